Background: an optimization exercise with open tools, aiming at small area. Do not read the settings as production practice. Where RTL was checked, it was by simulation tests only, not by an equivalence proof against the original. Runs are listed by start time; runs that overlapped did not see each other's results, and the first one shown may already differ from the original design. Some runs may be left out. An edit can pass the tests and still lose a function that they never use. Only the layout flow was run in runs 3, 4, 8 and 13; the RTL was not checked for function there.

==> flow/design.v <==
module rgbi_capture #(
    parameter H_BUF_W      = 64,           
    parameter V_BUF_H      = 240,          
    parameter VS_MIN_TICKS = 32,           
    parameter FREQ_MIN     = 1000000,
    parameter FREQ_MAX     = 20000000,
    parameter EXT_DIV_MAX  = 255,
    parameter SHX_MAX      = 1023,
    parameter SHY_MAX      = 1023,
    parameter DELAY_MAX    = 1023
) (
    input  wire                   clk,
    input  wire                   rst,
    input  wire                   cmd_valid,
    input  wire [31:0]            cmd_word,
    output reg                    resp_valid,
    output reg  [31:0]            resp_word,
    input  wire [26:0]            sys_clk_hz,
    input  wire                   csync,
    input  wire                   pclk,
    input  wire [3:0]             rgbi,
    output reg                    row_we,
    output reg  [7:0]             row_idx,
    output reg  [H_BUF_W*4-1:0]   row_data,
    output reg                    frame_done,
    output reg  [31:0]            frame_count,
    output wire                   cap_running,
    output wire                   in_frame
);
    localparam PLW = $clog2(VS_MIN_TICKS + 1);
    localparam [4:0] OP_START      = 5'h03;
    localparam [4:0] OP_STOP       = 5'h04;
    localparam [4:0] OP_SET_FREQ   = 5'h05;
    localparam [4:0] OP_SET_DIV    = 5'h06;
    localparam [4:0] OP_SET_SHX    = 5'h07;
    localparam [4:0] OP_SET_SHY    = 5'h08;
    localparam [4:0] OP_SET_DELAY  = 5'h09;
    localparam [4:0] OP_SET_SYNC   = 5'h0A;
    localparam [4:0] OP_SET_INV    = 5'h0B;
    localparam [4:0] OP_GET_FCOUNT = 5'h10;
    localparam [4:0] OP_GET_CONFIG = 5'h17;
    localparam [4:0] OP_GET_STATUS = 5'h18;
    reg [26:0] cfg_freq;
    reg [26:0] cfg_ndiv;
    reg [26:0] cfg_shx;
    reg [15:0] cfg_shy;
    reg [26:0] cfg_delay;
    reg        cfg_src;
    reg [4:0]  cfg_inv;
    reg        cap_src;
    reg [26:0] cap_freq;
    reg [26:0] cap_ndiv;
    reg [26:0] cap_delay;
    reg [26:0] cap_shx;
    reg [15:0] cap_shy;
    reg [26:0] cap_sysclk;
    reg        inv_sync;
    reg [3:0]  inv_col;
    reg            cap_run;
    reg            cap_state;       
    reg            prev_act;
    reg [PLW-1:0]  pulse_len;
    reg            vs_fired;
    reg            vs_armed;
    reg [15:0]     line_idx;
    reg            anc;
    reg [31:0]     k;
    reg [31:0]     tr;
    reg            prev_pclk;
    reg [26:0]     self_wait;       
    reg [27:0]     self_err;        
    reg [31:0]     ext_due;         
    reg [3:0]      lb [0:H_BUF_W-1];
    wire act   = ((csync ^ inv_sync) == 1'b0);
    wire lead  = act & ~prev_act;
    wire trail = ~act & prev_act;
    wire ptran = (pclk != prev_pclk);
    wire            anc_l       = lead ? 1'b1 : anc;
    wire [31:0]     k_l         = lead ? 32'd0 : k;
    wire [31:0]     tr_l        = lead ? 32'd0 :
                                  (anc && cap_src && ptran) ? tr + 32'd1 : tr;
    wire [PLW-1:0]  pulse_len_l = lead ? {{(PLW-1){1'b0}}, 1'b1} :
                                  (act && pulse_len < VS_MIN_TICKS) ? pulse_len + 1'b1 :
                                  pulse_len;
    wire            vs_fired_l  = lead ? 1'b0 : vs_fired;
    wire [15:0]     line_idx_l  = (lead && cap_state && line_idx != 16'hFFFF) ?
                                  line_idx + 16'd1 : line_idx;
    wire [26:0]     self_wait_l = lead ? cap_delay : self_wait;
    wire [27:0]     self_err_l  = lead ? 28'd0 : self_err;
    wire [31:0]     ext_due_l   = lead ? {5'd0, cap_delay} + 32'd1 : ext_due;
    wire vs_armed_t = (trail && pulse_len < VS_MIN_TICKS) ? 1'b1 : vs_armed;
    wire vs_detect  = act && (pulse_len_l == VS_MIN_TICKS) && !vs_fired_l;
    wire boundary   = vs_detect && (!cap_state || vs_armed_t);
    wire complete   = boundary && cap_state;
    wire anc_b      = boundary ? 1'b0 : anc_l;
    wire self_due   = (self_wait_l == 27'd0) && (self_err_l < {1'b0, cap_freq});
    wire ext_due_hit = ptran && !lead && (tr_l == ext_due_l);
    wire strobe     = anc_b && (cap_src ? ext_due_hit : self_due);
    wire [3:0]  pix      = rgbi ^ inv_col;
    wire [31:0] x        = k_l - {5'd0, cap_shx};
    wire        x_ok     = (k_l >= {5'd0, cap_shx}) && (x < H_BUF_W);
    wire [15:0] n        = line_idx_l - 16'd1;
    wire [15:0] r        = n - cap_shy;
    wire        r_ok     = cap_state && (line_idx_l != 16'd0) &&
                           (n >= cap_shy) && (r < V_BUF_H);
    wire        store    = strobe && x_ok && r_ok;
    wire        commit   = store && (x == H_BUF_W - 1);
    reg [H_BUF_W*4-1:0] row_now;
    integer i;
    always @* begin
        for (i = 0; i < H_BUF_W; i = i + 1)
            row_now[i*4 +: 4] = lb[i];
        row_now[(H_BUF_W-1)*4 +: 4] = pix;
    end
    wire [4:0]  op  = cmd_word[31:27];
    wire [26:0] arg = cmd_word[26:0];
    wire [26:0] v_freq  = (arg < FREQ_MIN) ? FREQ_MIN :
                          (arg > FREQ_MAX) ? FREQ_MAX : arg;
    wire [26:0] v_ndiv  = (arg < 1) ? 27'd1 :
                          (arg > EXT_DIV_MAX) ? EXT_DIV_MAX : arg;
    wire [26:0] v_shx   = (arg > SHX_MAX) ? SHX_MAX : arg;
    wire [15:0] v_shy   = (arg > SHY_MAX) ? SHY_MAX : arg[15:0];
    wire [26:0] v_delay = (arg > DELAY_MAX) ? DELAY_MAX : arg;
    wire        v_src   = (arg != 27'd0);
    wire [4:0]  v_inv   = arg[4:0];
    wire is_cmd   = cmd_valid;
    wire do_start = is_cmd && (op == OP_START);
    wire do_stop  = is_cmd && (op == OP_STOP);
    wire is_set   = is_cmd && (op == OP_SET_FREQ || op == OP_SET_DIV ||
                               op == OP_SET_SHX  || op == OP_SET_SHY ||
                               op == OP_SET_DELAY || op == OP_SET_SYNC);
    wire is_inv   = is_cmd && (op == OP_SET_INV);
    wire restart  = do_start || (cap_run && is_set) ||
                    (cap_run && is_inv && (v_inv[4] != inv_sync));
    wire [26:0] nx_freq  = (is_cmd && op == OP_SET_FREQ)  ? v_freq  : cfg_freq;
    wire [26:0] nx_ndiv  = (is_cmd && op == OP_SET_DIV)   ? v_ndiv  : cfg_ndiv;
    wire [26:0] nx_shx   = (is_cmd && op == OP_SET_SHX)   ? v_shx   : cfg_shx;
    wire [15:0] nx_shy   = (is_cmd && op == OP_SET_SHY)   ? v_shy   : cfg_shy;
    wire [26:0] nx_delay = (is_cmd && op == OP_SET_DELAY) ? v_delay : cfg_delay;
    wire        nx_src   = (is_cmd && op == OP_SET_SYNC)  ? v_src   : cfg_src;
    wire [4:0]  nx_inv   = is_inv ? v_inv : cfg_inv;
    wire [31:0] fcount_t = (cap_run && complete) ? frame_count + 32'd1 : frame_count;
    wire        cstate_t = (cap_run && boundary) ? 1'b1 : cap_state;
    reg [31:0] resp_v;
    always @* begin
        case (op)
            OP_SET_FREQ:   resp_v = {5'd0, v_freq};
            OP_SET_DIV:    resp_v = {5'd0, v_ndiv};
            OP_SET_SHX:    resp_v = {5'd0, v_shx};
            OP_SET_SHY:    resp_v = {16'd0, v_shy};
            OP_SET_DELAY:  resp_v = {5'd0, v_delay};
            OP_SET_SYNC:   resp_v = {31'd0, v_src};
            OP_SET_INV:    resp_v = {27'd0, v_inv};
            OP_GET_FCOUNT: resp_v = fcount_t;
            OP_GET_CONFIG: begin
                case (cmd_word[3:0])
                    4'd2:    resp_v = {5'd0, cfg_freq};
                    4'd3:    resp_v = {5'd0, cfg_ndiv};
                    4'd4:    resp_v = {5'd0, cfg_shx};
                    4'd5:    resp_v = {16'd0, cfg_shy};
                    4'd6:    resp_v = {5'd0, cfg_delay};
                    4'd7:    resp_v = {31'd0, cfg_src};
                    4'd9:    resp_v = {27'd0, cfg_inv};
                    4'd0, 4'd1, 4'd8, 4'd10, 4'd11:
                             resp_v = 32'd0;
                    default: resp_v = 32'hFFFFFFFF;
                endcase
            end
            OP_GET_STATUS: resp_v = {28'd0, cap_run & cstate_t, 1'b0, cap_run, 1'b0};
            5'h19, 5'h1A, 5'h1B, 5'h1C, 5'h1D, 5'h1E, 5'h1F:
                           resp_v = 32'hFFFFFFFF;
            default:       resp_v = 32'd0;
        endcase
    end
    always @(posedge clk) begin
        if (rst) begin
            cfg_freq    <= FREQ_MIN;
            cfg_ndiv    <= 27'd1;
            cfg_shx     <= 27'd0;
            cfg_shy     <= 16'd0;
            cfg_delay   <= 27'd0;
            cfg_src     <= 1'b0;
            cfg_inv     <= 5'd0;
            cap_run     <= 1'b0;
            frame_count <= 32'd0;
            frame_done  <= 1'b0;
            row_we      <= 1'b0;
            resp_valid  <= 1'b0;
            resp_word   <= 32'd0;
        end else begin
            cfg_freq  <= nx_freq;
            cfg_ndiv  <= nx_ndiv;
            cfg_shx   <= nx_shx;
            cfg_shy   <= nx_shy;
            cfg_delay <= nx_delay;
            cfg_src   <= nx_src;
            cfg_inv   <= nx_inv;
            resp_valid <= is_cmd;
            if (is_cmd)
                resp_word <= resp_v;
            frame_done <= cap_run && complete;
            row_we     <= cap_run && commit;
            if (cap_run && complete)
                frame_count <= frame_count + 32'd1;
            if (do_stop)
                cap_run <= 1'b0;
            else if (restart)
                cap_run <= 1'b1;
        end
    end
    always @(posedge clk) begin
        if (cap_run && commit) begin
            row_idx  <= r[7:0];
            row_data <= row_now;
        end
    end
    always @(posedge clk) begin
        if (!rst && restart && !do_stop) begin
            cap_src    <= nx_src;
            cap_freq   <= nx_freq;
            cap_ndiv   <= nx_ndiv;
            cap_delay  <= nx_delay;
            cap_shx    <= nx_shx;
            cap_shy    <= nx_shy;
            cap_sysclk <= sys_clk_hz;
            inv_sync   <= nx_inv[4];
            inv_col    <= nx_inv[3:0];
            cap_state  <= 1'b0;
            prev_act   <= 1'b1;
            pulse_len  <= VS_MIN_TICKS;
            vs_fired   <= 1'b1;
            vs_armed   <= 1'b0;
            line_idx   <= 16'd0;
            anc        <= 1'b0;
            k          <= 32'd0;
            tr         <= 32'd0;
            prev_pclk  <= 1'b0;
            self_wait  <= 27'd0;
            self_err   <= 28'd0;
            ext_due    <= 32'd0;
        end else if (!rst && cap_run) begin
            prev_act  <= act;
            prev_pclk <= pclk;
            pulse_len <= pulse_len_l;
            vs_fired  <= vs_fired_l | vs_detect;
            tr        <= tr_l;
            ext_due   <= strobe ? ext_due_l + {5'd0, cap_ndiv} : ext_due_l;
            k         <= strobe ? k_l + 32'd1 : k_l;
            anc       <= anc_b;
            if (self_wait_l != 27'd0) begin
                self_wait <= self_wait_l - 27'd1;
                self_err  <= self_err_l;
            end else begin
                self_wait <= self_wait_l;
                self_err  <= self_err_l + (strobe ? {1'b0, cap_sysclk} : 28'd0)
                                        - {1'b0, cap_freq};
            end
            if (boundary) begin
                cap_state <= 1'b1;
                line_idx  <= 16'd0;
                vs_armed  <= 1'b0;
                inv_col   <= cfg_inv[3:0];
            end else begin
                line_idx  <= line_idx_l;
                vs_armed  <= vs_armed_t;
            end
        end
    end
    always @(posedge clk) begin
        if (!rst && cap_run && !restart && store)
            lb[x[$clog2(H_BUF_W)-1:0]] <= pix;
    end
    assign cap_running = cap_run;
    assign in_frame    = cap_run & cap_state;
endmodule
==> flow/run.sh <==
#!/bin/bash
# synth_recipe.tcl (not shown) runs the flow's synth.tcl, then flattens the netlist and writes it again
# the make line also repeats each setting of config.mk as NAME=value (left out here)
make -C /OpenROAD-flow-scripts/flow DESIGN_CONFIG=/design/flow/config.mk WORK_HOME=/design/flow/orfs CLKGATE_MAP_FILE= SYNTH_SCRIPT=/design/flow/synth_recipe.tcl finish
==> flow/config.mk <==
export PLATFORM = sky130hd
export DESIGN_NAME = rgbi_capture
export DESIGN_NICKNAME = rgbi_capture
export VERILOG_FILES = /design/flow/design.v
export SDC_FILE = /design/flow/constraint.sdc
export NUM_CORES = 4
export LEC_CHECK = 0
export CAP_MARGIN = 20
export CORE_MARGIN = 2
export CORE_UTILIZATION = 40
export SLEW_MARGIN = 20
==> flow/constraint.sdc <==
create_clock -name core_clock -period 10.0 [get_ports {clk}]
set_input_delay 2.0000 -clock core_clock [delete_from_list [all_inputs] [get_ports {clk}]]
set_output_delay 2.0000 -clock core_clock [all_outputs]
set_load 0.01 [all_outputs]
==> results.txt, run 1 <==
* Critical path peak fanout at 58
* DR WL met2 at approximately 70000 um
* Synthesized flop and latch total at 1050
* Metal3 WL at 8730 um
* DP Wirelength at roughly 110000 um
* DRT met1 WL at 62400 um
* Syn_nets at 4777
* Placer Congestion at ~0.9
* Total Nets Final at ~5200
* Vias in the first global route at 34700
* Hold endpoint: row_data[159]
* Uppermost routed layer: met4
* Drt via density at between 5 and 6
* Worst setup EP type: register
* Clock slew at reported path FFs at 0.06 ns
* Syn_area_per_cell at 10.8 um^2
* Setup Viol. Count Final at 0
* Grt total ovfl at 0
* I/O Buffers at 400
* Drt pass-1 iters at 6
* Commonest non-fill, non-tap cell in the layout: edfxtp_1
* Largest net degree at the start of global routing at 140
* Fmax at roughly 110 MHz
* Hold Crit Class: register to register
* Core Footprint at 122000 um^2
* R2R Path Start: line_idx[9]
* Slew of the pin with the lowest slew margin at ~1.1 ns
* Max Root-Sink Buffers at 3
* Total die area at 125000 um^2
* Post-synth top area cell: edfxtp_1
* Setup Skew at about 0.05 ns
* Ys flop type: edfxtp_1
* Die Y at 354 um
* Initial DRC Count at 3142
* EDFF count, synth at 673
* Hold Buf Count CTS at 0
* Crit path time final at 9.21 ns
* Ratio of cells with drive above 1 in the final layout at 7.39%
* Cell area after synthesis at about 49000 um^2
* Commonest cells after routing, fill and taps aside: 673 x edfxtp_1, 411 x nand2_1, 399 x clkdlybuf4s50_1
* Final hold violations at 0
* Crit path launch type: primary input
* Initial antenna violation count at 3
* Ys async rst share at 0%
* CTS tree: built
* Routed len/inst at 22.4 um
* Fin. max-slew vios at 0
* Root Buffer Master: clkbuf_16
* Chip width at between 300 and 400 um
* Top post-synthesis cells by area: edfxtp_1 41%, dfxtp_1 15%, ha_1 3.4%
* Fin crit share at 92.1%
* Starting Density at slightly above 40%
* # rows at 128
* Crit path required time at 10.37 ns
* Synth top area share at 41.3%
* Slew headroom at 28.3%
* Area Overhead vs Synth at 20.3%
* Synthesized instance count at around 4500
* Setup TNS at 0 ns
* H-tree depth at 3
* Drt total wl at 149000 um
* DRC violations left at 0
* Hold Crit Depth at 0
* Max cap viols at 0
* Via count at 36500
* Reg2reg end: lb[13][3]
* GRT Util Overall at a little under a quarter
* Reg-to-reg slack, setup at 1.48 ns
* Post-synthesis sequential area ratio at 56.7%
* Antenna-violating nets left at 0
* IO Pins at approximately 400
* CTS buffer count at 111
* RSZ-0062 raised after global routing: yes
* CTS Sinks at 1050
* Clock Latency Late Sink at 0.75 ns
* Global-route wire length before repair at around 220000 um
* YS warnings at 1
* Status: timing/DRC/antenna clean
* Netlist cell types at 97
* R2R depth at 26
* Worst Setup SP: csync
* Crit path DAT at 9.58 ns
* Crit Path Class: primary input to register
* Hold path start: lb[39][3]
==> cell type report <==
cell class	count	area (um^2)
fill	10900	62700
sequential	1050	27800
multi-input combinational	3057	19600
timing repair buffer	490	4800
clock buffer	147	3020
tap	1625	2030
clock inverter	64	832
inverter	213	807
antenna	3	7.51
==> registers in the layout, indices dropped and copies added (netlist names), 28 cells and up <==
register and cells:
row_data 256, lb 252, ext_due 32, frame_count 32, k 32, resp_word 32, tr 32, self_err 28
==> critical path, cell delays in order <==
cell	delay (ns)
clkdlybuf4s50_1	0.50
xor2_2	0.24
nor2_4	0.13
and3_1	0.33
mux2i_1	0.30
ha_1	0.22
inv_1	0.06
nor4_1	0.26
a21oi_1	0.15
nor4b_1	0.73
o221ai_2	0.26
nor2_1	0.18
xnor2_1	0.10
ha_1	0.32
o21ai_0	0.08
a2111oi_0	0.54
o2111ai_1	0.18
a2111oi_0	0.45
nand4b_1	0.15
nor4_1	0.33
nand4_1	0.14
nor4_1	0.26
and4_1	0.29
nand4_4	0.08
buf_4	0.40
nor4_1	0.84
==> layer usage <==
metal | track usage [%] | up-vias
li1 | - | 17300
met1 | 30.1 | 17700
met2 | 38.6 | 1244
met3 | 3.95 | 226
met4 | 9.02 | 0
met5 | 0 | -
==> cell usage after synthesis, types with 69 or more instances <==
cell / n
a21oi_1: 249
and2_1: 159
clkbuf_1: 179
nand3_1: 112
nor3_1: 112
nor2b_1: 106
xor2_1: 86
nand2_1: 413
nor2_1: 372
xnor2_1: 161
nor4_1: 69
dfxtp_1: 377
o21ai_0: 253
ha_1: 132
edfxtp_1: 673
inv_1: 212
==> through the flow <==
step           hold slack (ns)  util [%]  cell area (um^2)  instances  setup WS, ns
6_report                 0.410      48.5             58900       6649         0.785
5_1_grt                  0.416      48.5             58900       6648      -0.00609
4_1_cts                  0.412      48.4             58900       6646         0.891
3_5_place_dp             0.405      45.3             55000       6435         0.113
3_3_place_gp             0.402      45.3             55000       6434         0.383
2_1_floorplan            0.400         -             49000       4547        0.0284
==> worst max path at each step <==
stage	to	slack, ns	depth (start not counted)
3_5_place_dp	lb[53][2]	0.11	27
3_3_place_gp	lb[22][2]	0.38	27
6_report	lb[13][3]	0.79	26
2_1_floorplan	row_data[0]	0.03	28
4_1_cts	lb[13][2]	0.89	26
5_1_grt	lb[13][2]	-0.006	26
==> cell families after synthesis <==
| group | count (synthesis) | synth area share [%] |
|---|---|---|
| AOI/OAI and AO/OA | 955 | 12.6 |
| xor gates and xnor gates | 248 | 4.45 |
| adders and majority gates | 162 | 4.60 |
| buffers and inverters | 440 | 3.51 |
| DFF | 1050 | 56.7 |
| muxes | 63 | 1.32 |
| and+or+nand+nor | 1629 | 16.8 |
==> timing repair <==
item,in CTS,in global routing
endpoints found under the setup margin,0,8
endpoints found under the hold margin,0,0
setup buffers,0,0
gates resized for setup,0,2
Power of run 1 is not shown: the default activity estimate is doubtful for this run.
==> run 2: changes to the inputs <==
==> flow/design.v (replaced) <==
module rgbi_capture (
    input  wire         clk,
    input  wire         rst,
    input  wire         cmd_valid,
    input  wire [31:0]  cmd_word,
    output reg          resp_valid,
    output reg  [31:0]  resp_word,
    input  wire [26:0]  sys_clk_hz,
    input  wire         csync,
    input  wire         pclk,
    input  wire [3:0]   rgbi,
    output reg          row_we,
    output wire [7:0]   row_idx,
    output reg  [255:0] row_data,
    output reg          frame_done,
    output reg  [31:0]  frame_count,
    output wire         cap_running,
    output wire         in_frame
);
    localparam [4:0] OP_START      = 5'h03;
    localparam [4:0] OP_STOP       = 5'h04;
    localparam [4:0] OP_SET_FREQ   = 5'h05;
    localparam [4:0] OP_SET_DIV    = 5'h06;
    localparam [4:0] OP_SET_SHX    = 5'h07;
    localparam [4:0] OP_SET_SHY    = 5'h08;
    localparam [4:0] OP_SET_DELAY  = 5'h09;
    localparam [4:0] OP_SET_SYNC   = 5'h0A;
    localparam [4:0] OP_SET_INV    = 5'h0B;
    localparam [4:0] OP_GET_FCOUNT = 5'h10;
    localparam [4:0] OP_GET_CONFIG = 5'h17;
    localparam [4:0] OP_GET_STATUS = 5'h18;
    localparam [3:0] R_ZERO   = 4'd0;
    localparam [3:0] R_FREQ   = 4'd2;
    localparam [3:0] R_NDIV   = 4'd3;
    localparam [3:0] R_SHX    = 4'd4;
    localparam [3:0] R_SHY    = 4'd5;
    localparam [3:0] R_DELAY  = 4'd6;
    localparam [3:0] R_SRC    = 4'd7;
    localparam [3:0] R_INV    = 4'd9;
    localparam [3:0] R_FCOUNT = 4'd10;
    localparam [3:0] R_STATUS = 4'd11;
    localparam [3:0] R_ONES   = 4'd12;
    reg [24:0] cfg_freq;
    reg [7:0]  cfg_ndiv;
    reg [9:0]  cfg_shx;
    reg [9:0]  cfg_shy;
    reg [9:0]  cfg_delay;
    reg        cfg_src;
    reg [4:0]  cfg_inv;
    reg [26:0] cap_sysclk;
    reg [3:0]  inv_col;
    reg        cap_run;
    reg        cap_state;
    reg        prev_act;
    reg [4:0]  plen;         
    reg        vs_fired;
    reg        vs_armed;
    reg [10:0] ycnt;         
    reg        anc;
    reg        prev_pclk;
    reg [9:0]  wcnt;         
    reg [26:0] err;          
    reg [10:0] xcnt;         
    reg [3:0]  rsel;
    wire act   = (csync == cfg_inv[4]);
    wire lead  = act & ~prev_act;
    wire trail = ~act & prev_act;
    wire ptran = pclk ^ prev_pclk;
    wire plen_max = &plen;
    wire vs_detect = act & ~lead & (&plen[4:1]) & ~vs_fired;
    wire armed_t   = vs_armed | (trail & ~plen_max);
    wire boundary  = vs_detect & (~cap_state | armed_t);
    wire complete  = boundary & cap_state;
    wire anc_b     = (lead | anc) & ~boundary;
    wire [9:0]  wcnt_l = lead ? cfg_delay : wcnt;
    wire        w_zero = (wcnt_l == 10'd0);
    wire [26:0] err_l  = lead ? 27'd0 : err;
    wire        lt_f   = (err_l < {2'b00, cfg_freq});
    wire        self_due = w_zero & lt_f;
    wire        ext_zero = (wcnt == 10'd0);
    wire        ext_hit  = ptran & ~lead & ext_zero;
    wire        strobe   = anc_b & (cfg_src ? ext_hit : self_due);
    wire        ext_ev = ptran & ~lead & anc;
    wire        w_dec  = cfg_src ? ext_ev : ~w_zero;
    wire [9:0]  w_in   = (cfg_src & ext_zero) ? {2'b00, cfg_ndiv} : wcnt_l;
    wire [9:0]  wcnt_n = w_dec ? w_in - 10'd1 : wcnt_l;
    wire [26:0] err_n  = w_zero ? (err_l + (lt_f ? cap_sysclk : 27'd0) - {2'b00, cfg_freq})
                                : 27'd0;
    wire [10:0] xcnt_l = lead ? {1'b1, ~cfg_shx} : xcnt;
    wire        x_sat  = ~xcnt_l[10] & ((|xcnt_l[9:6]) | (&xcnt_l[5:0]));
    wire [10:0] xcnt_n = (strobe & ~x_sat) ? xcnt_l + 11'd1 : xcnt_l;
    wire        y_lo   = ~ycnt[10] & ~ycnt[9] & ~ycnt[8] & ~(&ycnt[7:4]);   
    wire        y_sat  = ~ycnt[10] & ~y_lo;
    wire        commit = strobe & ~lead & (xcnt == 11'd62) & cap_state & y_lo;
    wire [3:0]  pix = rgbi ^ inv_col;
    wire [4:0]  op  = cmd_word[31:27];
    wire [26:0] arg = cmd_word[26:0];
    wire [24:0] v_freq  = (arg < 27'd1000000)  ? 25'd1000000 :
                          (arg > 27'd20000000) ? 25'd20000000 : arg[24:0];
    wire [7:0]  v_ndiv  = (|arg[26:8]) ? 8'd255 : (arg[7:0] == 8'd0) ? 8'd1 : arg[7:0];
    wire [9:0]  v_shx   = (|arg[26:10]) ? 10'h3FF : arg[9:0];
    wire        v_src   = |arg;
    wire set_freq  = cmd_valid & (op == OP_SET_FREQ);
    wire set_ndiv  = cmd_valid & (op == OP_SET_DIV);
    wire set_shx   = cmd_valid & (op == OP_SET_SHX);
    wire set_shy   = cmd_valid & (op == OP_SET_SHY);
    wire set_delay = cmd_valid & (op == OP_SET_DELAY);
    wire set_src   = cmd_valid & (op == OP_SET_SYNC);
    wire set_inv   = cmd_valid & (op == OP_SET_INV);
    wire do_start  = cmd_valid & (op == OP_START);
    wire do_stop   = cmd_valid & (op == OP_STOP);
    wire is_set    = set_freq | set_ndiv | set_shx | set_shy | set_delay | set_src;
    wire restart   = do_start | (cap_run & (is_set | (set_inv & (arg[4] != cfg_inv[4]))));
    reg [3:0] rsel_n;
    always @* begin
        case (op)
            OP_SET_FREQ:   rsel_n = R_FREQ;
            OP_SET_DIV:    rsel_n = R_NDIV;
            OP_SET_SHX:    rsel_n = R_SHX;
            OP_SET_SHY:    rsel_n = R_SHY;
            OP_SET_DELAY:  rsel_n = R_DELAY;
            OP_SET_SYNC:   rsel_n = R_SRC;
            OP_SET_INV:    rsel_n = R_INV;
            OP_GET_FCOUNT: rsel_n = R_FCOUNT;
            OP_GET_CONFIG: begin
                case (arg[3:0])
                    4'd2, 4'd3, 4'd4, 4'd5, 4'd6, 4'd7, 4'd9,
                    4'd12, 4'd13, 4'd14, 4'd15:
                             rsel_n = arg[3:0];
                    default: rsel_n = R_ZERO;
                endcase
            end
            OP_GET_STATUS: rsel_n = R_STATUS;
            5'h19, 5'h1A, 5'h1B, 5'h1C, 5'h1D, 5'h1E, 5'h1F:
                           rsel_n = R_ONES;
            default:       rsel_n = R_ZERO;
        endcase
    end
    always @* begin
        case (rsel)
            R_FREQ:   resp_word = {7'd0, cfg_freq};
            R_NDIV:   resp_word = {24'd0, cfg_ndiv};
            R_SHX:    resp_word = {22'd0, cfg_shx};
            R_SHY:    resp_word = {22'd0, cfg_shy};
            R_DELAY:  resp_word = {22'd0, cfg_delay};
            R_SRC:    resp_word = {31'd0, cfg_src};
            R_INV:    resp_word = {27'd0, cfg_inv};
            R_FCOUNT: resp_word = frame_count;
            R_STATUS: resp_word = {28'd0, cap_run & cap_state, 1'b0, cap_run, 1'b0};
            4'd12, 4'd13, 4'd14, 4'd15:
                      resp_word = 32'hFFFFFFFF;
            default:  resp_word = 32'd0;
        endcase
    end
    always @(posedge clk) begin
        if (rst) begin
            cfg_freq    <= 25'd1000000;
            cfg_ndiv    <= 8'd1;
            cfg_shx     <= 10'd0;
            cfg_shy     <= 10'd0;
            cfg_delay   <= 10'd0;
            cfg_src     <= 1'b0;
            cfg_inv     <= 5'd0;
            cap_run     <= 1'b0;
            frame_count <= 32'd0;
            frame_done  <= 1'b0;
            row_we      <= 1'b0;
            resp_valid  <= 1'b0;
        end else begin
            if (set_freq)  cfg_freq  <= v_freq;
            if (set_ndiv)  cfg_ndiv  <= v_ndiv;
            if (set_shx)   cfg_shx   <= v_shx;
            if (set_shy)   cfg_shy   <= v_shx;
            if (set_delay) cfg_delay <= v_shx;
            if (set_src)   cfg_src   <= v_src;
            if (set_inv)   cfg_inv   <= arg[4:0];
            if (cap_run & complete)
                frame_count <= frame_count + 32'd1;
            frame_done <= cap_run & complete;
            row_we     <= cap_run & commit;
            resp_valid <= cmd_valid;
            if (do_stop)
                cap_run <= 1'b0;
            else if (restart)
                cap_run <= 1'b1;
        end
    end
    always @(posedge clk) begin
        rsel      <= rsel_n;
        prev_pclk <= pclk;
        plen      <= lead ? 5'd0 : (act & ~plen_max) ? plen + 5'd1 : plen;
        wcnt      <= wcnt_n;
        err       <= err_n;
        xcnt      <= xcnt_n;
        if (strobe)
            row_data <= {pix, row_data[255:4]};
        if (boundary)
            ycnt <= {1'b1, ~cfg_shy};
        else if (lead & cap_state & ~y_sat)
            ycnt <= ycnt + 11'd1;
        vs_armed <= boundary ? 1'b0 : armed_t;
        if (restart) begin
            cap_sysclk <= sys_clk_hz;
            inv_col    <= set_inv ? arg[3:0] : cfg_inv[3:0];
            cap_state  <= 1'b0;
            prev_act   <= 1'b1;
            vs_fired   <= 1'b1;
            anc        <= 1'b0;
        end else begin
            if (boundary) begin
                inv_col   <= cfg_inv[3:0];
                cap_state <= 1'b1;
            end
            prev_act <= act;
            vs_fired <= (vs_fired & ~lead) | vs_detect;
            anc      <= anc_b;
        end
    end
    assign row_idx     = ycnt[7:0];
    assign cap_running = cap_run;
    assign in_frame    = cap_run & cap_state;
endmodule
==> run 2 against run 1 <==
  * Clock skew decreased by 0.011 ns
  * Fmax rose by 9.2%
  * Via count shrank 59%
  * Cell count shrank 57%
  * Global-route usage down 0.64 points
  * Die area shrank 58%
  * Register-to-register slack better by 1.4 ns
  * Highest routed layer unchanged
==> results.txt, run 2 <==
* Status: timing/DRC/antenna clean
* DRC violations left at 0
* Slew of the pin with the lowest slew margin at 1.05 ns
* Setup Viol. Count Final at 0
* Slowest-stage cell, CP: xor2_1
* Fin. max-slew vios at 0
* Total Nets Final at 2288
* Top post-synthesis cells by area: edfxtp_1 44%, dfxtp_1 17%, ha_1 3.6%
* EDFF count, synth at slightly below 300
* Vias in the first global route at 14700
* Worst path max stage delay at 0.66 ns
* I/O Buffers at 400
* CP top delay family: compound AO/OA/AOI/OAI gates
* Ratio of cells with drive above 1 in the final layout at 5.92%
* # rows at 82
* Area Overhead vs Synth at 31.5%
* Fill cells at 4255
* Cell area after synthesis at 20400 um^2
* Fmax at 119 MHz
* Setup TNS at 0 ns
* Initial antenna violation count at 0
* Placer Congestion at ~0.89
* CTS Sinks at about 470
* Critical path peak fanout at 17
* Routed len/inst at 21.3 um
* Ys flop type: edfxtp_1
* Grt total ovfl at 0
* H-tree depth at 2
* Buf+Inv Stages, Crit Path at 5
* Most common cell in the netlist: edfxtp_1
* Root Buffer Master: clkbuf_16
* Final instance area at around 27000 um^2
* Total die area at ~53000 um^2
* Crit path required time at 10.43 ns
* Synth top area share at 43.8%
* Largest Register: row_data
* Crit path launch type: primary input
* Hold Crit Class: register to register
* Drt total wl at 60800 um
* Post-synthesis sequential area ratio at 60.4%
* Global-route wire length before repair at 91100 um
* YS warnings at 1
* Max cap viols at 0
* Initial DRC Count at approximately 1100
* Drt via density at 5.29
* Worst setup EP type: register
* Starting Density at ~40%
* Commonest cells after routing, fill and taps aside: 399 x clkdlybuf4s50_1, 297 x edfxtp_1, 191 x nor2_1
* Post-synth top area cell: edfxtp_1
* Core Footprint at ~50000 um^2
* Post-CTS setup buffers at 0
* DP Wirelength at 46000 um
* Antenna-violating nets left at 0
* Post-Layout Cell Count at 2852
* Crit path time final at 8.44 ns
* Via count at between 15000 and 20000
* Chip width at about 230 um
* Placed Area at 25000 um^2
* Flip-flop count of the largest register after layout at 256
* GRT Util Overall at 22.6%
* Slew headroom at 30.3%
* Die Y at approximately 230 um
* Drt pass-1 iters at 7
* Largest net degree at the start of global routing at 181
* Reg-to-reg slack, setup at 2.85 ns
* IO Pins at 401
* Hold Buf Count CTS at 0
* Ys async rst share at 0%
* Max Root-Sink Buffers at 3
* Synth top cells by count: 297 x edfxtp_1, 191 x nor2_1, 169 x dfxtp_1
* Clock slew at reported path FFs at about 0.06 ns
* Post_cts resized at 0
* Synthesized instance count at 1756
* Crit path DAT at 8.87 ns
* Total instance count after detailed placement at 2756
* RSZ-0062 raised after global routing: no
* Clock Latency Late Sink at 0.61 ns
* Setup Skew at between 0.03 and 0.04 ns
* Synthesized flop and latch total at 466
* Netlist cell types at 76
* Final hold violations at 0
* Commonest non-fill, non-tap cell in the layout: clkdlybuf4s50_1
* N_diodes at 0
* CP dominant cell by count: nand2_1
* Syn_nets at 1907
* Syn_area_per_cell at around 12 um^2
* CTS buffer count at 51
* CTS tree: built
* Fin crit share at 84.4%
* Crit Path Class: primary input to register
run 2: per-layer routing:
metal / share of wire, % / up-vias / track usage, %
met5: 0 / - / 0
met4: 2.9 / 0 / 7.53
met3: 8.9 / 97 / 6.87
met2: 46 / 605 / 35.9
met1: 42 / 7310 / 29.3
li1: - / 7085 / -
run 2: through the flow:
step	util (%)	hold WS [ns]	setup slack, ns
floorplan	-	0.429	0.674
global placement	49.7	0.430	1.15
detailed placement	49.7	0.433	1.04
CTS	53.3	0.439	1.63
global route	53.3	0.456	1.18
finish	53.3	0.445	1.56
run 2: cell families after synthesis:
family                     synth area share [%]
and+or+nand+nor                            12.5
adders and majority gates                  6.02
buffers and inverters                      4.03
AOI/OAI and AO/OA                          11.4
xor gates and xnor gates                   3.53
DFF                                        60.4
muxes                                      2.18
run 2: path summary, 6_finish.rpt:
| check | from | to | cells after the start |
|---|---|---|---|
| setup / recovery | csync | err[24] | 25 |
| hold reg to reg | row_data[148] | row_data[144] | 0 |
| setup reg to reg | cfg_inv[4] | err[24] | 24 |
| hold / removal | row_data[148] | row_data[144] | 0 |
run 2: area by class of cell:
type / count / area [um^2] / area share [%]
Tap cell: 672 / 841 / 3.14
Clock buffer: 68 / 1440 / 5.39
Inverter: 112 / 424 / 1.58
Timing Repair Buffer: 417 / 4150 / 15.5
Clock inverter: 28 / 353 / 1.32
Multi-Input combinational cell: 1089 / 7250 / 27.1
Sequential cell: 466 / 12300 / 46.0
run 2: worst register-to-register path, stage by stage (launching register included):
cell,delay [ns]
dfxtp_1,0.55
xor2_1,0.70
or2_2,0.45
buf_4,0.28
nand2_1,0.12
inv_1,0.08
ha_1,0.25
a21oi_1,0.15
nand2_1,0.06
a21o_1,0.17
a2111oi_0,0.60
o31a_1,0.58
buf_4,0.33
nand2_1,0.10
fa_1,0.48
inv_1,0.04
ha_1,0.37
and4_1,0.20
o21ai_0,0.08
a31oi_1,0.20
o21ai_0,0.24
a211oi_1,0.48
o211ai_1,0.18
a21boi_0,0.19
nor3b_1,0.07
Power of run 2 is not shown: the default activity estimate is doubtful for this run.
==> run 3: changes to the inputs <==
--- a/flow/design.v
+++ b/flow/design.v
@@ -59,7 +59,7 @@
     reg        anc;
     reg        prev_pclk;
     reg [9:0]  wcnt;         
-    reg [26:0] err;          
+    reg [27:0] err;          
     reg [10:0] xcnt;         
     reg [3:0]  rsel;
     wire act   = (csync == cfg_inv[4]);
@@ -74,8 +74,8 @@
     wire anc_b     = (lead | anc) & ~boundary;
     wire [9:0]  wcnt_l = lead ? cfg_delay : wcnt;
     wire        w_zero = (wcnt_l == 10'd0);
-    wire [26:0] err_l  = lead ? 27'd0 : err;
-    wire        lt_f   = (err_l < {2'b00, cfg_freq});
+    wire [27:0] err_l  = lead ? {3'b111, ~cfg_freq} : err;
+    wire        lt_f   = lead | (err[27] & ~(&err));    
     wire        self_due = w_zero & lt_f;
     wire        ext_zero = (wcnt == 10'd0);
     wire        ext_hit  = ptran & ~lead & ext_zero;
@@ -83,16 +83,51 @@
     wire        ext_ev = ptran & ~lead & anc;
     wire        w_dec  = cfg_src ? ext_ev : ~w_zero;
     wire [9:0]  w_in   = (cfg_src & ext_zero) ? {2'b00, cfg_ndiv} : wcnt_l;
-    wire [9:0]  wcnt_n = w_dec ? w_in - 10'd1 : wcnt_l;
-    wire [26:0] err_n  = w_zero ? (err_l + (lt_f ? cap_sysclk : 27'd0) - {2'b00, cfg_freq})
-                                : 27'd0;
+    wire [9:0]  w_bor;
+    assign w_bor[0] = 1'b1;
+    genvar gi;
+    generate for (gi = 1; gi < 10; gi = gi + 1) begin : g_wdec
+        assign w_bor[gi] = w_bor[gi-1] & ~w_in[gi-1];
+    end endgenerate
+    wire [9:0]  wcnt_n = w_dec ? (w_in ^ w_bor) : wcnt_l;
+    wire [27:0] cs_a = err_l;
+    wire [27:0] cs_b = lt_f ? {1'b0, cap_sysclk} : 28'd0;
+    wire [27:0] cs_c = {3'b111, ~cfg_freq};
+    wire [27:0] cs_s = cs_a ^ cs_b ^ cs_c;
+    wire [27:0] cs_k = (cs_a & cs_b) | (cs_a & cs_c) | (cs_b & cs_c);
+    wire [27:0] add_a = cs_s;
+    wire [27:0] add_b = {cs_k[26:0], 1'b1};
+    wire [27:0] err_sum;
+    csel_add #(.W(28)) u_add (.a(add_a), .b(add_b), .s(err_sum));
+    wire [27:0] err_n  = w_zero ? err_sum : err_l;
     wire [10:0] xcnt_l = lead ? {1'b1, ~cfg_shx} : xcnt;
     wire        x_sat  = ~xcnt_l[10] & ((|xcnt_l[9:6]) | (&xcnt_l[5:0]));
-    wire [10:0] xcnt_n = (strobe & ~x_sat) ? xcnt_l + 11'd1 : xcnt_l;
+    wire [10:0] xcnt_n = (strobe & ~x_sat) ? inc11(xcnt_l) : xcnt_l;
     wire        y_lo   = ~ycnt[10] & ~ycnt[9] & ~ycnt[8] & ~(&ycnt[7:4]);   
     wire        y_sat  = ~ycnt[10] & ~y_lo;
     wire        commit = strobe & ~lead & (xcnt == 11'd62) & cap_state & y_lo;
     wire [3:0]  pix = rgbi ^ inv_col;
+    function [10:0] inc11(input [10:0] v);
+        integer j;
+        reg c;
+        begin
+            c = 1'b1;
+            for (j = 0; j < 11; j = j + 1) begin
+                inc11[j] = v[j] ^ c;
+                c = c & v[j];
+            end
+        end
+    endfunction
+    reg [31:0] fc_inc;
+    integer fj;
+    reg fcc;
+    always @* begin
+        fcc = 1'b1;
+        for (fj = 0; fj < 32; fj = fj + 1) begin
+            fc_inc[fj] = frame_count[fj] ^ fcc;
+            fcc = fcc & frame_count[fj];
+        end
+    end
     wire [4:0]  op  = cmd_word[31:27];
     wire [26:0] arg = cmd_word[26:0];
     wire [24:0] v_freq  = (arg < 27'd1000000)  ? 25'd1000000 :
@@ -175,7 +210,7 @@
             if (set_src)   cfg_src   <= v_src;
             if (set_inv)   cfg_inv   <= arg[4:0];
             if (cap_run & complete)
-                frame_count <= frame_count + 32'd1;
+                frame_count <= fc_inc;
             frame_done <= cap_run & complete;
             row_we     <= cap_run & commit;
             resp_valid <= cmd_valid;
@@ -188,7 +223,7 @@
     always @(posedge clk) begin
         rsel      <= rsel_n;
         prev_pclk <= pclk;
-        plen      <= lead ? 5'd0 : (act & ~plen_max) ? plen + 5'd1 : plen;
+        plen      <= lead ? 5'd0 : (act & ~plen_max) ? (plen ^ {&plen[3:0], &plen[2:0], &plen[1:0], plen[0], 1'b1}) : plen;
         wcnt      <= wcnt_n;
         err       <= err_n;
         xcnt      <= xcnt_n;
@@ -197,7 +232,7 @@
         if (boundary)
             ycnt <= {1'b1, ~cfg_shy};
         else if (lead & cap_state & ~y_sat)
-            ycnt <= ycnt + 11'd1;
+            ycnt <= inc11(ycnt);
         vs_armed <= boundary ? 1'b0 : armed_t;
         if (restart) begin
             cap_sysclk <= sys_clk_hz;
@@ -220,3 +255,57 @@
     assign cap_running = cap_run;
     assign in_frame    = cap_run & cap_state;
 endmodule
+module csel_add #(parameter W = 28) (
+    input  wire [W-1:0] a,
+    input  wire [W-1:0] b,
+    output wire [W-1:0] s
+);
+    localparam B0 = 10;
+    localparam B1 = 9;
+    localparam B2 = W - B0 - B1;
+    function [B0:0] radd0(input [B0-1:0] x, input [B0-1:0] y, input ci);
+        integer j;
+        reg c;
+        begin
+            c = ci;
+            for (j = 0; j < B0; j = j + 1) begin
+                radd0[j] = x[j] ^ y[j] ^ c;
+                c = (x[j] & y[j]) | (c & (x[j] ^ y[j]));
+            end
+            radd0[B0] = c;
+        end
+    endfunction
+    function [B1:0] radd1(input [B1-1:0] x, input [B1-1:0] y, input ci);
+        integer j;
+        reg c;
+        begin
+            c = ci;
+            for (j = 0; j < B1; j = j + 1) begin
+                radd1[j] = x[j] ^ y[j] ^ c;
+                c = (x[j] & y[j]) | (c & (x[j] ^ y[j]));
+            end
+            radd1[B1] = c;
+        end
+    endfunction
+    function [B2:0] radd2(input [B2-1:0] x, input [B2-1:0] y, input ci);
+        integer j;
+        reg c;
+        begin
+            c = ci;
+            for (j = 0; j < B2; j = j + 1) begin
+                radd2[j] = x[j] ^ y[j] ^ c;
+                c = (x[j] & y[j]) | (c & (x[j] ^ y[j]));
+            end
+            radd2[B2] = c;
+        end
+    endfunction
+    wire [B0:0] r0  = radd0(a[B0-1:0], b[B0-1:0], 1'b0);
+    wire [B1:0] r10 = radd1(a[B0+B1-1:B0], b[B0+B1-1:B0], 1'b0);
+    wire [B1:0] r11 = radd1(a[B0+B1-1:B0], b[B0+B1-1:B0], 1'b1);
+    wire [B2:0] r20 = radd2(a[W-1:B0+B1], b[W-1:B0+B1], 1'b0);
+    wire [B2:0] r21 = radd2(a[W-1:B0+B1], b[W-1:B0+B1], 1'b1);
+    wire        c1  = r0[B0];
+    wire [B1:0] r1  = c1 ? r11 : r10;
+    wire        c2  = r1[B1];
+    assign s = {c2 ? r21[B2-1:0] : r20[B2-1:0], r1[B1-1:0], r0[B0-1:0]};
+endmodule
==> flow/flow/run.sh (new file) <==
#!/bin/bash
# Layout flow: the standard ORFS flow, with
#  - port buffers of the smallest buffer cell (buf_1) instead of the
#    default choice, one buffer on every input and output port as before;
#  - clock tree built from smaller clock buffers, without dummy loads.
# Every tool's output goes to the ORFS logs under orfs/logs and the make
# output to flow_make.log in this folder.
set -euo pipefail
CTS="-sink_clustering_enable -repair_clock_nets -dont_use_dummy_load"
CTS="$CTS -buf_list {sky130_fd_sc_hd__clkbuf_4 sky130_fd_sc_hd__clkbuf_8}"
bash standard.sh \
    "BUFFER_PORTS_ARGS=-buffer_cell sky130_fd_sc_hd__buf_1" \
    "CTS_ARGS=$CTS" \
    finish > flow_make.log 2>&1
==> flow/standard.sh (new file) <==
#!/bin/bash
# synth_recipe.tcl (not shown) runs the flow's synth.tcl, then flattens the netlist and writes it again
# the make line also repeats each setting of config.mk as NAME=value (left out here)
make -C /OpenROAD-flow-scripts/flow DESIGN_CONFIG=/design/flow/config.mk WORK_HOME=/design/flow/orfs CLKGATE_MAP_FILE= SYNTH_SCRIPT=/design/flow/synth_recipe.tcl "${@:-finish}"
removed: flow/run.sh
==> run 3 against run 2 <==
  * Now fails the layout checks on negative setup slack
  * Flip-flop and latch count increased by 1
  * Register-to-register slack got worse by 2.5 ns
  * Area after synthesis is 5.0% lower
  * Fmax shrank 21%
  * Hold slack worse by 0.028 ns
  * Highest routed layer unchanged
==> results.txt, run 3 <==
* RSZ-0062 raised after global routing: yes
* Crit path launch type: primary input
* Drt pass-1 iters at 5
* # rows at 80
* Largest net degree at the start of global routing at 145
* R2R depth at 41
* Via count at 13200
* Slew of the pin with the lowest slew margin at ~1.1 ns
* Crit Path Class: primary input to register
* Hold endpoint: row_data[204]
* Routed len/inst at 19.9 um
* CP dominant cell by count: fa_2
* Hold path start: row_data[208]
* Post-Layout Cell Count at 2539
* Reg-to-reg slack, setup at 0.40 ns
* Gr busiest metal: met2
* Total Nets Final at around 2100
* Slew headroom at 26.8%
* IO Pins at ~400
* Fill cells at 4339
* Crit path required time at 10.49 ns
* Place WS at -1.44 ns
* Fmax at 93.6 MHz
* R2R Path Start: err[21]
* Syn_nets at 1679
* CTS tree: built
* Min setup slack post-route at -0.685 ns
* H-tree depth at 3
* Largest Register: row_data
* Drt via density at 5.18
* GRT Util Overall at between 10% and 20%
* Hold Buf Count CTS at 0
* Crit path DAT at approximately 11 ns
* Hold Crit Class: register to register
* Total die area at 50100 um^2
* Commonest non-fill, non-tap cell in the layout: buf_1
* Clock Latency Late Sink at 0.68 ns
* Clock slew at reported path FFs at 0.05 ns
* Top post-synthesis cells by area: edfxtp_1 46%, dfxtp_1 18%, fa_1 5.1%
* Reg2reg end: err[27]
* Register area at 12300 um^2
* Ratio of cells with drive above 1 in the final layout at a little under a tenth
* Worst setup EP type: register
* Area Overhead vs Synth at 17.5%
* Grt total ovfl at 0
* Commonest cells after routing, fill and taps aside: 398 x buf_1, 297 x edfxtp_1, 170 x nor2_1
* Max cap viols at 0
* Root Buffer Master: clkbuf_8
* Drt total wl at 50400 um
* Flip-flop count of the largest register after layout at 256
* Initial antenna violation count at 2
* I/O Buffers at 400
* Max Root-Sink Buffers at 3
* Critical path peak fanout at 6
* Violated checks: negative setup slack
* Core Footprint at 47700 um^2
* Met1 Use GR at between 20% and 30%
* Global-route wire length before repair at 75800 um
* Starting Density at 40.5%
* Vias in the first global route at 13000
* Buf+Inv Stages, Crit Path at 5
* Multi-input logic area at 6590 um^2
* Chip width at 224 um
* Final hold violations at 0
* Setup Viol. Count Final at 4
* CP top delay family: adder cells
* Ys flop type: edfxtp_1
* Post-synth top area cell: edfxtp_1
* EDFF count, synth at 297
* Placed Area at about 22000 um^2
* Fin crit share at 107%
* GR Layer Usage met3 at 5.69%
* Status: finished with violations
* Slowest-stage cell, CP: fa_1
* Netlist cell types at 71
* Die Y at 224 um
* Synth top area share at 46.1%
* CTS Sinks at 467
* Total instance count after detailed placement at 2452
* Worst path max stage delay at approximately 0.53 ns
* YS warnings at 2
* Synthesized instance count at approximately 1500
* Initial DRC Count at roughly 1000
* GR Layer Usage met2 at 32.3%
* Setup Skew at 0.0875 ns
* Synth top cells by count: 297 x edfxtp_1, 174 x nor2_1, 170 x dfxtp_1
* Hold Crit Depth at 0
* Util after Layout at between 40% and 50%
* Crit path time final at ~11 ns
* Cell area after synthesis at 19300 um^2
* Placer Congestion at 0.910
* DRC violations left at 0
* Ys async rst share at 0%
* Synthesized flop and latch total at 467
* DP Wirelength at 37000 um
* CTS buffer count at 81
* Final instance area at 22700 um^2
* Syn_area_per_cell at 12.9 um^2
* Post-synthesis sequential area ratio at 63.7%
* Fin. max-slew vios at 0
* Antenna-violating nets left at 0
* Most common cell in the netlist: edfxtp_1
-- run 3: cell count changes in the layout (fill, tap and decap cells not counted), sizes merged, moves of 19 or more --
cell	before	now
mux2i	33	64
a21oi	90	68
nor3	52	21
clkdlybuf4s50	399	0
xor2	46	13
buf	18	427
xnor2	36	6
fa	25	49
nand3	34	8
and3	21	2
inv	111	53
a21o	40	20
-- run 3: per-layer routing --
layer  up-vias  share of wire (%)
li1       6205                  -
met1      6352                 41
met2       516                 47
met3        83                8.0
met4         0                3.4
met5         -                  0
-- run 3: logic make-up (layout without fill, tap and decap cells) --
group | Yosys count | in the layout | synth area share, %
buffers and inverters | 136 | 561 | 2.96
muxes | 76 | 76 | 4.18
and+or+nand+nor | 412 | 412 | 9.65
AOI/OAI and AO/OA | 273 | 273 | 9.34
adders and majority gates | 114 | 114 | 9.27
other | 0 | 2 | 0
DFF | 467 | 467 | 63.7
xor gates and xnor gates | 19 | 19 | 0.899
-- run 3: worst max-delay path by stage --
stage               endpoint  slack, ns   from  cells after the start
floorplan            err[27]      -1.15  csync                     40
global placement     err[27]      -1.33  csync                     39
detailed placement   err[27]      -1.44  csync                     39
CTS                  err[27]      -0.64  csync                     39
global route         err[27]      -0.95  csync                     39
finish               err[27]      -0.68  csync                     39
-- run 3: per-stage QoR --
stage               setup TNS, ns  hold WS, ns
floorplan                   -4.57        0.428
global placement            -5.45        0.427
detailed placement          -6.22        0.430
CTS                         -1.91        0.410
global route                -3.24        0.428
finish                      -2.08        0.416
-- run 3: final cells by class --
type / count / share of cell area, %
diodes: 2 / 0.0220
clock buffers: 81 / 4.90
inverters: 53 / 0.875
multi-input cells: 894 / 29.0
flip-flops and latches: 467 / 54.2
well taps: 615 / 3.39
repair buffers: 427 / 7.61
-- run 3: timing repair --
action,in CTS,in global routing
resized for setup,10,0
pin swaps,1,0
cloned,0,0
setup buffers,3,1
setup endpoints to repair,5,5
hold endpoints to repair,0,0
Power of run 3 is not shown: the default activity estimate is doubtful for this run.
==> run 4: changes to the inputs <==
--- a/flow/design.v
+++ b/flow/design.v
@@ -98,7 +98,7 @@
     wire [27:0] add_a = cs_s;
     wire [27:0] add_b = {cs_k[26:0], 1'b1};
     wire [27:0] err_sum;
-    csel_add #(.W(28)) u_add (.a(add_a), .b(add_b), .s(err_sum));
+    assign err_sum = add_a + add_b;
     wire [27:0] err_n  = w_zero ? err_sum : err_l;
     wire [10:0] xcnt_l = lead ? {1'b1, ~cfg_shx} : xcnt;
     wire        x_sat  = ~xcnt_l[10] & ((|xcnt_l[9:6]) | (&xcnt_l[5:0]));
@@ -255,57 +255,3 @@
     assign cap_running = cap_run;
     assign in_frame    = cap_run & cap_state;
 endmodule
-module csel_add #(parameter W = 28) (
-    input  wire [W-1:0] a,
-    input  wire [W-1:0] b,
-    output wire [W-1:0] s
-);
-    localparam B0 = 10;
-    localparam B1 = 9;
-    localparam B2 = W - B0 - B1;
-    function [B0:0] radd0(input [B0-1:0] x, input [B0-1:0] y, input ci);
-        integer j;
-        reg c;
-        begin
-            c = ci;
-            for (j = 0; j < B0; j = j + 1) begin
-                radd0[j] = x[j] ^ y[j] ^ c;
-                c = (x[j] & y[j]) | (c & (x[j] ^ y[j]));
-            end
-            radd0[B0] = c;
-        end
-    endfunction
-    function [B1:0] radd1(input [B1-1:0] x, input [B1-1:0] y, input ci);
-        integer j;
-        reg c;
-        begin
-            c = ci;
-            for (j = 0; j < B1; j = j + 1) begin
-                radd1[j] = x[j] ^ y[j] ^ c;
-                c = (x[j] & y[j]) | (c & (x[j] ^ y[j]));
-            end
-            radd1[B1] = c;
-        end
-    endfunction
-    function [B2:0] radd2(input [B2-1:0] x, input [B2-1:0] y, input ci);
-        integer j;
-        reg c;
-        begin
-            c = ci;
-            for (j = 0; j < B2; j = j + 1) begin
-                radd2[j] = x[j] ^ y[j] ^ c;
-                c = (x[j] & y[j]) | (c & (x[j] ^ y[j]));
-            end
-            radd2[B2] = c;
-        end
-    endfunction
-    wire [B0:0] r0  = radd0(a[B0-1:0], b[B0-1:0], 1'b0);
-    wire [B1:0] r10 = radd1(a[B0+B1-1:B0], b[B0+B1-1:B0], 1'b0);
-    wire [B1:0] r11 = radd1(a[B0+B1-1:B0], b[B0+B1-1:B0], 1'b1);
-    wire [B2:0] r20 = radd2(a[W-1:B0+B1], b[W-1:B0+B1], 1'b0);
-    wire [B2:0] r21 = radd2(a[W-1:B0+B1], b[W-1:B0+B1], 1'b1);
-    wire        c1  = r0[B0];
-    wire [B1:0] r1  = c1 ? r11 : r10;
-    wire        c2  = r1[B1];
-    assign s = {c2 ? r21[B2-1:0] : r20[B2-1:0], r1[B1-1:0], r0[B0-1:0]};
-endmodule
==> run 4 against run 3 <==
  * Now clean on timing, DRC and antenna
  * Highest routed layer is now met5
  * Hold slack lost 0.017 ns
  * First-iteration DRC count grew 9.4%
  * Wire length grew 8.9%
  * Register-to-register slack gained 3.3 ns
  * Worst setup slack gained 4.4 ns
  * Final area grew 1.7%
  * Flip-flop and latch count is the same
  * Clock skew shrank 0.029 ns
  * Global-route usage grew 1.2 points
  * Utilization shrank 0.37 points
==> results.txt, run 4 <==
* Status: timing/DRC/antenna clean
* Post_cts resized at 0
* Synth top cells by count: 297 x edfxtp_1, 247 x nand2_1, 170 x dfxtp_1
* Starting Density at around 41%
* Fmax at 158 MHz
* GRT Util Overall at about a fifth
* Slew of the pin with the lowest slew margin at between 1 and 1.5 ns
* Vias in the first global route at 14200
* Crit Path Class: register to register
* Worst path max stage delay at roughly 0.36 ns
* Clock slew at reported path FFs at around 0.050 ns
* Slew headroom at 24.6%
* Routed len/inst at about 20 um
* Fin. max-slew vios at 0
* Register area at 12300 um^2
* Fill cells at approximately 4600
* Commonest non-fill, non-tap cell in the layout: buf_1
* Crit path launch type: register
* Drt pass-1 iters at 5
* N_diodes at 0
* Drt total wl at 54900 um
* Hold Crit Depth at 0
* Post-synth top area cell: edfxtp_1
* Multi-input logic area at 6950 um^2
* I/O Buffers at 400
* Setup Skew at 0.0581 ns
* Post-synthesis sequential area ratio at slightly above 60%
* Chip width at 227 um
* IO Pins at 401
* Max cap viols at 0
* H-tree depth at 3
* Root Buffer Master: clkbuf_8
* Top post-synthesis cells by area: edfxtp_1 45%, dfxtp_1 17%, ha_1 5.5%
* CP dominant cell by count: ha_1
* Setup TNS at 0 ns
* Area Overhead vs Synth at 16.6%
* CTS buffer count at 81
* Syn_nets at 1860
* Via count at 14600
* Most common cell in the netlist: edfxtp_1
* YS warnings at 1
* CP top delay family: adder cells
* Slowest-stage cell, CP: dfxtp_1
* Largest net degree at the start of global routing at between 150 and 200
* CP Depth at 33
* Worst setup EP type: register
* Post-CTS setup buffers at 0
* Fin crit share at 63.2%
* Grt total ovfl at 0
* Ys flop type: edfxtp_1
* Die Y at 227 um
* Antenna-violating nets left at 0
* Syn_area_per_cell at 11.8 um^2
* Core Footprint at 49000 um^2
* Synth top area share at 45.0%
* Ys async rst share at 0%
* Drt via density at around 5.3
* Commonest cells after routing, fill and taps aside: 399 x buf_1, 297 x edfxtp_1, 247 x nand2_1
* Setup Viol. Count Final at 0
* Hold Crit Class: register to register
* Largest Register: row_data
* DRC violations left at 0
* Clock Latency Late Sink at 0.66 ns
* Global-route wire length before repair at slightly above 80000 um
* Total Nets Final at 2284
* Crit path time final at 6.32 ns
* DP Wirelength at 40600 um
* Cell area after synthesis at 19800 um^2
* Crit path DAT at 6.77 ns
* Buf+Inv Stages, Crit Path at 0
* Ratio of cells with drive above 1 in the final layout at ~5.7%
* Crit path required time at 10.45 ns
* RSZ-0062 raised after global routing: no
* # rows at 81
* Netlist cell types at 70
* Synthesized instance count at approximately 1700
* CTS tree: built
* Initial antenna violation count at 1
* Critical path peak fanout at 4
* Placer Congestion at between 0.9 and 1
* Final hold violations at 0
* Max Root-Sink Buffers at 3
* Initial DRC Count at 1106
* CTS Sinks at 467
* R2R depth at 33
* EDFF count, synth at 297
* Total die area at 51400 um^2
* Flip-flop count of the largest register after layout at between 200 and 300
* Synthesized flop and latch total at between 400 and 500
* Hold Buf Count CTS at 0
[run 4: changes by cell type after synthesis, moves of 10 or more]
cell,delta
ha_1,+22
nand4_1,+14
a21o_1,-10
a21oi_1,+42
nand3_1,+11
mux2i_1,-29
inv_1,+19
buf_2,-11
nor2_1,-31
fa_1,-23
nand2_1,+122
[run 4: kinds of logic after synthesis]
kind of cell | Yosys count | synth area share [%]
simple gates | 534 | 11.9
flops | 467 | 62.1
compound gates | 337 | 10.8
buf+inv | 148 | 3.01
fa+ha+maj | 113 | 8.11
mux | 49 | 2.62
xor+xnor | 31 | 1.41
[run 4: path summary, 6_finish.rpt]
kind,start,endpoint,slack (ns)
setup / recovery,frame_count[0],frame_count[31],3.68
hold / removal,row_data[241],row_data[237],0.40
setup reg to reg,frame_count[0],frame_count[31],3.68
hold reg to reg,row_data[241],row_data[237],0.40
[run 4: cell type report]
cell class / instances / area share (%)
Tap cell: 664 / 3.59
Sequential cell: 467 / 53.3
Inverter: 73 / 1.18
Clock buffer: 81 / 4.82
Multi-Input combinational cell: 1064 / 30.0
Timing Repair Buffer: 416 / 7.07
[run 4: per-stage QoR]
stage	setup slack (ns)	area, um^2	util, %	std cells	hold WS [ns]
after floorplan	1.75	19800	-	1679	0.429
after global placement	3.17	22000	44.9	2684	0.428
after detailed placement	3.16	22000	45.0	2684	0.430
after CTS	3.63	23100	47.2	2765	0.413
after global routing	3.32	23100	47.2	2765	0.416
final	3.68	23100	47.2	2765	0.399
[run 4: layer usage]
metal | wire [um] | up-vias | global-route usage (%)
met4 | 1660 | 2 | 7.75
met3 | 5180 | 116 | 6.73
met2 | 25400 | 643 | 33.8
li1 | - | 6875 | -
met1 | 22700 | 6937 | 26.1
met5 | 13 | - | 0
[run 4: worst register-to-register path, delay by kind of cell (launching register included)]
kind	cells	cell delay (ns)
adders and majority gates	30	5.54
and+or+nand+nor	2	0.11
xor gates and xnor gates	1	0.15
DFF	1	0.36
Power of run 4 is not shown: the default activity estimate is doubtful for this run.
==> run 5: changes to the inputs <==
--- a/flow/design.v
+++ b/flow/design.v
@@ -98,7 +98,18 @@
     wire [27:0] add_a = cs_s;
     wire [27:0] add_b = {cs_k[26:0], 1'b1};
     wire [27:0] err_sum;
-    assign err_sum = add_a + add_b;
+    localparam LB = 8;
+    reg  [LB-1:0] lo_s;
+    reg           lo_c;
+    integer li;
+    always @* begin
+        lo_c = 1'b0;
+        for (li = 0; li < LB; li = li + 1) begin
+            lo_s[li] = add_a[li] ^ add_b[li] ^ lo_c;
+            lo_c = (add_a[li] & add_b[li]) | (lo_c & (add_a[li] ^ add_b[li]));
+        end
+    end
+    assign err_sum = {add_a[27:LB] + add_b[27:LB] + {{(27-LB){1'b0}}, lo_c}, lo_s};
     wire [27:0] err_n  = w_zero ? err_sum : err_l;
     wire [10:0] xcnt_l = lead ? {1'b1, ~cfg_shx} : xcnt;
     wire        x_sat  = ~xcnt_l[10] & ((|xcnt_l[9:6]) | (&xcnt_l[5:0]));
==> flow/flow/run.sh (replaced) <==
#!/bin/bash
# Layout flow: the standard ORFS flow (standard.sh, unchanged synthesis,
# floorplan, power grid, placement, routing), with two settings changed:
#  - each input and output port gets a buffer of the smallest buffer cell
#    (sky130_fd_sc_hd__buf_1) instead of the default choice;
#  - the clock tree is built from clkbuf_4 cells in clusters of at most
#    10 sinks, without dummy loads.
# make's output goes to flow_make.log in this folder; each ORFS step
# writes its own full log under orfs/logs/.
set -euo pipefail
CTS="-sink_clustering_enable -repair_clock_nets -dont_use_dummy_load"
CTS="$CTS -buf_list {sky130_fd_sc_hd__clkbuf_4}"
CTS="$CTS -sink_clustering_size 10 -sink_clustering_max_diameter 40"
bash standard.sh \
    "BUFFER_PORTS_ARGS=-buffer_cell sky130_fd_sc_hd__buf_1" \
    "CTS_ARGS=$CTS" \
    finish > flow_make.log 2>&1
==> run 5 against run 4 <==
  * Still clean on timing, DRC and antenna
  * Cell count shrank 3.5%
  * Register-to-register slack got worse by 0.67 ns
  * Hold slack worse by 0.031 ns
  * Non-clock buffer count decreased by 1
  * Global-route usage is 0.84 points lower
  * Flip-flop and latch count did not move
==> results.txt, run 5 <==
* Top post-synthesis cells by area: edfxtp_1 46%, dfxtp_1 17%, ha_1 5.1%
* Grt total ovfl at 0
* Hold Crit Depth at 0
* Post-synth top area cell: edfxtp_1
* Hold Buf Count CTS at 0
* I/O Buffers at 400
* Initial antenna violation count at 2
* Multi-input logic area at 6690 um^2
* Die Y at 225 um
* Commonest cells after routing, fill and taps aside: 399 x buf_1, 297 x edfxtp_1, 197 x nand2_1
* Total Nets Final at about 2200
* Placer Congestion at 0.915
* Cell area after synthesis at 19500 um^2
* Fin. max-slew vios at 0
* Fill cells at 4554
* Status: timing/DRC/antenna clean
* Ratio of cells with drive above 1 in the final layout at 6.32%
* DP Wirelength at 37600 um
* Ys async rst share at 0%
* Util after Layout at 45.8%
* Drt total wl at 51600 um
* Initial DRC Count at 965
* Hold Crit Class: register to register
* CTS tree: built
* GRT Util Overall at between 20% and 30%
* CTS Sinks at approximately 470
* Crit path required time at between 10 and 15 ns
* Synthesized flop and latch total at 467
* Routed len/inst at 19.3 um
* Flip-flop count of the largest register after layout at 256
* Syn_nets at 1810
* R2R depth at 23
* Crit path DAT at 8.47 ns
* Synth top cells by count: 297 x edfxtp_1, 197 x nand2_1, 170 x dfxtp_1
* CTS buffer count at about 80
* Largest Register: row_data
* DRC violations left at 0
* H-tree depth at 3
* Clock Latency Late Sink at 0.85 ns
* # rows at 81
* Fmax at 129 MHz
* Total die area at 50600 um^2
* Post_cts resized at 0
* Setup Skew at between 0.1 and 0.15 ns
* Via count at 14100
* Commonest non-fill, non-tap cell in the layout: buf_1
* Synthesized instance count at 1629
* Crit path time final at 7.74 ns
* Setup Viol. Count Final at 0
* Slew headroom at 24.9%
* Ys flop type: edfxtp_1
* Post-synthesis sequential area ratio at between 60 and 70%
* Global-route wire length before repair at 78200 um
* Root Buffer Master: clkbuf_4
* Area Overhead vs Synth at 13.9%
* Antenna-violating nets left at 0
* YS warnings at 1
* Syn_area_per_cell at 12.0 um^2
* Netlist cell types at 69
* Starting Density at 40.3%
* Final hold violations at 0
* Max Root-Sink Buffers at 3
* Drt pass-1 iters at 5
* Post-CTS setup buffers at 0
* Fin crit share at 77.4%
* Synth top area share at 45.6%
* Setup TNS at 0 ns
* RSZ-0062 raised after global routing: no
* Slew of the pin with the lowest slew margin at about 1.1 ns
* Largest net degree at the start of global routing at ~190
* Chip width at 225 um
* Worst setup EP type: register
* Crit Path Class: primary input to register
* Core Footprint at 48500 um^2
* Clock slew at reported path FFs at 0.09 ns
* Register area at 12300 um^2
* Drt via density at 5.28
* Vias in the first global route at ~14000
* IO Pins at 401
* Most common cell in the netlist: edfxtp_1
* EDFF count, synth at 297
* Crit path launch type: primary input
* Max cap viols at 0
* Critical path peak fanout at 31
-- run 5: cell types whose count changed after synthesis, sizes merged, moves of 11 or more --
cell   previous run  this run
a22o             28        13
a21oi           111       140
o21ai            71        82
nor3             20        31
inv              72        61
nand2           247       197
nor2            144       160
-- run 5: routing by layer --
layer  part of all wire [%]  routed length, um  GRT usage (%)
met4                    4.1               2130           9.19
met3                    8.9               4590           6.05
met2                     47              24200           32.4
met5                      0                  0              0
met1                     40              20700           24.7
-- run 5: area by class of cell --
type	count	share of cell area [%]
Sequential cell	467	55.4
Multi-Input combinational cell	1018	30.1
Inverter	62	1.05
Antenna cell	5	0.0562
Timing Repair Buffer	415	7.31
Tap cell	622	3.50
Clock buffer	79	2.66
-- run 5: final timing paths --
check / startpoint / slack [ns] / end
max: csync / 2.26 / err[26]
min: row_data[227] / 0.37 / row_data[223]
max reg2reg: cfg_inv[4] / 3.01 / err[26]
min reg2reg: row_data[227] / 0.37 / row_data[223]
-- run 5: worst max-delay path, stage by stage --
cell and delay, ns:
buf_1 0.09, xor2_1 0.63, or2_2 0.61, nor2_1 0.07, a21oi_1 0.23, fa_1 0.49, fa_1 0.44, fa_1 0.37
inv_1 0.07, fa_1 0.18, fa_1 0.19, fa_1 0.19, fa_1 0.16, inv_1 0.05, fa_1 0.37, fa_1 0.42
fa_1 0.44, nor2b_1 0.12, o21ai_0 0.10, a21o_1 0.23, a21oi_1 0.35, a21oi_1 0.14, or3_1 0.36, a31oi_1 0.16
-- run 5: cell families after synthesis --
family	share of synthesized area, %
simple gates	10.9
flops	63.0
compound gates	10.1
buf+inv	2.96
fa+ha+maj	8.54
mux	3.14
xor+xnor	1.25
-- run 5: through the flow --
| step | hold slack (ns) | std cells | setup slack (ns) | instance area (um^2) |
|---|---|---|---|---|
| 2_1_floorplan | 0.429 | 1629 | 2.30 | 19600 |
| 3_3_place_gp | 0.426 | 2584 | 1.55 | 21600 |
| 3_5_place_dp | 0.431 | 2584 | 1.43 | 21600 |
| 4_1_cts | 0.378 | 2663 | 2.33 | 22200 |
| 5_1_grt | 0.382 | 2668 | 1.85 | 22300 |
| 6_report | 0.368 | 2668 | 2.26 | 22300 |
Power of run 5 is not shown: the default activity estimate is doubtful for this run.
==> run 6: changes to the inputs <==
--- a/flow/design.v
+++ b/flow/design.v
@@ -61,7 +61,6 @@
     reg [9:0]  wcnt;         
     reg [27:0] err;          
     reg [10:0] xcnt;         
-    reg [3:0]  rsel;
     wire act   = (csync == cfg_inv[4]);
     wire lead  = act & ~prev_act;
     wire trail = ~act & prev_act;
@@ -182,21 +181,30 @@
             default:       rsel_n = R_ZERO;
         endcase
     end
-    always @* begin
-        case (rsel)
-            R_FREQ:   resp_word = {7'd0, cfg_freq};
-            R_NDIV:   resp_word = {24'd0, cfg_ndiv};
-            R_SHX:    resp_word = {22'd0, cfg_shx};
-            R_SHY:    resp_word = {22'd0, cfg_shy};
-            R_DELAY:  resp_word = {22'd0, cfg_delay};
-            R_SRC:    resp_word = {31'd0, cfg_src};
-            R_INV:    resp_word = {27'd0, cfg_inv};
-            R_FCOUNT: resp_word = frame_count;
-            R_STATUS: resp_word = {28'd0, cap_run & cap_state, 1'b0, cap_run, 1'b0};
-            4'd12, 4'd13, 4'd14, 4'd15:
-                      resp_word = 32'hFFFFFFFF;
-            default:  resp_word = 32'd0;
-        endcase
+    reg [9:0] rq;    
+    always @(posedge clk) begin
+        rq[0] <= (rsel_n == R_FREQ);
+        rq[1] <= (rsel_n == R_NDIV);
+        rq[2] <= (rsel_n == R_SHX);
+        rq[3] <= (rsel_n == R_SHY);
+        rq[4] <= (rsel_n == R_DELAY);
+        rq[5] <= (rsel_n == R_SRC);
+        rq[6] <= (rsel_n == R_INV);
+        rq[7] <= (rsel_n == R_FCOUNT);
+        rq[8] <= (rsel_n == R_STATUS);
+        rq[9] <= rsel_n[3] & rsel_n[2];
+    end
+    always @* begin
+        resp_word = ({32{rq[7]}} & frame_count)
+                  | {32{rq[9]}}
+                  | ({32{rq[0]}} & {7'd0, cfg_freq})
+                  | ({32{rq[1]}} & {24'd0, cfg_ndiv})
+                  | ({32{rq[2]}} & {22'd0, cfg_shx})
+                  | ({32{rq[3]}} & {22'd0, cfg_shy})
+                  | ({32{rq[4]}} & {22'd0, cfg_delay})
+                  | ({32{rq[5]}} & {31'd0, cfg_src})
+                  | ({32{rq[6]}} & {27'd0, cfg_inv})
+                  | ({32{rq[8]}} & {28'd0, cap_run & cap_state, 1'b0, cap_run, 1'b0});
     end
     always @(posedge clk) begin
         if (rst) begin
@@ -232,7 +240,6 @@
         end
     end
     always @(posedge clk) begin
-        rsel      <= rsel_n;
         prev_pclk <= pclk;
         plen      <= lead ? 5'd0 : (act & ~plen_max) ? (plen ^ {&plen[3:0], &plen[2:0], &plen[1:0], plen[0], 1'b1}) : plen;
         wcnt      <= wcnt_n;
==> flow/flow/run.sh (replaced) <==
#!/bin/bash
# Layout flow: the standard ORFS flow (standard.sh, unchanged synthesis,
# floorplan, power grid, placement, routing), with two settings changed:
#  - each input and output port gets a buffer of the smallest buffer cell
#    (sky130_fd_sc_hd__buf_1) instead of the default choice;
#  - the clock tree is built from clkbuf_8 cells in clusters of at most
#    16 sinks, without dummy loads.
# make's output goes to flow_make.log in this folder; each ORFS step
# writes its own full log under orfs/logs/.
set -euo pipefail
CTS="-sink_clustering_enable -repair_clock_nets -dont_use_dummy_load"
CTS="$CTS -buf_list {sky130_fd_sc_hd__clkbuf_8}"
CTS="$CTS -sink_clustering_size 16 -sink_clustering_max_diameter 100"
bash standard.sh \
    "BUFFER_PORTS_ARGS=-buffer_cell sky130_fd_sc_hd__buf_1" \
    "CTS_ARGS=$CTS" \
    finish > flow_make.log 2>&1
==> run 6 against run 5 <==
  * Still clean on timing, DRC and antenna
  * Hold slack better by 0.053 ns
  * Fmax is 0.18% lower
  * Cell count is 4.5% lower
  * Sequential share of layout area is 1.2 points higher
  * Worst setup slack worse by 0.014 ns
  * Area after synthesis is 0.73% lower
  * Utilization is 0.092 points higher
  * Critical path depth is 1 higher
  * Final area is 1.2% lower
  * Die area is 0.72% lower
  * Via count is 3.5% lower
  * Critical path type unchanged
==> results.txt, run 6 <==
* Post-Layout Cell Count at around 2500
* Chip width at 224 um
* Synthesized instance count at 1558
* Worst setup EP type: register
* Drt via density at 5.33
* Core Footprint at 47800 um^2
* Fin. max-slew vios at 0
* Most common cell in the netlist: edfxtp_1
* Total instance count after detailed placement at 2513
* Hold Buf Count CTS at 0
* Post_cts resized at 0
* Commonest cells after routing, fill and taps aside: 399 x buf_1, 297 x edfxtp_1, 189 x nand2_1
* CP endpoint: err[24]
* Max Root-Sink Buffers at 3
* Crit path DAT at 8.28 ns
* Fill cells at 4441
* Post-CTS setup buffers at 0
* Syn_area_per_cell at about 12 um^2
* Top post-synthesis cells by area: edfxtp_1 46%, dfxtp_1 18%, ha_1 5.1%
* Commonest non-fill, non-tap cell in the layout: buf_1
* CTS Sinks at between 400 and 500
* Status: timing/DRC/antenna clean
* Drt total wl at around 53000 um
* IO Pins at ~400
* Area Overhead vs Synth at 13.3%
* Crit path required time at around 11 ns
* Hold Crit Class: register to register
* RSZ-0062 raised after global routing: no
* Global-route wire length before repair at 77900 um
* Hold path start: row_data[190]
* Synthesized flop and latch total at 473
* Place WS at 1.65 ns
* R2R depth at 24
* Die Y at 224 um
* Crit Path Class: primary input to register
* Initial DRC Count at 1116
* Min setup slack post-route at 2.24 ns
* Slowest-stage cell, CP: fa_1
* Crit path time final at 7.76 ns
* DRC violations left at 0
* Final hold violations at 0
* Flip-flop count of the largest register after layout at about 260
* Total Nets Final at approximately 2100
* Ratio of cells with drive above 1 in the final layout at about 4.0%
* Reg-to-reg slack, setup at approximately 3.0 ns
* Setup Viol. Count Final at 0
* CTS buffer count at 35
* Largest Register: row_data
* Netlist cell types at 66
* YS warnings at 1
* DP Wirelength at 39500 um
* Max cap viols at 0
* Antenna-violating nets left at 0
* I/O Buffers at 400
* GR Layer Usage met2 at about a third
* Via count at 13600
* CP dominant cell by count: fa_1
* Largest net degree at the start of global routing at roughly 180
* Drt pass-1 iters at 5
* Initial antenna violation count at 0
* Slew headroom at 20.2%
* Critical path peak fanout at 53
* Starting Density at 40.6%
* CTS tree: built
* Cell area after synthesis at 19400 um^2
* Placer Congestion at 0.856
* Vias in the first global route at around 13000
* Post-synthesis sequential area ratio at 64.1%
* Post-synth top area cell: edfxtp_1
* Worst Setup SP: csync
* Ys async rst share at 0%
* R2R Path Start: err[3]
* Clock slew at reported path FFs at ~0.11 ns
* Ys flop type: edfxtp_1
* Routed len/inst at between 20 and 25 um
* Worst path max stage delay at 0.49 ns
* Total die area at 50300 um^2
* Synth top cells by count: 297 x edfxtp_1, 189 x nand2_1, 176 x dfxtp_1
* Util after Layout at between 40% and 50%
* Slew of the pin with the lowest slew margin at 1.19 ns
* EDFF count, synth at 297
* N_diodes at 0
* Clock Latency Late Sink at between 0.6 and 0.7 ns
* Setup TNS at 0 ns
* Fmax at 129 MHz
* Syn_nets at 1739
* # rows at 80
* GR Layer Usage met3 at 4.40%
* GRT Util Overall at between 20 and 25%
* Synth top area share at 46.0%
* Reg2reg end: err[24]
* Gr busiest metal: met2
* Crit path launch type: primary input
* Fin crit share at 77.6%
* Grt total ovfl at 0
* H-tree depth at 2
* Root Buffer Master: clkbuf_8
* Setup Skew at 0.0482 ns
* Met1 Use GR at 28.0%
[run 6: changes by cell type in the layout (fill, tap and decap cells not counted), sizes merged, moves of 8 or more]
cell    change
o21ai      -18
nor3        -8
a21oi      -37
a221o      +16
nor2       -15
clkbuf     -44
[run 6: kinds of logic (layout without fill, tap and decap cells)]
group	after synthesis	in the layout	share of synthesized area, %
xor+xnor	28	28	1.30
fa+ha+maj	113	113	8.60
simple gates	450	450	10.1
flops	473	473	64.1
compound gates	305	305	10.2
buf+inv	137	512	2.86
mux	52	52	2.77
[run 6: area by class of cell]
type / instances / area (um^2) / area share, %
clock buffers: 35 / 482 / 2.19
inverters: 61 / 229 / 1.04
multi-input cells: 948 / 6420 / 29.2
flip-flops and latches: 473 / 12400 / 56.6
well taps: 615 / 769 / 3.50
repair buffers: 416 / 1640 / 7.44
[run 6: metal layers]
metal / share of wire, % / wire length, um / vias to the layer above
met2: 46 / 24400 / 558
met5: 0 / 0 / -
li1: - / - / 6356
met1: 44 / 23200 / 6609
met3: 8.4 / 4480 / 64
met4: 2.1 / 1120 / 0
[run 6: how the worst min path moves through the flow]
stage | to | cells after the start
floorplan | vs_fired | 2
global placement | row_data[241] | 0
detailed placement | row_data[223] | 0
CTS | row_data[186] | 0
global route | row_data[186] | 0
finish | row_data[186] | 0
[run 6: critical path, delay by kind of cell]
| family | cells | cell delay, ns |
|---|---|---|
| buffers and inverters | 4 | 0.74 |
| adder cells (fa/ha/maj) | 10 | 3.27 |
| AO/OA/AOI/OAI | 6 | 1.31 |
| AND/OR/NAND/NOR | 4 | 0.61 |
| XOR/XNOR | 1 | 0.33 |
[run 6: per-stage QoR]
step | area (um^2) | hold WS, ns
2_1_floorplan | 19400 | 0.429
3_3_place_gp | 21500 | 0.428
3_5_place_dp | 21500 | 0.429
4_1_cts | 22000 | 0.419
5_1_grt | 22000 | 0.441
6_report | 22000 | 0.421
Power of run 6 is not shown: the default activity estimate is doubtful for this run.
==> run 7: changes to the inputs <==
==> flow/flow/run.sh (replaced) <==
#!/bin/bash
# Layout flow: the standard ORFS flow (standard.sh: the standard yosys
# synthesis script, floorplan, power grid, placement, CTS, routing) with
# three settings changed:
#  - synthesis maps the logic with an area-oriented ABC script
#    (flow/abc_area.script) in place of ORFS's abc_speed.script; ORFS's
#    scripts are copied to orfs_scripts/ and only that file is replaced,
#    so the flip-flops and every other synthesis step are unchanged;
#  - each input and output port gets a buffer of the smallest buffer cell
#    (sky130_fd_sc_hd__buf_1) instead of the default choice;
#  - the clock tree is built from clkbuf_8 cells in clusters of at most
#    16 sinks, without dummy loads.
# make's output goes to flow_make.log in this folder; each ORFS step
# writes its own full log under orfs/logs/.
set -euo pipefail
rm -rf orfs_scripts
cp -r "$FLOW_HOME/scripts" orfs_scripts
cp flow/abc_area.script orfs_scripts/abc_speed.script
CTS="-sink_clustering_enable -repair_clock_nets -dont_use_dummy_load"
CTS="$CTS -buf_list {sky130_fd_sc_hd__clkbuf_8}"
CTS="$CTS -sink_clustering_size 16 -sink_clustering_max_diameter 100"
bash standard.sh \
    "SCRIPTS_DIR=$PWD/orfs_scripts" \
    "BUFFER_PORTS_ARGS=-buffer_cell sky130_fd_sc_hd__buf_1" \
    "CTS_ARGS=$CTS" \
    finish > flow_make.log 2>&1
==> flow/flow/abc_area.script (new file) <==
&get -n
&st
&syn3
&dch -f
&nf -R 1000 -p
&st
&syn2
&if -g -K 6
&synch2
&nf -R 1000 -p
&st
&dch -f
&nf -R 1000 -p
&put
==> run 7 against run 6 <==
  * Area after synthesis shrank 2.7%
  * Wire length decreased by 3.1%
  * Hold slack worse by 0.0027 ns
  * Fmax decreased by 7.2%
  * Critical path depth increased by 6
  * Flip-flop and latch count stayed put
  * Largest cell class unchanged
==> results.txt, run 7 <==
* Worst Setup SP: csync
* DRC violations left at 0
* Fill cells at between 4000 and 5000
* Synthesized instance count at ~1500
* Initial antenna violation count at 0
* Crit path required time at between 10 and 15 ns
* Setup Skew at 0.0637 ns
* Top post-synthesis cells by area: edfxtp_1 47%, dfxtp_1 19%, ha_1 5.2%
* Worst setup EP type: register
* Fin. max-slew vios at 0
* Core Footprint at 46600 um^2
* Multi-input logic area at 6220 um^2
* Ys flop type: edfxtp_1
* Fmax at 120 MHz
* Ys async rst share at 0%
* Worst path max stage delay at approximately 0.53 ns
* Post-CTS setup buffers at 0
* Slowest-stage cell, CP: fa_1
* Commonest non-fill, non-tap cell in the layout: buf_1
* Synth top cells by count: 297 x edfxtp_1, 176 x dfxtp_1, 176 x nand2_1
* Syn_nets at 1648
* Commonest cells after routing, fill and taps aside: 399 x buf_1, 297 x edfxtp_1, 176 x nand2_1, 176 x dfxtp_1, 162 x nor2_1
* Synth top area share at 47.2%
* Chip width at 221 um
* Syn_area_per_cell at 12.9 um^2
* CP endpoint: err[26]
* RSZ-0062 raised after global routing: no
* Max cap viols at 0
* Hold Buf Count CTS at 0
* CTS buffer count at 35
* Drt pass-1 iters at 8
* CP dominant cell by count: fa_1
* R2R depth at 30
* Post-synth top area cell: edfxtp_1
* Crit path DAT at 8.80 ns
* Synthesized flop and latch total at around 470
* Largest Register: row_data
* Slew headroom at 23.3%
* Post_cts resized at 0
* # rows at 79
* Slew of the pin with the lowest slew margin at roughly 1.1 ns
* Place WS at slightly above 1 ns
* CTS Sinks at 473
* DP Wirelength at 38700 um
* Area Overhead vs Synth at 15.4%
* Cell area after synthesis at 18900 um^2
* Post-synthesis sequential area ratio at 65.9%
* CP top delay family: adder cells
* Hold Crit Class: register to register
* Drt via density at ~5.3
* GRT Util Overall at between 20% and 30%
* Most common cell in the netlist: edfxtp_1
* Setup Viol. Count Final at 0
* Post-Layout Cell Count at 2519
* Grt total ovfl at 0
* Critical path peak fanout at 19
* IO Pins at 401
* Root Buffer Master: clkbuf_8
* H-tree depth at 2
* YS warnings at 1
* Die Y at between 200 and 250 um
* Total instance count after detailed placement at 2483
* Clock slew at reported path FFs at 0.10 ns
* CTS tree: built
* Global-route wire length before repair at ~78000 um
* Buf+Inv Stages, Crit Path at 3
* Final hold violations at 0
* Antenna-violating nets left at 0
* Register area at 12400 um^2
* Reg-to-reg slack, setup at 2.68 ns
* Fin crit share at 83.5%
* Status: timing/DRC/antenna clean
* R2R Path Start: cfg_inv[4]
* I/O Buffers at 400
* Setup TNS at 0 ns
* EDFF count, synth at roughly 300
* Crit path time final at 8.35 ns
* Placer Congestion at 0.863
* Via count at 13300
* Crit path launch type: primary input
* Total die area at 49000 um^2
* Netlist cell types at 50
* Starting Density at between 40% and 50%
* Flip-flop count of the largest register after layout at 256
* Min setup slack post-route at 1.65 ns
* Largest net degree at the start of global routing at 189
* Drt total wl at 51500 um
* Max Root-Sink Buffers at 3
* Vias in the first global route at around 13000
* Crit Path Class: primary input to register
* Total Nets Final at 2094
* Reg2reg end: err[26]
* Ratio of cells with drive above 1 in the final layout at 3.24%
* Initial DRC Count at 1138
* CP Depth at 31
* Routed len/inst at 20.5 um
* Clock Latency Late Sink at 0.61 ns
run 7: metal layers:
| layer | vias to the layer above | share of wire, % | global-route usage (%) |
|---|---|---|---|
| li1 | 6255 | - | - |
| met1 | 6507 | 42 | 27.0 |
| met2 | 472 | 50 | 35.1 |
| met3 | 63 | 6.7 | 3.78 |
| met4 | 0 | 2.0 | 4.81 |
| met5 | - | 0 | 0 |
run 7: metrics by stage:
| stage | cell area (um^2) | hold WS (ns) | util, % |
|---|---|---|---|
| final | 21800 | 0.418 | 46.8 |
| after global placement | 21300 | 0.430 | 45.7 |
| after CTS | 21800 | 0.434 | 46.8 |
| after floorplan | 18900 | 0.428 | - |
| after detailed placement | 21300 | 0.432 | 45.8 |
| after global routing | 21800 | 0.452 | 46.8 |
run 7: logic make-up after synthesis:
group | count (synthesis) | share of synthesized area [%]
AO/OA/AOI/OAI | 312 | 10.6
XOR/XNOR | 26 | 1.21
adder cells (fa/ha/maj) | 113 | 8.84
buffers and inverters | 67 | 1.49
flip-flops | 473 | 65.9
multiplexers | 34 | 1.88
AND/OR/NAND/NOR | 442 | 10.0
run 7: worst register-to-register path: cells and delay by family (launching register included):
family / cells / cell delay, ns
adder cells (fa/ha/maj): 10 / 3.02
AO/OA/AOI/OAI: 11 / 2.36
AND/OR/NAND/NOR: 5 / 0.80
flip-flops: 1 / 0.44
XOR/XNOR: 2 / 0.40
buffers and inverters: 2 / 0.14
run 7: worst min-delay path by stage:
stage / start / slack, ns / to / cells past startpoint
5_1_grt: row_data[50] / 0.45 / row_data[46] / 0
2_1_floorplan: vs_fired / 0.43 / vs_fired / 2
3_5_place_dp: row_data[172] / 0.43 / row_data[168] / 0
3_3_place_gp: row_data[9] / 0.43 / row_data[5] / 0
4_1_cts: row_data[213] / 0.43 / row_data[209] / 0
6_report: row_data[213] / 0.42 / row_data[209] / 0
run 7: area by class of cell:
| type | instances | share of cell area [%] |
|---|---|---|
| Tap cell | 607 | 3.49 |
| Inverter | 59 | 1.02 |
| Multi-Input combinational cell | 927 | 28.5 |
| Antenna cell | 1 | 0.0115 |
| Sequential cell | 473 | 57.1 |
| Clock buffer | 35 | 2.21 |
| Timing Repair Buffer | 417 | 7.64 |
Power of run 7 is not shown: the default activity estimate is doubtful for this run.
==> run 8: changes to the inputs <==
--- a/flow/design.v
+++ b/flow/design.v
@@ -47,7 +47,8 @@
     reg [9:0]  cfg_delay;
     reg        cfg_src;
     reg [4:0]  cfg_inv;
-    reg [26:0] cap_sysclk;
+    reg [26:0] sdiff;        
+    reg        fresh;        
     reg [3:0]  inv_col;
     reg        cap_run;
     reg        cap_state;
@@ -89,20 +90,16 @@
         assign w_bor[gi] = w_bor[gi-1] & ~w_in[gi-1];
     end endgenerate
     wire [9:0]  wcnt_n = w_dec ? (w_in ^ w_bor) : wcnt_l;
-    wire [27:0] cs_a = err_l;
-    wire [27:0] cs_b = lt_f ? {1'b0, cap_sysclk} : 28'd0;
-    wire [27:0] cs_c = {3'b111, ~cfg_freq};
-    wire [27:0] cs_s = cs_a ^ cs_b ^ cs_c;
-    wire [27:0] cs_k = (cs_a & cs_b) | (cs_a & cs_c) | (cs_b & cs_c);
-    wire [27:0] add_a = cs_s;
-    wire [27:0] add_b = {cs_k[26:0], 1'b1};
+    wire [27:0] add_a = err_l;
+    wire [27:0] add_b = lt_f ? {1'b0, sdiff} : {3'b111, ~cfg_freq};
+    wire        add_c = ~lt_f;
     wire [27:0] err_sum;
-    localparam LB = 8;
+    localparam LB = 13;
     reg  [LB-1:0] lo_s;
     reg           lo_c;
     integer li;
     always @* begin
-        lo_c = 1'b0;
+        lo_c = add_c;
         for (li = 0; li < LB; li = li + 1) begin
             lo_s[li] = add_a[li] ^ add_b[li] ^ lo_c;
             lo_c = (add_a[li] & add_b[li]) | (lo_c & (add_a[li] ^ add_b[li]));
@@ -243,7 +240,10 @@
         prev_pclk <= pclk;
         plen      <= lead ? 5'd0 : (act & ~plen_max) ? (plen ^ {&plen[3:0], &plen[2:0], &plen[1:0], plen[0], 1'b1}) : plen;
         wcnt      <= wcnt_n;
-        err       <= err_n;
+        err       <= restart ? {1'b0, sys_clk_hz} : err_n;
+        fresh     <= restart;
+        if (fresh)
+            sdiff <= err_sum[26:0];
         xcnt      <= xcnt_n;
         if (strobe)
             row_data <= {pix, row_data[255:4]};
@@ -253,7 +253,6 @@
             ycnt <= inc11(ycnt);
         vs_armed <= boundary ? 1'b0 : armed_t;
         if (restart) begin
-            cap_sysclk <= sys_clk_hz;
             inv_col    <= set_inv ? arg[3:0] : cfg_inv[3:0];
             cap_state  <= 1'b0;
             prev_act   <= 1'b1;
==> run 8 against run 7 <==
  * Still clean
  * Non-clock buffer count rose by 10
  * Critical path type unchanged
  * Clock skew down 0.021 ns
  * Register-to-register slack lost 1.1 ns
  * Worst setup slack worse by 1.1 ns
==> results.txt, run 8 <==
* Syn_nets at 1576
* Grt total ovfl at 0
* Syn_area_per_cell at 13.0 um^2
* Initial DRC Count at 1047
* R2R depth at 40
* Global-route wire length before repair at 75100 um
* EDFF count, synth at 297
* Crit path required time at 10.48 ns
* Setup TNS at 0 ns
* Starting Density at 40.6%
* Status: timing/DRC/antenna clean
* Root Buffer Master: clkbuf_8
* DP Wirelength at 37900 um
* Via count at around 13000
* Fin. max-slew vios at 0
* Drt total wl at 51900 um
* DR WL met2 at 24300 um
* Area Overhead vs Synth at 16.6%
* Chip width at 219 um
* Slew of the pin with the lowest slew margin at 0.960 ns
* Setup Skew at 0.0426 ns
* Compound-cell area share of the yosys netlist at between 10% and 20%
* Core Footprint at approximately 46000 um^2
* Setup Viol. Count Final at 0
* H-tree depth at 2
* Uppermost routed layer: met5
* Crit path time final at 9.45 ns
* Hold path start: row_data[118]
* Commonest non-fill, non-tap cell in the layout: buf_1
* YS warnings at 1
* Max cap viols at 0
* R2R Path Start: err[17]
* DRC violations left at 0
* Placer Congestion at about 0.9
* Routed len/inst at 21.0 um
* Post-CTS setup buffers at 0
* Top post-synthesis cells by area: edfxtp_1 48%, dfxtp_1 19%, ha_1 4.9%
* Reg-to-reg slack, setup at 1.55 ns
* CTS Sinks at between 400 and 500
* Vias in the first global route at between 10000 and 15000
* Fmax at between 100 and 150 MHz
* Multiplexer share of the synthesized area at 3.56%
* Antenna-violating nets left at 0
* Clock slew at reported path FFs at 0.11 ns
* Ys flop type: edfxtp_1
* N_diodes at 0
* Post_cts resized at 0
* Critical path peak fanout at 5
* Ratio of cells with drive above 1 in the final layout at 5.23%
* Most common cell in the netlist: edfxtp_1
* Commonest cells after routing, fill and taps aside: 399 x buf_1, 297 x edfxtp_1, 198 x nor2_1
* Worst setup EP type: register
* DRT met1 WL at 22100 um
* Total die area at between 40000 and 50000 um^2
* Drt via density at 5.40
* Netlist cell types at 46
* Max Root-Sink Buffers at 3
* Crit path DAT at 9.93 ns
* Simple-gate portion of the synthesized area at 9.94%
* Synthesized instance count at 1421
* Hold Crit Depth at 0
* GRT Util Overall at 20.7%
* Synth top area share at just under 50%
* XOR/XNOR Fraction of Synth Area at 1.09%
* I/O Buffers at 400
* Largest net degree at the start of global routing at 126
* Initial antenna violation count at 1
* Worst path max stage delay at 0.39 ns
* Hold Crit Class: register to register
* Drt pass-1 iters at 7
* Post-synthesis sequential area ratio at between 60% and 70%
* Crit Path Class: primary input to register
* Main combinational cell family by area after synthesis: compound AO/OA/AOI/OAI gates
* CTS tree: built
* Final hold violations at 0
* Slowest-stage cell, CP: fa_2
* Ys async rst share at 0%
* Largest Register: row_data
* Crit path launch type: primary input
* RSZ-0062 raised after global routing: no
* Post-synth top area cell: edfxtp_1
* Fin crit share at between 90% and 100%
* Total Nets Final at 2032
* Synthesized flop and latch total at 474
* CTS buffer count at 35
* Clock Latency Late Sink at 0.61 ns
* CP dominant cell by count: fa_2
* Synth top cells by count: 297 x edfxtp_1, 201 x nor2_1, 177 x dfxtp_1
* IO Pins at 401
* Slew headroom at 35.8%
* Hold Buf Count CTS at 0
* Cell area after synthesis at 18500 um^2
* Worst Setup SP: csync
* Die Y at 219 um
* Adder-cell share of the synthesized area at 6.49%
* # rows at 78
* Metal3 WL at 4120 um
* Flip-flop count of the largest register after layout at 256
run 8: cell type report:
cell class	instances	area, um^2
multi-input combinational	926	6090
clock buffer	35	482
sequential	474	12500
tap	600	751
inverter	13	51.3
fill	4124	24000
timing repair buffer	427	1750
run 8: critical path, delay by kind of cell:
family	cells	cell delay (ns)
AND/OR/NAND/NOR	9	0.72
buffers and inverters	4	0.48
AO/OA/AOI/OAI	7	1.16
XOR/XNOR	3	0.50
adder cells (fa/ha/maj)	15	5.05
run 8: kinds of logic (layout without fill, tap and decap cells):
family | count (synthesis) | in the layout
flip-flops | 474 | 474
AND/OR/NAND/NOR | 423 | 423
AO/OA/AOI/OAI | 329 | 329
adder cells (fa/ha/maj) | 87 | 87
multiplexers | 64 | 64
XOR/XNOR | 23 | 23
buffers and inverters | 21 | 475
run 8: stage by stage:
step / util, % / setup WS (ns) / cells / hold WS [ns] / area [um^2]
finish: 47.4 / 0.549 / 2475 / 0.438 / 21600
global route: 47.4 / 0.182 / 2475 / 0.459 / 21600
CTS: 47.3 / 0.558 / 2475 / 0.438 / 21600
detailed placement: 46.3 / -0.0762 / 2440 / 0.432 / 21100
global placement: 46.2 / 0.0247 / 2439 / 0.429 / 21100
floorplan: - / -0.528 / 1421 / 0.429 / 18600
run 8: path summary, 6_finish.rpt:
kind	endpoint
max	err[27]
max reg2reg	err[27]
min	row_data[114]
min reg2reg	row_data[114]
run 8: layer usage:
metal  vias to the layer above  global-route usage, %
met5                         -                      0
met4                         2                   6.67
met3                        85                   4.34
met2                       524                   33.9
met1                      6534                   27.5
li1                       6229                      -
Power of run 8 is not shown: the default activity estimate is doubtful for this run.
==> run 9: changes to the inputs <==
--- a/flow/design.v
+++ b/flow/design.v
@@ -94,7 +94,7 @@
     wire [27:0] add_b = lt_f ? {1'b0, sdiff} : {3'b111, ~cfg_freq};
     wire        add_c = ~lt_f;
     wire [27:0] err_sum;
-    localparam LB = 13;
+    localparam LB = 11;
     reg  [LB-1:0] lo_s;
     reg           lo_c;
     integer li;
==> run 9 against run 8 <==
  * Critical endpoint is now err[26]
  * Non-clock buffer count is 7 lower
  * Worst setup slack better by 0.51 ns
  * Synthesized cell count is 1.7% higher
  * Still clean
  * Highest routed layer is now met4
  * Hold slack worse by 0.013 ns
  * Via count is 0.19% lower
  * Wire length is 0.92% lower
  * Area after synthesis is 0.32% higher
  * Final area is 0.40% lower
  * Cell count is 0.69% higher
  * Register-to-register slack better by 0.48 ns
  * Utilization is 0.19 points lower
  * Sequential share of layout area is 0.23 points higher
==> results.txt, run 9 <==
* Status: timing/DRC/antenna clean
* Fin Hold WS at approximately 0.43 ns
* Clock Latency Late Sink at 0.62 ns
* Post_cts resized at 0
* Global-route wire length before repair at 76200 um
* Commonest non-fill, non-tap cell in the layout: buf_1
* Cell area after synthesis at 18600 um^2
* Commonest cells after routing, fill and taps aside: 399 x buf_1, 297 x edfxtp_1, 199 x nor2_1
* Post-synth top area cell: edfxtp_1
* Routed len/inst at between 20 and 25 um
* Slew of the pin with the lowest slew margin at 1.12 ns
* Root Buffer Master: clkbuf_8
* Ys flop type: edfxtp_1
* I/O Buffers at 400
* Post-CTS setup buffers at 0
* Chip width at 219 um
* Synthesized flop and latch total at 474
* IO Pins at between 400 and 500
* Antenna-violating nets left at 0
* Total instance count after detailed placement at 2457
* Core Footprint at about 46000 um^2
* CTS buffer count at 35
* Vias in the first global route at 13000
* Max Root-Sink Buffers at 3
* YS warnings at 1
* DP Wirelength at ~38000 um
* Post-synthesis sequential area ratio at 67.1%
* Drt pass-1 iters at 6
* Post-Layout Cell Count at 2492
* Drt total wl at 51400 um
* H-tree depth at 2
* Largest Register: row_data
* Slew headroom at around a quarter
* Crit path required time at about 10 ns
* Drt via density at 5.36
* Grt total ovfl at 0
* Synth top cells by count: 297 x edfxtp_1, 202 x nor2_1, 177 x dfxtp_1
* # rows at 78
* Initial DRC Count at 983
* DRC violations left at 0
* Max cap viols at 0
* RSZ-0062 raised after global routing: no
* Most common cell in the netlist: edfxtp_1
* Crit path DAT at 9.41 ns
* Area Overhead vs Synth at 15.8%
* Crit path launch type: primary input
* Starting Density at roughly two fifths
* Fin crit share at 89.4%
* Flip-flop count of the largest register after layout at 256
* Ys async rst share at 0%
* Syn_nets at 1600
* CP top delay family: adder cells
* Critical path peak fanout at 9
* GRT Util Overall at 20.7%
* Final hold violations at 0
* Synth top area share at 48.0%
* Hold Buf Count CTS at 0
* Worst setup EP type: register
* Syn_area_per_cell at 12.9 um^2
* Crit Path Class: primary input to register
* Hold Crit Class: register to register
* Setup Viol. Count Final at 0
* Largest net degree at the start of global routing at 88
* Fin. max-slew vios at 0
* Ratio of cells with drive above 1 in the final layout at 4.02%
* Clock slew at reported path FFs at about 0.11 ns
* CP dominant cell by count: fa_2
* Initial antenna violation count at 1
* Worst path max stage delay at 0.41 ns
* Top post-synthesis cells by area: edfxtp_1 48%, dfxtp_1 19%, ha_1 5.0%
* CTS Sinks at 474
* Slowest-stage cell, CP: fa_1
* Die Y at 219 um
* CTS tree: built
* Total die area at between 40000 and 50000 um^2
* Setup Skew at 0.0680 ns
* Crit path time final at 8.94 ns
* Setup TNS at 0 ns
* Via count at 13300
* Synthesized instance count at 1445
* EDFF count, synth at 297
* Buf+Inv Stages, Crit Path at 4
* Placer Congestion at 0.901
* Total Nets Final at slightly above 2000
* Netlist cell types at 51
* N_diodes at 0
* Fmax at 112 MHz
## run 9: final cells by class
class / instances / area (um^2)
flip-flops and latches: 474 / 12500
repair buffers: 420 / 1660
clock buffers: 35 / 482
inverters: 24 / 90.1
multi-input cells: 939 / 6060
well taps: 600 / 751
fillers: 4178 / 24100
## run 9: worst reg2reg max path, delay by kind of cell, from the launching register on
kind                     cells  cell delay, ns
buffers and inverters        3            0.23
XOR/XNOR                     2            0.54
flip-flops                   1            0.53
multiplexers                 2            0.58
AND/OR/NAND/NOR              4            0.39
adder cells (fa/ha/maj)     12            4.00
AO/OA/AOI/OAI                8            1.58
## run 9: stage by stage
step	util [%]	instance area (um^2)	worst slack, ns
after global placement	46.1	21000	0.655
after global routing	47.2	21500	0.740
after floorplan	-	18600	0.00478
after CTS	47.2	21500	1.09
after detailed placement	46.1	21000	0.481
final	47.2	21500	1.06
## run 9: cells by family after synthesis
kind of cell	synth area share (%)
flip-flops	67.1
AND/OR/NAND/NOR	10.5
AO/OA/AOI/OAI	11.1
adder cells (fa/ha/maj)	6.39
multiplexers	2.99
buffers and inverters	0.808
XOR/XNOR	1.18
## run 9: final timing paths
| check | start | endpoint | slack, ns | cells past startpoint |
|---|---|---|---|---|
| max | csync | err[26] | 1.06 | 32 |
| min | row_data[247] | row_data[243] | 0.43 | 0 |
| max reg2reg | cfg_inv[4] | err[26] | 2.03 | 31 |
| min reg2reg | row_data[247] | row_data[243] | 0.43 | 0 |
## run 9: per-layer routing
metal,GRT usage [%],wire (um),vias to the layer above
met2,35.0,24700,575
met1,26.0,20800,6400
met3,4.73,4180,100
li1,-,-,6274
met4,7.39,1720,0
met5,0,0,-
Power of run 9 is not shown: the default activity estimate is doubtful for this run.
==> run 10: changes to the inputs <==
--- a/flow/config.mk
+++ b/flow/config.mk
@@ -7,5 +7,6 @@
 export LEC_CHECK = 0
 export CAP_MARGIN = 20
 export CORE_MARGIN = 2
-export CORE_UTILIZATION = 40
+export CORE_UTILIZATION = 60
+export GPL_TIMING_DRIVEN = 0
 export SLEW_MARGIN = 20
==> run 10 against run 9 <==
  * Final area up 0.73%
  * Cell count down 7.5%
  * Fmax down 6.5%
  * Via count up 1.0%
  * Global-route usage up 8.4 points
  * Sequential share of layout area down 0.40 points
  * Area after synthesis unchanged
==> results.txt, run 10 <==
* Slew of the pin with the lowest slew margin at ~1.0 ns
* Clock slew at reported path FFs at 0.11 ns
* Synth top area share at 48.0%
* Drt via density at 5.85
* Clock Latency Late Sink at 0.55 ns
* CP dominant cell by count: fa_2
* Flip-flop count of the largest register after layout at about 260
* Slowest-stage cell, CP: nor2_4
* Worst setup EP type: register
* H-tree depth at 2
* Total Nets Final at a little over 2000
* Hold path start: row_data[39]
* Crit path DAT at 10.03 ns
* Core Footprint at 30500 um^2
* Antenna-violating nets left at 0
* Max cap viols at 0
* Synthesized flop and latch total at around 470
* Area Overhead vs Synth at 16.6%
* CTS tree: built
* RSZ-0062 raised after global routing: no
* Top post-synthesis cells by area: edfxtp_1 48%, dfxtp_1 19%, ha_1 5.0%
* Place WS at -0.173 ns
* Root Buffer Master: clkbuf_8
* Total die area at 32400 um^2
* Drt pass-1 iters at 6
* Setup Skew at between 0.04 and 0.05 ns
* CTS Sinks at roughly 470
* Slew headroom at 29.9%
* N_diodes at 0
* Chip width at 180 um
* Largest net degree at the start of global routing at 34
* Crit path required time at 10.46 ns
* Commonest non-fill, non-tap cell in the layout: buf_1
* Ys flop type: edfxtp_1
* Total instance count after detailed placement at around 2300
* Fin. max-slew vios at 0
* Fill cells at 2268
* Crit path time final at around 9.6 ns
* Critical path peak fanout at 33
* Crit path launch type: primary input
* Hold Crit Class: register to register
* Fin crit share at between 90% and 100%
* Starting Density at about three fifths
* Final instance area at 21700 um^2
* Worst Setup SP: csync
* Ys async rst share at 0%
* Initial antenna violation count at 0
* Final hold violations at 0
* Initial DRC Count at 1019
* Placer Congestion at 0.900
* GRT Util Overall at 29.1%
* Placed Area at 21100 um^2
* Largest Register: row_data
* Hold Buf Count CTS at 0
* Min setup slack post-route at 0.432 ns
* # rows at between 60 and 70
* Commonest cells after routing, fill and taps aside: 399 x buf_1, 297 x edfxtp_1, 197 x nor2_1
* IO Pins at 401
* Fmax at 105 MHz
* Drt total wl at 48100 um
* R2R Path Start: cfg_inv[4]
* Post-synth top area cell: edfxtp_1
* Die Y at 180 um
* Syn_area_per_cell at 12.9 um^2
* Register area at 12500 um^2
* Global-route wire length before repair at 73700 um
* CTS buffer count at 35
* Post-synthesis sequential area ratio at 67.1%
* Routed len/inst at 20.9 um
* Setup Viol. Count Final at 0
* Grt total ovfl at 0
* EDFF count, synth at between 200 and 300
* Syn_nets at 1600
* Synthesized instance count at ~1400
* YS warnings at 1
* Most common cell in the netlist: edfxtp_1
* Worst path max stage delay at 0.61 ns
* Synth top cells by count: 297 x edfxtp_1, 202 x nor2_1, 177 x dfxtp_1
* Vias in the first global route at 12800
* DRC violations left at 0
* Via count at 13500
* Cell area after synthesis at 18600 um^2
* Status: timing/DRC/antenna clean
* DP Wirelength at 36000 um
* I/O Buffers at 400
* Ratio of cells with drive above 1 in the final layout at 5.19%
* Max Root-Sink Buffers at 3
* Fin Hold WS at approximately 0.44 ns
* Post-Layout Cell Count at between 2000 and 2500
* Crit Path Class: primary input to register
* Netlist cell types at 51
* Multi-input logic area at slightly above 6000 um^2
==> run 10: changes by cell type in the layout (fill, tap and decap cells not counted), sizes merged <==
cell	change
buf	+18
clkbuf	-1
==> run 10: worst max-delay path, delay by kind of cell <==
family          cells  cell delay, ns
compound gates      8            1.55
buf+inv             6            0.82
fa+ha+maj          12            3.92
xor+xnor            2            0.34
mux                 2            0.56
simple gates        3            0.77
==> run 10: kinds of logic after synthesis <==
group / after synthesis / synth area share [%]
mux: 53 / 2.99
compound gates: 326 / 11.1
fa+ha+maj: 87 / 6.39
buf+inv: 32 / 0.808
xor+xnor: 25 / 1.18
simple gates: 448 / 10.5
flops: 474 / 67.1
==> run 10: path summary, 6_finish.rpt <==
kind / to / slack (ns) / depth (start not counted)
max: err[26] / 0.43 / 33
min: row_data[35] / 0.44 / 0
max reg2reg: err[26] / 1.43 / 32
min reg2reg: row_data[35] / 0.44 / 0
==> run 10: final cells by class <==
cell class,instances,share of cell area [%]
Tap cell,396,2.29
Sequential cell,474,57.6
Clock buffer,35,2.22
Buffer,8,0.277
Multi-Input combinational cell,939,28.0
Timing Repair Buffer,429,9.21
Inverter,24,0.416
==> run 10: through the flow <==
stage                     utilization [%]  setup TNS, ns
after global routing                 71.0              0
after CTS                            70.9              0
final                                71.0              0
after detailed placement             69.3         -0.237
after floorplan                         -              0
after global placement               67.6        -577.57
==> run 10: what timing repair did <==
action,CTS,global route
resized for setup,0,1
setup endpoints to repair,0,2
setup buffers,0,0
==> run 10: per-layer routing <==
| metal | global-route usage [%] | vias to the layer above | part of all wire [%] | wire (um) |
|---|---|---|---|---|
| li1 | - | 6317 | - | - |
| met1 | 39.7 | 6498 | 42 | 20000 |
| met2 | 47.4 | 586 | 47 | 22700 |
| met3 | 5.67 | 88 | 7.8 | 3750 |
| met4 | 9.50 | 0 | 3.2 | 1550 |
| met5 | 0 | - | 0 | 0 |
Power of run 10 is not shown: the default activity estimate is doubtful for this run.
==> run 11: changes to the inputs <==
--- a/flow/design.v
+++ b/flow/design.v
@@ -73,7 +73,7 @@
     wire complete  = boundary & cap_state;
     wire anc_b     = (lead | anc) & ~boundary;
     wire [9:0]  wcnt_l = lead ? cfg_delay : wcnt;
-    wire        w_zero = (wcnt_l == 10'd0);
+    wire        w_zero = lead ? (cfg_delay == 10'd0) : (wcnt == 10'd0);
     wire [27:0] err_l  = lead ? {3'b111, ~cfg_freq} : err;
     wire        lt_f   = lead | (err[27] & ~(&err));    
     wire        self_due = w_zero & lt_f;
@@ -91,8 +91,9 @@
     end endgenerate
     wire [9:0]  wcnt_n = w_dec ? (w_in ^ w_bor) : wcnt_l;
     wire [27:0] add_a = err_l;
-    wire [27:0] add_b = lt_f ? {1'b0, sdiff} : {3'b111, ~cfg_freq};
-    wire        add_c = ~lt_f;
+    wire        w_go  = w_zero | fresh;
+    wire [27:0] add_b = ~w_go ? 28'd0 : lt_f ? {1'b0, sdiff} : {3'b111, ~cfg_freq};
+    wire        add_c = w_go & ~lt_f;
     wire [27:0] err_sum;
     localparam LB = 11;
     reg  [LB-1:0] lo_s;
@@ -106,7 +107,7 @@
         end
     end
     assign err_sum = {add_a[27:LB] + add_b[27:LB] + {{(27-LB){1'b0}}, lo_c}, lo_s};
-    wire [27:0] err_n  = w_zero ? err_sum : err_l;
+    wire [27:0] err_n  = err_sum;
     wire [10:0] xcnt_l = lead ? {1'b1, ~cfg_shx} : xcnt;
     wire        x_sat  = ~xcnt_l[10] & ((|xcnt_l[9:6]) | (&xcnt_l[5:0]));
     wire [10:0] xcnt_n = (strobe & ~x_sat) ? inc11(xcnt_l) : xcnt_l;
--- a/flow/config.mk
+++ b/flow/config.mk
@@ -7,6 +7,5 @@
 export LEC_CHECK = 0
 export CAP_MARGIN = 20
 export CORE_MARGIN = 2
-export CORE_UTILIZATION = 60
-export GPL_TIMING_DRIVEN = 0
+export CORE_UTILIZATION = 40
 export SLEW_MARGIN = 20
==> run 11 against run 10 <==
  * Clock-buffer cell count unchanged
  * Via count fell by 3.7%
  * Fmax rose by 9.0%
  * Wire length grew 6.5%
  * Critical endpoint is now err[25]
  * Highest routed layer unchanged
==> results.txt, run 11 <==
* GRT Util Overall at around a fifth
* Multi-input logic area at roughly 6000 um^2
* Crit path DAT at 9.27 ns
* Fill cells at 4151
* Crit path required time at roughly 10 ns
* Antenna-violating nets left at 0
* Grt total ovfl at 0
* Via count at roughly 13000
* Status: timing/DRC/antenna clean
* Starting Density at 40.5%
* CTS buffer count at 35
* Global-route wire length before repair at 74600 um
* Commonest non-fill, non-tap cell in the layout: buf_1
* CTS Sinks at 474
* Ratio of cells with drive above 1 in the final layout at 4.55%
* Largest Register: row_data
* I/O Buffers at 400
* Total die area at 47800 um^2
* RSZ-0062 raised after global routing: no
* Fmax at 114 MHz
* YS warnings at 1
* Final instance area at 21400 um^2
* Cell area after synthesis at 18400 um^2
* Initial DRC Count at 1115
* Setup Skew at between 0.03 and 0.04 ns
* Drt total wl at 51200 um
* Netlist cell types at 53
* Post-synth top area cell: edfxtp_1
* Slowest-stage cell, CP: fa_2
* H-tree depth at 2
* Slew headroom at 29.0%
* Max Root-Sink Buffers at 3
* Post-synthesis sequential area ratio at 67.6%
* Crit Path Class: primary input to register
* Placer Congestion at between 0.8 and 0.9
* Die Y at 219 um
* # rows at 78
* Final hold violations at 0
* Worst path max stage delay at 0.37 ns
* IO Pins at 401
* Area Overhead vs Synth at 16.0%
* Top post-synthesis cells by area: edfxtp_1 48%, dfxtp_1 19%, ha_1 5.0%
* Core Footprint at roughly 45000 um^2
* Commonest cells after routing, fill and taps aside: 399 x buf_1, 297 x edfxtp_1, 176 x dfxtp_1
* Hold Buf Count CTS at 0
* Fin. max-slew vios at 0
* Post-CTS setup buffers at 0
* Register area at 12500 um^2
* EDFF count, synth at 297
* Slew of the pin with the lowest slew margin at 1.06 ns
* CP dominant cell by count: fa_2
* Drt pass-1 iters at 7
* Synthesized instance count at 1379
* Fin crit share at 87.8%
* Synthesized flop and latch total at approximately 470
* Most common cell in the netlist: edfxtp_1
* Total Nets Final at about 2000
* Initial antenna violation count at 1
* Vias in the first global route at 12200
* Syn_area_per_cell at between 10 and 15 um^2
* Setup Viol. Count Final at 0
* Root Buffer Master: clkbuf_8
* Crit path time final at around 9 ns
* DP Wirelength at 38000 um
* Syn_nets at 1534
* Flip-flop count of the largest register after layout at between 200 and 300
* DRC violations left at 0
* Worst setup EP type: register
* Post_cts resized at 0
* Synth top cells by count: 297 x edfxtp_1, 177 x dfxtp_1, 158 x nor2_1
* Placed Area at roughly 21000 um^2
* Critical path peak fanout at 9
* Ys async rst share at 0%
* Max cap viols at 0
* Largest net degree at the start of global routing at 125
* CTS tree: built
* Clock slew at reported path FFs at 0.11 ns
* Ys flop type: edfxtp_1
* Chip width at 219 um
* Hold Crit Class: register to register
* Routed len/inst at 21.1 um
* Drt via density at between 5 and 6
* Clock Latency Late Sink at ~0.6 ns
* Synth top area share at roughly half
* Crit path launch type: primary input
==> run 11: changes by cell type after synthesis, moves of 11 or more <==
cell / before / now
mux2_1: 20 / 39
nand2_1: 132 / 114
nor2_1: 202 / 158
a22o_1: 14 / 3
clkinv_1: 24 / 7
==> run 11: cell type report <==
cell class	count	area share, %
Tap cell	600	3.51
Clock buffer	35	2.25
Timing Repair Buffer	418	7.73
Inverter	7	0.123
Antenna cell	1	0.0117
Multi-Input combinational cell	890	28.1
Sequential cell	474	58.3
==> run 11: critical path, delay by kind of cell <==
kind / cells / cell delay [ns]
xor gates and xnor gates: 2 / 0.45
and+or+nand+nor: 10 / 1.42
buffers and inverters: 2 / 0.25
muxes: 1 / 0.28
AOI/OAI and AO/OA: 3 / 0.45
adders and majority gates: 13 / 4.39
==> run 11: cell families after synthesis <==
family / synth area share, %
DFF: 67.6
and+or+nand+nor: 9.38
AOI/OAI and AO/OA: 11.2
adders and majority gates: 6.44
muxes: 3.69
xor gates and xnor gates: 1.24
buffers and inverters: 0.468
==> run 11: stage by stage <==
stage | util (%) | TNS (ns) | worst slack (ns) | cells | hold slack [ns]
after floorplan | - | -7.25 | -0.608 | 1379 | 0.417
after global placement | 45.9 | 0 | 0.669 | 2388 | 0.425
after detailed placement | 45.9 | 0 | 0.585 | 2389 | 0.431
after CTS | 47.0 | 0 | 1.24 | 2424 | 0.448
after global routing | 47.0 | 0 | 0.902 | 2425 | 0.459
final | 47.0 | 0 | 1.22 | 2425 | 0.451
==> run 11: worst paths after layout <==
check,endpoint,slack (ns),cells past startpoint,start
worst min-delay path,row_data[163],0.45,0,row_data[167]
worst min register to register,row_data[163],0.45,0,row_data[167]
worst max-delay path,err[25],1.22,31,csync
worst max register to register,err[25],2.29,30,cfg_inv[4]
==> run 11: routing by layer <==
metal,vias up,GRT usage (%),share of wire (%)
li1,6103,-,-
met1,6275,26.9,41
met2,525,33.9,48
met3,88,4.12,7.4
met4,0,7.25,3.2
met5,-,0,0
Power of run 11 is not shown: the default activity estimate is doubtful for this run.
==> run 12: changes to the inputs <==
--- a/flow/design.v
+++ b/flow/design.v
@@ -82,14 +82,14 @@
     wire        strobe   = anc_b & (cfg_src ? ext_hit : self_due);
     wire        ext_ev = ptran & ~lead & anc;
     wire        w_dec  = cfg_src ? ext_ev : ~w_zero;
-    wire [9:0]  w_in   = (cfg_src & ext_zero) ? {2'b00, cfg_ndiv} : wcnt_l;
+    wire [9:0]  w_in   = (cfg_src & ext_zero & ext_ev) ? {2'b00, cfg_ndiv} : wcnt_l;
     wire [9:0]  w_bor;
-    assign w_bor[0] = 1'b1;
+    assign w_bor[0] = w_dec;
     genvar gi;
     generate for (gi = 1; gi < 10; gi = gi + 1) begin : g_wdec
         assign w_bor[gi] = w_bor[gi-1] & ~w_in[gi-1];
     end endgenerate
-    wire [9:0]  wcnt_n = w_dec ? (w_in ^ w_bor) : wcnt_l;
+    wire [9:0]  wcnt_n = w_in ^ w_bor;
     wire [27:0] add_a = err_l;
     wire        w_go  = w_zero | fresh;
     wire [27:0] add_b = ~w_go ? 28'd0 : lt_f ? {1'b0, sdiff} : {3'b111, ~cfg_freq};
@@ -110,11 +110,22 @@
     wire [27:0] err_n  = err_sum;
     wire [10:0] xcnt_l = lead ? {1'b1, ~cfg_shx} : xcnt;
     wire        x_sat  = ~xcnt_l[10] & ((|xcnt_l[9:6]) | (&xcnt_l[5:0]));
-    wire [10:0] xcnt_n = (strobe & ~x_sat) ? inc11(xcnt_l) : xcnt_l;
+    wire [10:0] xcnt_n = inc11c(xcnt_l, strobe & ~x_sat);
     wire        y_lo   = ~ycnt[10] & ~ycnt[9] & ~ycnt[8] & ~(&ycnt[7:4]);   
     wire        y_sat  = ~ycnt[10] & ~y_lo;
     wire        commit = strobe & ~lead & (xcnt == 11'd62) & cap_state & y_lo;
     wire [3:0]  pix = rgbi ^ inv_col;
+    function [10:0] inc11c(input [10:0] v, input ci);
+        integer j;
+        reg c;
+        begin
+            c = ci;
+            for (j = 0; j < 11; j = j + 1) begin
+                inc11c[j] = v[j] ^ c;
+                c = c & v[j];
+            end
+        end
+    endfunction
     function [10:0] inc11(input [10:0] v);
         integer j;
         reg c;
@@ -130,7 +141,7 @@
     integer fj;
     reg fcc;
     always @* begin
-        fcc = 1'b1;
+        fcc = cap_run & complete;
         for (fj = 0; fj < 32; fj = fj + 1) begin
             fc_inc[fj] = frame_count[fj] ^ fcc;
             fcc = fcc & frame_count[fj];
@@ -226,8 +237,7 @@
             if (set_delay) cfg_delay <= v_shx;
             if (set_src)   cfg_src   <= v_src;
             if (set_inv)   cfg_inv   <= arg[4:0];
-            if (cap_run & complete)
-                frame_count <= fc_inc;
+            frame_count <= fc_inc;
             frame_done <= cap_run & complete;
             row_we     <= cap_run & commit;
             resp_valid <= cmd_valid;
@@ -239,7 +249,7 @@
     end
     always @(posedge clk) begin
         prev_pclk <= pclk;
-        plen      <= lead ? 5'd0 : (act & ~plen_max) ? (plen ^ {&plen[3:0], &plen[2:0], &plen[1:0], plen[0], 1'b1}) : plen;
+        plen      <= lead ? 5'd0 : (plen ^ ({&plen[3:0], &plen[2:0], &plen[1:0], plen[0], 1'b1} & {5{act & ~plen_max}}));
         wcnt      <= wcnt_n;
         err       <= restart ? {1'b0, sys_clk_hz} : err_n;
         fresh     <= restart;
@@ -248,10 +258,7 @@
         xcnt      <= xcnt_n;
         if (strobe)
             row_data <= {pix, row_data[255:4]};
-        if (boundary)
-            ycnt <= {1'b1, ~cfg_shy};
-        else if (lead & cap_state & ~y_sat)
-            ycnt <= inc11(ycnt);
+        ycnt <= boundary ? {1'b1, ~cfg_shy} : inc11c(ycnt, lead & cap_state & ~y_sat);
         vs_armed <= boundary ? 1'b0 : armed_t;
         if (restart) begin
             inv_col    <= set_inv ? arg[3:0] : cfg_inv[3:0];
==> run 12 against run 11 <==
  * Still clean
  * Register-to-register slack got worse by 0.62 ns
  * Critical path depth grew 1
  * Fmax shrank 6.1%
  * Worst setup slack lost 0.57 ns
  * Sequential share of layout area is 1.3 points higher
  * Largest cell class unchanged
  * Highest routed layer unchanged
==> results.txt, run 12 <==
* Met1 Use GR at 26.6%
* Register area at 12400 um^2
* Critical path peak fanout at 10
* Synthesized flop and latch total at 474
* Gr busiest metal: met2
* Initial antenna violation count at 0
* Worst path max stage delay at 0.40 ns
* Placed Area at 20200 um^2
* Slowest-stage cell, CP: fa_1
* Post_cts resized at 0
* CTS Sinks at between 400 and 500
* Crit path DAT at ~9.8 ns
* Syn_area_per_cell at around 14 um^2
* Via count at 12100
* Hold Crit Class: register to register
* Ys async rst share at 0%
* Max cap viols at 0
* Hold Buf Count CTS at 0
* Crit path required time at 10.47 ns
* # rows at 77
* Slew of the pin with the lowest slew margin at 1.00 ns
* Worst setup EP type: register
* Vias in the first global route at 11600
* Largest Register: row_data
* Drt total wl at 45500 um
* Reg-to-reg slack, setup at 1.67 ns
* Synth top area share at 48.4%
* Post-CTS setup buffers at 0
* RSZ-0062 raised after global routing: no
* CP dominant cell by count: fa_1
* Fmax at 107 MHz
* Drt pass-1 iters at 6
* Drt via density at 5.21
* Commonest non-fill, non-tap cell in the layout: buf_1
* Buf+Inv Stages, Crit Path at 2
* Total Nets Final at around 1900
* Initial DRC Count at 863
* N_diodes at 0
* I/O Buffers at 400
* Die Y at around 220 um
* CTS tree: built
* EDFF count, synth at 287
* Syn_nets at 1449
* Post-synthesis sequential area ratio at between 60% and 70%
* Fin Hold WS at 0.450 ns
* H-tree depth at 2
* Largest net degree at the start of global routing at ~160
* GR Layer Usage met2 at between 30% and 40%
* Ratio of cells with drive above 1 in the final layout at 4.14%
* Multi-input logic area at 5420 um^2
* CTS buffer count at 35
* Setup Skew at 0.0560 ns
* Slew headroom at 33.0%
* Total instance count after detailed placement at between 2000 and 2500
* Placer Congestion at 0.932
* GRT Util Overall at 19.1%
* Final hold violations at 0
* Fill cells at 4080
* Netlist cell types at 46
* Starting Density at 40.4%
* Commonest cells after routing, fill and taps aside: 399 x buf_1, 287 x edfxtp_1, 188 x nor2_1
* Flip-flop count of the largest register after layout at 256
* Total die area at 46300 um^2
* Crit path time final at 9.35 ns
* Final instance area at 20700 um^2
* Max Root-Sink Buffers at 3
* YS warnings at 1
* GR Layer Usage met3 at approximately 3.8%
* CP top delay family: adder cells
* IO Pins at about 400
* Synth top cells by count: 287 x edfxtp_1, 191 x nor2_1, 187 x dfxtp_1
* Crit Path Class: primary input to register
* Grt total ovfl at 0
* Min setup slack post-route at 0.650 ns
* Clock Latency Late Sink at 0.61 ns
* Post-synth top area cell: edfxtp_1
* Post-Layout Cell Count at 2330
* Core Footprint at 44100 um^2
* Status: timing/DRC/antenna clean
* Ys flop type: edfxtp_1
* Clock slew at reported path FFs at approximately 0.11 ns
* Area Overhead vs Synth at 16.4%
* Most common cell in the netlist: edfxtp_1
* Routed len/inst at 19.5 um
* Place WS at 0.0555 ns
* Setup Viol. Count Final at 0
* Root Buffer Master: clkbuf_8
* DRC violations left at 0
* Crit path launch type: primary input
* Chip width at 215 um
* Antenna-violating nets left at 0
* Top post-synthesis cells by area: edfxtp_1 48%, dfxtp_1 21%, ha_1 5.3%
* DP Wirelength at roughly 33000 um
* Fin crit share at 93.5%
* Fin. max-slew vios at 0
* Cell area after synthesis at 17800 um^2
* Synthesized instance count at 1293
* Global-route wire length before repair at 68300 um
## run 12: changes by cell type in the layout (fill, tap and decap cells not counted), sizes merged, moves of 9 or more
cell / before / now
a22oi: 17 / 5
nand2: 114 / 30
mux2i: 24 / 7
edfxtp: 297 / 287
clkinv: 7 / 18
nor2b: 9 / 40
dfxtp: 177 / 187
a22o: 3 / 16
nor2: 158 / 191
o21ai: 52 / 43
a21oi: 146 / 112
## run 12: per-layer routing
metal,share of wire [%],vias to the layer above
met5,0,-
met3,6.8,59
li1,-,5725
met4,2.3,0
met1,45,5906
met2,46,440
## run 12: cells by family (layout without fill, tap and decap cells)
logic type                 Yosys count  count (layout)  share of synthesized area, %
and+or+nand+nor                    360             360                          9.37
DFF                                474             474                          69.4
AOI/OAI and AO/OA                  279             279                          10.2
muxes                               38              38                          2.35
adders and majority gates           88              88                          6.68
buffers and inverters               27             472                         0.737
xor gates and xnor gates            27              27                          1.33
## run 12: area by class of cell
type | instances | share of cell area (%)
Clock buffer | 35 | 2.32
Inverter | 19 | 0.380
Multi-Input combinational cell | 792 | 26.1
Sequential cell | 474 | 59.6
Tap cell | 592 | 3.57
Timing Repair Buffer | 418 | 8.01
## run 12: path summary, 6_finish.rpt
check | start | endpoint | cells past startpoint
setup / recovery | csync | err[24] | 32
setup reg to reg | cfg_inv[4] | err[24] | 31
hold reg to reg | row_data[23] | row_data[19] | 0
hold / removal | row_data[23] | row_data[19] | 0
## run 12: per-stage QoR
| stage | utilization [%] | setup TNS (ns) |
|---|---|---|
| floorplan | - | -0.0301 |
| global placement | 45.8 | 0 |
| detailed placement | 45.8 | 0 |
| CTS | 46.9 | 0 |
| global route | 47.0 | 0 |
| finish | 47.0 | 0 |
## run 12: worst register-to-register path: cells and delay by family, from the launching register on
family | cells | cell delay [ns]
buf+inv | 1 | 0.09
compound gates | 7 | 1.07
fa+ha+maj | 12 | 4.62
xor+xnor | 2 | 0.40
simple gates | 8 | 1.26
flops | 1 | 0.49
mux | 1 | 0.28
Power of run 12 is not shown: the default activity estimate is doubtful for this run.
==> run 13: changes to the inputs <==
--- a/flow/design.v
+++ b/flow/design.v
@@ -126,17 +126,6 @@
             end
         end
     endfunction
-    function [10:0] inc11(input [10:0] v);
-        integer j;
-        reg c;
-        begin
-            c = 1'b1;
-            for (j = 0; j < 11; j = j + 1) begin
-                inc11[j] = v[j] ^ c;
-                c = c & v[j];
-            end
-        end
-    endfunction
     reg [31:0] fc_inc;
     integer fj;
     reg fcc;
--- a/flow/flow/run.sh
+++ b/flow/flow/run.sh
@@ -9,7 +9,7 @@
 #  - each input and output port gets a buffer of the smallest buffer cell
 #    (sky130_fd_sc_hd__buf_1) instead of the default choice;
 #  - the clock tree is built from clkbuf_8 cells in clusters of at most
-#    16 sinks, without dummy loads.
+#    18 sinks, without dummy loads.
 # make's output goes to flow_make.log in this folder; each ORFS step
 # writes its own full log under orfs/logs/.
 set -euo pipefail
@@ -18,7 +18,7 @@
 cp flow/abc_area.script orfs_scripts/abc_speed.script
 CTS="-sink_clustering_enable -repair_clock_nets -dont_use_dummy_load"
 CTS="$CTS -buf_list {sky130_fd_sc_hd__clkbuf_8}"
-CTS="$CTS -sink_clustering_size 16 -sink_clustering_max_diameter 100"
+CTS="$CTS -sink_clustering_size 18 -sink_clustering_max_diameter 100"
 bash standard.sh \
     "SCRIPTS_DIR=$PWD/orfs_scripts" \
     "BUFFER_PORTS_ARGS=-buffer_cell sky130_fd_sc_hd__buf_1" \
==> run 13 against run 12 <==
  * Via count is 0.26% higher
  * Fmax is 0.63% higher
  * Register-to-register slack about the same
  * Clock skew is 0.0023 ns higher
  * Critical endpoint unchanged
==> results.txt, run 13 <==
* DP Wirelength at 33200 um
* Multi-input logic area at between 5000 and 6000 um^2
* Most common cell in the netlist: edfxtp_1
* YS warnings at 1
* Area Overhead vs Synth at 16.0%
* Crit path DAT at 9.82 ns
* Total die area at 46300 um^2
* CTS buffer count at 30
* Synth top cells by count: 287 x edfxtp_1, 191 x nor2_1, 187 x dfxtp_1
* Commonest cells after routing, fill and taps aside: 399 x buf_1, 287 x edfxtp_1, 188 x nor2_1
* Clock Latency Late Sink at 0.65 ns
* Drt via density at approximately 5.2
* Final hold violations at 0
* I/O Buffers at 400
* Commonest non-fill, non-tap cell in the layout: buf_1
* Hold Crit Depth at 0
* Initial DRC Count at 959
* Fin crit share at 92.9%
* R2R Path Start: cfg_inv[4]
* Cell area after synthesis at around 18000 um^2
* Root Buffer Master: clkbuf_8
* Synthesized instance count at approximately 1300
* DRC violations left at 0
* Post-synth top area cell: edfxtp_1
* Min setup slack post-route at 0.708 ns
* Setup Viol. Count Final at 0
* Ys async rst share at 0%
* Syn_area_per_cell at 13.8 um^2
* Max cap viols at 0
* Placer Congestion at 0.932
* CTS Sinks at 474
* Register area at 12400 um^2
* R2R depth at 31
* Crit path required time at 10.53 ns
* Initial antenna violation count at 0
* Slew of the pin with the lowest slew margin at 1.04 ns
* Util after Layout at a little under half
* Grt total ovfl at 0
* Fmax at 108 MHz
* Status: timing/DRC/antenna clean
* Chip width at 215 um
* Largest net degree at the start of global routing at roughly 160
* Setup Skew at 0.0582 ns
* Post-synthesis sequential area ratio at 69.4%
* Netlist cell types at 46
* Hold Crit Class: register to register
* Starting Density at 40.4%
* Hold endpoint: row_data[73]
* H-tree depth at 1
* Crit Path Class: primary input to register
* Crit path launch type: primary input
* CP dominant cell by count: fa_1
* Hold path start: row_data[77]
* Die Y at around 220 um
* Setup TNS at 0 ns
* Post-CTS setup buffers at 0
* Slowest-stage cell, CP: fa_1
* Top post-synthesis cells by area: edfxtp_1 48%, dfxtp_1 21%, ha_1 5.3%
* Place WS at ~0.055 ns
* Largest Register: row_data
* Fin. max-slew vios at 0
* Syn_nets at around 1400
* Routed len/inst at 19.5 um
* CTS tree: built
* Post_cts resized at 0
* Core Footprint at 44100 um^2
* Synthesized flop and latch total at between 400 and 500
* RSZ-0062 raised after global routing: no
* Drt total wl at 45300 um
* Ys flop type: edfxtp_1
* Fill cells at 4080
* Hold Buf Count CTS at 0
* Flip-flop count of the largest register after layout at 256
* Slew headroom at 30.9%
* IO Pins at 401
* Ratio of cells with drive above 1 in the final layout at 3.87%
* Clock slew at reported path FFs at 0.12 ns
* Reg2reg end: err[24]
* Reg-to-reg slack, setup at roughly 1.7 ns
* GRT Util Overall at a little under a fifth
* Worst setup EP type: register
* Drt pass-1 iters at 5
* Vias in the first global route at 11600
* Worst path max stage delay at 0.40 ns
* EDFF count, synth at roughly 290
* N_diodes at 0
* Critical path peak fanout at 10
* Global-route wire length before repair at 68300 um
* Via count at 12200
* Synth top area share at between 40% and 50%
* Total Nets Final at approximately 1900
* # rows at 77
* Antenna-violating nets left at 0
* Max Root-Sink Buffers at 3
* Crit path time final at between 9 and 10 ns
[run 13: cell type report]
cell class / count / area share, %
well taps: 592 / 3.58
inverters: 19 / 0.381
clock buffers: 30 / 2.00
multi-input cells: 792 / 26.2
repair buffers: 418 / 8.04
flip-flops and latches: 474 / 59.8
[run 13: cell families (layout without fill, tap and decap cells)]
family	count (synthesis)	count (layout)	synth area share, %
AOI/OAI and AO/OA	279	279	10.2
buffers and inverters	27	467	0.737
muxes	38	38	2.35
and+or+nand+nor	360	360	9.37
DFF	474	474	69.4
xor gates and xnor gates	27	27	1.33
adders and majority gates	88	88	6.68
[run 13: per-layer routing]
layer | part of all wire [%] | up-vias | wire length (um) | track usage [%]
met1 | 44 | 5911 | 20100 | 26.7
met3 | 7.3 | 51 | 3290 | 3.54
met2 | 46 | 476 | 21000 | 30.4
li1 | - | 5724 | - | -
met4 | 2.0 | 0 | 911 | 4.30
met5 | 0 | - | 0 | 0
[run 13: worst max-delay path: cells and delay by family]
family                   cells  cell delay [ns]
AO/OA/AOI/OAI                7             1.07
AND/OR/NAND/NOR              8             1.27
buffers and inverters        2             0.21
adder cells (fa/ha/maj)     12             4.59
XOR/XNOR                     2             0.39
multiplexers                 1             0.28
[run 13: metrics by stage]
| step | instances | cell area, um^2 | hold slack [ns] |
|---|---|---|---|
| finish | 2325 | 20700 | 0.444 |
| global route | 2325 | 20700 | 0.449 |
| CTS | 2324 | 20600 | 0.430 |
| detailed placement | 2294 | 20200 | 0.433 |
| global placement | 2294 | 20200 | 0.426 |
| floorplan | 1293 | 17900 | 0.428 |
[run 13: worst max path at each step]
stage               slack, ns  endpoint  depth (start not counted)   from
floorplan               -0.03   err[24]                         28  csync
global placement         0.21   err[24]                         32  csync
detailed placement       0.06   err[24]                         32  csync
CTS                      0.78   err[24]                         32  csync
global route             0.30   err[27]                         32  csync
finish                   0.71   err[24]                         32  csync
Power of run 13 is not shown: the default activity estimate is doubtful for this run.
==> run 14: changes to the inputs <==
--- a/flow/design.v
+++ b/flow/design.v
@@ -126,6 +126,17 @@
             end
         end
     endfunction
+    function [10:0] inc11(input [10:0] v);
+        integer j;
+        reg c;
+        begin
+            c = 1'b1;
+            for (j = 0; j < 11; j = j + 1) begin
+                inc11[j] = v[j] ^ c;
+                c = c & v[j];
+            end
+        end
+    endfunction
     reg [31:0] fc_inc;
     integer fj;
     reg fcc;
--- a/flow/flow/run.sh
+++ b/flow/flow/run.sh
@@ -9,7 +9,7 @@
 #  - each input and output port gets a buffer of the smallest buffer cell
 #    (sky130_fd_sc_hd__buf_1) instead of the default choice;
 #  - the clock tree is built from clkbuf_8 cells in clusters of at most
-#    18 sinks, without dummy loads.
+#    16 sinks, without dummy loads.
 # make's output goes to flow_make.log in this folder; each ORFS step
 # writes its own full log under orfs/logs/.
 set -euo pipefail
@@ -18,7 +18,7 @@
 cp flow/abc_area.script orfs_scripts/abc_speed.script
 CTS="-sink_clustering_enable -repair_clock_nets -dont_use_dummy_load"
 CTS="$CTS -buf_list {sky130_fd_sc_hd__clkbuf_8}"
-CTS="$CTS -sink_clustering_size 18 -sink_clustering_max_diameter 100"
+CTS="$CTS -sink_clustering_size 16 -sink_clustering_max_diameter 100"
 bash standard.sh \
     "SCRIPTS_DIR=$PWD/orfs_scripts" \
     "BUFFER_PORTS_ARGS=-buffer_cell sky130_fd_sc_hd__buf_1" \
--- a/flow/config.mk
+++ b/flow/config.mk
@@ -7,5 +7,5 @@
 export LEC_CHECK = 0
 export CAP_MARGIN = 20
 export CORE_MARGIN = 2
-export CORE_UTILIZATION = 40
+export CORE_UTILIZATION = 55
 export SLEW_MARGIN = 20
==> run 14 against run 13 <==
  * Clock skew shrank 0.029 ns
  * Area after synthesis is the same
  * Hold slack gained 0.0058 ns
  * Flip-flop and latch count is the same
  * Via count grew 0.56%
  * First-iteration DRC count shrank 5.1%
  * Synthesized cell count is the same
  * Non-clock buffer count is the same
  * Critical path type unchanged
==> results.txt, run 14 <==
* Worst setup EP type: register
* Vias in the first global route at 11300
* Max cap viols at 0
* # rows at 65
* Status: timing/DRC/antenna clean
* CTS Sinks at approximately 470
* IO Pins at 401
* Crit path time final at between 9 and 10 ns
* Synth top cells by count: 287 x edfxtp_1, 191 x nor2_1, 187 x dfxtp_1
* Setup Skew at roughly 0.029 ns
* Ys async rst share at 0%
* Synth top area share at 48.4%
* Post-synthesis sequential area ratio at 69.4%
* Simple-gate portion of the synthesized area at 9.37%
* I/O Buffers at 400
* Crit path required time at 10.44 ns
* Chip width at ~180 um
* Grt total ovfl at 0
* Ys flop type: edfxtp_1
* Syn_area_per_cell at ~14 um^2
* Area Overhead vs Synth at 15.0%
* Root Buffer Master: clkbuf_8
* N_diodes at 0
* Worst path max stage delay at 0.40 ns
* Placer Congestion at 0.897
* Routed len/inst at 20.5 um
* Uppermost routed layer: met4
* Commonest non-fill, non-tap cell in the layout: buf_1
* Slowest-stage cell, CP: fa_1
* Initial DRC Count at between 900 and 1000
* EDFF count, synth at roughly 290
* Hold path start: row_data[243]
* Die Y at 184 um
* DP Wirelength at 32100 um
* Slew of the pin with the lowest slew margin at around 1.1 ns
* Post-CTS setup buffers at 0
* Cell area after synthesis at 17800 um^2
* Setup Viol. Count Final at 0
* DRC violations left at 0
* DRT met1 WL at 18800 um
* Clock slew at reported path FFs at 0.09 ns
* CP dominant cell by count: fa_1
* DR WL met2 at a little over 20000 um
* Fin crit share at between 90% and 100%
* Slew headroom at 29.9%
* CTS tree: built
* Crit path DAT at 9.71 ns
* Via count at 12200
* Drt pass-1 iters at 7
* CTS buffer count at 35
* Critical path peak fanout at 4
* Post-synth top area cell: edfxtp_1
* RSZ-0062 raised after global routing: no
* Fmax at approximately 110 MHz
* Total die area at 33900 um^2
* Multiplexer share of the synthesized area at 2.35%
* Hold Buf Count CTS at 0
* Place WS at 0.180 ns
* Drt total wl at between 40000 and 50000 um
* Clock Latency Late Sink at approximately 0.57 ns
* Compound-cell area share of the yosys netlist at about a tenth
* Metal3 WL at approximately 3600 um
* Hold Crit Class: register to register
* Worst Setup SP: csync
* R2R Path Start: cfg_inv[4]
* Max Root-Sink Buffers at 3
* Adder-cell share of the synthesized area at 6.68%
* Crit path launch type: primary input
* Synthesized instance count at 1293
* Post_cts resized at 0
* Initial antenna violation count at 0
* YS warnings at 1
* Fin. max-slew vios at 0
* GRT Util Overall at 25.3%
* Netlist cell types at 46
* Crit Path Class: primary input to register
* Main combinational cell family by area after synthesis: compound AO/OA/AOI/OAI gates
* Fill cells at 2564
* Syn_nets at 1449
* Largest net degree at the start of global routing at 166
* Flip-flop count of the largest register after layout at ~260
* H-tree depth at 2
* Synthesized flop and latch total at 474
* Commonest cells after routing, fill and taps aside: 399 x buf_1, 287 x edfxtp_1, 188 x nor2_1
* Top post-synthesis cells by area: edfxtp_1 48%, dfxtp_1 21%, ha_1 5.3%
* XOR/XNOR Fraction of Synth Area at 1.33%
* Ratio of cells with drive above 1 in the final layout at 4.09%
* Global-route wire length before repair at roughly 65000 um
* Antenna-violating nets left at 0
* Core Footprint at 31700 um^2
* Drt via density at 5.71
* Most common cell in the netlist: edfxtp_1
* Final hold violations at 0
* Min setup slack post-route at 0.728 ns
* Starting Density at a little under three fifths
* Total Nets Final at 1896
* Largest Register: row_data
-- run 14: final cells by class --
type	instances	area (um^2)	share of cell area, %
inverters	19	78.8	0.385
repair buffers	418	1660	8.11
well taps	402	503	2.45
multi-input cells	792	5410	26.4
flip-flops and latches	474	12400	60.3
clock buffers	35	482	2.35
-- run 14: cells by family (layout without fill, tap and decap cells) --
group                      after synthesis  after routing
adders and majority gates               88             88
DFF                                    474            474
and+or+nand+nor                        360            360
xor gates and xnor gates                27             27
AOI/OAI and AO/OA                      279            279
buffers and inverters                   27            472
muxes                                   38             38
-- run 14: critical path: cells and delay by family --
kind / cells / cell delay [ns]
AOI/OAI and AO/OA: 7 / 1.07
xor gates and xnor gates: 2 / 0.36
adders and majority gates: 12 / 4.60
buffers and inverters: 2 / 0.20
muxes: 1 / 0.27
and+or+nand+nor: 8 / 1.17
-- run 14: path summary, 6_finish.rpt --
kind                   endpoint  slack, ns  cells after the start
setup / recovery        err[24]       0.73                     32
setup reg to reg        err[24]       1.80                     31
hold reg to reg   row_data[239]       0.45                      0
hold / removal    row_data[239]       0.45                      0
-- run 14: through the flow --
| stage | setup TNS [ns] | area [um^2] | utilization, % | hold WS (ns) | instances |
|---|---|---|---|---|---|
| after floorplan | -0.0301 | 17900 | - | 0.428 | 1293 |
| after global placement | 0 | 20000 | 63.0 | 0.429 | 2104 |
| after detailed placement | 0 | 20000 | 63.0 | 0.429 | 2104 |
| after CTS | 0 | 20500 | 64.5 | 0.447 | 2139 |
| after global routing | 0 | 20500 | 64.6 | 0.459 | 2140 |
| final | 0 | 20500 | 64.6 | 0.449 | 2140 |
-- run 14: per-layer routing --
layer	GRT usage (%)	up-vias
met2	40.8	530
li1	-	5735
met5	0	-
met1	35.7	5903
met3	4.48	62
met4	6.53	0
Power of run 14 is not shown: the default activity estimate is doubtful for this run.
==> run 15: changes to the inputs <==
--- a/flow/config.mk
+++ b/flow/config.mk
@@ -7,5 +7,5 @@
 export LEC_CHECK = 0
 export CAP_MARGIN = 20
 export CORE_MARGIN = 2
-export CORE_UTILIZATION = 55
+export CORE_UTILIZATION = 65
 export SLEW_MARGIN = 20
==> run 15 against run 14 <==
  * Die area fell by 15%
  * Critical path depth unchanged
  * Wire length is 3.6% lower
  * Worst setup slack worse by 0.27 ns
  * Fmax down 2.9%
  * Hold slack lost 0.0053 ns
  * Register-to-register slack got worse by 0.26 ns
  * Synthesized cell count stayed put
  * Critical path type unchanged
  * Critical endpoint unchanged
  * Largest cell class unchanged
==> results.txt, run 15 <==
* Drt pass-1 iters at 6
* H-tree depth at 2
* Post_cts resized at 0
* Netlist cell types at between 40 and 50
* Slew headroom at 27.6%
* Gr busiest metal: met2
* GRT Util Overall at 28.5%
* Largest Register: row_data
* Setup Skew at 0.0693 ns
* Worst setup EP type: register
* Clock Latency Late Sink at 0.57 ns
* Post-synth top area cell: edfxtp_1
* Top post-synthesis cells by area: edfxtp_1 48%, dfxtp_1 21%, ha_1 5.3%
* Met1 Use GR at between 40 and 50%
* Setup Viol. Count Final at 0
* Min setup slack post-route at ~0.45 ns
* Max Root-Sink Buffers at 3
* R2R depth at 31
* Synthesized flop and latch total at about 470
* Placed Area at 19900 um^2
* Status: timing/DRC/antenna clean
* Area Overhead vs Synth at 14.5%
* Cell area after synthesis at 17800 um^2
* CTS buffer count at 35
* Initial DRC Count at 1266
* Synth top area share at 48.4%
* Slew of the pin with the lowest slew margin at about 1.1 ns
* DRC violations left at 0
* Slowest-stage cell, CP: fa_1
* Core Footprint at 27000 um^2
* Crit path DAT at approximately 10 ns
* Global-route wire length before repair at 62900 um
* Clock slew at reported path FFs at 0.11 ns
* Ys async rst share at 0%
* Util after Layout at 75.7%
* Syn_area_per_cell at 13.8 um^2
* Worst path max stage delay at 0.42 ns
* Post-CTS setup buffers at 0
* Routed len/inst at 20.4 um
* Drt total wl at 42400 um
* Place WS at -0.00491 ns
* Most common cell in the netlist: edfxtp_1
* Die Y at 170 um
* IO Pins at approximately 400
* Hold Buf Count CTS at 0
* Via count at between 10000 and 15000
* Crit path launch type: primary input
* Commonest non-fill, non-tap cell in the layout: buf_1
* Vias in the first global route at 11200
* Synth top cells by count: 287 x edfxtp_1, 191 x nor2_1, 187 x dfxtp_1
* Ratio of cells with drive above 1 in the final layout at 4.09%
* I/O Buffers at 400
* Fmax at around 100 MHz
* # rows at 60
* Post-synthesis sequential area ratio at 69.4%
* Crit path required time at 10.43 ns
* Drt via density at between 5 and 6
* Hold Crit Class: register to register
* Starting Density at between 60 and 70%
* Crit Path Class: primary input to register
* CTS Sinks at 474
* Crit path time final at 9.55 ns
* EDFF count, synth at 287
* DP Wirelength at 30600 um
* Chip width at 170 um
* Root Buffer Master: clkbuf_8
* Hold Crit Depth at 0
* Total Nets Final at 1896
* RSZ-0062 raised after global routing: no
* Syn_nets at 1449
* Commonest cells after routing, fill and taps aside: 399 x buf_1, 287 x edfxtp_1, 188 x nor2_1
* Fill cells at 1836
* GR Layer Usage met2 at 45.7%
* Max cap viols at 0
* Final instance area at 20400 um^2
* Initial antenna violation count at 1
* Flip-flop count of the largest register after layout at approximately 260
* GR Layer Usage met3 at 5.32%
* Fin. max-slew vios at 0
* Final hold violations at 0
* Ys flop type: edfxtp_1
* Antenna-violating nets left at 0
* Grt total ovfl at 0
* Placer Congestion at 0.965
* Critical path peak fanout at 10
* CP dominant cell by count: fa_1
* CTS tree: built
* Fin crit share at 95.5%
* Synthesized instance count at around 1300
* Total die area at 28800 um^2
* YS warnings at 1
* Largest net degree at the start of global routing at 119
-- run 15: cell counts after synthesis --
Identical to the previous run, type by type.
-- run 15: final cells by class --
type                    count  area, um^2  share of cell area [%]
repair buffers            418        1640                    8.03
clock buffers              35         482                    2.36
inverters                  19        78.8                   0.386
multi-input cells         792        5410                    26.5
well taps                 341         427                    2.09
flip-flops and latches    474       12400                    60.6
diodes                      1        2.50                  0.0123
-- run 15: worst paths after layout --
check	startpoint	end	slack [ns]
worst max-delay path	csync	err[24]	0.45
worst min-delay path	row_data[112]	row_data[108]	0.44
worst max register to register	cfg_inv[4]	err[24]	1.54
worst min register to register	row_data[112]	row_data[108]	0.44
-- run 15: cell families after synthesis --
group                    after synthesis  share of synthesized area (%)
XOR/XNOR                              27                           1.33
buffers and inverters                 27                          0.737
multiplexers                          38                           2.35
AND/OR/NAND/NOR                      360                           9.37
flip-flops                           474                           69.4
adder cells (fa/ha/maj)               88                           6.68
AO/OA/AOI/OAI                        279                           10.2
-- run 15: metal layers --
metal / vias up / wire [um]
li1: 5731 / -
met1: 5914 / 17400
met2: 624 / 20100
met3: 69 / 3700
met4: 0 / 1110
met5: - / 0
-- run 15: critical path, delay by kind of cell --
| kind | cells | cell delay [ns] |
|---|---|---|
| compound gates | 7 | 1.14 |
| mux | 1 | 0.28 |
| simple gates | 8 | 1.31 |
| xor+xnor | 2 | 0.38 |
| buf+inv | 2 | 0.21 |
| fa+ha+maj | 12 | 4.63 |
-- run 15: metrics by stage --
stage	TNS [ns]	hold slack (ns)	cells
global route	0	0.446	2080
finish	0	0.444	2080
detailed placement	-0.00491	0.429	2044
floorplan	-0.0301	0.428	1293
global placement	0	0.427	2044
CTS	0	0.445	2079
Power of run 15 is not shown: the default activity estimate is doubtful for this run.

[afterwards: timing with drivers on the ports]
In the flow no input, the clock included, has a driving cell. The finished layouts below were timed again as built, in two steps. Step 1, drivers: a clkbuf_16 drives clk and a buf_2 each remaining input, both assumed. Step 2 moves the port delays by t, midway between the first and last clock arrival at a register: inputs arrive t later, outputs are due t later. That takes back most of the time a late clock gives input paths. Slacks: no drivers / after step 1 / after step 2; pairs: no drivers / after step 1.
run | t, ns | setup WS [ns] | clock arrival spread, ns | slew at the worst register clock pin (ns) | worst data-port slew with drivers (ns)
run 1 | 0.800 | 0.785 / 0.797 / -0.003 | 0.053 / 0.052 | 0.07 / 0.07 | 0.09
run 2 | 0.649 | 1.562 / 1.596 / 0.947 | 0.038 / 0.038 | 0.06 / 0.06 | 0.10
run 3 | 0.676 | -0.685 / -0.699 / -1.376 | 0.095 / 0.095 | 0.06 / 0.06 | 0.08
run 4 | 0.680 | 3.678 / 3.678 / 3.044 | 0.070 / 0.070 | 0.06 / 0.06 | 0.09
run 5 | 0.837 | 2.257 / 2.252 / 1.415 | 0.134 / 0.134 | 0.11 / 0.11 | 0.07
run 6 | 0.641 | 2.243 / 2.275 / 1.634 | 0.048 / 0.049 | 0.11 / 0.11 | 0.05
run 7 | 0.631 | 1.646 / 1.632 / 1.001 | 0.065 / 0.065 | 0.11 / 0.11 | 0.08
run 8 | 0.643 | 0.549 / 0.569 / -0.074 | 0.044 / 0.043 | 0.11 / 0.11 | 0.08
run 9 | 0.631 | 1.056 / 1.030 / 0.399 | 0.069 / 0.069 | 0.11 / 0.11 | 0.08
run 10 | 0.578 | 0.432 / 0.425 / -0.153 | 0.052 / 0.052 | 0.11 / 0.11 | 0.08
run 11 | 0.635 | 1.224 / 1.201 / 0.567 | 0.036 / 0.035 | 0.11 / 0.11 | 0.10
run 12 | 0.634 | 0.650 / 0.676 / 0.042 | 0.058 / 0.058 | 0.11 / 0.11 | 0.08
run 13 | 0.671 | 0.708 / 0.733 / 0.062 | 0.058 / 0.058 | 0.12 / 0.12 | 0.08
run 14 | 0.603 | 0.728 / 0.758 / 0.155 | 0.030 / 0.031 | 0.11 / 0.11 | 0.06
run 15 | 0.589 | 0.454 / 0.481 / -0.108 | 0.077 / 0.077 | 0.11 / 0.11 | 0.10
With both steps, setup timing fails in run 1, run 8, run 10 and run 15, where it was met with ideal ports. For run 5, which loses most, drivers alone change the setup slack by -0.005 ns; drivers and shift together by -0.842 ns.
